What follows belongs to an exercise in optimizing a design on an open flow for small area, a short achievable clock period and few clock cycles per item; a production flow would make more cautious choices. The RTL was checked by simulation tests, not by an equivalence proof against the original design. Order is by start time. A run may have started before the one above it ended, and the first run may already hold edits. The series may have gaps, and a smaller design here may also do less where the tests do not look. Power and IR drop assume default switching activity.

--- design.v ---
module bfx (
    input  wire        clk,
    input  wire        rst,
    input  wire        cmd_valid,
    output wire        cmd_ready,
    input  wire [95:0] cmd,
    output wire        rsp_valid,
    output wire [31:0] rsp,
    output wire        dev_valid,
    output wire [1:0]  dev_op,       
    output wire [7:0]  dev_bank,
    output wire [19:0] dev_off,
    output wire [15:0] dev_wdata,
    input  wire        dev_ready,
    input  wire [15:0] dev_rdata,
    output wire        pal_valid,
    output wire        pal_op,       
    output wire [7:0]  pal_data
);
    localparam [7:0] OP_NOP     = 8'h00;
    localparam [7:0] OP_INIT    = 8'h01;
    localparam [7:0] OP_RDSTAT  = 8'h02;
    localparam [7:0] OP_RESOLVE = 8'h03;
    localparam [7:0] OP_SETPIX  = 8'h10;
    localparam [7:0] OP_GETPIX  = 8'h11;
    localparam [7:0] OP_XORPIX  = 8'h12;
    localparam [7:0] OP_FILLRUN = 8'h13;
    localparam [7:0] OP_LINE    = 8'h20;
    localparam [7:0] OP_RECTF   = 8'h21;
    localparam [7:0] OP_RECTO   = 8'h22;
    localparam [7:0] OP_CIRCLE  = 8'h23;
    localparam [7:0] OP_CIRCLEF = 8'h24;
    localparam [7:0] OP_CONV565 = 8'h30;
    localparam [7:0] OP_PUTRGB  = 8'h31;
    localparam [7:0] OP_PALSET  = 8'h32;
    localparam [3:0] C_OK        = 4'd0;
    localparam [3:0] C_ILLEGAL   = 4'd1;
    localparam [3:0] C_NOTINIT   = 4'd2;
    localparam [3:0] C_BADMODE   = 4'd3;
    localparam [3:0] C_WRONGENC  = 4'd4;
    localparam [3:0] C_OUTOFVIEW = 4'd5;
    localparam [1:0] D_SEL = 2'd0;
    localparam [1:0] D_RD  = 2'd1;
    localparam [1:0] D_WR  = 2'd2;
    localparam [1:0] K_WRITE = 2'd0;
    localparam [1:0] K_READ  = 2'd1;
    localparam [1:0] K_XOR   = 2'd2;
    localparam [3:0] S_IDLE = 4'd0;
    localparam [3:0] S_EXEC = 4'd1;
    localparam [3:0] S_GEN  = 4'd2;
    localparam [3:0] S_CLIP = 4'd3;
    localparam [3:0] S_SEL  = 4'd4;
    localparam [3:0] S_ACC  = 4'd5;
    localparam [3:0] S_RDW  = 4'd6;
    localparam [3:0] S_PAL  = 4'd7;
    localparam [3:0] S_RESP = 4'd8;
    reg [3:0] state;
    reg       inited;
    reg       mode;          
    reg       bankvalid;
    reg [7:0] lastbank;
    reg       illseen;
    reg [7:0]         c_op;
    reg [23:0]        c_v;
    reg signed [15:0] c_a, c_b, c_c, c_d;
    reg [3:0]  r_cause;
    reg [27:0] r_data;
    reg [15:0] pval;
    reg signed [19:0] rx, ry, rlen;
    reg [1:0]         rkind;
    reg [19:0] roff;
    reg [10:0] rcnt;
    reg [7:0]  rbank;
    reg signed [19:0] gx, gy, gd, gdx, gdy, gerr;
    reg signed [19:0] xa, xb, ya, yb;
    reg signed [19:0] ldx, ldy;
    reg               lsx, lsy;
    reg [2:0]         gk;
    reg               gdone;
    wire [7:0]         f_op = cmd[95:88];
    wire signed [19:0] sa = {{4{c_a[15]}}, c_a};
    wire signed [19:0] sb = {{4{c_b[15]}}, c_b};
    wire signed [19:0] sc = {{4{c_c[15]}}, c_c};
    wire signed [19:0] sd = {{4{c_d[15]}}, c_d};
    wire [15:0] conv565 = {c_v[23:19], c_v[15:10], c_v[7:3]};
    wire        a_inb      = (sa >= 0) && (sa < 20'sd1024) && (sb >= 0) && (sb < 20'sd768);
    wire [19:0] res_linear = {sb[9:0], sa[9:0]};
    wire [7:0]  res_bank   = mode ? {3'd0, res_linear[19:15]} : {4'd0, res_linear[19:16]};
    wire signed [19:0] clip_x0  = (rx < 0) ? 20'sd0 : rx;
    wire signed [19:0] clip_end = rx + rlen;
    wire signed [19:0] clip_x1  = (clip_end > 20'sd1024) ? 20'sd1024 : clip_end;
    wire               clip_yok = (ry >= 0) && (ry < 20'sd768);
    wire               clip_any = clip_yok && (clip_x0 < clip_x1);
    wire signed [19:0] clip_cnt = clip_x1 - clip_x0;
    wire [19:0]        clip_lin = {ry[9:0], clip_x0[9:0]};
    wire [7:0]         clip_bank = mode ? {3'd0, clip_lin[19:15]} : {4'd0, clip_lin[19:16]};
    wire signed [19:0] l_e2   = gerr <<< 1;
    wire               l_stx  = (l_e2 >= ldy);
    wire               l_sty  = (l_e2 <= ldx);
    wire signed [19:0] l_err1 = l_stx ? gerr + ldy : gerr;
    wire signed [19:0] l_err2 = l_sty ? l_err1 + ldx : l_err1;
    wire signed [19:0] l_nx   = l_stx ? (lsx ? gx + 20'sd1 : gx - 20'sd1) : gx;
    wire signed [19:0] l_ny   = l_sty ? (lsy ? gy + 20'sd1 : gy - 20'sd1) : gy;
    wire               l_end  = (gx == sc) && (gy == sd);
    wire signed [19:0] c_u  = gk[2] ? gy : gx;
    wire signed [19:0] c_w  = gk[2] ? gx : gy;
    wire signed [19:0] c_px = gk[0] ? sa - c_u : sa + c_u;
    wire signed [19:0] c_py = gk[1] ? sb - c_w : sb + c_w;
    wire signed [19:0] co_d_neg = gd + (gx <<< 2) + 20'sd6;
    wire signed [19:0] co_d_pos = gd + ((gx - gy) <<< 2) + 20'sd10;
    wire signed [19:0] rect_w = xb - xa + 20'sd1;
    assign cmd_ready = (state == S_IDLE);
    assign rsp_valid = (state == S_RESP);
    assign rsp       = {r_cause, r_data};
    assign dev_valid = (state == S_SEL) || (state == S_ACC);
    assign dev_op    = (state == S_SEL) ? D_SEL : ((rkind == K_WRITE) ? D_WR : D_RD);
    assign dev_bank  = rbank;
    assign dev_off   = roff;
    assign dev_wdata = pval;
    assign pal_valid = (state == S_PAL);
    assign pal_op    = (gk != 3'd0);
    assign pal_data  = (gk == 3'd0) ? c_a[7:0] :
                       (gk == 3'd1) ? {2'b00, c_v[23:18]} :
                       (gk == 3'd2) ? {2'b00, c_v[15:10]} :
                                      {2'b00, c_v[7:2]};
    task issue_run;
        input signed [19:0] x;
        input signed [19:0] y;
        input signed [19:0] len;
        input [1:0]         kind;
        begin
            rx    <= x;
            ry    <= y;
            rlen  <= len;
            rkind <= kind;
            state <= S_CLIP;
        end
    endtask
    task respond;
        input [3:0]  cause;
        input [27:0] data;
        begin
            r_cause <= cause;
            r_data  <= data;
            if (cause != C_OK)
                illseen <= 1'b1;
            state <= S_RESP;
        end
    endtask
    always @(posedge clk) begin
        if (rst) begin
            state     <= S_IDLE;
            inited    <= 1'b0;
            mode      <= 1'b0;
            bankvalid <= 1'b0;
            lastbank  <= 8'd0;
            illseen   <= 1'b0;
        end else begin
            case (state)
            S_IDLE: begin
                if (cmd_valid) begin
                    c_op  <= f_op;
                    c_v   <= cmd[87:64];
                    c_b   <= cmd[63:48];
                    c_a   <= cmd[47:32];
                    c_d   <= cmd[31:16];
                    c_c   <= cmd[15:0];
                    state <= S_EXEC;
                end
            end
            S_EXEC: begin
                gdone  <= 1'b0;
                gk     <= 3'd0;
                r_data <= 28'd0;
                pval   <= mode ? c_v[15:0] : {8'd0, c_v[7:0]};
                case (c_op)
                OP_NOP:     respond(C_OK, 28'd0);
                OP_INIT: begin
                    if (c_v[7:1] != 7'd0) begin
                        respond(C_BADMODE, 28'd0);
                    end else begin
                        mode      <= c_v[0];
                        inited    <= 1'b1;
                        bankvalid <= 1'b0;
                        lastbank  <= 8'd0;
                        respond(C_OK, 28'd0);
                    end
                end
                OP_RDSTAT:  respond(C_OK, {16'd0, illseen, inited, mode, bankvalid, lastbank});
                OP_RESOLVE: begin
                    if (!inited)
                        respond(C_NOTINIT, 28'd0);
                    else if (!a_inb)
                        respond(C_OUTOFVIEW, 28'd0);
                    else
                        respond(C_OK, {res_bank, res_linear});
                end
                OP_CONV565: respond(C_OK, {12'd0, conv565});
                OP_PALSET:  state <= S_PAL;
                OP_SETPIX, OP_GETPIX, OP_XORPIX, OP_FILLRUN,
                OP_LINE, OP_RECTF, OP_RECTO, OP_CIRCLE, OP_CIRCLEF: begin
                    if (!inited) begin
                        respond(C_NOTINIT, 28'd0);
                    end else begin
                        state <= S_GEN;
                        gx   <= sa;
                        gy   <= sb;
                        xa   <= (sa < sc) ? sa : sc;
                        xb   <= (sa < sc) ? sc : sa;
                        ya   <= (sb < sd) ? sb : sd;
                        yb   <= (sb < sd) ? sd : sb;
                        ldx  <= (sc > sa) ? sc - sa : sa - sc;
                        ldy  <= (sd > sb) ? sb - sd : sd - sb;
                        lsx  <= (sa < sc);
                        lsy  <= (sb < sd);
                        gerr <= ((sc > sa) ? sc - sa : sa - sc) + ((sd > sb) ? sb - sd : sd - sb);
                        if (c_op == OP_FILLRUN) begin
                            gx <= (c_c[15]) ? sa + sc : sa;
                            gd <= (c_c[15]) ? -sc : sc;    
                        end
                        if (c_op == OP_RECTF)
                            gy <= (sb < sd) ? sb : sd;
                        if (c_op == OP_CIRCLE) begin
                            gx    <= 20'sd0;
                            gy    <= sc;
                            gd    <= 20'sd3 - (sc <<< 1);
                            gdone <= (sc <= 0);
                        end
                        if (c_op == OP_CIRCLEF) begin
                            gx  <= 20'sd0;
                            gy  <= sc;
                            gd  <= 20'sd1 - sc;
                            gdx <= 20'sd3;
                            gdy <= 20'sd2 - (sc <<< 1);
                        end
                    end
                end
                OP_PUTRGB: begin
                    if (!inited)
                        respond(C_NOTINIT, 28'd0);
                    else if (!mode)
                        respond(C_WRONGENC, 28'd0);
                    else begin
                        pval  <= conv565;
                        state <= S_GEN;
                    end
                end
                default:    respond(C_ILLEGAL, 28'd0);
                endcase
            end
            S_GEN: begin
                case (c_op)
                OP_SETPIX, OP_PUTRGB, OP_GETPIX, OP_XORPIX: begin
                    if (gdone) begin
                        respond(C_OK, r_data);
                    end else begin
                        gdone <= 1'b1;
                        issue_run(sa, sb, 20'sd1,
                                  (c_op == OP_GETPIX) ? K_READ :
                                  (c_op == OP_XORPIX) ? K_XOR : K_WRITE);
                    end
                end
                OP_FILLRUN: begin
                    if (gdone) begin
                        respond(C_OK, 28'd0);
                    end else begin
                        gdone <= 1'b1;
                        issue_run(gx, sb, gd, K_WRITE);
                    end
                end
                OP_LINE: begin
                    if (gdone) begin
                        respond(C_OK, 28'd0);
                    end else begin
                        issue_run(gx, gy, 20'sd1, K_WRITE);
                        if (l_end) begin
                            gdone <= 1'b1;
                        end else begin
                            gx   <= l_nx;
                            gy   <= l_ny;
                            gerr <= l_err2;
                        end
                    end
                end
                OP_RECTF: begin
                    if (gy > yb) begin
                        respond(C_OK, 28'd0);
                    end else begin
                        issue_run(xa, gy, rect_w, K_WRITE);
                        gy <= gy + 20'sd1;
                    end
                end
                OP_RECTO: begin
                    case (gk)
                    3'd0: begin                          
                        issue_run(xa, ya, rect_w, K_WRITE);
                        gy <= ya + 20'sd1;
                        gk <= 3'd1;
                    end
                    3'd1: begin                          
                        if (gy < yb) begin
                            issue_run(xa, gy, 20'sd1, K_WRITE);
                            if (xb > xa)
                                gk <= 3'd2;
                            else
                                gy <= gy + 20'sd1;
                        end else begin
                            gk <= 3'd3;
                        end
                    end
                    3'd2: begin                          
                        issue_run(xb, gy, 20'sd1, K_WRITE);
                        gy <= gy + 20'sd1;
                        gk <= 3'd1;
                    end
                    3'd3: begin                          
                        if (yb > ya)
                            issue_run(xa, yb, rect_w, K_WRITE);
                        gk <= 3'd4;
                    end
                    default: respond(C_OK, 28'd0);
                    endcase
                end
                OP_CIRCLE: begin
                    if (gdone || (gk == 3'd0 && gx > gy)) begin
                        respond(C_OK, 28'd0);
                    end else begin
                        issue_run(c_px, c_py, 20'sd1, K_WRITE);
                        gk <= gk + 3'd1;
                        if (gk == 3'd7) begin
                            if (gd < 0) begin
                                gd <= co_d_neg;
                            end else begin
                                gd <= co_d_pos;
                                gy <= gy - 20'sd1;
                            end
                            gx <= gx + 20'sd1;
                        end
                    end
                end
                OP_CIRCLEF: begin
                    if (gk == 3'd0 && gx > gy) begin
                        respond(C_OK, 28'd0);
                    end else begin
                        case (gk)
                        3'd0:    issue_run(sa - gx, sb - gy, gx <<< 1, K_WRITE);
                        3'd1:    issue_run(sa - gy, sb - gx, gy <<< 1, K_WRITE);
                        3'd2:    issue_run(sa - gy, sb + gx, gy <<< 1, K_WRITE);
                        default: issue_run(sa - gx, sb + gy, gx <<< 1, K_WRITE);
                        endcase
                        if (gk == 3'd3) begin
                            gk <= 3'd0;
                            if (gd < 0) begin
                                gd  <= gd + gdx;
                                gdx <= gdx + 20'sd2;
                            end else begin
                                gd  <= gd + gdx + gdy;
                                gdx <= gdx + 20'sd2;
                                gdy <= gdy + 20'sd2;
                                gy  <= gy - 20'sd1;
                            end
                            gx <= gx + 20'sd1;
                        end else begin
                            gk <= gk + 3'd1;
                        end
                    end
                end
                default: respond(C_OK, 28'd0);
                endcase
            end
            S_CLIP: begin
                if (!clip_any) begin
                    state <= S_GEN;
                end else begin
                    roff  <= clip_lin;
                    rcnt  <= clip_cnt[10:0];
                    rbank <= clip_bank;
                    if (!bankvalid || lastbank != clip_bank)
                        state <= S_SEL;
                    else
                        state <= S_ACC;
                end
            end
            S_SEL: begin
                if (dev_ready) begin
                    bankvalid <= 1'b1;
                    lastbank  <= rbank;
                    state     <= S_ACC;
                end
            end
            S_ACC: begin
                if (dev_ready) begin
                    if (rkind == K_WRITE) begin
                        roff <= roff + 20'd1;
                        rcnt <= rcnt - 11'd1;
                        if (rcnt == 11'd1)
                            state <= S_GEN;
                    end else begin
                        state <= S_RDW;
                    end
                end
            end
            S_RDW: begin
                if (rkind == K_READ) begin
                    r_data <= {12'd0, mode ? dev_rdata : {8'd0, dev_rdata[7:0]}};
                    state  <= S_GEN;
                end else begin
                    pval  <= mode ? (dev_rdata ^ pval) : {8'd0, dev_rdata[7:0] ^ pval[7:0]};
                    rkind <= K_WRITE;
                    state <= S_ACC;
                end
            end
            S_PAL: begin
                gk <= gk + 3'd1;
                if (gk == 3'd3)
                    respond(C_OK, 28'd0);
            end
            S_RESP: begin
                state <= S_IDLE;
            end
            default: state <= S_IDLE;
            endcase
        end
    end
endmodule
--- run.sh ---
#!/bin/bash
# synth_recipe.tcl (not shown) runs the flow's synth.tcl, then flattens the netlist and writes it again
# the make line also repeats each setting of config.mk as NAME=value (left out here)
make -C /OpenROAD-flow-scripts/flow DESIGN_CONFIG=/design/flow/config.mk WORK_HOME=/design/flow/orfs CLKGATE_MAP_FILE= SYNTH_SCRIPT=/design/flow/synth_recipe.tcl finish
--- config.mk ---
export PLATFORM = sky130hd
export DESIGN_NAME = bfx
export DESIGN_NICKNAME = bfx
export VERILOG_FILES = /design/flow/design.v
export SDC_FILE = /design/flow/constraint.sdc
export NUM_CORES = 4
export LEC_CHECK = 0
export CAP_MARGIN = 20
export CORE_MARGIN = 2
export CORE_UTILIZATION = 40
export SLEW_MARGIN = 20
--- constraint.sdc ---
create_clock -name core_clock -period 10.0 [get_ports {clk}]
set_input_delay 2.0000 -clock core_clock [delete_from_list [all_inputs] [get_ports {clk}]]
set_output_delay 2.0000 -clock core_clock [all_outputs]
set_load 0.01 [all_outputs]
==> results by group, run 1 <==
CTS
  • Htree depth: 2
  • # clock sinks: 470
  • Post-cts resize count: 0
  • Clock Latency Late Sink: 0.68 ns
  • Cts hold-fix bufs: 0
  • CTS root buf: clkbuf_16
  • Postcts setup bufs: 0
  • CTS tree: done
  • Clk slew on worst S/H paths: 0.06 ns
  • CTS Buffer Depth: 3
  • CTS buffer count: 59

Drt
  • Drt first pass iters: 9
  • Number of vias per cell: 6.32
  • Antenna viol nets, final: 0
  • Via count: 46682
  • # DRC: 0
  • Routed wire length: 200000 um
  • Initial DRC count: 6103
  • Average wire per standard cell: 27.1 um

Synth
  • Top FF cell, synth: edfxtp_1
  • Synth unique cells: 97
  • Synth area leaders: edfxtp_1 29%, ha_1 12%, xnor2_1 5.1%, a21oi_1 4.9%, o21ai_0 4.5%
  • #FFs+latches synth: 470
  • FFs w/ async S/R, synth: 0%
  • Syn avg cell area: 8.41 um2
  • Area of the mapped netlist: 47800 um2
  • Share of the synthesized area in the top cell type: 28.7%
  • Post-Syn Instances: 5685
  • EDFF count, synth: 457
  • Leading area contributor after synthesis: edfxtp_1
  • Yosys Warn Count: 1
  • Sequential area share after synthesis: 29.3%

Die
  • Die area: 122000 um2
  • Num ports: 207
  • Rows: 126
  • Die Span X: 350 um
  • Core area: 118000 um2
  • Starting density of the core: 40.4%
  • Die height: 350 um

Power
  • Int Power: 4350 uW
  • Maximum vdd ir drop: 0.000128 V
  • Sequential share of power: 35.7%
  • Pleak: 0.0213 uW
  • Comb pwr share: 30.3%
  • Switching Share: 34.3%
  • Sw power: 2270 uW
  • Clock power frac: 34.0%
  • P per Cell Area: 123 nW/um2

Setup path
  • Worst endpoint data arrival time: 7.73 ns
  • Setup crit start kind: flip-flop
  • Crit Path Category: reg -> reg
  • Crit end category: flip-flop
  • CP max FO: 15
  • Worst path max stage delay: 0.73 ns
  • Cells along the critical path: inv_1 -> ha_1 -> inv_1 -> nor3_1 -> o21ai_0 -> a31oi_1 -> o21a_1 -> nand2_1 -> o21ai_0 -> o22ai_1 -> xor2_1 -> ha_1 -> nor3_1 -> o211ai_1 -> a31o_2 -> a31oi_1 -> o21ai_0 -> o41ai_1 -> xnor2_1 -> nor2_1 -> a21oi_1
  • CP max-delay cell: edfxtp_1
  • Worst Path Required: 10.40 ns
  • Critical Path Most Common Cell: o21ai_0

Placed design
  • Detail Placement HPWL: 152000 um
  • Routability cong.: 1.03
  • DP Cell Count: 7265
  • DP Worst Slack: 2.96 ns
  • IO buf count: 197

Timing
  • Fin crit period: 7.33 ns
  • Sum Neg Setup Slack: 0 ns
  • Relative slew margins: 25.9%
  • Setup Skew: 0.0312 ns
  • Tightest Pin Transition: 1.10 ns
  • Final setup vio count: 0
  • Peak Freq: 136 MHz
  • Final Cycle Share: 73.3%
  • RSZ-0062 raised after global routing: false
  • Final-report hold violation count: 0
  • Pins Over Slew Limit: 0
  • Setup ws final: 2.67 ns

Cells and area
  • Multi-input logic area: 31500 um2
  • Layout area overhead: 12.5%
  • Post-Layout Cell Count: 7382
  • Final net count: 6407
  • Share of cells above drive strength 1: 6.44%
  • Sequential standard cell area: 14000 um2
  • Filler cells: 11616

Global routing
  • Gr ovfl total: 0
  • Gr busiest metal: met2
  • Met3 usage: 7.20%
  • GR Util met1: 41.9%
  • Met2 Use GR: 48.4%
  • Vias in the first global route: 43327
  • First-pass GRT wire length: 290000 um
  • Tot GR Track Use: 31.8%
  • Largest net degree at the start of global routing: 64
  • Initial antenna violation count: 8

Outcome
  • Outcome: no timing/DRC/antenna violations

Hold path
  • Worst hold path class: reg -> reg

Run
  • MaxCap Viol Count: 0
power by group through the flow:
stage	Combinational, uW	Sequential (uW)	Clock [uW]
2_1_floorplan	1310	2390	0
5_1_grt	2170	2370	2350
3_3_place_gp	1930	2400	0
3_5_place_dp	1950	2400	0
4_1_cts	1960	2360	2290
6_report	2000	2360	2250
path summary, 6_finish.rpt:
path | start | end | slack [ns] | cells past startpoint
setup / recovery | c_a[8] | gerr[15] | 2.67 | 21
hold reg to reg | lastbank[1] | lastbank[1] | 0.55 | 2
setup reg to reg | c_a[8] | gerr[15] | 2.67 | 21
hold / removal | lastbank[1] | lastbank[1] | 0.55 | 2
through the flow:
stage	hold WS (ns)	cell area (um2)	util, %	power, uW
2_1_floorplan	0.472	47800	-	3700
6_report	0.545	53800	45.5	6620
3_3_place_gp	0.528	51800	43.8	4330
4_1_cts	0.534	53800	45.5	6610
5_1_grt	0.562	53800	45.5	6890
3_5_place_dp	0.526	51800	43.8	4350
worst max-delay path: cells and delay by family, from the launching register on:
family	cells	cell delay [ns]
AOI/OAI and AO/OA	11	3.21
and+or+nand+nor	4	1.20
adders and majority gates	2	0.87
DFF	1	0.73
buffers and inverters	2	0.67
xor gates and xnor gates	2	0.37
synthesized netlist by cell type (all sizes together), types with 59 or more instances:
master and count:
nand2 563, ha 476, a21oi 472, edfxtp 457
o21ai 431, nor2 411, inv 320, xnor2 276
clkbuf 257, nand3 174, nor3 165, xor2 163
a21o 99, mux2i 92, a31oi 75, o211ai 70
and3 66, nor2b 65, nand4 59
routing by layer:
metal,routed length (um),up-vias
met5,79,-
met3,21300,562
met1,81000,22311
li1,-,21245
met2,85800,2554
met4,12200,10
cell usage in the layout (no fill, tap or decap), drive strengths merged, types with 75 or more instances in the layout:
cell / synthesis / routed
a21o: 99 / 99
a21oi: 472 / 472
a31oi: 75 / 75
buf: 58 / 156
clkdlybuf4s50: 0 / 197
edfxtp: 457 / 457
ha: 476 / 476
inv: 320 / 325
mux2i: 92 / 92
nand2: 563 / 563
nand3: 174 / 174
nor2: 411 / 411
nor3: 165 / 165
o21ai: 431 / 431
xnor2: 276 / 276
xor2: 163 / 163
flip-flops by register name, indices dropped and copies added (netlist names), 20 cells and up:
signal,count
c_v,22
gd,20
gx,20
r_data,25
ry,20
rx,20
gy,20
roff,20
rlen,20
cell families (layout without fill, tap and decap cells):
| group | count (synthesis) | count (layout) | share of synthesized area, % |
|---|---|---|---|
| adders and majority gates | 501 | 501 | 13.5 |
| other | 1 | 13 | 0.00785 |
| muxes | 124 | 124 | 2.78 |
| buffers and inverters | 639 | 788 | 5.17 |
| and+or+nand+nor | 1771 | 1771 | 17.6 |
| AOI/OAI and AO/OA | 1738 | 1738 | 23.6 |
| xor gates and xnor gates | 441 | 441 | 8.14 |
| DFF | 470 | 470 | 29.3 |
final cells by class:
class / instances / area share [%]
multi-input combinational: 4582 / 58.6
sequential: 470 / 26.0
timing repair buffer: 353 / 5.84
tap: 1536 / 3.57
clock buffer: 70 / 2.90
inverter: 324 / 2.26
clock inverter: 41 / 0.789
antenna: 6 / 0.0279
Testbench counts, summed over its fixed seeds: cycles 422,634, commands 1,696.
==> run 2: changes to the inputs <==
==> design.v (replaced) <==
module bfx (
    input  wire        clk,
    input  wire        rst,
    input  wire        cmd_valid,
    output wire        cmd_ready,
    input  wire [95:0] cmd,
    output wire        rsp_valid,
    output wire [31:0] rsp,
    output wire        dev_valid,
    output wire [1:0]  dev_op,       
    output wire [7:0]  dev_bank,
    output wire [19:0] dev_off,
    output wire [15:0] dev_wdata,
    input  wire        dev_ready,
    input  wire [15:0] dev_rdata,
    output wire        pal_valid,
    output wire        pal_op,       
    output wire [7:0]  pal_data
);
    localparam [3:0] O_NOP     = 4'd0;
    localparam [3:0] O_INIT    = 4'd1;
    localparam [3:0] O_RDSTAT  = 4'd2;
    localparam [3:0] O_RESOLVE = 4'd3;
    localparam [3:0] O_SETPIX  = 4'd4;
    localparam [3:0] O_GETPIX  = 4'd5;
    localparam [3:0] O_XORPIX  = 4'd6;
    localparam [3:0] O_PUTRGB  = 4'd7;
    localparam [3:0] O_FILLRUN = 4'd8;
    localparam [3:0] O_LINE    = 4'd9;
    localparam [3:0] O_RECTF   = 4'd10;
    localparam [3:0] O_RECTO   = 4'd11;
    localparam [3:0] O_CIRCLE  = 4'd12;
    localparam [3:0] O_CIRCLEF = 4'd13;
    localparam [3:0] O_CONV565 = 4'd14;
    localparam [3:0] O_PALSET  = 4'd15;
    localparam [2:0] C_OK        = 3'd0;
    localparam [2:0] C_ILLEGAL   = 3'd1;
    localparam [2:0] C_NOTINIT   = 3'd2;
    localparam [2:0] C_BADMODE   = 3'd3;
    localparam [2:0] C_WRONGENC  = 3'd4;
    localparam [2:0] C_OUTOFVIEW = 3'd5;
    localparam [1:0] K_WRITE = 2'd0;
    localparam [1:0] K_READ  = 2'd1;
    localparam [1:0] K_XOR   = 2'd2;
    localparam [3:0] S_IDLE  = 4'd0;
    localparam [3:0] S_SET1  = 4'd1;
    localparam [3:0] S_SET2  = 4'd2;
    localparam [3:0] S_SET3  = 4'd3;
    localparam [3:0] S_SET4  = 4'd4;
    localparam [3:0] S_GEN   = 4'd5;
    localparam [3:0] S_DRAIN = 4'd6;
    localparam [3:0] S_RESP  = 4'd7;
    localparam [3:0] S_PAL   = 4'd8;
    reg [3:0] state;
    reg       inited;
    reg       mode;
    reg       bankvalid;
    reg [4:0] lastbank;
    reg       illseen;
    reg [3:0]  op;
    reg        ill;
    reg [2:0]  cause;
    reg [23:0] V;               
    reg [16:0] A;               
    reg [15:0] B;               
    reg [15:0] C;               
    reg [16:0] D;               
    reg [18:0] E;               
    reg [16:0] F;               
    reg [2:0]  gk;              
    reg        sx, sy, yf, xne;
    reg        ev, esel, erdw, esingle;
    reg [1:0]  ekind;
    reg [19:0] eoff;
    reg [10:0] ex1;
    wire [10:0] einc  = {1'b0, eoff[9:0]} + 11'd1;
    wire        elast = esingle || (einc == ex1);
    wire        efin  = ev && (erdw ? (ekind == K_READ)
                                    : (dev_ready && !esel && ekind == K_WRITE && elast));
    wire        efree = !ev || efin;
    wire op_single = (op == O_SETPIX) || (op == O_GETPIX) || (op == O_XORPIX) || (op == O_PUTRGB);
    wire op_draw   = op_single || (op[3] && op != O_CONV565 && op != O_PALSET);
    wire op_rect   = (op == O_RECTF) || (op == O_RECTO);
    wire op_circ   = (op == O_CIRCLE) || (op == O_CIRCLEF);
    reg  [1:0]  usel, wsel;         
    reg         pcin, pxor, qsub, qcin, qxor;
    wire [16:0] u = (usel == 2'd0) ? {C[15], C} : (usel == 2'd1) ? D : 17'd1;
    wire [16:0] w = (wsel == 2'd0) ? {C[15], C} : (wsel == 2'd1) ? D : 17'd1;
    wire [16:0] P = (A + ~u + {16'd0, pcin}) ^ {17{pxor}};
    wire [16:0] X = A + u;
    wire [16:0] Q = ({B[15], B} + (qsub ? ~w : w) + {16'd0, qcin}) ^ {17{qxor}};
    reg         rgate;
    reg  [2:0]  m1sel;              
    reg         m2d;
    reg  [3:0]  m2k;
    wire [18:0] Cs = {{3{C[15]}}, C};
    wire [18:0] m1 = (m1sel == 3'd1) ? {{2{F[16]}}, F} :
                     (m1sel == 3'd2) ? {D, 2'b00} :
                     (m1sel == 3'd3) ? {D[16], D, 1'b0} :
                     (m1sel == 3'd4) ? ~{Cs[16:0], 2'b00} :
                     (m1sel == 3'd5) ? ~{Cs[17:0], 1'b0} :
                     (m1sel == 3'd6) ? ~Cs : 19'd0;
    wire [18:0] m2 = m2d ? {{2{D[16]}}, D} : {15'd0, m2k};
    wire [18:0] R  = (rgate ? E : 19'd0) + m1 + m2;
    wire [19:0] e2  = {E, 1'b0};
    wire [19:0] fx  = {{3{F[16]}}, F};
    wire [19:0] dx  = {{3{D[16]}}, D};
    wire        stx = {~e2[19], e2[18:0]} >= {~fx[19], fx[18:0]};
    wire        sty = {~e2[19], e2[18:0]} <= {~dx[19], dx[18:0]};
    wire        e_neg  = E[18];
    wire        x_gt_y = C[15] || (D > {1'b0, C});      
    wire        b_eq_c = (B == C);
    reg  [1:0]  xssel;              
    reg         xex, rowq, single, want;
    reg  [1:0]  kind;
    wire [16:0] xs  = (xssel == 2'd0) ? A : (xssel == 2'd1) ? P : (xssel == 2'd2) ? X : E[16:0];
    wire [16:0] xe  = xex ? X : D;
    wire [16:0] row = rowq ? Q : {B[15], B};
    wire        yok    = !row[16] && (row[15:10] == 6'd0) && !(row[9] && row[8]);
    wire        xs_big = !xs[16] && (xs[15:10] != 6'd0);
    wire [9:0]  x0     = xs[16] ? 10'd0 : xs[9:0];
    wire        xe_pos = !xe[16] && (xe[15:0] != 16'd0);
    wire [10:0] x1     = (xe[15:10] != 6'd0) ? 11'd1024 : {1'b0, xe[9:0]};
    wire        run_ok = xe_pos && ({1'b0, x0} < x1);
    wire        vis    = yok && !xs_big && (single ? !xs[16] : run_ok);
    wire [4:0]  bank   = mode ? row[9:5] : {1'b0, row[9:6]};
    wire        nsel   = !bankvalid || (lastbank != bank);
    wire        need_init = (op == O_RESOLVE) || op_draw;
    wire        a_inb     = !A[16] && (A[15:10] == 6'd0) && !B[15] && (B[14:10] == 5'd0) &&
                            !(B[9] && B[8]);
    wire [2:0]  cause_n   = ill                                  ? C_ILLEGAL :
                            (need_init && !inited)               ? C_NOTINIT :
                            (op == O_INIT && V[7:1] != 7'd0)     ? C_BADMODE :
                            (op == O_PUTRGB && !mode)            ? C_WRONGENC :
                            (op == O_RESOLVE && !a_inb)          ? C_OUTOFVIEW : C_OK;
    wire [15:0] conv565 = {V[23:19], V[15:10], V[7:3]};
    wire [15:0] pv      = (op == O_GETPIX) ? 16'd0 :
                          (op == O_PUTRGB || op == O_CONV565) ? conv565 :
                          mode ? V[15:0] : {8'd0, V[7:0]};
    always @* begin
        usel = 2'd0; wsel = 2'd0;
        pcin = 1'b1; pxor = 1'b0; qsub = 1'b0; qcin = 1'b0; qxor = 1'b0;
        rgate = 1'b1; m1sel = 3'd0; m2d = 1'b0; m2k = 4'd0;
        xssel = 2'd0; xex = 1'b0; rowq = 1'b0; single = 1'b1; want = 1'b0;
        kind = K_WRITE;
        case (state)
        S_SET1: begin
            want = op_single && (cause_n == C_OK);
            kind = (op == O_GETPIX) ? K_READ : (op == O_XORPIX) ? K_XOR : K_WRITE;
            usel = 2'd0;                                  
            wsel = 2'd1; qsub = 1'b1; qcin = 1'b1;        
            rgate = 1'b0;
            if (op == O_CIRCLE) begin
                m1sel = 3'd5; m2k = 4'd4;                 
            end else begin
                m1sel = 3'd6; m2k = 4'd2;                 
            end
        end
        S_SET2, S_SET4: begin
            usel = 2'd0; pcin = !sx; pxor = sx;
            wsel = 2'd1; qsub = 1'b1;
            if (state == S_SET2) begin qcin = sy;  qxor = !sy; end
            else                 begin qcin = !sy; qxor = sy;  end
        end
        S_SET3: begin
            m1sel = 3'd1;                                 
        end
        S_GEN: begin
            case (op)
            O_LINE: begin
                want = 1'b1;
                usel = 2'd2; pcin = 1'b1;                 
                wsel = 2'd2; qsub = !sy; qcin = !sy;      
                m1sel = stx ? 3'd1 : 3'd0;
                m2d   = sty;
            end
            O_FILLRUN, O_RECTF: begin
                want = 1'b1; single = 1'b0;
                wsel = 2'd2;                              
            end
            O_RECTO: begin
                want = 1'b1;
                wsel = 2'd2;
                single = (gk != 3'd0) && !b_eq_c;
                if (gk == 3'd2) xssel = 2'd3;
            end
            O_CIRCLE: begin
                want = !(gk == 3'd0 && x_gt_y);
                usel = gk[2] ? 2'd0 : 2'd1;
                wsel = gk[2] ? 2'd1 : 2'd0;
                qsub = gk[1]; qcin = gk[1];
                xssel = gk[0] ? 2'd1 : 2'd2;
                rowq = 1'b1;
                if (gk == 3'd6) begin
                    m1sel = 3'd2; m2k = e_neg ? 4'd6 : 4'd10;
                end else if (gk == 3'd7) begin
                    m1sel = yf ? 3'd4 : 3'd0; m2k = {3'd0, yf};
                end
            end
            O_CIRCLEF: begin
                want = !(gk == 3'd0 && x_gt_y);
                single = 1'b0;
                usel = (gk[0] ^ gk[1]) ? 2'd0 : 2'd1;
                wsel = (gk[0] ^ gk[1]) ? 2'd1 : 2'd0;
                qsub = !gk[1]; qcin = !gk[1];
                xssel = 2'd1; xex = 1'b1;
                rowq = 1'b1;
                if (gk == 3'd2) begin
                    m1sel = 3'd3; m2k = e_neg ? 4'd3 : 4'd5;
                end else if (gk == 3'd3) begin
                    m1sel = yf ? 3'd5 : 3'd0; m2k = {3'd0, yf};
                end
            end
            default: ;
            endcase
        end
        default: ;
        endcase
    end
    wire go   = (state == S_GEN) ? efree : (state == S_SET1);
    wire emit = go && want && vis;
    assign cmd_ready = (state == S_IDLE) || (state == S_RESP) || (state == S_PAL && gk == 3'd3);
    assign rsp_valid = (state == S_RESP) || (state == S_PAL && gk == 3'd3);
    wire [7:0]  res_bank = mode ? {3'd0, B[9:5]} : {4'd0, B[9:6]};
    wire [27:0] rdat = (cause != C_OK)                      ? 28'd0 :
                       (op == O_RDSTAT)                     ? {16'd0, illseen, inited, mode, bankvalid, 3'd0, lastbank} :
                       (op == O_RESOLVE)                    ? {res_bank, B[9:0], A[9:0]} :
                       (op == O_CONV565 || op == O_GETPIX)  ? {12'd0, V[15:0]} : 28'd0;
    assign rsp = {1'b0, cause, rdat};
    assign dev_valid = ev && !erdw;
    assign dev_op    = esel ? 2'd0 : (ekind == K_WRITE) ? 2'd2 : 2'd1;
    assign dev_bank  = mode ? {3'd0, eoff[19:15]} : {4'd0, eoff[19:16]};
    assign dev_off   = eoff;
    assign dev_wdata = V[15:0];
    assign pal_valid = (state == S_PAL);
    assign pal_op    = (gk != 3'd0);
    assign pal_data  = (gk == 3'd0) ? A[7:0] :
                       (gk == 3'd1) ? {2'b00, V[23:18]} :
                       (gk == 3'd2) ? {2'b00, V[15:10]} :
                                      {2'b00, V[7:2]};
    wire accept = cmd_valid && cmd_ready;
    always @(posedge clk) begin
        if (rst) begin
            state     <= S_IDLE;
            inited    <= 1'b0;
            mode      <= 1'b0;
            bankvalid <= 1'b0;
            lastbank  <= 5'd0;
            illseen   <= 1'b0;
            ev        <= 1'b0;
        end else begin
            if (ev) begin
                if (erdw) begin
                    V[15:0] <= ((ekind == K_XOR) ? V[15:0] : 16'd0) ^
                               (mode ? dev_rdata : {8'd0, dev_rdata[7:0]});
                    erdw  <= 1'b0;
                    ekind <= K_WRITE;
                    if (ekind == K_READ) ev <= 1'b0;
                end else if (dev_ready) begin
                    if (esel) begin
                        esel <= 1'b0;
                    end else if (ekind != K_WRITE) begin
                        erdw <= 1'b1;
                    end else if (elast) begin
                        ev <= 1'b0;
                    end else begin
                        eoff[9:0] <= einc[9:0];
                    end
                end
            end
            if (emit) begin
                ev      <= 1'b1;
                erdw    <= 1'b0;
                esel    <= nsel;
                ekind   <= kind;
                esingle <= single;
                eoff    <= {row[9:0], x0};
                ex1     <= x1;
                bankvalid <= 1'b1;
                lastbank  <= bank;
            end
            case (state)
            S_IDLE, S_RESP: begin
                if (accept) begin
                    case (cmd[95:88])
                    8'h00: op <= O_NOP;
                    8'h01: op <= O_INIT;
                    8'h02: op <= O_RDSTAT;
                    8'h03: op <= O_RESOLVE;
                    8'h10: op <= O_SETPIX;
                    8'h11: op <= O_GETPIX;
                    8'h12: op <= O_XORPIX;
                    8'h13: op <= O_FILLRUN;
                    8'h20: op <= O_LINE;
                    8'h21: op <= O_RECTF;
                    8'h22: op <= O_RECTO;
                    8'h23: op <= O_CIRCLE;
                    8'h24: op <= O_CIRCLEF;
                    8'h30: op <= O_CONV565;
                    8'h31: op <= O_PUTRGB;
                    8'h32: op <= O_PALSET;
                    default: op <= O_NOP;
                    endcase
                    case (cmd[95:88])
                    8'h00, 8'h01, 8'h02, 8'h03, 8'h10, 8'h11, 8'h12, 8'h13,
                    8'h20, 8'h21, 8'h22, 8'h23, 8'h24, 8'h30, 8'h31, 8'h32: ill <= 1'b0;
                    default: ill <= 1'b1;
                    endcase
                    V <= cmd[87:64];
                    B <= cmd[63:48];
                    A <= {cmd[47], cmd[47:32]};
                    D <= {cmd[31], cmd[31:16]};
                    C <= cmd[15:0];
                    gk <= 3'd0;
                    state <= S_SET1;
                end else begin
                    state <= S_IDLE;
                end
            end
            S_SET1: begin
                cause <= cause_n;
                gk    <= 3'd0;
                if (cause_n != C_OK) begin
                    illseen <= 1'b1;
                    state   <= S_RESP;
                end else begin
                    if (op_draw || op == O_CONV565)
                        V[15:0] <= pv;
                    case (op)
                    O_INIT: begin
                        mode      <= V[0];
                        inited    <= 1'b1;
                        bankvalid <= 1'b0;
                        lastbank  <= 5'd0;
                        state     <= S_RESP;
                    end
                    O_PALSET: state <= S_PAL;
                    O_SETPIX, O_GETPIX, O_XORPIX, O_PUTRGB:
                        state <= vis ? S_DRAIN : S_RESP;
                    O_FILLRUN: begin
                        if (C[15]) begin
                            A <= X;
                            D <= A;
                        end else begin
                            D <= X;
                        end
                        state <= S_GEN;
                    end
                    O_RECTF, O_RECTO: begin
                        A   <= P[16] ? A : {C[15], C};
                        D   <= P[16] ? {C[15], C} : A;
                        E   <= P[16] ? {{3{C[15]}}, C} : {{2{A[16]}}, A};
                        B   <= Q[16] ? B : D[15:0];
                        C   <= Q[16] ? D[15:0] : B;
                        xne <= (P != 17'd0);
                        state <= S_SET2;
                    end
                    O_LINE: begin
                        sx    <= P[16];
                        sy    <= Q[16];
                        state <= S_SET2;
                    end
                    O_CIRCLE: begin
                        D <= 17'd0;
                        E <= R;
                        state <= (C[15] || C == 16'd0) ? S_RESP : S_GEN;
                    end
                    O_CIRCLEF: begin
                        D <= 17'd0;
                        E <= R;
                        state <= S_GEN;
                    end
                    default: state <= S_RESP;    
                    endcase
                end
            end
            S_SET2: begin
                if (op_rect) begin
                    D     <= D + 17'd1;
                    state <= S_GEN;
                end else begin
                    E     <= {{2{P[16]}}, P};
                    F     <= Q;
                    state <= S_SET3;
                end
            end
            S_SET3: begin
                E     <= R;
                state <= S_SET4;
            end
            S_SET4: begin
                D     <= P;
                C     <= e_neg ? Q[15:0] : P[15:0];
                state <= S_GEN;
            end
            S_GEN: begin
                if (efree) begin
                    case (op)
                    O_LINE: begin
                        if (C == 16'd0) begin
                            state <= emit ? S_DRAIN : S_RESP;
                        end else begin
                            C <= C - 16'd1;
                            if (stx) A <= sx ? X : P;
                            if (sty) B <= Q[15:0];
                            E <= R;
                        end
                    end
                    O_FILLRUN: state <= emit ? S_DRAIN : S_RESP;
                    O_RECTF: begin
                        if (b_eq_c) state <= emit ? S_DRAIN : S_RESP;
                        else        B <= Q[15:0];
                    end
                    O_RECTO: begin
                        case (gk)
                        3'd0: begin
                            if (b_eq_c) begin
                                state <= emit ? S_DRAIN : S_RESP;
                            end else begin
                                B  <= Q[15:0];
                                gk <= 3'd1;
                            end
                        end
                        3'd1: begin
                            if (b_eq_c)   state <= emit ? S_DRAIN : S_RESP;
                            else if (xne) gk <= 3'd2;
                            else          B <= Q[15:0];
                        end
                        default: begin
                            B  <= Q[15:0];
                            gk <= 3'd1;
                        end
                        endcase
                    end
                    O_CIRCLE, O_CIRCLEF: begin
                        if (gk == 3'd0 && x_gt_y) begin
                            state <= S_RESP;
                        end else begin
                            if ((op == O_CIRCLE) ? (gk == 3'd6) : (gk == 3'd2)) begin
                                E  <= R;
                                yf <= !e_neg;
                            end
                            if ((op == O_CIRCLE) ? (gk == 3'd7) : (gk == 3'd3)) begin
                                E <= R;
                                if (yf) C <= C - 16'd1;
                                D <= D + 17'd1;
                                gk <= 3'd0;
                            end else begin
                                gk <= gk + 3'd1;
                            end
                        end
                    end
                    default: state <= S_RESP;
                    endcase
                end
            end
            S_DRAIN: begin
                if (efree) state <= S_RESP;
            end
            S_PAL: begin
                gk <= gk + 3'd1;
                if (gk == 3'd3) begin
                    if (accept) begin
                    end
                    state <= S_IDLE;
                end
            end
            default: state <= S_IDLE;
            endcase
            if (state == S_PAL && gk == 3'd3 && accept) begin
                case (cmd[95:88])
                8'h00: op <= O_NOP;
                8'h01: op <= O_INIT;
                8'h02: op <= O_RDSTAT;
                8'h03: op <= O_RESOLVE;
                8'h10: op <= O_SETPIX;
                8'h11: op <= O_GETPIX;
                8'h12: op <= O_XORPIX;
                8'h13: op <= O_FILLRUN;
                8'h20: op <= O_LINE;
                8'h21: op <= O_RECTF;
                8'h22: op <= O_RECTO;
                8'h23: op <= O_CIRCLE;
                8'h24: op <= O_CIRCLEF;
                8'h30: op <= O_CONV565;
                8'h31: op <= O_PUTRGB;
                8'h32: op <= O_PALSET;
                default: op <= O_NOP;
                endcase
                case (cmd[95:88])
                8'h00, 8'h01, 8'h02, 8'h03, 8'h10, 8'h11, 8'h12, 8'h13,
                8'h20, 8'h21, 8'h22, 8'h23, 8'h24, 8'h30, 8'h31, 8'h32: ill <= 1'b0;
                default: ill <= 1'b1;
                endcase
                V <= cmd[87:64];
                B <= cmd[63:48];
                A <= {cmd[47], cmd[47:32]};
                D <= {cmd[31], cmd[31:16]};
                C <= cmd[15:0];
                gk <= 3'd0;
                state <= S_SET1;
            end
        end
    end
endmodule
==> results by group, run 2 <==
Die
  • Die Span X: 236 um (was 350 um)
  • Starting density of the core: 40.7% (was 40.4%)
  • Die area: 55600 um2 (was 122000 um2)
  • Rows: 84 (was 126)
  • Core area: 52900 um2 (was 118000 um2)
  • Num ports: 207 (unchanged)
  • Die height: 236 um (was 350 um)

Run
  • MaxCap Viol Count: 0 (unchanged)

Setup path
  • CP max-delay cell: edfxtp_1 (unchanged)
  • Reg2Reg Launch Point: gk[0] (was c_a[8])
  • Crit Path Category: reg -> reg (unchanged)
  • Bufs and invs on worst path: 5 (was 2)
  • R2R cell count: 32 (was 21)
  • R2R Setup Slk: 1.32 ns (was 2.67 ns)
  • Worst path max stage delay: 0.50 ns (was 0.73 ns)
  • Critical Path Most Common Cell: buf_4 (was o21ai_0)
  • Crit end category: flip-flop (unchanged)
  • Worst path top cell family by delay: simple AND/OR/NAND/NOR gates (was compound AO/OA/AOI/OAI gates)
  • Worst R2R End: eoff[11] (was gerr[15])
  • Worst Path Required: 10.17 ns (was 10.40 ns)
  • Setup crit start kind: flip-flop (unchanged)
  • Worst endpoint data arrival time: 8.85 ns (was 7.73 ns)
  • CP max FO: 22 (was 15)

CTS
  • Post-cts resize count: 0 (unchanged)
  • Clk slew on worst S/H paths: 0.08 ns (was 0.06 ns)
  • CTS tree: done (unchanged)
  • Htree depth: 4 (was 2)
  • Postcts setup bufs: 0 (unchanged)
  • CTS Buffer Depth: 2 (was 3)
  • # clock sinks: 189 (was 470)
  • Clock Latency Late Sink: 0.51 ns (was 0.68 ns)
  • Cts hold-fix bufs: 0 (unchanged)
  • CTS buffer count: 17 (was 59)
  • CTS root buf: clkbuf_16 (unchanged)

Synth
  • Top FF cell, synth: edfxtp_1 (unchanged)
  • Leading area contributor after synthesis: edfxtp_1 (unchanged)
  • Area of the mapped netlist: 21500 um2 (was 47800 um2)
  • Share of the synthesized area in the top cell type: 24.4% (was 28.7%)
  • EDFF count, synth: 175 (was 457)
  • Syn avg cell area: 7.81 um2 (was 8.41 um2)
  • #FFs+latches synth: 189 (was 470)
  • Post-Syn Instances: 2752 (was 5685)
  • Synth unique cells: 97 (unchanged)
  • Synth area leaders: edfxtp_1 24%, ha_1 8.1%, a21oi_1 6.0%, xnor2_1 5.8%, o21ai_0 5.0% (was edfxtp_1 29%, ha_1 12%, xnor2_1 5.1%, a21oi_1 4.9%, o21ai_0 4.5%)
  • Sequential area share after synthesis: 25.7% (was 29.3%)
  • Most common cell in the netlist: nand2_1 (unchanged)
  • Yosys Warn Count: 1 (unchanged)
  • Synth cell count leaders: 280 x nand2_1, 258 x a21oi_1, 256 x nor2_1, 213 x o21ai_0, 175 x edfxtp_1 (was 563 x nand2_1, 476 x ha_1, 471 x a21oi_1, 457 x edfxtp_1, 427 x o21ai_0)
  • FFs w/ async S/R, synth: 0% (unchanged)

Timing
  • Final-report hold violation count: 0 (unchanged)
  • Tightest Pin Transition: 1.15 ns (was 1.10 ns)
  • Fin crit period: 8.68 ns (was 7.33 ns)
  • Sum Neg Setup Slack: 0 ns (unchanged)
  • Final setup vio count: 0 (unchanged)
  • Relative slew margins: 23.2% (was 25.9%)
  • RSZ-0062 raised after global routing: false (unchanged)
  • Pins Over Slew Limit: 0 (unchanged)
  • Peak Freq: 115 MHz (was 136 MHz)
  • Final Cycle Share: 86.8% (was 73.3%)
  • Setup Skew: 0.0158 ns (was 0.0312 ns)

Cells and area
  • Sequential standard cell area: 5540 um2 (was 14000 um2)
  • Multi-input logic area: 14600 um2 (was 31500 um2)
  • Filler cells: 5236 (was 11616)
  • Largest registers: V (22), eoff (20), E (19) (was r_data (25), c_v (22))
  • Layout area overhead: 15.8% (was 12.5%)
  • Largest register FFs: 22 (was 25)
  • Top reg by flops: V (was r_data)
  • Final net count: 3142 (was 6407)
  • Most frequent cells in the layout: 279 x nand2_1, 258 x a21oi_1, 254 x nor2_1 (was 561 x nand2_1, 475 x ha_1, 468 x a21oi_1)
  • Commonest non-fill, non-tap cell in the layout: nand2_1 (unchanged)
  • Share of cells above drive strength 1: 6.92% (was 6.44%)

Drt
  • Routed wire length: 105000 um (was 200000 um)
  • Drt first pass iters: 9 (unchanged)
  • Number of vias per cell: 6.53 (was 6.32)
  • Initial DRC count: 3428 (was 6103)
  • Via count: 23263 (was 46682)
  • Antenna viol nets, final: 0 (unchanged)
  • # DRC: 0 (unchanged)
  • Average wire per standard cell: 29.6 um (was 27.1 um)

Global routing
  • Gr ovfl total: 0 (unchanged)
  • Largest net degree at the start of global routing: 54 (was 64)
  • First-pass GRT wire length: 151000 um (was 290000 um)
  • Tot GR Track Use: 37.1% (was 31.8%)
  • Initial antenna violation count: 2 (was 8)
  • Vias in the first global route: 22137 (was 43327)

Placed design
  • IO buf count: 197 (unchanged)
  • Routability cong.: 1.03 (about the same)
  • Detail Placement HPWL: 82100 um (was 152000 um)

Hold path
  • Worst hold path class: reg -> reg (unchanged)
  • Worst hold start: illseen (was lastbank[1])
  • Hold Path Depth: 2 (unchanged)
  • Hold endpoint: illseen (was lastbank[1])

Outcome
  • Outcome: no timing/DRC/antenna violations (unchanged)
-- run 2: cell count changes after synthesis, sizes merged, moves of 167 or more --
cell    before  now
o21ai      431  228
ha         476  139
edfxtp     457  175
nand2      563  282
inv        320  153
a21oi      472  259
-- run 2: per-stage QoR --
step	worst slack [ns]	util [%]	instance area [um2]	std cells	hold slack [ns]
floorplan	1.56	-	21500	2758	0.437
global placement	1.52	45.9	24300	3532	0.470
detailed placement	1.48	45.9	24300	3532	0.470
CTS	1.42	47.1	24900	3564	0.489
global route	0.986	47.1	24900	3564	0.536
finish	1.32	47.1	24900	3565	0.494
-- run 2: cells by family (layout without fill, tap and decap cells) --
logic type               Yosys count  in the layout  share of synthesized area (%)
AO/OA/AOI/OAI                    861            861                           25.6
XOR/XNOR                         192            192                           7.82
adder cells (fa/ha/maj)          163            163                           10.3
buffers and inverters            366            484                           6.98
flip-flops                       189            189                           25.7
multiplexers                      83             83                           4.02
other                              1              8                         0.0174
AND/OR/NAND/NOR                  897            897                           19.5
-- run 2: worst min-delay path: stages, from the launching register on --
cell     delay [ns]
dfxtp_1        0.34
nor2_1         0.05
nor2_1         0.07
-- run 2: metal layers --
metal	track usage (%)	routed length (um)	vias to the layer above
li1	-	-	10215
met1	50.4	43500	11259
met2	55.0	44500	1546
met3	9.26	12200	243
met4	17.6	5290	0
met5	0	0	-
-- run 2: cell type report --
| class | count | area share (%) |
|---|---|---|
| Sequential cell | 189 | 22.2 |
| Tap cell | 688 | 3.46 |
| Multi-Input combinational cell | 2203 | 58.5 |
| Timing Repair Buffer | 297 | 10.9 |
| Antenna cell | 1 | 0.0101 |
| Clock buffer | 24 | 2.24 |
| Clock inverter | 8 | 0.241 |
| Inverter | 155 | 2.34 |
-- run 2: how the worst max path moves through the flow --
stage,depth (start not counted),startpoint,endpoint
CTS,32,gk[0],eoff[11]
floorplan,30,state[2],eoff[10]
detailed placement,32,gk[0],eoff[13]
finish,32,gk[0],eoff[11]
global route,32,gk[0],eoff[11]
global placement,32,gk[0],eoff[14]
Testbench counts for the RTL of run 2, summed over its fixed seeds: cycles 253,825, commands 1,696.
Power of run 2 is not shown: the default activity estimate is doubtful for this run.
==> run 3: changes to the inputs <==
==> design.v (replaced) <==
module bfx (
    input  wire        clk,
    input  wire        rst,
    input  wire        cmd_valid,
    output wire        cmd_ready,
    input  wire [95:0] cmd,
    output wire        rsp_valid,
    output wire [31:0] rsp,
    output wire        dev_valid,
    output wire [1:0]  dev_op,       
    output wire [7:0]  dev_bank,
    output wire [19:0] dev_off,
    output wire [15:0] dev_wdata,
    input  wire        dev_ready,
    input  wire [15:0] dev_rdata,
    output wire        pal_valid,
    output wire        pal_op,       
    output wire [7:0]  pal_data
);
    localparam [3:0] O_NOP     = 4'd0;
    localparam [3:0] O_INIT    = 4'd1;
    localparam [3:0] O_RDSTAT  = 4'd2;
    localparam [3:0] O_RESOLVE = 4'd3;
    localparam [3:0] O_SETPIX  = 4'd4;
    localparam [3:0] O_GETPIX  = 4'd5;
    localparam [3:0] O_XORPIX  = 4'd6;
    localparam [3:0] O_PUTRGB  = 4'd7;
    localparam [3:0] O_FILLRUN = 4'd8;
    localparam [3:0] O_LINE    = 4'd9;
    localparam [3:0] O_RECTF   = 4'd10;
    localparam [3:0] O_RECTO   = 4'd11;
    localparam [3:0] O_CIRCLE  = 4'd12;
    localparam [3:0] O_CIRCLEF = 4'd13;
    localparam [3:0] O_CONV565 = 4'd14;
    localparam [3:0] O_PALSET  = 4'd15;
    localparam [2:0] C_OK        = 3'd0;
    localparam [2:0] C_ILLEGAL   = 3'd1;
    localparam [2:0] C_NOTINIT   = 3'd2;
    localparam [2:0] C_BADMODE   = 3'd3;
    localparam [2:0] C_WRONGENC  = 3'd4;
    localparam [2:0] C_OUTOFVIEW = 3'd5;
    localparam [1:0] K_WRITE = 2'd0;
    localparam [1:0] K_READ  = 2'd1;
    localparam [1:0] K_XOR   = 2'd2;
    localparam [3:0] S_IDLE  = 4'd0;
    localparam [3:0] S_SET1  = 4'd1;
    localparam [3:0] S_SET2  = 4'd2;
    localparam [3:0] S_SET3  = 4'd3;
    localparam [3:0] S_SET4  = 4'd4;
    localparam [3:0] S_GEN   = 4'd5;
    localparam [3:0] S_DRAIN = 4'd6;
    localparam [3:0] S_RESP  = 4'd7;
    localparam [3:0] S_PAL   = 4'd8;
    reg [3:0] state;
    reg       inited;
    reg       mode;
    reg       bankvalid;
    reg [4:0] lastbank;
    reg       illseen;
    reg [3:0]  op;
    reg        ill;
    reg [2:0]  cause;
    reg        rs_stat, rs_res, rs_v;    
    reg [23:0] V;               
    reg [16:0] A;               
    reg [15:0] B;               
    reg [15:0] C;               
    reg [16:0] D;               
    reg [19:0] E;               
    reg [16:0] F;               
    reg [19:0] W;               
    reg [2:0]  gk;              
    reg        sx, sy, yf, xne, ne;
    reg        rq_v, rq_single;
    reg [1:0]  rq_kind;
    reg [19:0] rq_off;
    reg [10:0] rq_x1;
    reg        ev, esel, erdw, esingle;
    reg [1:0]  ekind;
    reg [19:0] eoff;
    reg [10:0] ex1;
    wire [10:0] einc;           
    genvar gi;
    generate
        for (gi = 0; gi < 10; gi = gi + 1) begin : inc_
            if (gi == 0) begin : b0
                assign einc[gi] = ~eoff[0];
            end else begin : bn
                assign einc[gi] = eoff[gi] ^ (&eoff[gi-1:0]);
            end
        end
    endgenerate
    assign einc[10] = &eoff[9:0];
    wire        elast = esingle || (einc == ex1);
    wire        efin  = ev && (erdw ? (ekind == K_READ)
                                    : (dev_ready && !esel && ekind == K_WRITE && elast));
    wire        efree = !ev || efin;
    wire [4:0]  rq_bank = mode ? rq_off[19:15] : {1'b0, rq_off[19:16]};
    wire        rq_nsel = !bankvalid || (lastbank != rq_bank);
    wire        rq_move = rq_v && efree;
    wire        rq_free = !rq_v || efree;
    wire op_single = (op == O_SETPIX) || (op == O_GETPIX) || (op == O_XORPIX) || (op == O_PUTRGB);
    wire op_draw   = op_single || (op[3] && op != O_CONV565 && op != O_PALSET);
    wire op_rect   = (op == O_RECTF) || (op == O_RECTO);
    reg  [1:0]  usel, wsel;         
    reg         pcin, pxor, qsub, qcin, qxor;
    wire [16:0] u = (usel == 2'd0) ? {C[15], C} : (usel == 2'd1) ? D : 17'd1;
    wire [16:0] w = (wsel == 2'd0) ? {C[15], C} : (wsel == 2'd1) ? D : 17'd1;
    wire [16:0] p_s, x_s, q_s;
    wire        p_co, x_co, q_co;
    bfx_add #(17) add_p (.a(A), .b(~u), .ci(pcin), .s(p_s), .co(p_co));
    bfx_add #(17) add_x (.a(A), .b(u),  .ci(1'b0), .s(x_s), .co(x_co));
    bfx_add #(17) add_q (.a({B[15], B}), .b(qsub ? ~w : w), .ci(qcin), .s(q_s), .co(q_co));
    wire [16:0] P = p_s ^ {17{pxor}};
    wire [16:0] X = x_s;
    wire [16:0] Q = q_s ^ {17{qxor}};
    wire        u_zero = (u == 17'd0);
    reg         rgate, rcin;
    reg  [2:0]  m1sel;    
    reg  [1:0]  m2sel;    
    reg  [3:0]  m2k;
    wire [19:0] Fs = {{3{F[16]}}, F};
    wire [19:0] Ds = {{3{D[16]}}, D};
    wire [19:0] Cs = {{4{C[15]}}, C};
    reg  [19:0] m1;
    always @* begin
        case (m1sel)
        3'd1:    m1 = Fs;
        3'd2:    m1 = {Ds[17:0], 2'b00};
        3'd3:    m1 = {Ds[18:0], 1'b0};
        3'd4:    m1 = ~{Cs[17:0], 2'b00};
        3'd5:    m1 = ~{Cs[18:0], 1'b0};
        3'd6:    m1 = ~Cs;
        3'd7:    m1 = ~Ds;
        default: m1 = 20'd0;
        endcase
    end
    wire [19:0] m2   = (m2sel == 2'd1) ? {Ds[18:0], 1'b0} : {16'd0, m2k};
    wire [19:0] r_a  = rgate ? E : 20'd0;
    wire [19:0] r_s0 = r_a ^ m1 ^ m2;                        
    wire [19:0] r_c0 = (r_a & m1) | (r_a & m2) | (m1 & m2);
    wire [19:0] R;
    wire        r_co;
    bfx_add #(20) add_r (.a(r_s0), .b({r_c0[18:0], 1'b0}), .ci(rcin), .s(R), .co(r_co));
    wire        stx = !E[19];
    wire        sty = !W[19];
    wire [19:0] ln1 = stx ? {Fs[18:0], 1'b0} : 20'd0;       
    wire [19:0] ln2 = sty ? {Ds[18:0], 1'b0} : 20'd0;       
    reg         wgate;
    reg  [1:0]  nsel;     
    reg  [19:0] n1, n2;
    always @* begin
        case (nsel)
        2'd1:    begin n1 = Ds;  n2 = {Fs[18:0], 1'b0}; end
        2'd2:    begin n1 = Fs;  n2 = 20'd0;            end
        default: begin n1 = ln1; n2 = ln2;              end
        endcase
    end
    wire [19:0] w_a  = wgate ? W : 20'd0;
    wire [19:0] w_s0 = w_a ^ ~n1 ^ ~n2;
    wire [19:0] w_c0 = (w_a & ~n1) | (w_a & ~n2) | (~n1 & ~n2);
    wire [19:0] Wn;
    wire        w_co;
    bfx_add #(20) add_w (.a(w_s0), .b({w_c0[18:0], 1'b1}), .ci(1'b1), .s(Wn), .co(w_co));
    wire [16:0] cmp_s2;
    wire        c_ge_d;
    bfx_add #(17) cmp_c (.a({1'b0, C}), .b(~D), .ci(1'b1), .s(cmp_s2), .co(c_ge_d));
    wire        x_gt_y = C[15] || !c_ge_d;                  
    wire        b_eq_c = (B == C);
    wire        c_zero = (C == 16'd0);
    wire [16:0] d_inc;
    wire [15:0] c_dec;
    wire        d_co, c_co;
    bfx_add #(17) inc_d (.a(D), .b(17'd0), .ci(1'b1), .s(d_inc), .co(d_co));
    bfx_add #(16) dec_c (.a(C), .b(16'hffff), .ci(1'b0), .s(c_dec), .co(c_co));
    wire        e_neg = E[19];
    reg  [1:0]  xssel;              
    reg         xex, rowq, single, want, nonempty;
    reg  [1:0]  kind;
    wire [16:0] xs  = (xssel == 2'd0) ? A : (xssel == 2'd1) ? P : (xssel == 2'd2) ? X : E[16:0];
    wire [16:0] xe  = xex ? X : D;
    wire [16:0] row = rowq ? Q : {B[15], B};
    wire        yok    = !row[16] && (row[15:10] == 6'd0) && !(row[9] && row[8]);
    wire        xs_lo  = (xs[15:10] == 6'd0);
    wire        xe_pos = !xe[16] && (xe[15:0] != 16'd0);
    wire [9:0]  x0     = xs[16] ? 10'd0 : xs[9:0];
    wire [10:0] x1     = (xe[15:10] != 6'd0) ? 11'd1024 : {1'b0, xe[9:0]};
    wire        vis    = yok && (single ? (!xs[16] && xs_lo) : ((xs[16] || xs_lo) && xe_pos && nonempty));
    wire        need_init = (op == O_RESOLVE) || op_draw;
    wire        a_inb     = !A[16] && (A[15:10] == 6'd0) && !B[15] && (B[14:10] == 5'd0) &&
                            !(B[9] && B[8]);
    wire [2:0]  cause_n   = ill                                  ? C_ILLEGAL :
                            (need_init && !inited)               ? C_NOTINIT :
                            (op == O_INIT && V[7:1] != 7'd0)     ? C_BADMODE :
                            (op == O_PUTRGB && !mode)            ? C_WRONGENC :
                            (op == O_RESOLVE && !a_inb)          ? C_OUTOFVIEW : C_OK;
    wire [15:0] conv565 = {V[23:19], V[15:10], V[7:3]};
    wire [15:0] pv      = (op == O_GETPIX) ? 16'd0 :
                          (op == O_PUTRGB || op == O_CONV565) ? conv565 :
                          mode ? V[15:0] : {8'd0, V[7:0]};
    always @* begin
        usel = 2'd0; wsel = 2'd0;
        pcin = 1'b1; pxor = 1'b0; qsub = 1'b0; qcin = 1'b0; qxor = 1'b0;
        rgate = 1'b1; rcin = 1'b0; m1sel = 3'd0; m2sel = 2'd0; m2k = 4'd0;
        wgate = 1'b1; nsel = 2'd0;
        xssel = 2'd0; xex = 1'b0; rowq = 1'b0; single = 1'b1; want = 1'b0; nonempty = 1'b1;
        kind = K_WRITE;
        case (state)
        S_SET1: begin
            want = op_single && (cause_n == C_OK);
            kind = (op == O_GETPIX) ? K_READ : (op == O_XORPIX) ? K_XOR : K_WRITE;
            usel = 2'd0;                                  
            wsel = 2'd1; qsub = 1'b1; qcin = 1'b1;        
            rgate = 1'b0;
            if (op == O_CIRCLE) begin
                m1sel = 3'd5; m2k = 4'd4;                 
            end else begin
                m1sel = 3'd6; m2k = 4'd2;                 
            end
        end
        S_SET2: begin
            usel = 2'd0; pcin = !sx; pxor = sx;
            wsel = 2'd1; qsub = 1'b1; qcin = sy; qxor = !sy;
        end
        S_SET3: begin
            rgate = 1'b0; m1sel = 3'd1; m2sel = 2'd1;
            wgate = 1'b0; nsel = 2'd1;
        end
        S_SET4: begin
            m1sel = 3'd7; rcin = 1'b1;
            wgate = 1'b0; nsel = 2'd2;
        end
        S_GEN: begin
            case (op)
            O_LINE: begin
                want = 1'b1;
                usel = 2'd2; pcin = 1'b1;                 
                wsel = 2'd2; qsub = !sy; qcin = !sy;      
                m1sel = 3'd0; m2sel = 2'd0;
            end
            O_FILLRUN, O_RECTF: begin
                want = 1'b1; single = 1'b0; nonempty = ne;
                wsel = 2'd2;                              
            end
            O_RECTO: begin
                want = 1'b1;
                wsel = 2'd2;
                single = (gk != 3'd0) && !b_eq_c;
                if (gk == 3'd2) xssel = 2'd3;
            end
            O_CIRCLE: begin
                want = !(gk == 3'd0 && x_gt_y);
                usel = gk[2] ? 2'd0 : 2'd1;
                wsel = gk[2] ? 2'd1 : 2'd0;
                qsub = gk[1]; qcin = gk[1];
                xssel = gk[0] ? 2'd1 : 2'd2;
                rowq = 1'b1;
                if (gk == 3'd6) begin
                    m1sel = 3'd2; m2k = e_neg ? 4'd6 : 4'd10;
                end else if (gk == 3'd7) begin
                    m1sel = yf ? 3'd4 : 3'd0; m2k = {3'd0, yf};
                end
            end
            O_CIRCLEF: begin
                want = !(gk == 3'd0 && x_gt_y);
                single = 1'b0; nonempty = !u_zero;
                usel = (gk[0] ^ gk[1]) ? 2'd0 : 2'd1;
                wsel = (gk[0] ^ gk[1]) ? 2'd1 : 2'd0;
                qsub = !gk[1]; qcin = !gk[1];
                xssel = 2'd1; xex = 1'b1;
                rowq = 1'b1;
                if (gk == 3'd2) begin
                    m1sel = 3'd3; m2k = e_neg ? 4'd3 : 4'd5;
                end else if (gk == 3'd3) begin
                    m1sel = yf ? 3'd5 : 3'd0; m2k = {3'd0, yf};
                end
            end
            default: ;
            endcase
        end
        default: ;
        endcase
    end
    wire [19:0] r_line;
    wire        rl_co;
    wire [19:0] rl_s0 = E ^ ln1 ^ ln2;
    wire [19:0] rl_c0 = (E & ln1) | (E & ln2) | (ln1 & ln2);
    bfx_add #(20) add_rl (.a(rl_s0), .b({rl_c0[18:0], 1'b0}), .ci(1'b0), .s(r_line), .co(rl_co));
    wire go    = (state == S_GEN) ? rq_free : (state == S_SET1);
    wire gload = go && want;
    wire   resp_now  = (state == S_RESP) || (state == S_PAL && gk == 3'd3);
    assign cmd_ready = (state == S_IDLE) || resp_now;
    assign rsp_valid = resp_now;
    wire [7:0]  res_bank = mode ? {3'd0, B[9:5]} : {4'd0, B[9:6]};
    wire [27:0] rdat = ({28{rs_stat}} & {16'd0, illseen, inited, mode, bankvalid, 3'd0, lastbank}) |
                       ({28{rs_res}}  & {res_bank, B[9:0], A[9:0]}) |
                       ({28{rs_v}}    & {12'd0, V[15:0]});
    assign rsp = {1'b0, cause, rdat};
    assign dev_valid = ev && !erdw;
    assign dev_op    = esel ? 2'd0 : (ekind == K_WRITE) ? 2'd2 : 2'd1;
    assign dev_bank  = mode ? {3'd0, eoff[19:15]} : {4'd0, eoff[19:16]};
    assign dev_off   = eoff;
    assign dev_wdata = V[15:0];
    assign pal_valid = (state == S_PAL);
    assign pal_op    = (gk != 3'd0);
    assign pal_data  = (gk == 3'd0) ? A[7:0] :
                       (gk == 3'd1) ? {2'b00, V[23:18]} :
                       (gk == 3'd2) ? {2'b00, V[15:10]} :
                                      {2'b00, V[7:2]};
    wire accept = cmd_valid && cmd_ready;
    reg [3:0] op_n;
    reg       ill_n;
    always @* begin
        ill_n = 1'b0;
        case (cmd[95:88])
        8'h00: op_n = O_NOP;
        8'h01: op_n = O_INIT;
        8'h02: op_n = O_RDSTAT;
        8'h03: op_n = O_RESOLVE;
        8'h10: op_n = O_SETPIX;
        8'h11: op_n = O_GETPIX;
        8'h12: op_n = O_XORPIX;
        8'h13: op_n = O_FILLRUN;
        8'h20: op_n = O_LINE;
        8'h21: op_n = O_RECTF;
        8'h22: op_n = O_RECTO;
        8'h23: op_n = O_CIRCLE;
        8'h24: op_n = O_CIRCLEF;
        8'h30: op_n = O_CONV565;
        8'h31: op_n = O_PUTRGB;
        8'h32: op_n = O_PALSET;
        default: begin op_n = O_NOP; ill_n = 1'b1; end
        endcase
    end
    always @(posedge clk) begin
        if (rst) begin
            state     <= S_IDLE;
            inited    <= 1'b0;
            mode      <= 1'b0;
            bankvalid <= 1'b0;
            lastbank  <= 5'd0;
            illseen   <= 1'b0;
            ev        <= 1'b0;
            rq_v      <= 1'b0;
            gk        <= 3'd0;
        end else begin
            if (ev) begin
                if (erdw) begin
                    V[15:0] <= ((ekind == K_XOR) ? V[15:0] : 16'd0) ^
                               (mode ? dev_rdata : {8'd0, dev_rdata[7:0]});
                    erdw  <= 1'b0;
                    ekind <= K_WRITE;
                    if (ekind == K_READ) ev <= 1'b0;
                end else if (dev_ready) begin
                    if (esel) begin
                        esel <= 1'b0;
                    end else if (ekind != K_WRITE) begin
                        erdw <= 1'b1;
                    end else if (elast) begin
                        ev <= 1'b0;
                    end else begin
                        eoff[9:0] <= einc[9:0];
                    end
                end
            end
            if (rq_move) begin
                ev        <= 1'b1;
                erdw      <= 1'b0;
                esel      <= rq_nsel;
                ekind     <= rq_kind;
                esingle   <= rq_single;
                eoff      <= rq_off;
                ex1       <= rq_x1;
                bankvalid <= 1'b1;
                lastbank  <= rq_bank;
            end
            if (rq_move) rq_v <= 1'b0;
            if (gload) begin
                rq_v      <= vis;
                rq_single <= single;
                rq_kind   <= kind;
                rq_off    <= {row[9:0], x0};
                rq_x1     <= x1;
            end
            case (state)
            S_IDLE, S_RESP: begin
                state <= S_IDLE;
            end
            S_SET1: begin
                cause   <= cause_n;
                rs_stat <= (cause_n == C_OK) && (op == O_RDSTAT);
                rs_res  <= (cause_n == C_OK) && (op == O_RESOLVE);
                rs_v    <= (cause_n == C_OK) && (op == O_CONV565 || op == O_GETPIX);
                gk      <= 3'd0;
                if (cause_n != C_OK) begin
                    illseen <= 1'b1;
                    state   <= S_RESP;
                end else begin
                    if (op_draw || op == O_CONV565)
                        V[15:0] <= pv;
                    case (op)
                    O_INIT: begin
                        mode      <= V[0];
                        inited    <= 1'b1;
                        bankvalid <= 1'b0;
                        lastbank  <= 5'd0;
                        state     <= S_RESP;
                    end
                    O_PALSET: state <= S_PAL;
                    O_SETPIX, O_GETPIX, O_XORPIX, O_PUTRGB:
                        state <= S_DRAIN;
                    O_FILLRUN: begin
                        if (C[15]) begin
                            A <= X;
                            D <= A;
                        end else begin
                            D <= X;
                        end
                        ne    <= !c_zero;
                        state <= S_GEN;
                    end
                    O_RECTF, O_RECTO, O_LINE: begin
                        sx    <= P[16];
                        sy    <= Q[16];
                        state <= S_SET2;
                    end
                    O_CIRCLE: begin
                        D <= 17'd0;
                        E <= R;
                        state <= (C[15] || c_zero) ? S_RESP : S_GEN;
                    end
                    O_CIRCLEF: begin
                        D <= 17'd0;
                        E <= R;
                        state <= S_GEN;
                    end
                    default: state <= S_RESP;    
                    endcase
                end
            end
            S_SET2: begin
                if (op_rect) begin
                    A   <= sx ? A : {C[15], C};
                    D   <= sx ? {C[15], C} : A;
                    E   <= sx ? {{4{C[15]}}, C} : {{3{A[16]}}, A};
                    B   <= sy ? B : D[15:0];
                    C   <= sy ? D[15:0] : B;
                    xne <= (A != {C[15], C});
                    ne  <= 1'b1;
                    state <= S_SET3;
                end else begin
                    D     <= P;                  
                    F     <= Q;                  
                    state <= S_SET3;
                end
            end
            S_SET3: begin
                if (op_rect) begin
                    D     <= d_inc;              
                    state <= S_GEN;
                end else begin
                    E     <= R;                  
                    W     <= Wn;                 
                    state <= S_SET4;
                end
            end
            S_SET4: begin
                C     <= R[19] ? Wn[15:0] : D[15:0];    
                state <= S_GEN;
            end
            S_GEN: begin
                if (rq_free) begin
                    case (op)
                    O_LINE: begin
                        if (c_zero) begin
                            state <= S_DRAIN;
                        end else begin
                            C <= c_dec;
                            if (stx) A <= sx ? X : P;
                            if (sty) B <= Q[15:0];
                            E <= r_line;
                            W <= Wn;
                        end
                    end
                    O_FILLRUN: state <= S_DRAIN;
                    O_RECTF: begin
                        if (b_eq_c) state <= S_DRAIN;
                        else        B <= Q[15:0];
                    end
                    O_RECTO: begin
                        case (gk)
                        3'd0: begin
                            if (b_eq_c) begin
                                state <= S_DRAIN;
                            end else begin
                                B  <= Q[15:0];
                                gk <= 3'd1;
                            end
                        end
                        3'd1: begin
                            if (b_eq_c)   state <= S_DRAIN;
                            else if (xne) gk <= 3'd2;
                            else          B <= Q[15:0];
                        end
                        default: begin
                            B  <= Q[15:0];
                            gk <= 3'd1;
                        end
                        endcase
                    end
                    O_CIRCLE, O_CIRCLEF: begin
                        if (gk == 3'd0 && x_gt_y) begin
                            state <= S_DRAIN;
                        end else begin
                            if ((op == O_CIRCLE) ? (gk == 3'd6) : (gk == 3'd2)) begin
                                E  <= R;
                                yf <= !e_neg;
                            end
                            if ((op == O_CIRCLE) ? (gk == 3'd7) : (gk == 3'd3)) begin
                                E <= R;
                                if (yf) C <= c_dec;
                                D <= d_inc;
                                gk <= 3'd0;
                            end else begin
                                gk <= gk + 3'd1;
                            end
                        end
                    end
                    default: state <= S_DRAIN;
                    endcase
                end
            end
            S_DRAIN: begin
                if (!rq_v && efree) state <= S_RESP;
            end
            S_PAL: begin
                gk <= gk + 3'd1;
                if (gk == 3'd3) state <= S_IDLE;
            end
            default: state <= S_IDLE;
            endcase
            if (accept) begin
                op    <= op_n;
                ill   <= ill_n;
                V     <= cmd[87:64];
                B     <= cmd[63:48];
                A     <= {cmd[47], cmd[47:32]};
                D     <= {cmd[31], cmd[31:16]};
                C     <= cmd[15:0];
                gk    <= 3'd0;
                state <= S_SET1;
            end
        end
    end
endmodule
module bfx_add #(parameter W = 17) (
    input  wire [W-1:0] a,
    input  wire [W-1:0] b,
    input  wire         ci,
    output wire [W-1:0] s,
    output wire         co
);
    localparam L = 5;               
    wire [W:0] g [0:L];
    wire [W:0] p [0:L];
    assign g[0][0] = ci;
    assign p[0][0] = 1'b0;
    assign g[0][W:1] = a & b;
    assign p[0][W:1] = a ^ b;
    genvar k, i;
    generate
        for (k = 0; k < L; k = k + 1) begin : lev
            for (i = 0; i <= W; i = i + 1) begin : bit_
                if ((i >> k) & 1) begin : comb
                    localparam integer J = ((i >> k) << k) - 1;
                    assign g[k+1][i] = g[k][i] | (p[k][i] & g[k][J]);
                    assign p[k+1][i] = p[k][i] & p[k][J];
                end else begin : pass
                    assign g[k+1][i] = g[k][i];
                    assign p[k+1][i] = p[k][i];
                end
            end
        end
    endgenerate
    assign s  = p[0][W:1] ^ g[L][W-1:0];
    assign co = g[L][W];
endmodule
--- a/config.mk
+++ b/config.mk
@@ -9,3 +9,4 @@
 export CORE_MARGIN = 2
 export CORE_UTILIZATION = 40
+export SETUP_SLACK_MARGIN = 5
 export SLEW_MARGIN = 20
==> results by group, run 3 <==
Drt
  • Antenna viol nets, final: 0 (unchanged)
  • Via count: 25047 (was 23263)
  • Number of vias per cell: 6.33 (was 6.53)
  • Routed wire length: 107000 um (was 105000 um)
  • Drt first pass iters: 6 (was 9)
  • # DRC: 0 (unchanged)
  • Initial DRC count: 3279 (was 3428)
  • Average wire per standard cell: 27.1 um (was 29.6 um)

Setup path
  • Worst endpoint data arrival time: 6.12 ns (was 8.85 ns)
  • Worst R2R End: rq_v (was eoff[11])
  • R2R Setup Slk: 4.36 ns (was 1.32 ns)
  • Worst path top cell family by delay: compound AO/OA/AOI/OAI gates (was simple AND/OR/NAND/NOR gates)
  • R2R cell count: 25 (was 32)
  • Worst path max stage delay: 0.44 ns (was 0.50 ns)
  • Worst Path Required: 10.48 ns (was 10.17 ns)
  • Reg2Reg Launch Point: gk[1] (was gk[0])
  • Setup crit start kind: flip-flop (unchanged)
  • Bufs and invs on worst path: 4 (was 5)
  • CP max FO: 10 (was 22)
  • Crit Path Category: reg -> reg (unchanged)
  • CP max-delay cell: a221o_2 (was edfxtp_1)
  • Crit end category: flip-flop (unchanged)

Placed design
  • Detail Placement HPWL: 76400 um (was 82100 um)
  • DP Cell Count: 3788 (was 3532)
  • Routability cong.: 1.02 (was 1.03)
  • Area after DPL: 27800 um2 (was 24300 um2)
  • IO buf count: 197 (unchanged)

Global routing
  • Vias in the first global route: 23448 (was 22137)
  • Gr ovfl total: 0 (unchanged)
  • Largest net degree at the start of global routing: 62 (was 54)
  • First-pass GRT wire length: 153000 um (was 151000 um)
  • Tot GR Track Use: 31.9% (was 37.1%)
  • Initial antenna violation count: 4 (was 2)

Timing
  • Fin crit period: 5.64 ns (was 8.68 ns)
  • Final Hold Slack: 0.419 ns (was 0.494 ns)
  • Final-report hold violation count: 0 (unchanged)
  • Relative slew margins: 23.4% (was 23.2%)
  • Final Cycle Share: 56.4% (was 86.8%)
  • Pins Over Slew Limit: 0 (unchanged)
  • Final setup vio count: 0 (unchanged)
  • Peak Freq: 177 MHz (was 115 MHz)
  • Setup Skew: 0.0342 ns (was 0.0158 ns)
  • Sum Neg Setup Slack: 0 ns (unchanged)
  • Tightest Pin Transition: 1.14 ns (was 1.15 ns)
  • RSZ-0062 raised after global routing: true (was false)

Synth
  • Synth cell count leaders: 282 x nor2_1, 280 x nand2_1, 231 x edfxtp_1, 204 x a21oi_1, 185 x inv_1 (was 280 x nand2_1, 258 x a21oi_1, 256 x nor2_1, 213 x o21ai_0, 175 x edfxtp_1)
  • Largest family of logic cells by synthesized area: compound AO/OA/AOI/OAI gates (unchanged)
  • EDFF count, synth: 231 (was 175)
  • Synth unique cells: 86 (was 97)
  • Post-synthesis compound-gate area fraction: 21.5% (was 25.6%)
  • Leading area contributor after synthesis: edfxtp_1 (unchanged)
  • Post-synthesis mux area share: 4.45% (was 4.02%)
  • Post-Syn Instances: 2902 (was 2752)
  • Share of the synthesized area in the top cell type: 27.8% (was 24.4%)
  • Most common cell in the netlist: nor2_1 (was nand2_1)
  • Synth area leaders: edfxtp_1 28%, ha_1 7.0%, fa_1 6.3%, xnor2_1 6.0%, nor2_1 4.2% (was edfxtp_1 24%, ha_1 8.1%, a21oi_1 6.0%, xnor2_1 5.8%, o21ai_0 5.0%)
  • Sequential area share after synthesis: 29.3% (was 25.7%)
  • Yosys Warn Count: 4 (was 1)
  • Xor/xnor share of the synthesized area: 8.41% (was 7.82%)
  • Post-synthesis simple-gate area fraction: 16.2% (was 19.5%)
  • Adder-cell share of the synthesized area: 13.4% (was 10.3%)
  • Area of the mapped netlist: 24900 um2 (was 21500 um2)
  • Top FF cell, synth: edfxtp_1 (unchanged)
  • FFs w/ async S/R, synth: 0% (unchanged)
  • Syn avg cell area: 8.59 um2 (was 7.81 um2)
  • #FFs+latches synth: 249 (was 189)

Cells and area
  • Most frequent cells in the layout: 275 x nand2_1, 265 x nor2_1, 231 x edfxtp_1 (was 279 x nand2_1, 258 x a21oi_1, 254 x nor2_1)
  • Top reg by flops: V (unchanged)
  • Commonest non-fill, non-tap cell in the layout: nand2_1 (unchanged)
  • Final net count: 3432 (was 3142)
  • Post-Layout Cell Count: 3960 (was 3565)
  • Design area: 31400 um2 (was 24900 um2)
  • Share of cells above drive strength 1: 16.1% (was 6.92%)
  • Layout area overhead: 26.0% (was 15.8%)
  • Largest register FFs: 22 (unchanged)

Die
  • Core area: 61600 um2 (was 52900 um2)
  • Num ports: 207 (unchanged)
  • Die height: 254 um (was 236 um)
  • Die area: 64300 um2 (was 55600 um2)
  • Die Span X: 254 um (was 236 um)
  • Starting density of the core: 40.5% (was 40.7%)
  • Rows: 91 (was 84)

Hold path
  • Hold Path Depth: 0 (was 2)
  • Worst hold path class: reg -> reg (unchanged)
  • Hold endpoint: ex1[6] (was illseen)
  • Worst hold start: rq_x1[6] (was illseen)

Outcome
  • Outcome: no timing/DRC/antenna violations (unchanged)

Run
  • MaxCap Viol Count: 0 (unchanged)

CTS
  • CTS root buf: clkbuf_16 (unchanged)
  • Clock Latency Late Sink: 0.62 ns (was 0.51 ns)
  • Clk slew on worst S/H paths: 0.07 ns (was 0.08 ns)
  • Htree depth: 1 (was 4)
  • # clock sinks: 249 (was 189)
  • CTS Buffer Depth: 3 (was 2)
  • Cts hold-fix bufs: 0 (unchanged)
  • CTS buffer count: 30 (was 17)
  • CTS tree: done (unchanged)
==> run 3: per-stage QoR <==
| step | setup slack [ns] | utilization [%] |
|---|---|---|
| floorplan | 4.91 | - |
| global placement | 2.83 | 45.1 |
| detailed placement | 2.77 | 45.1 |
| CTS | 4.55 | 49.2 |
| global route | 4.31 | 51.0 |
| finish | 4.36 | 51.0 |
==> run 3: cells by family (layout without fill, tap and decap cells) <==
kind of cell	count (synthesis)	count (layout)
flops	249	249
fa+ha+maj	219	219
other cells	1	9
mux	108	108
compound gates	803	804
buf+inv	421	631
simple gates	869	871
xor+xnor	232	232
==> run 3: worst max-delay path by stage <==
stage | from | endpoint | slack (ns) | cells after the start
after floorplan | op[1] | rq_v | 4.91 | 26
after global placement | state[2] | rq_v | 2.83 | 22
after detailed placement | state[2] | rq_v | 2.77 | 22
after CTS | gk[0] | rq_v | 4.55 | 24
after global routing | gk[1] | rq_v | 4.31 | 25
final | gk[1] | rq_v | 4.36 | 25
==> run 3: metal layers <==
layer | vias to the layer above | wire [um] | track usage [%] | share of wire, %
met1 | 12157 | 42300 | 43.3 | 39
li1 | 10896 | - | - | -
met4 | 2 | 6450 | 15.6 | 6.0
met5 | - | 13 | 0 | 0.012
met2 | 1648 | 46900 | 49.3 | 44
met3 | 344 | 11600 | 5.46 | 11
==> run 3: area by class of cell <==
cell class	instances	area, um2
Antenna cell	2	5.00
Clock buffer	33	783
Clock inverter	23	283
Fill cell	5720	30200
Inverter	188	719
Multi-Input combinational cell	2241	17500
Sequential cell	249	7320
Tap cell	837	1050
Timing Repair Buffer	387	3770
==> run 3: timing repair <==
action | CTS | global route
cloned | 7 | 2
endpoints found under the setup margin | 118 | 59
pin swaps | 43 | 84
gates resized for setup | 180 | 138
setup buffers | 64 | 41
Testbench counts for the RTL of run 3, summed over its fixed seeds: cycles 253,312, commands 1,696.
Power of run 3 is not shown: the default activity estimate is doubtful for this run.
==> run 4: changes to the inputs <==
--- a/design.v
+++ b/design.v
@@ -72,9 +72,7 @@
     reg [2:0]  gk;              
     reg        sx, sy, yf, xne, ne;
-    reg        rq_v, rq_single;
-    reg [1:0]  rq_kind;
-    reg [19:0] rq_off;
-    reg [10:0] rq_x1;
-    reg        ev, esel, erdw, esingle;
+    reg        o_line, o_fill, o_rectf, o_recto, o_circ, o_circf;
+    wire       o_rect = o_rectf || o_recto;
+    reg        ev, erdw, esingle;
     reg [1:0]  ekind;
     reg [19:0] eoff;
@@ -92,32 +90,24 @@
     endgenerate
     assign einc[10] = &eoff[9:0];
+    wire [4:0]  ebank = mode ? eoff[19:15] : {1'b0, eoff[19:16]};
+    wire        esel  = !bankvalid || (lastbank != ebank);
     wire        elast = esingle || (einc == ex1);
     wire        efin  = ev && (erdw ? (ekind == K_READ)
                                     : (dev_ready && !esel && ekind == K_WRITE && elast));
     wire        efree = !ev || efin;
-    wire [4:0]  rq_bank = mode ? rq_off[19:15] : {1'b0, rq_off[19:16]};
-    wire        rq_nsel = !bankvalid || (lastbank != rq_bank);
-    wire        rq_move = rq_v && efree;
-    wire        rq_free = !rq_v || efree;
     wire op_single = (op == O_SETPIX) || (op == O_GETPIX) || (op == O_XORPIX) || (op == O_PUTRGB);
     wire op_draw   = op_single || (op[3] && op != O_CONV565 && op != O_PALSET);
     wire op_rect   = (op == O_RECTF) || (op == O_RECTO);
-    reg  [1:0]  usel, wsel;         
-    reg         pcin, pxor, qsub, qcin, qxor;
-    wire [16:0] u = (usel == 2'd0) ? {C[15], C} : (usel == 2'd1) ? D : 17'd1;
-    wire [16:0] w = (wsel == 2'd0) ? {C[15], C} : (wsel == 2'd1) ? D : 17'd1;
+    wire [16:0] u = ({17{c_uC}} & {C[15], C}) | ({17{c_uD}} & D) | {16'd0, c_u1};
+    wire [16:0] w = ({17{c_wC}} & {C[15], C}) | ({17{c_wD}} & D) | {16'd0, c_w1};
     wire [16:0] p_s, x_s, q_s;
     wire        p_co, x_co, q_co;
-    bfx_add #(17) add_p (.a(A), .b(~u), .ci(pcin), .s(p_s), .co(p_co));
+    bfx_add #(17) add_p (.a(A), .b(~u), .ci(c_pcin), .s(p_s), .co(p_co));
     bfx_add #(17) add_x (.a(A), .b(u),  .ci(1'b0), .s(x_s), .co(x_co));
-    bfx_add #(17) add_q (.a({B[15], B}), .b(qsub ? ~w : w), .ci(qcin), .s(q_s), .co(q_co));
-    wire [16:0] P = p_s ^ {17{pxor}};
+    bfx_add #(17) add_q (.a({B[15], B}), .b(w ^ {17{c_qsub}}), .ci(c_qcin), .s(q_s), .co(q_co));
+    wire [16:0] P = p_s;
     wire [16:0] X = x_s;
-    wire [16:0] Q = q_s ^ {17{qxor}};
+    wire [16:0] Q = q_s;
     wire        u_zero = (u == 17'd0);
-    reg         rgate, rcin;
-    reg  [2:0]  m1sel;    
-    reg  [1:0]  m2sel;    
-    reg  [3:0]  m2k;
     wire [19:0] Fs = {{3{F[16]}}, F};
     wire [19:0] Ds = {{3{D[16]}}, D};
@@ -125,5 +115,5 @@
     reg  [19:0] m1;
     always @* begin
-        case (m1sel)
+        case (c_m1sel)
         3'd1:    m1 = Fs;
         3'd2:    m1 = {Ds[17:0], 2'b00};
@@ -133,23 +123,21 @@
         3'd6:    m1 = ~Cs;
         3'd7:    m1 = ~Ds;
-        default: m1 = 20'd0;
+        default: m1 = ln1;
         endcase
     end
-    wire [19:0] m2   = (m2sel == 2'd1) ? {Ds[18:0], 1'b0} : {16'd0, m2k};
-    wire [19:0] r_a  = rgate ? E : 20'd0;
+    wire [19:0] m2   = ((c_m2d || (c_ln && sty)) ? {Ds[18:0], 1'b0} : 20'd0) | {16'd0, c_m2k};
+    wire [19:0] r_a  = c_rgate ? E : 20'd0;
     wire [19:0] r_s0 = r_a ^ m1 ^ m2;                        
     wire [19:0] r_c0 = (r_a & m1) | (r_a & m2) | (m1 & m2);
     wire [19:0] R;
     wire        r_co;
-    bfx_add #(20) add_r (.a(r_s0), .b({r_c0[18:0], 1'b0}), .ci(rcin), .s(R), .co(r_co));
+    bfx_add #(20) add_r (.a(r_s0), .b({r_c0[18:0], 1'b0}), .ci(c_rcin), .s(R), .co(r_co));
     wire        stx = !E[19];
     wire        sty = !W[19];
-    wire [19:0] ln1 = stx ? {Fs[18:0], 1'b0} : 20'd0;       
-    wire [19:0] ln2 = sty ? {Ds[18:0], 1'b0} : 20'd0;       
-    reg         wgate;
-    reg  [1:0]  nsel;     
+    wire [19:0] ln1 = (c_ln && stx) ? {Fs[18:0], 1'b0} : 20'd0;    
+    wire [19:0] ln2 = (c_ln && sty) ? {Ds[18:0], 1'b0} : 20'd0;    
     reg  [19:0] n1, n2;
     always @* begin
-        case (nsel)
+        case (c_nsel)
         2'd1:    begin n1 = Ds;  n2 = {Fs[18:0], 1'b0}; end
         2'd2:    begin n1 = Fs;  n2 = 20'd0;            end
@@ -157,5 +145,5 @@
         endcase
     end
-    wire [19:0] w_a  = wgate ? W : 20'd0;
+    wire [19:0] w_a  = c_wgate ? W : 20'd0;
     wire [19:0] w_s0 = w_a ^ ~n1 ^ ~n2;
     wire [19:0] w_c0 = (w_a & ~n1) | (w_a & ~n2) | (~n1 & ~n2);
@@ -175,10 +163,7 @@
     bfx_add #(16) dec_c (.a(C), .b(16'hffff), .ci(1'b0), .s(c_dec), .co(c_co));
     wire        e_neg = E[19];
-    reg  [1:0]  xssel;              
-    reg         xex, rowq, single, want, nonempty;
-    reg  [1:0]  kind;
-    wire [16:0] xs  = (xssel == 2'd0) ? A : (xssel == 2'd1) ? P : (xssel == 2'd2) ? X : E[16:0];
-    wire [16:0] xe  = xex ? X : D;
-    wire [16:0] row = rowq ? Q : {B[15], B};
+    wire [16:0] xs  = ({17{c_xA}} & A) | ({17{c_xP}} & P) | ({17{c_xX}} & X) | ({17{c_xE}} & E[16:0]);
+    wire [16:0] xe  = c_xex ? X : D;
+    wire [16:0] row = c_rowq ? Q : {B[15], B};
     wire        yok    = !row[16] && (row[15:10] == 6'd0) && !(row[9] && row[8]);
     wire        xs_lo  = (xs[15:10] == 6'd0);
@@ -199,93 +184,189 @@
                           (op == O_PUTRGB || op == O_CONV565) ? conv565 :
                           mode ? V[15:0] : {8'd0, V[7:0]};
+    reg [3:0] st_n;
+    reg [2:0] gk_n;
+    wire      cause_ok = (cause_n == C_OK);
     always @* begin
-        usel = 2'd0; wsel = 2'd0;
-        pcin = 1'b1; pxor = 1'b0; qsub = 1'b0; qcin = 1'b0; qxor = 1'b0;
-        rgate = 1'b1; rcin = 1'b0; m1sel = 3'd0; m2sel = 2'd0; m2k = 4'd0;
-        wgate = 1'b1; nsel = 2'd0;
-        xssel = 2'd0; xex = 1'b0; rowq = 1'b0; single = 1'b1; want = 1'b0; nonempty = 1'b1;
-        kind = K_WRITE;
+        st_n = state;
+        gk_n = gk;
         case (state)
+        S_IDLE, S_RESP: st_n = S_IDLE;
         S_SET1: begin
-            want = op_single && (cause_n == C_OK);
-            kind = (op == O_GETPIX) ? K_READ : (op == O_XORPIX) ? K_XOR : K_WRITE;
-            usel = 2'd0;                                  
-            wsel = 2'd1; qsub = 1'b1; qcin = 1'b1;        
-            rgate = 1'b0;
-            if (op == O_CIRCLE) begin
-                m1sel = 3'd5; m2k = 4'd4;                 
+            gk_n = 3'd0;
+            if (!cause_ok) st_n = S_RESP;
+            else if (op == O_INIT) st_n = S_RESP;
+            else if (op == O_PALSET) st_n = S_PAL;
+            else if (op_single) st_n = S_DRAIN;
+            else if (o_fill || o_circf) st_n = S_GEN;
+            else if (o_rect || o_line) st_n = S_SET2;
+            else if (o_circ) st_n = (C[15] || c_zero) ? S_RESP : S_GEN;
+            else st_n = S_RESP;
+        end
+        S_SET2: st_n = S_SET3;
+        S_SET3: st_n = o_rect ? S_GEN : S_SET4;
+        S_SET4: st_n = S_GEN;
+        S_GEN: begin
+            if (efree) begin
+                if (o_line) begin
+                    if (c_zero) st_n = S_DRAIN;
+                end else if (o_fill) begin
+                    st_n = S_DRAIN;
+                end else if (o_rectf) begin
+                    if (b_eq_c) st_n = S_DRAIN;
+                end else if (o_recto) begin
+                    case (gk)
+                    3'd0:    if (b_eq_c) st_n = S_DRAIN; else gk_n = 3'd1;
+                    3'd1:    if (b_eq_c) st_n = S_DRAIN; else if (xne) gk_n = 3'd2;
+                    default: gk_n = 3'd1;
+                    endcase
+                end else if (o_circ || o_circf) begin
+                    if (gk == 3'd0 && x_gt_y) st_n = S_DRAIN;
+                    else if (o_circ ? (gk == 3'd7) : (gk == 3'd3)) gk_n = 3'd0;
+                    else gk_n = gk + 3'd1;
+                end else begin
+                    st_n = S_DRAIN;
+                end
+            end
+        end
+        S_DRAIN: if (efree) st_n = S_RESP;
+        S_PAL: begin
+            gk_n = gk + 3'd1;
+            if (gk == 3'd3) st_n = S_IDLE;
+        end
+        default: st_n = S_IDLE;
+        endcase
+        if (accept) begin
+            st_n = S_SET1;
+            gk_n = 3'd0;
+        end
+    end
+    wire nx_line  = accept ? (op_n == O_LINE)    : o_line;
+    wire nx_fill  = accept ? (op_n == O_FILLRUN) : o_fill;
+    wire nx_rectf = accept ? (op_n == O_RECTF)   : o_rectf;
+    wire nx_recto = accept ? (op_n == O_RECTO)   : o_recto;
+    wire nx_circ  = accept ? (op_n == O_CIRCLE)  : o_circ;
+    wire nx_circf = accept ? (op_n == O_CIRCLEF) : o_circf;
+    wire nx_sing  = accept ? (op_n == O_SETPIX || op_n == O_GETPIX || op_n == O_XORPIX || op_n == O_PUTRGB)
+                           : op_single;
+    wire [1:0] nx_kind = accept ? ((op_n == O_GETPIX) ? K_READ : (op_n == O_XORPIX) ? K_XOR : K_WRITE)
+                                : ((op == O_GETPIX) ? K_READ : (op == O_XORPIX) ? K_XOR : K_WRITE);
+    wire yf_nx = (state == S_GEN && gk == (o_circ ? 3'd6 : 3'd2)) ? !e_neg : yf;
+    wire sx_nx = (state == S_SET1) ? P[16] : sx;
+    wire sy_nx = (state == S_SET1) ? Q[16] : sy;
+    reg c_uC, c_uD, c_u1, c_wC, c_wD, c_w1;
+    reg c_pcin, c_qsub, c_qcin;
+    reg c_rgate, c_rcin;
+    reg [2:0] c_m1sel;
+    reg c_m2d;
+    reg [3:0] c_m2k;
+    reg c_wgate;
+    reg [1:0] c_nsel;
+    reg c_xA, c_xP, c_xX, c_xE, c_xex, c_rowq;
+    reg c_single, c_rsingle, c_want, c_xychk, c_causechk, c_ln;
+    reg [1:0] c_ne;           
+    reg [1:0] c_kind;
+    reg n_uC, n_uD, n_u1, n_wC, n_wD, n_w1;
+    reg n_pcin, n_qsub, n_qcin;
+    reg n_rgate, n_rcin;
+    reg [2:0] n_m1sel;
+    reg n_m2d;
+    reg [3:0] n_m2k;
+    reg n_wgate;
+    reg [1:0] n_nsel;
+    reg n_xA, n_xP, n_xX, n_xE, n_xex, n_rowq;
+    reg n_single, n_rsingle, n_want, n_xychk, n_causechk, n_ln;
+    reg [1:0] n_ne;
+    reg [1:0] n_kind;
+    always @* begin
+        n_uC = 1'b0; n_uD = 1'b0; n_u1 = 1'b0; n_wC = 1'b0; n_wD = 1'b0; n_w1 = 1'b0;
+        n_pcin = 1'b1; n_qsub = 1'b0; n_qcin = 1'b0;
+        n_rgate = 1'b1; n_rcin = 1'b0; n_m1sel = 3'd0; n_m2d = 1'b0; n_m2k = 4'd0;
+        n_wgate = 1'b1; n_nsel = 2'd0;
+        n_xA = 1'b1; n_xP = 1'b0; n_xX = 1'b0; n_xE = 1'b0; n_xex = 1'b0; n_rowq = 1'b0;
+        n_single = 1'b1; n_rsingle = 1'b0; n_want = 1'b0; n_xychk = 1'b0; n_causechk = 1'b0; n_ln = 1'b0;
+        n_ne = 2'd0;
+        n_kind = K_WRITE;
+        case (st_n)
+        S_SET1: begin
+            n_want = nx_sing; n_causechk = 1'b1;
+            n_kind = nx_kind;
+            n_uC = 1'b1;                                    
+            n_wD = 1'b1; n_qsub = 1'b1; n_qcin = 1'b1;      
+            n_rgate = 1'b0;
+            if (nx_circ) begin
+                n_m1sel = 3'd5; n_m2k = 4'd4;               
             end else begin
-                m1sel = 3'd6; m2k = 4'd2;                 
+                n_m1sel = 3'd6; n_m2k = 4'd2;               
             end
         end
         S_SET2: begin
-            usel = 2'd0; pcin = !sx; pxor = sx;
-            wsel = 2'd1; qsub = 1'b1; qcin = sy; qxor = !sy;
+            n_uC = 1'b1; n_pcin = !sx_nx;                   
+            n_wD = 1'b1; n_qsub = 1'b1; n_qcin = sy_nx;     
         end
         S_SET3: begin
-            rgate = 1'b0; m1sel = 3'd1; m2sel = 2'd1;
-            wgate = 1'b0; nsel = 2'd1;
+            n_rgate = 1'b0; n_m1sel = 3'd1; n_m2d = 1'b1;   
+            n_wgate = 1'b0; n_nsel = 2'd1;                  
         end
         S_SET4: begin
-            m1sel = 3'd7; rcin = 1'b1;
-            wgate = 1'b0; nsel = 2'd2;
+            n_m1sel = 3'd7; n_rcin = 1'b1;                  
+            n_wgate = 1'b0; n_nsel = 2'd2;                  
         end
         S_GEN: begin
-            case (op)
-            O_LINE: begin
-                want = 1'b1;
-                usel = 2'd2; pcin = 1'b1;                 
-                wsel = 2'd2; qsub = !sy; qcin = !sy;      
-                m1sel = 3'd0; m2sel = 2'd0;
-            end
-            O_FILLRUN, O_RECTF: begin
-                want = 1'b1; single = 1'b0; nonempty = ne;
-                wsel = 2'd2;                              
-            end
-            O_RECTO: begin
-                want = 1'b1;
-                wsel = 2'd2;
-                single = (gk != 3'd0) && !b_eq_c;
-                if (gk == 3'd2) xssel = 2'd3;
-            end
-            O_CIRCLE: begin
-                want = !(gk == 3'd0 && x_gt_y);
-                usel = gk[2] ? 2'd0 : 2'd1;
-                wsel = gk[2] ? 2'd1 : 2'd0;
-                qsub = gk[1]; qcin = gk[1];
-                xssel = gk[0] ? 2'd1 : 2'd2;
-                rowq = 1'b1;
-                if (gk == 3'd6) begin
-                    m1sel = 3'd2; m2k = e_neg ? 4'd6 : 4'd10;
-                end else if (gk == 3'd7) begin
-                    m1sel = yf ? 3'd4 : 3'd0; m2k = {3'd0, yf};
+            if (nx_line) begin
+                n_want = 1'b1; n_ln = 1'b1;
+                n_u1 = 1'b1; n_pcin = 1'b1;
+                n_w1 = 1'b1; n_qsub = !sy_nx; n_qcin = !sy_nx;
+            end else if (nx_fill || nx_rectf) begin
+                n_want = 1'b1; n_single = 1'b0; n_ne = 2'd1;
+                n_w1 = 1'b1;
+            end else if (nx_recto) begin
+                n_want = 1'b1;
+                n_w1 = 1'b1;
+                n_single = 1'b0; n_rsingle = (gk_n != 3'd0);
+                if (gk_n == 3'd2) begin n_xA = 1'b0; n_xE = 1'b1; end
+            end else if (nx_circ) begin
+                n_want = 1'b1; n_xychk = (gk_n == 3'd0);
+                n_uC = gk_n[2];  n_uD = !gk_n[2];
+                n_wC = !gk_n[2]; n_wD = gk_n[2];
+                n_qsub = gk_n[1]; n_qcin = gk_n[1];
+                n_xA = 1'b0; n_xP = gk_n[0]; n_xX = !gk_n[0];
+                n_rowq = 1'b1;
+                if (gk_n == 3'd6) begin
+                    n_m1sel = 3'd2; n_m2k = e_neg ? 4'd6 : 4'd10;
+                end else if (gk_n == 3'd7) begin
+                    n_m1sel = yf_nx ? 3'd4 : 3'd0; n_m2k = {3'd0, yf_nx};
                 end
-            end
-            O_CIRCLEF: begin
-                want = !(gk == 3'd0 && x_gt_y);
-                single = 1'b0; nonempty = !u_zero;
-                usel = (gk[0] ^ gk[1]) ? 2'd0 : 2'd1;
-                wsel = (gk[0] ^ gk[1]) ? 2'd1 : 2'd0;
-                qsub = !gk[1]; qcin = !gk[1];
-                xssel = 2'd1; xex = 1'b1;
-                rowq = 1'b1;
-                if (gk == 3'd2) begin
-                    m1sel = 3'd3; m2k = e_neg ? 4'd3 : 4'd5;
-                end else if (gk == 3'd3) begin
-                    m1sel = yf ? 3'd5 : 3'd0; m2k = {3'd0, yf};
+            end else if (nx_circf) begin
+                n_want = 1'b1; n_xychk = (gk_n == 3'd0);
+                n_single = 1'b0; n_ne = 2'd2;
+                n_uC = gk_n[0] ^ gk_n[1];  n_uD = !(gk_n[0] ^ gk_n[1]);
+                n_wC = !(gk_n[0] ^ gk_n[1]); n_wD = gk_n[0] ^ gk_n[1];
+                n_qsub = !gk_n[1]; n_qcin = !gk_n[1];
+                n_xA = 1'b0; n_xP = 1'b1; n_xex = 1'b1;
+                n_rowq = 1'b1;
+                if (gk_n == 3'd2) begin
+                    n_m1sel = 3'd3; n_m2k = e_neg ? 4'd3 : 4'd5;
+                end else if (gk_n == 3'd3) begin
+                    n_m1sel = yf_nx ? 3'd5 : 3'd0; n_m2k = {3'd0, yf_nx};
                 end
             end
-            default: ;
-            endcase
         end
         default: ;
         endcase
     end
-    wire [19:0] r_line;
-    wire        rl_co;
-    wire [19:0] rl_s0 = E ^ ln1 ^ ln2;
-    wire [19:0] rl_c0 = (E & ln1) | (E & ln2) | (ln1 & ln2);
-    bfx_add #(20) add_rl (.a(rl_s0), .b({rl_c0[18:0], 1'b0}), .ci(1'b0), .s(r_line), .co(rl_co));
-    wire go    = (state == S_GEN) ? rq_free : (state == S_SET1);
+    always @(posedge clk) begin
+        c_uC <= n_uC; c_uD <= n_uD; c_u1 <= n_u1; c_wC <= n_wC; c_wD <= n_wD; c_w1 <= n_w1;
+        c_pcin <= n_pcin; c_qsub <= n_qsub; c_qcin <= n_qcin;
+        c_rgate <= n_rgate; c_rcin <= n_rcin; c_m1sel <= n_m1sel; c_m2d <= n_m2d; c_m2k <= n_m2k;
+        c_wgate <= n_wgate; c_nsel <= n_nsel;
+        c_xA <= n_xA; c_xP <= n_xP; c_xX <= n_xX; c_xE <= n_xE; c_xex <= n_xex; c_rowq <= n_rowq;
+        c_single <= n_single; c_rsingle <= n_rsingle; c_want <= n_want;
+        c_xychk <= n_xychk; c_causechk <= n_causechk; c_ne <= n_ne; c_kind <= n_kind; c_ln <= n_ln;
+    end
+    wire want     = c_want && !(c_xychk && x_gt_y) && !(c_causechk && !cause_ok);
+    wire single   = c_single || (c_rsingle && !b_eq_c);
+    wire nonempty = (c_ne == 2'd0) ? 1'b1 : (c_ne == 2'd1) ? ne : !u_zero;
+    wire [1:0] kind = c_kind;
+    wire go    = (state == S_GEN) ? efree : (state == S_SET1);
     wire gload = go && want;
     wire   resp_now  = (state == S_RESP) || (state == S_PAL && gk == 3'd3);
@@ -342,5 +423,4 @@
             illseen   <= 1'b0;
             ev        <= 1'b0;
-            rq_v      <= 1'b0;
             gk        <= 3'd0;
         end else begin
@@ -354,5 +434,6 @@
                 end else if (dev_ready) begin
                     if (esel) begin
-                        esel <= 1'b0;
+                        bankvalid <= 1'b1;
+                        lastbank  <= ebank;
                     end else if (ekind != K_WRITE) begin
                         erdw <= 1'b1;
@@ -364,26 +445,14 @@
                 end
             end
-            if (rq_move) begin
-                ev        <= 1'b1;
-                erdw      <= 1'b0;
-                esel      <= rq_nsel;
-                ekind     <= rq_kind;
-                esingle   <= rq_single;
-                eoff      <= rq_off;
-                ex1       <= rq_x1;
-                bankvalid <= 1'b1;
-                lastbank  <= rq_bank;
-            end
-            if (rq_move) rq_v <= 1'b0;
             if (gload) begin
-                rq_v      <= vis;
-                rq_single <= single;
-                rq_kind   <= kind;
-                rq_off    <= {row[9:0], x0};
-                rq_x1     <= x1;
+                ev        <= vis;
+                erdw      <= 1'b0;
+                ekind     <= kind;
+                esingle   <= single;
+                eoff      <= {row[9:0], x0};
+                ex1       <= x1;
             end
             case (state)
             S_IDLE, S_RESP: begin
-                state <= S_IDLE;
             end
             S_SET1: begin
@@ -392,8 +461,6 @@
                 rs_res  <= (cause_n == C_OK) && (op == O_RESOLVE);
                 rs_v    <= (cause_n == C_OK) && (op == O_CONV565 || op == O_GETPIX);
-                gk      <= 3'd0;
                 if (cause_n != C_OK) begin
                     illseen <= 1'b1;
-                    state   <= S_RESP;
                 end else begin
                     if (op_draw || op == O_CONV565)
@@ -405,9 +472,6 @@
                         bankvalid <= 1'b0;
                         lastbank  <= 5'd0;
-                        state     <= S_RESP;
                     end
-                    O_PALSET: state <= S_PAL;
-                    O_SETPIX, O_GETPIX, O_XORPIX, O_PUTRGB:
-                        state <= S_DRAIN;
+                    O_PALSET:;
                     O_FILLRUN: begin
                         if (C[15]) begin
@@ -418,22 +482,18 @@
                         end
                         ne    <= !c_zero;
-                        state <= S_GEN;
                     end
                     O_RECTF, O_RECTO, O_LINE: begin
                         sx    <= P[16];
                         sy    <= Q[16];
-                        state <= S_SET2;
                     end
                     O_CIRCLE: begin
                         D <= 17'd0;
                         E <= R;
-                        state <= (C[15] || c_zero) ? S_RESP : S_GEN;
                     end
                     O_CIRCLEF: begin
                         D <= 17'd0;
                         E <= R;
-                        state <= S_GEN;
                     end
-                    default: state <= S_RESP;    
+                    default:;    
                     endcase
                 end
@@ -448,9 +508,7 @@
                     xne <= (A != {C[15], C});
                     ne  <= 1'b1;
-                    state <= S_SET3;
                 end else begin
-                    D     <= P;                  
-                    F     <= Q;                  
-                    state <= S_SET3;
+                    D     <= P ^ {17{sx}};       
+                    F     <= Q ^ {17{!sy}};      
                 end
             end
@@ -458,32 +516,28 @@
                 if (op_rect) begin
                     D     <= d_inc;              
-                    state <= S_GEN;
                 end else begin
                     E     <= R;                  
                     W     <= Wn;                 
-                    state <= S_SET4;
                 end
             end
             S_SET4: begin
                 C     <= R[19] ? Wn[15:0] : D[15:0];    
-                state <= S_GEN;
             end
             S_GEN: begin
-                if (rq_free) begin
+                if (efree) begin
                     case (op)
                     O_LINE: begin
                         if (c_zero) begin
-                            state <= S_DRAIN;
                         end else begin
                             C <= c_dec;
                             if (stx) A <= sx ? X : P;
                             if (sty) B <= Q[15:0];
-                            E <= r_line;
+                            E <= R;
                             W <= Wn;
                         end
                     end
-                    O_FILLRUN: state <= S_DRAIN;
+                    O_FILLRUN:;
                     O_RECTF: begin
-                        if (b_eq_c) state <= S_DRAIN;
+                        if (b_eq_c);
                         else        B <= Q[15:0];
                     end
@@ -492,18 +546,15 @@
                         3'd0: begin
                             if (b_eq_c) begin
-                                state <= S_DRAIN;
                             end else begin
                                 B  <= Q[15:0];
-                                gk <= 3'd1;
                             end
                         end
                         3'd1: begin
-                            if (b_eq_c)   state <= S_DRAIN;
-                            else if (xne) gk <= 3'd2;
+                            if (b_eq_c);
+                            else if (xne);
                             else          B <= Q[15:0];
                         end
                         default: begin
                             B  <= Q[15:0];
-                            gk <= 3'd1;
                         end
                         endcase
@@ -511,5 +562,4 @@
                     O_CIRCLE, O_CIRCLEF: begin
                         if (gk == 3'd0 && x_gt_y) begin
-                            state <= S_DRAIN;
                         end else begin
                             if ((op == O_CIRCLE) ? (gk == 3'd6) : (gk == 3'd2)) begin
@@ -521,24 +571,29 @@
                                 if (yf) C <= c_dec;
                                 D <= d_inc;
-                                gk <= 3'd0;
                             end else begin
-                                gk <= gk + 3'd1;
                             end
                         end
                     end
-                    default: state <= S_DRAIN;
+                    default:;
                     endcase
                 end
             end
             S_DRAIN: begin
-                if (!rq_v && efree) state <= S_RESP;
+                ;
             end
             S_PAL: begin
-                gk <= gk + 3'd1;
-                if (gk == 3'd3) state <= S_IDLE;
+                if (gk == 3'd3);
             end
-            default: state <= S_IDLE;
+            default:;
             endcase
+            state <= st_n;
+            gk    <= gk_n;
             if (accept) begin
+                o_line  <= (op_n == O_LINE);
+                o_fill  <= (op_n == O_FILLRUN);
+                o_rectf <= (op_n == O_RECTF);
+                o_recto <= (op_n == O_RECTO);
+                o_circ  <= (op_n == O_CIRCLE);
+                o_circf <= (op_n == O_CIRCLEF);
                 op    <= op_n;
                 ill   <= ill_n;
@@ -548,6 +603,4 @@
                 D     <= {cmd[31], cmd[31:16]};
                 C     <= cmd[15:0];
-                gk    <= 3'd0;
-                state <= S_SET1;
             end
         end
--- a/config.mk
+++ b/config.mk
@@ -8,5 +8,5 @@
 export CAP_MARGIN = 20
 export CORE_MARGIN = 2
-export CORE_UTILIZATION = 40
+export CORE_UTILIZATION = 60
 export SETUP_SLACK_MARGIN = 5
 export SLEW_MARGIN = 20
==> results by group, run 4 <==
Global routing
  • Largest net degree at the start of global routing: 69 (was 62)
  • Gr busiest metal: met2 (unchanged)
  • Gr ovfl total: 0 (unchanged)
  • Met3 usage: 13.7% (was 5.46%)
  • First-pass GRT wire length: 145000 um (was 153000 um)
  • GR Util met1: 60.8% (was 43.3%)
  • Met2 Use GR: 68.0% (was 49.3%)
  • Tot GR Track Use: 46.2% (was 31.9%)
  • Vias in the first global route: 23081 (was 23448)
  • Initial antenna violation count: 4 (unchanged)

Synth
  • Most common cell in the netlist: nand2_1 (was nor2_1)
  • Post-Syn Instances: 2845 (was 2902)
  • Yosys Warn Count: 4 (unchanged)
  • EDFF count, synth: 202 (was 231)
  • Area of the mapped netlist: 24100 um2 (was 24900 um2)
  • Syn avg cell area: 8.47 um2 (was 8.59 um2)
  • Synth unique cells: 96 (was 86)
  • Leading area contributor after synthesis: edfxtp_1 (unchanged)
  • Synth area leaders: edfxtp_1 25%, ha_1 6.5%, fa_1 4.8%, nand2_1 4.6%, xnor2_1 4.4% (was edfxtp_1 28%, ha_1 7.0%, fa_1 6.3%, xnor2_1 6.0%, nor2_1 4.2%)
  • Top FF cell, synth: edfxtp_1 (unchanged)
  • Sequential area share after synthesis: 29.3% (about the same)
  • Share of the synthesized area in the top cell type: 25.2% (was 27.8%)
  • FFs w/ async S/R, synth: 0% (unchanged)
  • #FFs+latches synth: 252 (was 249)
  • Synth cell count leaders: 297 x nand2_1, 250 x nor2_1, 202 x edfxtp_1, 194 x inv_1, 173 x clkbuf_1 (was 282 x nor2_1, 280 x nand2_1, 231 x edfxtp_1, 204 x a21oi_1, 185 x inv_1)

CTS
  • CTS root buf: clkbuf_16 (unchanged)
  • Clk slew on worst S/H paths: 0.06 ns (was 0.07 ns)
  • CTS Buffer Depth: 3 (unchanged)
  • CTS tree: done (unchanged)
  • CTS buffer count: 29 (was 30)
  • Clock Latency Late Sink: 0.61 ns (was 0.62 ns)
  • Htree depth: 1 (unchanged)
  • # clock sinks: 252 (was 249)
  • Cts hold-fix bufs: 0 (unchanged)

Timing
  • Pins Over Slew Limit: 0 (unchanged)
  • Setup Skew: 0.0324 ns (was 0.0342 ns)
  • RSZ-0062 raised after global routing: true (unchanged)
  • Final Cycle Share: 49.7% (was 56.4%)
  • Relative slew margins: 21.5% (was 23.4%)
  • Final-report hold violation count: 0 (unchanged)
  • Tightest Pin Transition: 1.17 ns (was 1.14 ns)
  • Peak Freq: 201 MHz (was 177 MHz)
  • Sum Neg Setup Slack: 0 ns (unchanged)
  • Final setup vio count: 0 (unchanged)
  • Fin crit period: 4.97 ns (was 5.64 ns)

Cells and area
  • Most frequent cells in the layout: 295 x nand2_1, 248 x nor2_1, 202 x edfxtp_1 (was 275 x nand2_1, 265 x nor2_1, 231 x edfxtp_1)
  • Top reg by flops: V (unchanged)
  • Commonest non-fill, non-tap cell in the layout: nand2_1 (unchanged)
  • Largest register FFs: 22 (unchanged)
  • Layout area overhead: 17.7% (was 26.0%)
  • Design area: 28400 um2 (was 31400 um2)
  • Filler cells: 3082 (was 5720)
  • Share of cells above drive strength 1: 10.6% (was 16.1%)
  • Final net count: 3249 (was 3432)

Setup path
  • Worst Path Required: 10.45 ns (was 10.48 ns)
  • Setup crit start kind: flip-flop (unchanged)
  • CP max FO: 15 (was 10)
  • Crit Path Category: reg -> reg (unchanged)
  • Reg2Reg Launch Point: C[8] (was gk[1])
  • Worst endpoint data arrival time: 5.42 ns (was 6.12 ns)
  • Crit end category: flip-flop (unchanged)
  • CP Launch Point: C[8] (was gk[1])

Outcome
  • Outcome: no timing/DRC/antenna violations (unchanged)

Drt
  • Antenna viol nets, final: 0 (unchanged)
  • Via count: 24750 (was 25047)
  • Initial DRC count: 3941 (was 3279)
  • Drt first pass iters: 10 (was 6)
  • Average wire per standard cell: 28.6 um (was 27.1 um)
  • # DRC: 0 (unchanged)
  • Number of vias per cell: 7.07 (was 6.33)
  • Routed wire length: 100000 um (was 107000 um)

Placed design
  • IO buf count: 197 (unchanged)
  • Routability cong.: 1.06 (was 1.02)
  • Detail Placement HPWL: 71300 um (was 76400 um)
  • Area after DPL: 26400 um2 (was 27800 um2)

Run
  • MaxCap Viol Count: 0 (unchanged)

Die
  • Starting density of the core: 60.8% (was 40.5%)
  • Die area: 41800 um2 (was 64300 um2)
  • Rows: 73 (was 91)
  • Die Span X: 204 um (was 254 um)
  • Num ports: 207 (unchanged)
  • Die height: 204 um (was 254 um)
  • Core area: 39600 um2 (was 61600 um2)

Hold path
  • Worst hold path class: reg -> reg (unchanged)
  • Worst hold start: illseen (was rq_x1[6])
==> run 4: layout make-up <==
| cell class | instances | area (um2) | area share [%] |
|---|---|---|---|
| Antenna cell | 3 | 7.51 | 0.0265 |
| Clock buffer | 37 | 807 | 2.85 |
| Clock inverter | 17 | 238 | 0.838 |
| Inverter | 199 | 769 | 2.71 |
| Multi-Input combinational cell | 2168 | 15900 | 56.0 |
| Sequential cell | 252 | 7080 | 25.0 |
| Tap cell | 525 | 657 | 2.32 |
| Timing Repair Buffer | 298 | 2920 | 10.3 |
| Timing Repair inverter | 2 | 13.8 | 0.0485 |
==> run 4: path summary, 6_finish.rpt <==
kind | endpoint | slack, ns | cells after the start
max | ev | 5.03 | 19
min | illseen | 0.50 | 2
max reg2reg | ev | 5.03 | 19
min reg2reg | illseen | 0.50 | 2
==> run 4: metal layers <==
layer	vias to the layer above	wire [um]
li1	10495	-
met1	11674	35400
met2	2071	41800
met3	510	15400
met4	0	7590
met5	-	0
==> run 4: cells by family after synthesis <==
family	after synthesis	synth area share, %
mux	116	5.61
simple gates	882	17.0
xor+xnor	196	7.24
flops	252	29.3
other cells	1	0.0156
compound gates	784	22.2
fa+ha+maj	183	11.3
buf+inv	431	7.24
==> run 4: per-stage QoR <==
| stage | hold WS (ns) | std cells | setup WS (ns) | utilization (%) |
|---|---|---|---|---|
| global route | 0.539 | 3498 | 4.90 | 71.5 |
| finish | 0.499 | 3501 | 5.03 | 71.5 |
| CTS | 0.505 | 3475 | 4.80 | 70.0 |
| floorplan | 0.437 | 2851 | 5.01 | - |
| detailed placement | 0.491 | 3410 | 3.78 | 66.5 |
| global placement | 0.477 | 3409 | 3.86 | 66.5 |
==> run 4: critical path, cell delays in order, from the launching register on <==
cell and delay (ns):
edfxtp_1 0.35, buf_6 0.28, a22o_1 0.30, ha_4 0.27, or2_2 0.31, or3_1 0.36
a211oi_4 0.29, o31ai_4 0.13, a21oi_2 0.19, nor2_1 0.08, nor2_1 0.11, nor2_1 0.08
fa_2 0.38, xor2_4 0.20, a221o_2 0.53, buf_4 0.19, a211oi_4 0.42, a2111oi_2 0.10
o2111ai_1 0.13, o22ai_1 0.11
==> run 4: what timing repair did <==
action                     4_1_cts  5_1_grt
setup endpoints to repair      184      156
setup buffers                   10       20
resized for setup               66       86
gates cloned                     1        3
pin swaps                        6       24
Testbench counts for the RTL of run 4, summed over its fixed seeds: cycles 254,580, commands 1,696.
Power of run 4 is not shown: the default activity estimate is doubtful for this run.
==> run 5: changes to the inputs <==
--- a/design.v
+++ b/design.v
@@ -184,59 +184,62 @@
                           (op == O_PUTRGB || op == O_CONV565) ? conv565 :
                           mode ? V[15:0] : {8'd0, V[7:0]};
-    reg [3:0] st_n;
-    reg [2:0] gk_n;
+    reg [3:0] st_a;
+    reg [2:0] gk_a;
     wire      cause_ok = (cause_n == C_OK);
+    wire      g_wait   = (state == S_GEN || state == S_DRAIN) && !efree;
+    wire [3:0] st_n    = g_wait ? state : st_a;
+    wire [2:0] gk_n    = g_wait ? gk : gk_a;
     always @* begin
-        st_n = state;
-        gk_n = gk;
+        st_a = state;
+        gk_a = gk;
         case (state)
-        S_IDLE, S_RESP: st_n = S_IDLE;
+        S_IDLE, S_RESP: st_a = S_IDLE;
         S_SET1: begin
-            gk_n = 3'd0;
-            if (!cause_ok) st_n = S_RESP;
-            else if (op == O_INIT) st_n = S_RESP;
-            else if (op == O_PALSET) st_n = S_PAL;
-            else if (op_single) st_n = S_DRAIN;
-            else if (o_fill || o_circf) st_n = S_GEN;
-            else if (o_rect || o_line) st_n = S_SET2;
-            else if (o_circ) st_n = (C[15] || c_zero) ? S_RESP : S_GEN;
-            else st_n = S_RESP;
+            gk_a = 3'd0;
+            if (!cause_ok) st_a = S_RESP;
+            else if (op == O_INIT) st_a = S_RESP;
+            else if (op == O_PALSET) st_a = S_PAL;
+            else if (op_single) st_a = S_DRAIN;
+            else if (o_fill || o_circf) st_a = S_GEN;
+            else if (o_rect || o_line) st_a = S_SET2;
+            else if (o_circ) st_a = (C[15] || c_zero) ? S_RESP : S_GEN;
+            else st_a = S_RESP;
         end
-        S_SET2: st_n = S_SET3;
-        S_SET3: st_n = o_rect ? S_GEN : S_SET4;
-        S_SET4: st_n = S_GEN;
+        S_SET2: st_a = S_SET3;
+        S_SET3: st_a = o_rect ? S_GEN : S_SET4;
+        S_SET4: st_a = S_GEN;
         S_GEN: begin
-            if (efree) begin
+            begin
                 if (o_line) begin
-                    if (c_zero) st_n = S_DRAIN;
+                    if (c_zero) st_a = S_DRAIN;
                 end else if (o_fill) begin
-                    st_n = S_DRAIN;
+                    st_a = S_DRAIN;
                 end else if (o_rectf) begin
-                    if (b_eq_c) st_n = S_DRAIN;
+                    if (b_eq_c) st_a = S_DRAIN;
                 end else if (o_recto) begin
                     case (gk)
-                    3'd0:    if (b_eq_c) st_n = S_DRAIN; else gk_n = 3'd1;
-                    3'd1:    if (b_eq_c) st_n = S_DRAIN; else if (xne) gk_n = 3'd2;
-                    default: gk_n = 3'd1;
+                    3'd0:    if (b_eq_c) st_a = S_DRAIN; else gk_a = 3'd1;
+                    3'd1:    if (b_eq_c) st_a = S_DRAIN; else if (xne) gk_a = 3'd2;
+                    default: gk_a = 3'd1;
                     endcase
                 end else if (o_circ || o_circf) begin
-                    if (gk == 3'd0 && x_gt_y) st_n = S_DRAIN;
-                    else if (o_circ ? (gk == 3'd7) : (gk == 3'd3)) gk_n = 3'd0;
-                    else gk_n = gk + 3'd1;
+                    if (gk == 3'd0 && x_gt_y) st_a = S_DRAIN;
+                    else if (o_circ ? (gk == 3'd7) : (gk == 3'd3)) gk_a = 3'd0;
+                    else gk_a = gk + 3'd1;
                 end else begin
-                    st_n = S_DRAIN;
+                    st_a = S_DRAIN;
                 end
             end
         end
-        S_DRAIN: if (efree) st_n = S_RESP;
+        S_DRAIN: st_a = S_RESP;
         S_PAL: begin
-            gk_n = gk + 3'd1;
-            if (gk == 3'd3) st_n = S_IDLE;
+            gk_a = gk + 3'd1;
+            if (gk == 3'd3) st_a = S_IDLE;
         end
-        default: st_n = S_IDLE;
+        default: st_a = S_IDLE;
         endcase
         if (accept) begin
-            st_n = S_SET1;
-            gk_n = 3'd0;
+            st_a = S_SET1;
+            gk_a = 3'd0;
         end
     end
@@ -252,6 +255,4 @@
                                 : ((op == O_GETPIX) ? K_READ : (op == O_XORPIX) ? K_XOR : K_WRITE);
     wire yf_nx = (state == S_GEN && gk == (o_circ ? 3'd6 : 3'd2)) ? !e_neg : yf;
-    wire sx_nx = (state == S_SET1) ? P[16] : sx;
-    wire sy_nx = (state == S_SET1) ? Q[16] : sy;
     reg c_uC, c_uD, c_u1, c_wC, c_wD, c_w1;
     reg c_pcin, c_qsub, c_qcin;
@@ -287,5 +288,5 @@
         n_ne = 2'd0;
         n_kind = K_WRITE;
-        case (st_n)
+        case (st_a)
         S_SET1: begin
             n_want = nx_sing; n_causechk = 1'b1;
@@ -301,6 +302,6 @@
         end
         S_SET2: begin
-            n_uC = 1'b1; n_pcin = !sx_nx;                   
-            n_wD = 1'b1; n_qsub = 1'b1; n_qcin = sy_nx;     
+            n_rgate = 1'b0; n_m1sel = 3'd7; n_rcin = 1'b1;  
+            n_wgate = 1'b0; n_nsel = 2'd2;                  
         end
         S_SET3: begin
@@ -316,5 +317,5 @@
                 n_want = 1'b1; n_ln = 1'b1;
                 n_u1 = 1'b1; n_pcin = 1'b1;
-                n_w1 = 1'b1; n_qsub = !sy_nx; n_qcin = !sy_nx;
+                n_w1 = 1'b1; n_qsub = !sy; n_qcin = !sy;
             end else if (nx_fill || nx_rectf) begin
                 n_want = 1'b1; n_single = 1'b0; n_ne = 2'd1;
@@ -323,29 +324,29 @@
                 n_want = 1'b1;
                 n_w1 = 1'b1;
-                n_single = 1'b0; n_rsingle = (gk_n != 3'd0);
-                if (gk_n == 3'd2) begin n_xA = 1'b0; n_xE = 1'b1; end
+                n_single = 1'b0; n_rsingle = (gk_a != 3'd0);
+                if (gk_a == 3'd2) begin n_xA = 1'b0; n_xE = 1'b1; end
             end else if (nx_circ) begin
-                n_want = 1'b1; n_xychk = (gk_n == 3'd0);
-                n_uC = gk_n[2];  n_uD = !gk_n[2];
-                n_wC = !gk_n[2]; n_wD = gk_n[2];
-                n_qsub = gk_n[1]; n_qcin = gk_n[1];
-                n_xA = 1'b0; n_xP = gk_n[0]; n_xX = !gk_n[0];
+                n_want = 1'b1; n_xychk = (gk_a == 3'd0);
+                n_uC = gk_a[2];  n_uD = !gk_a[2];
+                n_wC = !gk_a[2]; n_wD = gk_a[2];
+                n_qsub = gk_a[1]; n_qcin = gk_a[1];
+                n_xA = 1'b0; n_xP = gk_a[0]; n_xX = !gk_a[0];
                 n_rowq = 1'b1;
-                if (gk_n == 3'd6) begin
+                if (gk_a == 3'd6) begin
                     n_m1sel = 3'd2; n_m2k = e_neg ? 4'd6 : 4'd10;
-                end else if (gk_n == 3'd7) begin
+                end else if (gk_a == 3'd7) begin
                     n_m1sel = yf_nx ? 3'd4 : 3'd0; n_m2k = {3'd0, yf_nx};
                 end
             end else if (nx_circf) begin
-                n_want = 1'b1; n_xychk = (gk_n == 3'd0);
+                n_want = 1'b1; n_xychk = (gk_a == 3'd0);
                 n_single = 1'b0; n_ne = 2'd2;
-                n_uC = gk_n[0] ^ gk_n[1];  n_uD = !(gk_n[0] ^ gk_n[1]);
-                n_wC = !(gk_n[0] ^ gk_n[1]); n_wD = gk_n[0] ^ gk_n[1];
-                n_qsub = !gk_n[1]; n_qcin = !gk_n[1];
+                n_uC = gk_a[0] ^ gk_a[1];  n_uD = !(gk_a[0] ^ gk_a[1]);
+                n_wC = !(gk_a[0] ^ gk_a[1]); n_wD = gk_a[0] ^ gk_a[1];
+                n_qsub = !gk_a[1]; n_qcin = !gk_a[1];
                 n_xA = 1'b0; n_xP = 1'b1; n_xex = 1'b1;
                 n_rowq = 1'b1;
-                if (gk_n == 3'd2) begin
+                if (gk_a == 3'd2) begin
                     n_m1sel = 3'd3; n_m2k = e_neg ? 4'd3 : 4'd5;
-                end else if (gk_n == 3'd3) begin
+                end else if (gk_a == 3'd3) begin
                     n_m1sel = yf_nx ? 3'd5 : 3'd0; n_m2k = {3'd0, yf_nx};
                 end
@@ -355,5 +356,5 @@
         endcase
     end
-    always @(posedge clk) begin
+    always @(posedge clk) if (!g_wait) begin
         c_uC <= n_uC; c_uD <= n_uD; c_u1 <= n_u1; c_wC <= n_wC; c_wD <= n_wD; c_w1 <= n_w1;
         c_pcin <= n_pcin; c_qsub <= n_qsub; c_qcin <= n_qcin;
@@ -486,4 +487,8 @@
                         sx    <= P[16];
                         sy    <= Q[16];
+                        if (o_line) begin
+                            D <= P;              
+                            F <= Q;              
+                        end
                     end
                     O_CIRCLE: begin
@@ -509,6 +514,6 @@
                     ne  <= 1'b1;
                 end else begin
-                    D     <= P ^ {17{sx}};       
-                    F     <= Q ^ {17{!sy}};      
+                    if (sx)  D <= R[16:0];       
+                    if (!sy) F <= Wn[16:0];      
                 end
             end
==> results by group, run 5 <==
Die
  • Die Span X: 206 um (was 204 um)
  • Starting density of the core: 61.1% (was 60.8%)
  • Die height: 206 um (was 204 um)
  • Num ports: 207 (unchanged)
  • Rows: 73 (unchanged)
  • Core area: 40000 um2 (was 39600 um2)
  • Die area: 42400 um2 (was 41800 um2)

Synth
  • Share of the synthesized area in the top cell type: 28.6% (was 25.2%)
  • EDFF count, synth: 233 (was 202)
  • Syn avg cell area: 8.50 um2 (was 8.47 um2)
  • Synth unique cells: 106 (was 96)
  • Post-Syn Instances: 2877 (was 2845)
  • Synth cell count leaders: 297 x nor2_1, 277 x nand2_1, 233 x edfxtp_1, 189 x inv_1, 178 x a21oi_1 (was 297 x nand2_1, 250 x nor2_1, 202 x edfxtp_1, 194 x inv_1, 173 x clkbuf_1)
  • Top FF cell, synth: edfxtp_1 (unchanged)
  • FFs w/ async S/R, synth: 0% (unchanged)
  • Sequential area share after synthesis: 30.0% (was 29.3%)
  • #FFs+latches synth: 250 (was 252)
  • Leading area contributor after synthesis: edfxtp_1 (unchanged)
  • Most common cell in the netlist: nor2_1 (was nand2_1)
  • Area of the mapped netlist: 24500 um2 (was 24100 um2)
  • Yosys Warn Count: 4 (unchanged)
  • Synth area leaders: edfxtp_1 29%, ha_1 6.3%, xnor2_1 4.9%, fa_1 4.6%, nor2_1 4.6% (was edfxtp_1 25%, ha_1 6.5%, fa_1 4.8%, nand2_1 4.6%, xnor2_1 4.4%)

Placed design
  • DP Cell Count: 3430 (was 3410)
  • Area after DPL: 26600 um2 (was 26400 um2)
  • Routability cong.: 1.08 (was 1.06)
  • Detail Placement HPWL: 71100 um (was 71300 um)
  • IO buf count: 197 (unchanged)

Drt
  • Via count: 25132 (was 24750)
  • Routed wire length: 98700 um (was 100000 um)
  • Number of vias per cell: 7.09 (was 7.07)
  • # DRC: 0 (unchanged)
  • Average wire per standard cell: 27.8 um (was 28.6 um)
  • Initial DRC count: 3952 (was 3941)
  • Antenna viol nets, final: 0 (unchanged)
  • Drt first pass iters: 10 (unchanged)

Cells and area
  • Layout area overhead: 16.6% (was 17.7%)
  • Largest register FFs: 22 (unchanged)
  • Post-Layout Cell Count: 3546 (was 3501)
  • Most frequent cells in the layout: 294 x nor2_1, 275 x nand2_1, 233 x edfxtp_1 (was 295 x nand2_1, 248 x nor2_1, 202 x edfxtp_1)
  • Final net count: 3290 (was 3249)
  • Share of cells above drive strength 1: 9.84% (was 10.6%)
  • Top reg by flops: V (unchanged)
  • Design area: 28500 um2 (was 28400 um2)
  • Commonest non-fill, non-tap cell in the layout: nor2_1 (was nand2_1)

CTS
  • # clock sinks: 250 (was 252)
  • CTS root buf: clkbuf_16 (unchanged)
  • CTS buffer count: 30 (was 29)
  • CTS tree: done (unchanged)
  • Clock Latency Late Sink: 0.60 ns (was 0.61 ns)
  • Clk slew on worst S/H paths: 0.06 ns (about the same)
  • Htree depth: 1 (unchanged)
  • Cts hold-fix bufs: 0 (unchanged)
  • CTS Buffer Depth: 3 (unchanged)

Setup path
  • Worst Path Required: 10.33 ns (was 10.45 ns)
  • Worst endpoint data arrival time: 5.29 ns (was 5.42 ns)
  • CP Launch Point: c_m2d (was C[8])
  • Crit end category: flip-flop (unchanged)
  • Crit Path Category: reg -> reg (unchanged)
  • Reg2Reg Launch Point: c_m2d (was C[8])
  • CP max FO: 16 (was 15)
  • Setup crit start kind: flip-flop (unchanged)

Timing
  • Setup Skew: 0.0221 ns (was 0.0324 ns)
  • Fin crit period: 4.96 ns (was 4.97 ns)
  • Final Cycle Share: 49.6% (was 49.7%)
  • Sum Neg Setup Slack: 0 ns (unchanged)
  • Pins Over Slew Limit: 0 (unchanged)
  • RSZ-0062 raised after global routing: true (unchanged)
  • Tightest Pin Transition: 1.19 ns (was 1.17 ns)
  • Final Hold Slack: 0.500 ns (was 0.499 ns)
  • Final setup vio count: 0 (unchanged)
  • Peak Freq: 202 MHz (was 201 MHz)
  • Final-report hold violation count: 0 (unchanged)
  • Relative slew margins: 20.4% (was 21.5%)

Global routing
  • Vias in the first global route: 23623 (was 23081)
  • Gr ovfl total: 0 (unchanged)
  • Initial antenna violation count: 6 (was 4)
  • Largest net degree at the start of global routing: 74 (was 69)
  • First-pass GRT wire length: 145000 um (about the same)
  • Tot GR Track Use: 45.7% (was 46.2%)

Outcome
  • Outcome: no timing/DRC/antenna violations (unchanged)

Run
  • MaxCap Viol Count: 0 (unchanged)

Hold path
  • Worst hold start: illseen (unchanged)
  • Worst hold path class: reg -> reg (unchanged)
-- run 5: changes by cell type after synthesis, sizes merged, moves of 15 or more --
| cell | delta |
|---|---|
| xnor2 | +15 |
| nor2 | +47 |
| dfxtp | -33 |
| nand3 | -26 |
| nand2 | -20 |
| edfxtp | +31 |
| xor2 | -36 |
| o21ai | +18 |
-- run 5: cell type report --
class,count,area [um2]
diodes,4,10.0
clock buffers,35,769
clock inverters,20,171
fillers,3086,11500
inverters,193,732
multi-input cells,2208,15800
flip-flops and latches,250,7340
well taps,525,657
repair buffers,311,3050
-- run 5: what timing repair did --
action,4_1_cts,5_1_grt
resized for setup,40,59
setup endpoints to repair,48,66
pin swaps,4,23
setup buffers,24,29
cloned,2,2
-- run 5: through the flow --
stage / util (%) / setup WS [ns]
after floorplan: - / 4.33
after global placement: 66.4 / 4.43
after detailed placement: 66.5 / 4.34
after CTS: 69.8 / 4.97
after global routing: 71.2 / 4.84
final: 71.3 / 5.04
-- run 5: critical path, stage by stage, from the launching register on --
cell	delay (ns)
edfxtp_1	0.46
inv_2	0.08
ha_4	0.33
nor2b_4	0.08
buf_12	0.15
a222oi_1	0.34
inv_1	0.11
fa_1	0.53
inv_1	0.08
ha_4	0.27
o21a_1	0.16
o21a_2	0.20
o2111ai_4	0.19
a32o_2	0.34
o211ai_1	0.29
a21oi_2	0.12
fa_1	0.58
inv_2	0.12
mux2i_1	0.15
o22ai_1	0.12
-- run 5: cell families after synthesis --
| group | after synthesis | share of synthesized area (%) |
|---|---|---|
| other | 1 | 0.0153 |
| AOI/OAI and AO/OA | 851 | 24.3 |
| buffers and inverters | 425 | 7.14 |
| and+or+nand+nor | 885 | 16.8 |
| DFF | 250 | 30.0 |
| muxes | 112 | 4.67 |
| adders and majority gates | 180 | 10.9 |
| xor gates and xnor gates | 173 | 6.19 |
-- run 5: final timing paths --
path / end / slack, ns / cells past startpoint
worst max-delay path: C[15] / 5.04 / 19
worst min-delay path: illseen / 0.50 / 2
worst max register to register: C[15] / 5.04 / 19
worst min register to register: illseen / 0.50 / 2
-- run 5: layer usage --
metal,share of wire [%],wire length (um),track usage [%],vias up
li1,-,-,-,10729
met1,36,35200,58.7,11810
met2,42,41800,67.9,2060
met3,14,13400,11.5,529
met4,8.5,8350,31.1,4
met5,0.036,36,0,-
Testbench counts for the RTL of run 5, summed over its fixed seeds: cycles 254,580, commands 1,696.
Power of run 5 is not shown: the default activity estimate is doubtful for this run.
==> run 6: changes to the inputs <==
--- a/design.v
+++ b/design.v
@@ -72,4 +72,5 @@
     reg [2:0]  gk;              
     reg        sx, sy, yf, xne, ne;
+    reg        lcn, lcb, ldn, ldb;         
     reg        o_line, o_fill, o_rectf, o_recto, o_circ, o_circf;
     wire       o_rect = o_rectf || o_recto;
@@ -103,10 +104,10 @@
     wire [16:0] p_s, x_s, q_s;
     wire        p_co, x_co, q_co;
-    bfx_add #(17) add_p (.a(A), .b(~u), .ci(c_pcin), .s(p_s), .co(p_co));
-    bfx_add #(17) add_x (.a(A), .b(u),  .ci(1'b0), .s(x_s), .co(x_co));
-    bfx_add #(17) add_q (.a({B[15], B}), .b(w ^ {17{c_qsub}}), .ci(c_qcin), .s(q_s), .co(q_co));
-    wire [16:0] P = p_s;
+    bfx_add #(17) add_p (.a(~A), .b(u), .ci(1'b0), .s(p_s), .co(p_co));
+    bfx_add #(17) add_x (.a(A),  .b(u), .ci(1'b0), .s(x_s), .co(x_co));
+    bfx_add #(17) add_q (.a({B[15], B} ^ {17{c_qsub}}), .b(w), .ci(1'b0), .s(q_s), .co(q_co));
+    wire [16:0] P = ~p_s;
     wire [16:0] X = x_s;
-    wire [16:0] Q = q_s;
+    wire [16:0] Q = q_s ^ {17{c_qsub}};
     wire        u_zero = (u == 17'd0);
     wire [19:0] Fs = {{3{F[16]}}, F};
@@ -156,4 +157,9 @@
     wire        x_gt_y = C[15] || !c_ge_d;                  
     wire        b_eq_c = (B == C);
+    wire        a_neg  = A[16];
+    wire        a_big  = !A[16] && (A[15:10] != 6'd0);
+    wire        b_neg  = B[15];
+    wire        b_big  = !B[15] && ((B[14:10] != 5'd0) || (B[9] && B[8]));
+    wire        l_out  = (a_neg && lcn) || (a_big && lcb) || (b_neg && ldn) || (b_big && ldb);
     wire        c_zero = (C == 16'd0);
     wire [16:0] d_inc;
@@ -166,10 +172,21 @@
     wire [16:0] xe  = c_xex ? X : D;
     wire [16:0] row = c_rowq ? Q : {B[15], B};
-    wire        yok    = !row[16] && (row[15:10] == 6'd0) && !(row[9] && row[8]);
-    wire        xs_lo  = (xs[15:10] == 6'd0);
-    wire        xe_pos = !xe[16] && (xe[15:0] != 16'd0);
     wire [9:0]  x0     = xs[16] ? 10'd0 : xs[9:0];
     wire [10:0] x1     = (xe[15:10] != 6'd0) ? 11'd1024 : {1'b0, xe[9:0]};
-    wire        vis    = yok && (single ? (!xs[16] && xs_lo) : ((xs[16] || xs_lo) && xe_pos && nonempty));
+    wire        yok_b  = !B[15] && (B[14:10] == 5'd0) && !(B[9] && B[8]);
+    wire        yok_q  = !Q[16] && (Q[15:10] == 6'd0) && !(Q[9] && Q[8]);
+    wire        yok    = c_rowq ? yok_q : yok_b;
+    wire        sok_a  = !A[16] && (A[15:10] == 6'd0);      
+    wire        sok_p  = !P[16] && (P[15:10] == 6'd0);
+    wire        sok_x  = !X[16] && (X[15:10] == 6'd0);
+    wire        sok_e  = !E[16] && (E[15:10] == 6'd0);
+    wire        rok_a  = A[16] || (A[15:10] == 6'd0);       
+    wire        rok_p  = P[16] || (P[15:10] == 6'd0);
+    wire        pos_d  = !D[16] && (D[15:0] != 16'd0);       
+    wire        pos_x  = !X[16] && (X[15:0] != 16'd0);
+    wire        sok    = (c_xA && sok_a) || (c_xP && sok_p) || (c_xX && sok_x) || (c_xE && sok_e);
+    wire        rok    = (c_xA && rok_a) || (c_xP && rok_p);
+    wire        xe_pos = c_xex ? pos_x : pos_d;
+    wire        vis    = yok && (single ? sok : (rok && xe_pos && nonempty));
     wire        need_init = (op == O_RESOLVE) || op_draw;
     wire        a_inb     = !A[16] && (A[15:10] == 6'd0) && !B[15] && (B[14:10] == 5'd0) &&
@@ -212,11 +229,12 @@
             begin
                 if (o_line) begin
-                    if (c_zero) st_a = S_DRAIN;
+                    if (c_zero || l_out) st_a = S_DRAIN;
                 end else if (o_fill) begin
                     st_a = S_DRAIN;
                 end else if (o_rectf) begin
-                    if (b_eq_c) st_a = S_DRAIN;
+                    if (b_eq_c || b_big) st_a = S_DRAIN;
                 end else if (o_recto) begin
-                    case (gk)
+                    if (b_big) st_a = S_DRAIN;
+                    else case (gk)
                     3'd0:    if (b_eq_c) st_a = S_DRAIN; else gk_a = 3'd1;
                     3'd1:    if (b_eq_c) st_a = S_DRAIN; else if (xne) gk_a = 3'd2;
@@ -256,5 +274,5 @@
     wire yf_nx = (state == S_GEN && gk == (o_circ ? 3'd6 : 3'd2)) ? !e_neg : yf;
     reg c_uC, c_uD, c_u1, c_wC, c_wD, c_w1;
-    reg c_pcin, c_qsub, c_qcin;
+    reg c_qsub;
     reg c_rgate, c_rcin;
     reg [2:0] c_m1sel;
@@ -268,5 +286,5 @@
     reg [1:0] c_kind;
     reg n_uC, n_uD, n_u1, n_wC, n_wD, n_w1;
-    reg n_pcin, n_qsub, n_qcin;
+    reg n_qsub;
     reg n_rgate, n_rcin;
     reg [2:0] n_m1sel;
@@ -281,5 +299,5 @@
     always @* begin
         n_uC = 1'b0; n_uD = 1'b0; n_u1 = 1'b0; n_wC = 1'b0; n_wD = 1'b0; n_w1 = 1'b0;
-        n_pcin = 1'b1; n_qsub = 1'b0; n_qcin = 1'b0;
+        n_qsub = 1'b0;
         n_rgate = 1'b1; n_rcin = 1'b0; n_m1sel = 3'd0; n_m2d = 1'b0; n_m2k = 4'd0;
         n_wgate = 1'b1; n_nsel = 2'd0;
@@ -288,10 +306,10 @@
         n_ne = 2'd0;
         n_kind = K_WRITE;
-        case (st_a)
+        case (st_n)
         S_SET1: begin
             n_want = nx_sing; n_causechk = 1'b1;
             n_kind = nx_kind;
             n_uC = 1'b1;                                    
-            n_wD = 1'b1; n_qsub = 1'b1; n_qcin = 1'b1;      
+            n_wD = 1'b1; n_qsub = 1'b1;      
             n_rgate = 1'b0;
             if (nx_circ) begin
@@ -316,6 +334,6 @@
             if (nx_line) begin
                 n_want = 1'b1; n_ln = 1'b1;
-                n_u1 = 1'b1; n_pcin = 1'b1;
-                n_w1 = 1'b1; n_qsub = !sy; n_qcin = !sy;
+                n_u1 = 1'b1;
+                n_w1 = 1'b1; n_qsub = !sy;
             end else if (nx_fill || nx_rectf) begin
                 n_want = 1'b1; n_single = 1'b0; n_ne = 2'd1;
@@ -324,29 +342,29 @@
                 n_want = 1'b1;
                 n_w1 = 1'b1;
-                n_single = 1'b0; n_rsingle = (gk_a != 3'd0);
-                if (gk_a == 3'd2) begin n_xA = 1'b0; n_xE = 1'b1; end
+                n_single = 1'b0; n_rsingle = (gk_n != 3'd0);
+                if (gk_n == 3'd2) begin n_xA = 1'b0; n_xE = 1'b1; end
             end else if (nx_circ) begin
-                n_want = 1'b1; n_xychk = (gk_a == 3'd0);
-                n_uC = gk_a[2];  n_uD = !gk_a[2];
-                n_wC = !gk_a[2]; n_wD = gk_a[2];
-                n_qsub = gk_a[1]; n_qcin = gk_a[1];
-                n_xA = 1'b0; n_xP = gk_a[0]; n_xX = !gk_a[0];
+                n_want = 1'b1; n_xychk = (gk_n == 3'd0);
+                n_uC = gk_n[2];  n_uD = !gk_n[2];
+                n_wC = !gk_n[2]; n_wD = gk_n[2];
+                n_qsub = gk_n[1];
+                n_xA = 1'b0; n_xP = gk_n[0]; n_xX = !gk_n[0];
                 n_rowq = 1'b1;
-                if (gk_a == 3'd6) begin
+                if (gk_n == 3'd6) begin
                     n_m1sel = 3'd2; n_m2k = e_neg ? 4'd6 : 4'd10;
-                end else if (gk_a == 3'd7) begin
+                end else if (gk_n == 3'd7) begin
                     n_m1sel = yf_nx ? 3'd4 : 3'd0; n_m2k = {3'd0, yf_nx};
                 end
             end else if (nx_circf) begin
-                n_want = 1'b1; n_xychk = (gk_a == 3'd0);
+                n_want = 1'b1; n_xychk = (gk_n == 3'd0);
                 n_single = 1'b0; n_ne = 2'd2;
-                n_uC = gk_a[0] ^ gk_a[1];  n_uD = !(gk_a[0] ^ gk_a[1]);
-                n_wC = !(gk_a[0] ^ gk_a[1]); n_wD = gk_a[0] ^ gk_a[1];
-                n_qsub = !gk_a[1]; n_qcin = !gk_a[1];
+                n_uC = gk_n[0] ^ gk_n[1];  n_uD = !(gk_n[0] ^ gk_n[1]);
+                n_wC = !(gk_n[0] ^ gk_n[1]); n_wD = gk_n[0] ^ gk_n[1];
+                n_qsub = !gk_n[1];
                 n_xA = 1'b0; n_xP = 1'b1; n_xex = 1'b1;
                 n_rowq = 1'b1;
-                if (gk_a == 3'd2) begin
+                if (gk_n == 3'd2) begin
                     n_m1sel = 3'd3; n_m2k = e_neg ? 4'd3 : 4'd5;
-                end else if (gk_a == 3'd3) begin
+                end else if (gk_n == 3'd3) begin
                     n_m1sel = yf_nx ? 3'd5 : 3'd0; n_m2k = {3'd0, yf_nx};
                 end
@@ -356,7 +374,7 @@
         endcase
     end
-    always @(posedge clk) if (!g_wait) begin
+    always @(posedge clk) begin
         c_uC <= n_uC; c_uD <= n_uD; c_u1 <= n_u1; c_wC <= n_wC; c_wD <= n_wD; c_w1 <= n_w1;
-        c_pcin <= n_pcin; c_qsub <= n_qsub; c_qcin <= n_qcin;
+        c_qsub <= n_qsub;
         c_rgate <= n_rgate; c_rcin <= n_rcin; c_m1sel <= n_m1sel; c_m2d <= n_m2d; c_m2k <= n_m2k;
         c_wgate <= n_wgate; c_nsel <= n_nsel;
@@ -490,4 +508,8 @@
                             D <= P;              
                             F <= Q;              
+                            lcn <= C[15];
+                            lcb <= !C[15] && (C[14:10] != 5'd0);
+                            ldn <= D[16];
+                            ldb <= !D[16] && ((D[15:10] != 6'd0) || (D[9] && D[8]));
                         end
                     end
--- a/config.mk
+++ b/config.mk
@@ -6,7 +6,9 @@
 export NUM_CORES = 4
 export LEC_CHECK = 0
+export ABC_AREA = 1
 export CAP_MARGIN = 20
 export CORE_MARGIN = 2
 export CORE_UTILIZATION = 60
+export CTS_BUF_LIST = sky130_fd_sc_hd__clkbuf_4 sky130_fd_sc_hd__clkbuf_8
 export SETUP_SLACK_MARGIN = 5
 export SLEW_MARGIN = 20
==> results by group, run 6 <==
Hold path
  • Hold Path Depth: 2 (unchanged)
  • Hold endpoint: bankvalid (was illseen)
  • Worst hold path class: reg -> reg (unchanged)
  • Worst hold start: bankvalid (was illseen)

Drt
  • Average wire per standard cell: 28.3 um (was 27.8 um)
  • # DRC: 0 (unchanged)
  • Antenna viol nets, final: 0 (unchanged)
  • Number of vias per cell: 6.87 (was 7.09)
  • Drt first pass iters: 9 (was 10)
  • Initial DRC count: 4822 (was 3952)
  • Via count: 27788 (was 25132)
  • Routed wire length: 115000 um (was 98700 um)

Cells and area
  • Most frequent cells in the layout: 661 x nand2_1, 428 x inv_1, 279 x nor2_1 (was 294 x nor2_1, 275 x nand2_1, 233 x edfxtp_1)
  • Layout area overhead: 17.2% (was 16.6%)
  • Top reg by flops: V (unchanged)
  • Commonest non-fill, non-tap cell in the layout: nand2_1 (was nor2_1)
  • Filler cells: 3200 (was 3086)
  • Share of cells above drive strength 1: 10.6% (was 9.84%)
  • Largest register FFs: 22 (unchanged)
  • Sequential standard cell area: 7160 um2 (was 7340 um2)
  • Final net count: 3776 (was 3290)
  • Multi-input logic area: 14600 um2 (was 15800 um2)

Die
  • Starting density of the core: 60.7% (was 61.1%)
  • Num ports: 207 (unchanged)
  • Core area: 39600 um2 (was 40000 um2)
  • Rows: 73 (unchanged)
  • Die area: 41700 um2 (was 42400 um2)
  • Die height: 204 um (was 206 um)
  • Die Span X: 204 um (was 206 um)

Timing
  • RSZ-0062 raised after global routing: true (unchanged)
  • Sum Neg Setup Slack: 0 ns (unchanged)
  • Final Cycle Share: 51.0% (was 49.6%)
  • Relative slew margins: 17.8% (was 20.4%)
  • Final setup vio count: 0 (unchanged)
  • Tightest Pin Transition: 1.23 ns (was 1.19 ns)
  • Fin crit period: 5.10 ns (was 4.96 ns)
  • Pins Over Slew Limit: 0 (unchanged)
  • Final Hold Slack: 0.493 ns (was 0.500 ns)
  • Final-report hold violation count: 0 (unchanged)
  • Setup Skew: 0.0435 ns (was 0.0221 ns)
  • Peak Freq: 196 MHz (was 202 MHz)

Synth
  • Post-Syn Instances: 3290 (was 2877)
  • Sequential area share after synthesis: 29.7% (was 30.0%)
  • Synth cell count leaders: 669 x nand2_1, 445 x inv_1, 287 x nor2_1, 219 x o21ai_0, 206 x edfxtp_1 (was 297 x nor2_1, 277 x nand2_1, 233 x edfxtp_1, 189 x inv_1, 178 x a21oi_1)
  • EDFF count, synth: 206 (was 233)
  • Area of the mapped netlist: 24100 um2 (was 24500 um2)
  • Yosys Warn Count: 4 (unchanged)
  • FFs w/ async S/R, synth: 0% (unchanged)
  • Top FF cell, synth: edfxtp_1 (unchanged)
  • Most common cell in the netlist: nand2_1 (was nor2_1)
  • Leading area contributor after synthesis: edfxtp_1 (unchanged)
  • Share of the synthesized area in the top cell type: 25.7% (was 28.6%)
  • Syn avg cell area: 7.31 um2 (was 8.50 um2)
  • Synth unique cells: 73 (was 106)
  • #FFs+latches synth: 254 (was 250)
  • Synth area leaders: edfxtp_1 26%, nand2_1 10%, inv_1 6.9%, ha_1 6.7%, fa_1 4.7% (was edfxtp_1 29%, ha_1 6.3%, xnor2_1 4.9%, fa_1 4.6%, nor2_1 4.6%)

Global routing
  • Tot GR Track Use: 53.8% (was 45.7%)
  • First-pass GRT wire length: 164000 um (was 145000 um)
  • Vias in the first global route: 26187 (was 23623)
  • Gr ovfl total: 0 (unchanged)
  • Initial antenna violation count: 2 (was 6)
  • Largest net degree at the start of global routing: 51 (was 74)

Setup path
  • Setup crit start kind: flip-flop (unchanged)
  • R2R Setup Slk: 4.90 ns (was 5.04 ns)
  • Crit Path Category: reg -> reg (unchanged)
  • Reg2Reg Launch Point: C[11] (was c_m2d)
  • Worst endpoint data arrival time: 5.73 ns (was 5.29 ns)
  • R2R cell count: 21 (was 19)
  • Worst Path Required: 10.63 ns (was 10.33 ns)
  • Worst R2R End: ev (was C[15])
  • CP max FO: 9 (was 16)
  • Crit end category: flip-flop (unchanged)

CTS
  • CTS root buf: clkbuf_8 (was clkbuf_16)
  • Clock Latency Late Sink: 0.71 ns (was 0.60 ns)
  • Clk slew on worst S/H paths: 0.07 ns (was 0.06 ns)
  • Cts hold-fix bufs: 0 (unchanged)
  • # clock sinks: 254 (was 250)
  • Htree depth: 2 (was 1)
  • CTS tree: done (unchanged)
  • CTS Buffer Depth: 3 (unchanged)
  • CTS buffer count: 47 (was 30)

Placed design
  • IO buf count: 197 (unchanged)
  • Detail Placement HPWL: 82600 um (was 71100 um)
  • Routability cong.: 1.08 (about the same)

Outcome
  • Outcome: no timing/DRC/antenna violations (unchanged)

Run
  • MaxCap Viol Count: 0 (unchanged)
## run 6: cell count changes in the layout (fill, tap and decap cells not counted), moves of 39 or more
cell      before  now
nand2_1      275  661
inv_1        186  428
nand3_1       35  146
xnor2_1      133   41
mux2i_1       94    6
o21ai_0      148  216
o22ai_1       39  100
o211ai_1      14   72
xor2_1        36   90
clkbuf_8       1   53
a22oi_1       54    6
a22o_1        40    1
## run 6: final cells by class
cell class	count	share of cell area, %
multi-input cells	2379	51.8
flip-flops and latches	254	25.4
repair buffers	301	9.89
inverters	491	6.81
clock buffers	70	3.04
well taps	525	2.33
clock inverters	18	0.679
diodes	4	0.0355
repair inverters	1	0.0178
## run 6: routing by layer
metal  up-vias  track usage (%)  part of all wire, %
met2      2711             78.1                   40
li1      11519                -                    -
met1     12690             62.8                   33
met3       866             21.6                   16
met4         2             43.2                   11
met5         -                0               0.0087
## run 6: per-stage QoR
| stage | setup slack [ns] | cell area (um2) | util (%) | std cells |
|---|---|---|---|---|
| after detailed placement | 4.24 | 26200 | 66.2 | 3883 |
| after CTS | 5.01 | 27600 | 69.5 | 3990 |
| after global placement | 4.39 | 26200 | 66.2 | 3883 |
| after global routing | 4.90 | 28200 | 71.1 | 4039 |
| after floorplan | 5.21 | 24100 | - | 3296 |
| final | 4.90 | 28200 | 71.1 | 4043 |
## run 6: worst max-delay path: stages (launching register included)
cell	delay [ns]
edfxtp_1	0.72
inv_1	0.51
o22ai_1	0.33
ha_1	0.28
nand2_1	0.10
nor2_1	0.07
a221oi_1	0.45
nand2_1	0.16
a21oi_1	0.20
fa_1	0.21
xor2_1	0.36
xor2_2	0.39
inv_1	0.15
nor2_1	0.15
nand3_1	0.09
nor2_1	0.11
nand2_1	0.09
nand2_1	0.10
nand3_1	0.10
nor2_1	0.24
nor2_1	0.10
nor2_1	0.10
## run 6: timing repair
action / 4_1_cts / 5_1_grt
setup buffers: 19 / 48
setup endpoints to repair: 76 / 64
resized for setup: 34 / 55
gates cloned: 0 / 1
endpoints found under the hold margin: 0 / 0
pin swaps: 2 / 7
## run 6: cell families (layout without fill, tap and decap cells)
family / Yosys count / in the layout / synth area share [%]
flops: 254 / 254 / 29.7
simple gates: 1256 / 1256 / 22.5
buf+inv: 663 / 881 / 11.0
compound gates: 789 / 789 / 20.2
mux: 6 / 6 / 0.250
fa+ha+maj: 185 / 185 / 11.4
other cells: 1 / 11 / 0.0156
xor+xnor: 136 / 136 / 4.95
## run 6: worst max path at each step
stage / startpoint / end / cells after the start / slack (ns)
floorplan: dev_ready / A[0] / 8 / 5.21
global placement: c_m1sel[2] / C[13] / 25 / 4.39
detailed placement: c_m1sel[2] / C[5] / 25 / 4.24
CTS: gk[1] / pal_data[5] / 8 / 5.01
global route: D[3] / ev / 24 / 4.90
finish: C[11] / ev / 21 / 4.90
Testbench counts for the RTL of run 6, summed over its fixed seeds: cycles 246,718, commands 1,696.
Power of run 6 is not shown: the default activity estimate is doubtful for this run.
==> run 7: changes to the inputs <==
--- a/config.mk
+++ b/config.mk
@@ -6,5 +6,4 @@
 export NUM_CORES = 4
 export LEC_CHECK = 0
-export ABC_AREA = 1
 export CAP_MARGIN = 20
 export CORE_MARGIN = 2
==> results by group, run 7 <==
Synth
  • Adder-cell share of the synthesized area: 11.2% (was 11.4%)
  • Xor/xnor share of the synthesized area: 7.10% (was 4.95%)
  • Share of the synthesized area in the top cell type: 25.4% (was 25.7%)
  • Largest family of logic cells by synthesized area: compound AO/OA/AOI/OAI gates (was simple AND/OR/NAND/NOR gates)
  • Leading area contributor after synthesis: edfxtp_1 (unchanged)
  • FFs w/ async S/R, synth: 0% (unchanged)
  • Synth area leaders: edfxtp_1 25%, ha_1 6.6%, fa_1 4.6%, nand2_1 4.5%, nor2_1 4.2% (was edfxtp_1 26%, nand2_1 10%, inv_1 6.9%, ha_1 6.7%, fa_1 4.7%)
  • Post-synthesis compound-gate area fraction: 22.4% (was 20.2%)
  • Top FF cell, synth: edfxtp_1 (unchanged)
  • Yosys Warn Count: 4 (unchanged)
  • Syn avg cell area: 8.43 um2 (was 7.31 um2)
  • #FFs+latches synth: 254 (unchanged)
  • Post-synthesis simple-gate area fraction: 17.2% (was 22.5%)
  • Post-synthesis mux area share: 5.13% (was 0.250%)
  • Synth cell count leaders: 290 x nand2_1, 273 x nor2_1, 206 x edfxtp_1, 199 x inv_1, 192 x a21oi_1 (was 669 x nand2_1, 445 x inv_1, 287 x nor2_1, 219 x o21ai_0, 206 x edfxtp_1)
  • Synth unique cells: 109 (was 73)
  • EDFF count, synth: 206 (unchanged)
  • Area of the mapped netlist: 24400 um2 (was 24100 um2)
  • Post-Syn Instances: 2893 (was 3290)
  • Most common cell in the netlist: nand2_1 (unchanged)
  • Sequential area share after synthesis: 29.3% (was 29.7%)

Setup path
  • Total stage count of the critical path: 17 (was 21)
  • Worst endpoint data arrival time: 5.54 ns (was 5.73 ns)
  • R2R cell count: 17 (was 21)
  • CP Launch Point: c_wD (was C[11])
  • Crit Path Category: reg -> reg (unchanged)
  • Critical Path Most Common Cell: o21ai_1 (was nor2_1)
  • CP endpoint: D[15] (was ev)
  • R2R Setup Slk: 4.95 ns (was 4.90 ns)
  • Worst Path Required: 10.49 ns (was 10.63 ns)
  • Crit end category: flip-flop (unchanged)
  • Worst path max stage delay: 0.62 ns (was 0.72 ns)
  • CP max-delay cell: fa_2 (was edfxtp_1)
  • CP max FO: 35 (was 9)
  • Setup crit start kind: flip-flop (unchanged)
  • Worst R2R End: D[15] (was ev)
  • Bufs and invs on worst path: 1 (was 2)
  • Cells along the critical path: buf_4 -> a221o_2 -> ha_1 -> nor2b_1 -> o21ai_1 -> nand3_2 -> a311oi_4 -> o21ai_1 -> a21oi_1 -> nor2_1 -> nor2_2 -> o21bai_1 -> fa_2 -> mux2i_1 -> o311ai_1 -> o221ai_1 -> o21ai_0 (was inv_1 -> o22ai_1 -> ha_1 -> nand2_1 -> nor2_1 -> a221oi_1 -> nand2_1 -> a21oi_1 -> fa_1 -> xor2_1 -> xor2_2 -> inv_1 -> nor2_1 -> nand3_1 -> nor2_1 -> nand2_1 -> nand2_1 -> nand3_1 -> nor2_1 -> nor2_1 -> nor2_1)
  • Worst path top cell family by delay: compound AO/OA/AOI/OAI gates (was simple AND/OR/NAND/NOR gates)
  • Reg2Reg Launch Point: c_wD (was C[11])

Global routing
  • First-pass GRT wire length: 142000 um (was 164000 um)
  • Initial antenna violation count: 3 (was 2)
  • Gr ovfl total: 0 (unchanged)
  • Tot GR Track Use: 44.8% (was 53.8%)
  • Vias in the first global route: 23632 (was 26187)
  • Largest net degree at the start of global routing: 90 (was 51)

Drt
  • Routed wire length: 97000 um (was 115000 um)
  • Initial DRC count: 3913 (was 4822)
  • # DRC: 0 (unchanged)
  • Antenna viol nets, final: 0 (unchanged)
  • Via count: 24718 (was 27788)
  • Number of vias per cell: 6.94 (was 6.87)
  • Average wire per standard cell: 27.2 um (was 28.3 um)
  • Drt first pass iters: 8 (was 9)

Cells and area
  • Layout area overhead: 16.0% (was 17.2%)
  • Final net count: 3300 (was 3776)
  • Share of cells above drive strength 1: 10.5% (was 10.6%)
  • Most frequent cells in the layout: 287 x nand2_1, 268 x nor2_1, 206 x edfxtp_1 (was 661 x nand2_1, 428 x inv_1, 279 x nor2_1)
  • Commonest non-fill, non-tap cell in the layout: nand2_1 (unchanged)
  • Filler cells: 3191 (was 3200)
  • Design area: 28300 um2 (was 28200 um2)
  • Ant diodes: 0 (was 4)
  • Top reg by flops: V (unchanged)
  • Largest register FFs: 22 (unchanged)

Placed design
  • IO buf count: 197 (unchanged)
  • Area after DPL: 26400 um2 (was 26200 um2)
  • Routability cong.: 1.00 (was 1.08)
  • Detail Placement HPWL: 69800 um (was 82600 um)
  • DP Worst Slack: 4.14 ns (was 4.24 ns)

CTS
  • CTS tree: done (unchanged)
  • Clock Latency Late Sink: 0.69 ns (was 0.71 ns)
  • CTS Buffer Depth: 3 (unchanged)
  • # clock sinks: 254 (unchanged)
  • CTS buffer count: 48 (was 47)
  • CTS root buf: clkbuf_8 (unchanged)
  • Clk slew on worst S/H paths: 0.06 ns (was 0.07 ns)
  • Cts hold-fix bufs: 0 (unchanged)
  • Htree depth: 2 (unchanged)

Timing
  • Pins Over Slew Limit: 0 (unchanged)
  • Final setup vio count: 0 (unchanged)
  • Sum Neg Setup Slack: 0 ns (unchanged)
  • RSZ-0062 raised after global routing: true (unchanged)
  • Setup Skew: 0.0539 ns (was 0.0435 ns)
  • Setup ws final: 4.95 ns (was 4.90 ns)
  • Fin crit period: 5.05 ns (was 5.10 ns)
  • Final Cycle Share: 50.5% (was 51.0%)
  • Relative slew margins: 20.1% (was 17.8%)
  • Final-report hold violation count: 0 (unchanged)
  • Peak Freq: 198 MHz (was 196 MHz)
  • Tightest Pin Transition: 1.19 ns (was 1.23 ns)

Die
  • Die Span X: 206 um (was 204 um)
  • Die area: 42300 um2 (was 41700 um2)
  • Num ports: 207 (unchanged)
  • Rows: 73 (unchanged)
  • Core area: 39900 um2 (was 39600 um2)
  • Die height: 206 um (was 204 um)
  • Starting density of the core: 61.1% (was 60.7%)

Hold path
  • Hold Path Depth: 2 (unchanged)
  • Worst hold path class: reg -> reg (unchanged)

Run
  • MaxCap Viol Count: 0 (unchanged)

Outcome
  • Outcome: no timing/DRC/antenna violations (unchanged)
## run 7: final cells by class
class	count	area, um2	area share [%]
Multi-Input combinational cell	2194	15800	55.8
Sequential cell	254	7160	25.3
Timing Repair Buffer	295	2830	10.0
Clock buffer	74	900	3.18
Inverter	206	787	2.78
Tap cell	525	657	2.32
Clock inverter	15	155	0.549
## run 7: kinds of logic after synthesis
family	Yosys count
and+or+nand+nor	899
AOI/OAI and AO/OA	790
buffers and inverters	451
DFF	254
xor gates and xnor gates	196
adders and majority gates	185
muxes	117
other	1
## run 7: what timing repair did
item	CTS	global route
pin swaps	9	20
resized for setup	38	59
setup buffers	15	24
setup endpoints to repair	56	70
cloned	0	2
## run 7: how the worst min path moves through the flow
stage	end	slack, ns	start
CTS	inited	0.51	inited
global route	inited	0.54	inited
floorplan	illseen	0.44	illseen
finish	inited	0.51	inited
detailed placement	inited	0.50	inited
global placement	bankvalid	0.50	bankvalid
## run 7: worst reg2reg max path, cell delays in order (launching register included)
cell and delay [ns]:
dfxtp_1 0.30, buf_4 0.26, a221o_2 0.53, ha_1 0.23, nor2b_1 0.16, o21ai_1 0.22
nand3_2 0.18, a311oi_4 0.44, o21ai_1 0.21, a21oi_1 0.19, nor2_1 0.06, nor2_2 0.17
o21bai_1 0.14, fa_2 0.62, mux2i_1 0.08, o311ai_1 0.55, o221ai_1 0.28, o21ai_0 0.24
## run 7: routing by layer
layer | vias to the layer above | share of wire (%) | GRT usage, %
li1 | 10598 | - | -
met4 | 4 | 7.4 | 27.6
met2 | 2003 | 41 | 65.4
met1 | 11616 | 37 | 57.4
met5 | - | 0.028 | 0
met3 | 497 | 15 | 14.7
## run 7: stage by stage
| step | util, % | std cells | hold slack (ns) |
|---|---|---|---|
| 6_report | 70.8 | 3563 | 0.513 |
| 2_1_floorplan | - | 2899 | 0.438 |
| 3_3_place_gp | 66.2 | 3433 | 0.497 |
| 5_1_grt | 70.8 | 3563 | 0.542 |
| 3_5_place_dp | 66.2 | 3433 | 0.498 |
| 4_1_cts | 69.6 | 3537 | 0.511 |
Power of run 7 is not shown: the default activity estimate is doubtful for this run.
==> run 8: changes to the inputs <==
--- a/config.mk
+++ b/config.mk
@@ -9,5 +9,4 @@
 export CORE_MARGIN = 2
 export CORE_UTILIZATION = 60
-export CTS_BUF_LIST = sky130_fd_sc_hd__clkbuf_4 sky130_fd_sc_hd__clkbuf_8
 export SETUP_SLACK_MARGIN = 5
 export SLEW_MARGIN = 20
==> results by group, run 8 <==
Cells and area
  • Commonest non-fill, non-tap cell in the layout: nand2_1 (unchanged)
  • Share of cells above drive strength 1: 9.15% (was 10.5%)
  • Layout area overhead: 15.5% (was 16.0%)
  • Final net count: 3283 (was 3300)
  • Largest register FFs: 22 (unchanged)
  • Ant diodes: 0 (unchanged)
  • Post-Layout Cell Count: 3531 (was 3563)
  • Most frequent cells in the layout: 288 x nand2_1, 268 x nor2_1, 206 x edfxtp_1 (was 287 x nand2_1, 268 x nor2_1, 206 x edfxtp_1)
  • Top reg by flops: V (unchanged)

Synth
  • Synth cell count leaders: 290 x nand2_1, 273 x nor2_1, 206 x edfxtp_1, 199 x inv_1, 192 x a21oi_1 (unchanged)
  • #FFs+latches synth: 254 (unchanged)
  • Top FF cell, synth: edfxtp_1 (unchanged)
  • Yosys Warn Count: 4 (unchanged)
  • Most common cell in the netlist: nand2_1 (unchanged)
  • Synth unique cells: 109 (unchanged)
  • Synth area leaders: edfxtp_1 25%, ha_1 6.6%, fa_1 4.6%, nand2_1 4.5%, nor2_1 4.2% (unchanged)
  • FFs w/ async S/R, synth: 0% (unchanged)
  • EDFF count, synth: 206 (unchanged)
  • Area of the mapped netlist: 24400 um2 (unchanged)
  • Leading area contributor after synthesis: edfxtp_1 (unchanged)
  • Share of the synthesized area in the top cell type: 25.4% (unchanged)
  • Post-Syn Instances: 2893 (unchanged)
  • Sequential area share after synthesis: 29.3% (unchanged)
  • Syn avg cell area: 8.43 um2 (unchanged)

Timing
  • Final Hold Slack: 0.511 ns (was 0.513 ns)
  • Final-report hold violation count: 0 (unchanged)
  • Sum Neg Setup Slack: 0 ns (unchanged)
  • Final Cycle Share: 50.1% (was 50.5%)
  • Setup Skew: 0.0206 ns (was 0.0539 ns)
  • Relative slew margins: 18.6% (was 20.1%)
  • Peak Freq: 200 MHz (was 198 MHz)
  • Pins Over Slew Limit: 0 (unchanged)
  • RSZ-0062 raised after global routing: true (unchanged)
  • Fin crit period: 5.01 ns (was 5.05 ns)
  • Tightest Pin Transition: 1.20 ns (was 1.19 ns)
  • Final setup vio count: 0 (unchanged)

Global routing
  • Tot GR Track Use: 44.5% (was 44.8%)
  • Largest net degree at the start of global routing: 90 (unchanged)
  • First-pass GRT wire length: 141000 um (was 142000 um)
  • Initial antenna violation count: 2 (was 3)
  • Vias in the first global route: 23486 (was 23632)
  • Gr ovfl total: 0 (unchanged)

Die
  • Die area: 42300 um2 (unchanged)
  • Num ports: 207 (unchanged)
  • Die height: 206 um (unchanged)
  • Die Span X: 206 um (unchanged)
  • Rows: 73 (unchanged)
  • Core area: 39900 um2 (unchanged)
  • Starting density of the core: 61.1% (unchanged)

Setup path
  • Crit Path Category: reg -> reg (unchanged)
  • Worst endpoint data arrival time: 5.35 ns (was 5.54 ns)
  • Worst path max stage delay: 1.05 ns (was 0.62 ns)
  • CP max FO: 72 (was 35)
  • Crit end category: flip-flop (unchanged)
  • Worst Path Required: 10.34 ns (was 10.49 ns)
  • Critical Path Most Common Cell: buf_4 (was o21ai_1)
  • Cells along the critical path: or3_2 -> buf_4 -> clkinv_1 -> buf_4 -> nor2_1 -> a21oi_1 -> o21ai_0 -> a21oi_1 -> buf_4 (was buf_4 -> a221o_2 -> ha_1 -> nor2b_1 -> o21ai_1 -> nand3_2 -> a311oi_4 -> o21ai_1 -> a21oi_1 -> nor2_1 -> nor2_2 -> o21bai_1 -> fa_2 -> mux2i_1 -> o311ai_1 -> o221ai_1 -> o21ai_0)
  • CP max-delay cell: clkinv_1 (was fa_2)
  • Setup crit start kind: flip-flop (unchanged)

CTS
  • CTS Buffer Depth: 3 (unchanged)
  • Clock Latency Late Sink: 0.60 ns (was 0.69 ns)
  • Htree depth: 1 (was 2)
  • Clk slew on worst S/H paths: 0.06 ns (about the same)
  • # clock sinks: 254 (unchanged)
  • CTS tree: done (unchanged)
  • CTS root buf: clkbuf_16 (was clkbuf_8)
  • Cts hold-fix bufs: 0 (unchanged)
  • CTS buffer count: 30 (was 48)

Drt
  • Via count: 24634 (was 24718)
  • Initial DRC count: 3798 (was 3913)
  • Antenna viol nets, final: 0 (unchanged)
  • Routed wire length: 96100 um (was 97000 um)
  • Average wire per standard cell: 27.2 um (about the same)
  • Drt first pass iters: 7 (was 8)
  • Number of vias per cell: 6.98 (was 6.94)
  • # DRC: 0 (unchanged)

Outcome
  • Outcome: no timing/DRC/antenna violations (unchanged)

Run
  • MaxCap Viol Count: 0 (unchanged)

Placed design
  • IO buf count: 197 (unchanged)
  • DP Cell Count: 3433 (unchanged)
  • Routability cong.: 1.00 (unchanged)
  • Detail Placement HPWL: 69800 um (unchanged)

Hold path
  • Worst hold path class: reg -> reg (unchanged)
run 8: final timing paths:
path	from	end	slack, ns	depth (start not counted)
worst max-delay path	state[2]	B[11]	4.99	9
worst min-delay path	inited	inited	0.51	2
worst max register to register	state[2]	B[11]	4.99	9
worst min register to register	inited	inited	0.51	2
run 8: what timing repair did:
| action | 4_1_cts | 5_1_grt |
|---|---|---|
| setup buffers | 13 | 28 |
| cloned | 0 | 1 |
| hold endpoints to repair | 0 | 0 |
| gates resized for setup | 38 | 50 |
| pin swaps | 8 | 16 |
| setup endpoints to repair | 58 | 72 |
run 8: layout make-up:
type                            count  area, um2
Tap cell                          525        657
Clock buffer                       42        816
Multi-Input combinational cell   2194      15800
Timing Repair Buffer              296       2820
Inverter                          206        787
Fill cell                        3157      11800
Clock inverter                     14        135
Sequential cell                   254       7160
run 8: layer usage:
layer,track usage (%),vias up,routed length (um)
met4,26.2,4,6600
li1,-,10557,-
met3,13.3,456,14000
met1,57.3,11601,35200
met5,0,-,27
met2,66.0,2016,40200
run 8: worst max-delay path, delay by kind of cell (launching register included):
family | cells | cell delay (ns)
buffers and inverters | 4 | 2.52
AOI/OAI and AO/OA | 3 | 0.32
DFF | 1 | 0.75
and+or+nand+nor | 2 | 1.15
run 8: logic make-up (layout without fill, tap and decap cells):
family / count (synthesis) / count (layout) / synth area share (%)
adder cells (fa/ha/maj): 185 / 185 / 11.2
AO/OA/AOI/OAI: 790 / 790 / 22.4
XOR/XNOR: 196 / 196 / 7.10
AND/OR/NAND/NOR: 899 / 899 / 17.2
flip-flops: 254 / 254 / 29.3
other: 1 / 7 / 0.0154
buffers and inverters: 451 / 558 / 7.56
multiplexers: 117 / 117 / 5.13
run 8: metrics by stage:
| stage | util [%] | worst slack (ns) | cell area [um2] |
|---|---|---|---|
| 3_3_place_gp | 66.2 | 4.22 | 26400 |
| 3_5_place_dp | 66.2 | 4.14 | 26400 |
| 2_1_floorplan | - | 5.00 | 24400 |
| 4_1_cts | 69.3 | 4.97 | 27700 |
| 5_1_grt | 70.5 | 4.90 | 28200 |
| 6_report | 70.5 | 4.99 | 28200 |
Power of run 8 is not shown: the default activity estimate is doubtful for this run.

[afterwards: timing with drivers on the ports]
The flow's constraints put no driver on any port. The routed layouts listed below were extracted and timed again, unchanged, in two steps. Step 1: set_driving_cell puts a clkbuf_16 on clk and a buf_2 on each other input, an assumption about the parent block. Step 2 moves the port delays by t, midway between the first and last clock arrival at a register: inputs arrive t later, outputs are due t later. That takes back most of the time a late clock gives input paths. a / b / c = ideal ports / drivers / drivers and shift; a / b = the first two.
run | t (ns) | setup WS [ns] | hold WS [ns] | clock arrival spread, ns
run 1 | 0.752 | 2.668 / 2.668 / 2.668 | 0.545 / 0.545 / 0.545 | 0.032 / 0.032
run 2 | 0.570 | 1.317 / 1.317 / 1.317 | 0.494 / 0.494 / 0.494 | 0.015 / 0.015
run 3 | 0.670 | 4.361 / 4.361 / 4.361 | 0.419 / 0.419 / 0.419 | 0.035 / 0.035
run 4 | 0.649 | 5.032 / 4.999 / 4.429 | 0.499 / 0.499 / 0.499 | 0.032 / 0.032
run 5 | 0.649 | 5.038 / 5.038 / 4.537 | 0.500 / 0.500 / 0.500 | 0.023 / 0.022
run 6 | 0.750 | 4.897 / 4.897 / 4.574 | 0.493 / 0.493 / 0.493 | 0.044 / 0.043
run 7 | 0.715 | 4.950 / 4.950 / 4.453 | 0.513 / 0.513 / 0.513 | 0.059 / 0.059
run 8 | 0.649 | 4.993 / 4.993 / 4.558 | 0.511 / 0.511 / 0.511 | 0.021 / 0.021
After both steps every run listed still meets setup and hold. For run 4, which loses most, drivers alone change the setup slack by -0.033 ns; drivers and shift together by -0.603 ns.
